Background: an optimization exercise with open tools, aiming at small area and few clock cycles. Do not read the settings as production practice.
At most, simulation tests tie the RTL to the original design; equivalence was not proved.
The runs stand in the order in which they began. Some may have run side by side, so a run need not build on the results above it, and the first need not be the original design.
Not every run is shown, and edits may drop behaviour that the tests do not exercise.
Function not checked in run 3: the RTL went through the layout flow alone.
Power figures rest on the tool's default switching activity, not on a simulated workload.

**design.v**
```verilog
module nios_codec (
    input  wire        clk,
    input  wire        rst,             
    input  wire        op_valid,
    output wire        op_ready,
    input  wire [63:0] op,
    output reg         rsp_valid,
    output wire [1:0]  rsp_kind,        
    output wire [63:0] rsp_data,
    output wire        ev_notice,
    output wire [5:0]  ev_notice_obs,
    output wire [5:0]  ev_notice_exp,
    output wire        ev_suppressed,
    output wire        ev_sample,
    output wire [31:0] ev_sample_val,
    output wire        ev_summary,
    output wire [34:0] ev_summary_val
);
    localparam [2:0] OP_NOP = 3'd0, OP_ENC = 3'd1, OP_CMDRD = 3'd2, OP_DSTART = 3'd3,
                     OP_DBYTE = 3'd4, OP_DEND = 3'd5, OP_READ = 3'd6, OP_RESET = 3'd7;
    localparam [1:0] PH_IDLE = 2'd0, PH_CMD = 2'd1, PH_DEC = 2'd2, PH_DONE = 2'd3;
    localparam [2:0] E_NONE = 3'd0, E_ARG = 3'd1, E_INPUT = 3'd2, E_SEQ = 3'd3, E_ILL = 3'd4;
    localparam [1:0] R_OK = 2'd0, R_VAL = 2'd1, R_FAULT = 2'd2, R_REFUSED = 2'd3;
    reg [1:0]  ph;
    reg [2:0]  err;
    reg [31:0] cmd;
    reg [34:0] rec_done;
    reg [1:0]  byte_idx;
    reg [23:0] asm_buf;
    reg [34:0] loss;
    reg [31:0] last_word;
    reg        last_mis;
    reg        have_rec;        
    reg [1:0]  r_kind;
    reg        r_cmdrd;
    reg [2:0]  r_sel;
    reg        r_sample;
    reg        r_summary;
    reg [5:0]  r_exp;
    assign op_ready = ~(busy & op[63]);
    wire       fire     = op_valid & op_ready;
    wire [2:0] opc      = op[63:61];
    wire       in_fault = |err;
    reg rsv_bad;
    always @* begin
        case (opc)
            OP_NOP, OP_DSTART, OP_DEND: rsv_bad = |op[60:0];
            OP_CMDRD:                   rsv_bad = |op[60:2];
            OP_DBYTE:                   rsv_bad = |op[60:8];
            OP_READ:                    rsv_bad = |op[60:3];
            default:                    rsv_bad = 1'b0;
        endcase
    end
    reg admitted;
    always @* begin
        case (opc)
            OP_ENC:    admitted = (ph == PH_IDLE);
            OP_CMDRD:  admitted = (ph != PH_IDLE);
            OP_DSTART: admitted = (ph == PH_CMD);
            OP_DBYTE:  admitted = (ph == PH_DEC);
            OP_DEND:   admitted = (ph == PH_DEC);
            default:   admitted = 1'b1;
        endcase
    end
    reg  [33:0] half_total;
    reg  [2:0]  mcnt;
    wire        busy       = |mcnt;
    wire [34:0] total_calc = {half_total, 1'b0};
    wire [34:0] rec_total  = ph[1] ? total_calc : 35'd0;
    wire        all_done   = (rec_done == total_calc);
    wire [5:0]  exp_ctr  = have_rec ? last_word[26:21] + 6'd1 : 6'd0;
    wire [31:0] rec_word = {asm_buf, op[7:0]};
    wire [5:0]  rec_ctr  = rec_word[26:21];
    wire        rec_mis  = (rec_ctr != exp_ctr);
    wire [31:0] enc_ch     = op[57:26];
    wire        enc_ch_bad = enc_ch[31] | (|enc_ch[30:3]);
    reg        fault;
    reg [2:0]  fault_code;
    reg [1:0]  n_kind;
    reg        do_reset, do_enc, do_dstart, do_byte, do_rec, do_dend;
    always @* begin
        fault = 1'b0; fault_code = E_NONE; n_kind = R_OK;
        do_reset = 1'b0; do_enc = 1'b0; do_dstart = 1'b0; do_byte = 1'b0; do_rec = 1'b0; do_dend = 1'b0;
        if (opc == OP_RESET) begin
            do_reset = 1'b1;
        end else if (in_fault) begin
            if ((opc == OP_NOP || opc == OP_READ) && !rsv_bad) n_kind = (opc == OP_READ) ? R_VAL : R_OK;
            else n_kind = R_REFUSED;
        end else if (rsv_bad) begin
            fault = 1'b1; fault_code = E_ILL;
        end else if (!admitted) begin
            fault = 1'b1; fault_code = E_SEQ;
        end else begin
            case (opc)
                OP_ENC: begin
                    if (enc_ch_bad) begin fault = 1'b1; fault_code = E_ARG; end
                    else do_enc = 1'b1;
                end
                OP_CMDRD:  n_kind = R_VAL;
                OP_DSTART: do_dstart = 1'b1;
                OP_DBYTE: begin
                    if (all_done) begin fault = 1'b1; fault_code = E_INPUT; end
                    else if (byte_idx != 2'd3) do_byte = 1'b1;
                    else do_rec = 1'b1;
                end
                OP_DEND: begin
                    if (byte_idx != 2'd0 || !all_done) begin fault = 1'b1; fault_code = E_INPUT; end
                    else do_dend = 1'b1;
                end
                OP_READ:   n_kind = R_VAL;
                default:   n_kind = R_OK;
            endcase
        end
        if (fault) n_kind = R_FAULT;
    end
    always @(posedge clk) begin
        if (rst || (fire && do_reset)) begin
            ph        <= PH_IDLE;
            err       <= E_NONE;
            cmd       <= 32'd0;
            rec_done  <= 35'd0;
            byte_idx  <= 2'd0;
            loss      <= 35'd0;
            last_word <= 32'd0;
            last_mis  <= 1'b0;
            have_rec  <= 1'b0;
        end else if (fire) begin
            if (fault) err <= fault_code;
            if (do_enc) begin
                cmd <= {op[60], op[59:58], enc_ch[2:0], op[25:0]};
                ph  <= PH_CMD;
            end
            if (do_dstart) ph <= PH_DEC;
            if (do_dend)   ph <= PH_DONE;
            if (do_byte)   byte_idx <= byte_idx + 2'd1;
            if (do_rec) begin
                byte_idx  <= 2'd0;
                if (rec_mis) loss <= loss + 35'd1;
                last_word <= rec_word;
                last_mis  <= rec_mis;
                have_rec  <= 1'b1;
                rec_done  <= rec_done + 35'd1;
            end
        end
    end
    always @(posedge clk) begin
        if (rst) mcnt <= 3'd0;
        else if (fire && do_enc) mcnt <= 3'd4;
        else if (busy) mcnt <= mcnt - 3'd1;
    end
    always @(posedge clk) begin
        if (fire && do_enc) half_total <= {8'd0, op[25:0]};
        else if (busy) half_total <= {half_total[31:0], 2'b00} - ((mcnt == 3'd2) ? 34'd0 : {8'd0, cmd[25:0]});
    end
    always @(posedge clk)
        if (fire && opc == OP_DBYTE) asm_buf <= {asm_buf[15:0], op[7:0]};
    always @(posedge clk) begin
        if (rst) rsp_valid <= 1'b0;
        else     rsp_valid <= fire;
    end
    always @(posedge clk) begin
        if (fire) begin
            r_kind    <= n_kind;
            r_cmdrd   <= (opc == OP_CMDRD);
            r_sel     <= op[2:0];
            r_sample  <= do_rec;
            r_summary <= do_dend && (loss > 35'd5);
            r_exp     <= exp_ctr;
        end
    end
    wire [63:0] status_word = {52'd0, (loss >= 35'd5), last_mis, byte_idx, 1'b0, err, 1'b0, |err, ph & {2{~|err}}};
    reg  [34:0] read_val;
    always @* begin
        case (r_sel)
            3'd0: read_val = status_word[34:0];
            3'd1: read_val = {3'd0, cmd};
            3'd2: read_val = rec_total;
            3'd3: read_val = rec_done;
            3'd4: read_val = {29'd0, exp_ctr};
            3'd5: read_val = loss;
            3'd6: read_val = {3'd0, last_word};
            default: read_val = {3'd0, {10{last_word[21]}}, last_word[21:0]};
        endcase
    end
    reg [7:0] cmd_byte;
    always @* begin
        case (r_sel[1:0])
            2'd0: cmd_byte = cmd[31:24];
            2'd1: cmd_byte = cmd[23:16];
            2'd2: cmd_byte = cmd[15:8];
            default: cmd_byte = cmd[7:0];
        endcase
    end
    assign rsp_kind = r_kind;
    assign rsp_data = r_kind[1] ? {61'd0, err} : r_cmdrd ? {56'd0, cmd_byte} : {29'd0, read_val};
    assign ev_sample      = r_sample;
    assign ev_notice      = r_sample & last_mis & (loss <= 35'd5);
    assign ev_suppressed  = r_sample & last_mis & (loss == 35'd5);
    assign ev_notice_obs  = last_word[26:21];
    assign ev_notice_exp  = r_exp;
    assign ev_sample_val  = {{10{last_word[21]}}, last_word[21:0]};
    assign ev_summary     = r_summary;
    assign ev_summary_val = loss;
endmodule
```
**config.mk**
```make
export PLATFORM = sky130hd
export DESIGN_NAME = nios_codec
export DESIGN_NICKNAME = nios_codec
export VERILOG_FILES = /design/flow/design.v
export SDC_FILE = /design/flow/constraint.sdc
export NUM_CORES = 4
export LEC_CHECK = 0
export CAP_MARGIN = 20
export CORE_MARGIN = 2
export CORE_UTILIZATION = 40
export SLEW_MARGIN = 20
```
**run.sh**
```bash
#!/bin/bash
# synth_recipe.tcl (not shown) runs the flow's synth.tcl, then flattens the netlist and writes it again
# the make line also repeats each setting of config.mk as NAME=value (left out here)
make -C /OpenROAD-flow-scripts/flow DESIGN_CONFIG=/design/flow/config.mk WORK_HOME=/design/flow/orfs CLKGATE_MAP_FILE= SYNTH_SCRIPT=/design/flow/synth_recipe.tcl finish
```
**constraint.sdc**
```tcl
create_clock -name core_clock -period 7.0 [get_ports {clk}]
set_input_delay 1.4000 -clock core_clock [delete_from_list [all_inputs] [get_ports {clk}]]
set_output_delay 1.4000 -clock core_clock [all_outputs]
set_load 0.01 [all_outputs]
```
==> results of run 1 <==
==> worst reg2reg max path, delay by kind of cell (launching register included) <==
| kind | cells | cell delay, ns |
|---|---|---|
| AO/OA/AOI/OAI | 2 | 0.30 |
| flip-flops | 1 | 0.30 |
| adder cells (fa/ha/maj) | 1 | 0.20 |
| buffers and inverters | 4 | 0.75 |
| AND/OR/NAND/NOR | 6 | 2.40 |
==> registers in the layout, summed over array words and instances, names as in the netlist, 3 cells and up <==
name        flops
r_sel           3
last_word      32
cmd            32
asm_buf        24
rec_done       35
half_total     34
err             3
r_exp           6
loss           35
mcnt            3
==> stage by stage <==
| stage | power, µW | utilization, % | instances | area [µm²] | setup slack, ns |
|---|---|---|---|---|---|
| floorplan | 2770 | - | 1664 | 13600 | 2.90 |
| global placement | 3250 | 45.8 | 2152 | 15300 | 1.73 |
| detailed placement | 3260 | 45.8 | 2152 | 15300 | 1.58 |
| CTS | 4670 | 48.5 | 2200 | 16200 | 1.40 |
| global route | 4930 | 48.5 | 2200 | 16200 | 1.24 |
| finish | 4690 | 48.5 | 2201 | 16200 | 1.33 |
==> routing by layer <==
layer / global-route usage (%) / wire [µm]
met5: 0 / 0
met4: 10.9 / 2040
met3: 6.79 / 5380
met2: 44.4 / 22700
met1: 37.1 / 21100
==> how the worst max path moves through the flow <==
stage	start	end	slack, ns	cells after the start
after floorplan	op[62]	half_total[0]$_DFFE_PP_	2.90	9
after global placement	op[8]	loss[25]$_SDFFE_PP0P_	1.73	9
after detailed placement	op[8]	loss[31]$_SDFFE_PP0P_	1.58	9
after CTS	r_sel[0]$_DFFE_PP_	rsp_data[4]	1.40	9
after global routing	r_sel[0]$_DFFE_PP_	rsp_data[4]	1.24	9
final	r_sel[0]$_DFFE_PP_	rsp_data[4]	1.33	9
==> Yosys cell counts (5+ instances only) <==
master and instances:
mux4_2 8, buf_4 67, nor2_1 127, a22oi_1 20, xor2_1 66, o31ai_1 16, edfxtp_1 64, nand2b_1 5
nor3_1 31, ha_1 34, and3_1 20, mux2i_1 40, and2_1 13, inv_1 38, nor2b_1 10, or2_2 9
xnor2_1 42, nand3_1 48, buf_2 6, buf_1 8, a21oi_1 131, a222oi_1 14, a221oi_1 7, dfxtp_1 155
mux2_2 7, o21bai_1 6, a22o_1 8, o21ai_0 95, nand4_1 38, nor4_1 44, nand2_1 246, a211oi_1 6
or3_1 22, clkbuf_1 80, a21o_1 10, a31oi_1 9, and4_1 5, or4_1 10, o211ai_1 5, o22ai_1 9
==> layout make-up <==
cell class | count | area (µm²)
diodes | 1 | 2.50
clock buffers | 37 | 773
clock inverters | 11 | 111
fillers | 3213 | 17200
inverters | 39 | 146
multi-input cells | 1243 | 7610
flip-flops and latches | 219 | 5020
well taps | 448 | 561
repair buffers | 203 | 1990
==> layout by cell type, fill, tap and decap left out, types with 14 or more instances in the layout <==
cell type | synthesis | layout
nand4_1 | 38 | 38
clkbuf_16 | 0 | 27
xnor2_1 | 42 | 42
a22oi_1 | 20 | 20
o31ai_1 | 16 | 16
nand2_1 | 246 | 246
xor2_1 | 66 | 66
conb_1 | 1 | 29
nor4_1 | 44 | 43
mux2i_1 | 40 | 40
and3_1 | 20 | 20
a21oi_1 | 131 | 131
nor2_1 | 127 | 126
a222oi_1 | 14 | 14
nand3_1 | 48 | 48
nor3_1 | 31 | 31
o21ai_0 | 95 | 95
buf_4 | 67 | 15
ha_1 | 34 | 34
edfxtp_1 | 64 | 64
or3_1 | 22 | 22
inv_1 | 38 | 38
dfxtp_1 | 155 | 155
clkdlybuf4s50_1 | 0 | 188
==> power by group through the flow <==
stage | registers (µW) | clock network (µW) | logic, µW
2_1_floorplan | 1640 | 0 | 1130
3_3_place_gp | 1790 | 0 | 1460
4_1_cts | 1760 | 1420 | 1490
5_1_grt | 1780 | 1480 | 1670
3_5_place_dp | 1780 | 0 | 1480
6_report | 1770 | 1410 | 1510
==> kinds of logic after synthesis <==
| logic type | after synthesis | share of synthesized area, % |
|---|---|---|
| AOI/OAI and AO/OA | 366 | 16.7 |
| and+or+nand+nor | 651 | 23.5 |
| xor gates and xnor gates | 108 | 6.99 |
| buffers and inverters | 202 | 7.63 |
| DFF | 219 | 37.2 |
| other | 1 | 0.0277 |
| adders and majority gates | 34 | 3.15 |
| muxes | 55 | 4.88 |
==> flow_results.org, run 1 <==
** Yosys
- Post-synth top area cell :: dfxtp_1
- By area the synthesized netlist is led by dfxtp_1, edfxtp_1, nand2_1.
- For this run, the number of Yosys warnings is 1.
- Number of enable flip-flop cells after synthesis :: 64
- Count of cell types in the netlist :: 74
- Of all flip-flops after synthesis, the portion carrying an async set or reset was 0%.
- Averaged over all synthesized cells, the footprint is 8.27 µm².
- Proportion of netlist area held by the largest area contributor :: 22.9%
- Area of the mapped netlist :: 0.0135 mm²
- After synthesis the netlist holds a flip-flop and latch count of 219.
- In the synthesized netlist the dominant register cell turns out to be dfxtp_1.
- Portion of the post-synthesis area used by sequential elements :: 37.2%
- Synthesized instance count :: 1636

** STA
- Worst slew slack as a fraction of its limit :: 29.7%
- For the final routed database, the setup TNS stands at 0 ns.
- The hold violation count in the final report was 0.
- At the pin with the least slew margin, the transition time is 1.05 ns.
- Final number of setup-violating endpoints :: 0
- Clock skew on the completed layout was measured at 0.0157 ns.
- Setup repair after global routing left no endpoint under its margin.
- Dividing the final minimum period by the clock period gives 81.0%.
- The clock period could shrink to 5.67 ns.
- Based on the critical path, the design can be clocked at up to 0.176 GHz.
- Number of max-slew violations in the final report :: 0
- WHS :: 0.447 ns

** Clock network
- CTS built an H-tree with a depth of 1.
- At the later pin of the worst-skew pair, clock insertion delay measures 0.54 ns.
- Post CTS Setup Buffer Count :: 0
- Clock tree from TritonCTS :: done
- The cell sitting at the root of the clock tree is a clkbuf_16.
- The tree built by TritonCTS fans out to 219 sinks.
- Max Buffers Root-to-Sink :: 3
- Once the clock tree was built, the resizer swapped 0 gates to a different size.
- In this run, CTS created clock tree buffers numbering 27.
- Post-CTS Hold Fix Bufs :: 0
- Clock transition at the registers of the reported paths :: 0.06 ns

** Floorplanning
- Vertical die dimension :: 188 µm
- Area enclosed by the die boundary :: 0.0353 mm²
- Core Rows :: 67
- Starting density of the core :: 40.4%
- In this run the count of I/O pins placed on the die edge is 218.
- The core region is 0.0334 mm².
- Chip Width :: 188 µm

** Min path
- In this run the most critical hold path is launched from asm_buf[1]$_DFFE_PP_.
- Type of the worst min-delay path :: flop to flop
- The worst hold path terminates at asm_buf[9]$_DFFE_PP_.
- The worst hold path was traced through 0 stages.

** Worst setup path
- Worst path required time :: 5.60 ns
- In this run the critical register-to-register path is captured at loss[31]$_SDFFE_PP0P_.
- Of all nets on the critical path, the largest fanout is 44.
- By startpoint and endpoint, the worst setup path is classified as flop to primary output.
- For this run, the slowest stage of the critical path takes 0.76 ns.
- Counting cells, the worst reg-to-reg path comes to 13.
- Minimum setup slack among reg-to-reg paths :: 2.97 ns
- Critical path buffer and inverter count :: 3
- Startpoint of the lowest-slack register-to-register path :: mcnt[0]$_SDFFE_PP0N_
- Critical path launch point type :: flop
- Cell breakdown of the critical path :: buf_4 -> clkinv_1 -> nor2_1 -> a221o_1 -> a221oi_1 -> o21ai_0 -> a21oi_1 -> nor3_1 -> clkdlybuf4s50_1
- Slowest library cell on the worst path :: nor2_1
- The worst setup path is captured at a primary output.
- At the worst endpoint, the arrival time is 4.27 ns.
- Grouping stages by cell kind, the critical path spends the most delay in buffers and inverters.

** Placement
- IO Port Bufs :: 188
- Routability-driven placement finished with a final weighted congestion of 0.995.
- Detailed placement ended at an HPWL of 37900 µm.

** Detailed routing
- For this block, the routed nets add up to 51300 µm of wire.
- Avg Vias per Cell :: 5.93
- Via count of the routed design :: 13000
- For this run, the detailed router's first-pass iteration total came to 8.
- After detailed routing, the average wire length per cell comes to 23.3 µm.
- DRC viols :: 0
- In this run the remaining antenna-violating nets after routing total 0.
- For this block, the initial DRC count from the detailed router was 1452.

** Power
- Power spent charging and discharging nets :: 1720 µW
- Of the total power, the share spent switching nets is 36.7%.
- Highest ir drop seen on vdd :: 0.187 mV
- PwrDens :: 289 mW/mm²
- Leakage power :: 0.00555 µW
- Sequential Power Share :: 37.7%
- The clock network is responsible for 30.1% of the overall power.
- Internal cell power :: 2970 µW
- Share of power burned in combinational logic :: 32.2%

** Finish
- The area growth from synthesis to layout is 20.0%.
- Final nets :: 1834
- In the final layout, the share of cells above drive strength 1 is 5.71%.

** Run status
- The run finished with no timing, DRC or antenna violations.

** GRT
- Wire length of the first global-routing pass :: 75800 µm
- Global-route usage over all layers :: 28.1%
- Vias in the first global route :: 12300
- Overflow after GRT :: 0
- Entering global routing, the biggest net connects 88 pins.
- Number of antenna violations at the first check in global routing :: 0

** Flow run
- Maxcap violations :: 0
Testbench counts, summed over its fixed seeds: cycles 49,495.
==> run 2, diff against run 1 <==
--- a/design.v
+++ b/design.v
@@ -37,6 +37,36 @@
     reg        r_sample;
     reg        r_summary;
     reg [5:0]  r_exp;
+    function [34:0] inc35(input [34:0] a);
+        integer i; reg c;
+        begin
+            c = 1'b1;
+            for (i = 0; i < 35; i = i + 1) begin
+                inc35[i] = a[i] ^ c;
+                c = c & a[i];
+            end
+        end
+    endfunction
+    function [5:0] inc6(input [5:0] a);
+        integer i; reg c;
+        begin
+            c = 1'b1;
+            for (i = 0; i < 6; i = i + 1) begin
+                inc6[i] = a[i] ^ c;
+                c = c & a[i];
+            end
+        end
+    endfunction
+    function [33:0] sub34(input [33:0] a, input [33:0] b);
+        integer i; reg c;
+        begin
+            c = 1'b1;
+            for (i = 0; i < 34; i = i + 1) begin
+                sub34[i] = a[i] ^ ~b[i] ^ c;
+                c = (a[i] & ~b[i]) | (a[i] & c) | (~b[i] & c);
+            end
+        end
+    endfunction
     assign op_ready = ~(busy & op[63]);
     wire       fire     = op_valid & op_ready;
     wire [2:0] opc      = op[63:61];
@@ -68,10 +98,14 @@
     wire [34:0] total_calc = {half_total, 1'b0};
     wire [34:0] rec_total  = ph[1] ? total_calc : 35'd0;
     wire        all_done   = (rec_done == total_calc);
-    wire [5:0]  exp_ctr  = have_rec ? last_word[26:21] + 6'd1 : 6'd0;
+    wire [5:0]  exp_ctr  = have_rec ? inc6(last_word[26:21]) : 6'd0;
     wire [31:0] rec_word = {asm_buf, op[7:0]};
     wire [5:0]  rec_ctr  = rec_word[26:21];
     wire        rec_mis  = (rec_ctr != exp_ctr);
+    wire        loss_hz  = ~|loss[34:3];
+    wire        loss_le5 = loss_hz & ~(loss[2] & loss[1]);
+    wire        loss_eq5 = loss_hz & (loss[2:0] == 3'd5);
+    wire        loss_ge5 = ~loss_hz | (loss[2] & (loss[1] | loss[0]));
     wire [31:0] enc_ch     = op[57:26];
     wire        enc_ch_bad = enc_ch[31] | (|enc_ch[30:3]);
     reg        fault;
@@ -132,14 +166,14 @@
             end
             if (do_dstart) ph <= PH_DEC;
             if (do_dend)   ph <= PH_DONE;
-            if (do_byte)   byte_idx <= byte_idx + 2'd1;
+            if (do_byte)   byte_idx <= {byte_idx[1] ^ byte_idx[0], ~byte_idx[0]};
             if (do_rec) begin
                 byte_idx  <= 2'd0;
-                if (rec_mis) loss <= loss + 35'd1;
+                if (rec_mis) loss <= inc35(loss);
                 last_word <= rec_word;
                 last_mis  <= rec_mis;
                 have_rec  <= 1'b1;
-                rec_done  <= rec_done + 35'd1;
+                rec_done  <= inc35(rec_done);
             end
         end
     end
@@ -150,7 +184,7 @@
     end
     always @(posedge clk) begin
         if (fire && do_enc) half_total <= {8'd0, op[25:0]};
-        else if (busy) half_total <= {half_total[31:0], 2'b00} - ((mcnt == 3'd2) ? 34'd0 : {8'd0, cmd[25:0]});
+        else if (busy) half_total <= sub34({half_total[31:0], 2'b00}, (mcnt == 3'd2) ? 34'd0 : {8'd0, cmd[25:0]});
     end
     always @(posedge clk)
         if (fire && opc == OP_DBYTE) asm_buf <= {asm_buf[15:0], op[7:0]};
@@ -164,11 +198,11 @@
             r_cmdrd   <= (opc == OP_CMDRD);
             r_sel     <= op[2:0];
             r_sample  <= do_rec;
-            r_summary <= do_dend && (loss > 35'd5);
+            r_summary <= do_dend && ~loss_le5;
             r_exp     <= exp_ctr;
         end
     end
-    wire [63:0] status_word = {52'd0, (loss >= 35'd5), last_mis, byte_idx, 1'b0, err, 1'b0, |err, ph & {2{~|err}}};
+    wire [63:0] status_word = {52'd0, loss_ge5, last_mis, byte_idx, 1'b0, err, 1'b0, |err, ph & {2{~|err}}};
     reg  [34:0] read_val;
     always @* begin
         case (r_sel)
@@ -194,8 +228,8 @@
     assign rsp_kind = r_kind;
     assign rsp_data = r_kind[1] ? {61'd0, err} : r_cmdrd ? {56'd0, cmd_byte} : {29'd0, read_val};
     assign ev_sample      = r_sample;
-    assign ev_notice      = r_sample & last_mis & (loss <= 35'd5);
-    assign ev_suppressed  = r_sample & last_mis & (loss == 35'd5);
+    assign ev_notice      = r_sample & last_mis & loss_le5;
+    assign ev_suppressed  = r_sample & last_mis & loss_eq5;
     assign ev_notice_obs  = last_word[26:21];
     assign ev_notice_exp  = r_exp;
     assign ev_sample_val  = {{10{last_word[21]}}, last_word[21:0]};
==> flow_results.org, run 2 <==
** Run status
- The flow ran to the end, but the layout failed its checks.
- Layout check faults :: negative setup slack

** STA
- Setup clock skew after layout :: 0.0130 ns
- Shortest period the worst path allows :: 10.56 ns
- For the pin with the worst max-slew slack, the measured transition is 1.10 ns.
- Maximum achievable frequency :: 0.0947 GHz
- After layout, the worst setup slack is -3.56 ns.
- Portion of the clock cycle consumed by the worst path in the final layout :: 151%
- Setup violations remaining at the end of the flow were counted as 16.
- The worst pin sits at a relative slew slack of 26.4%.
- Adding up every negative setup slack in the final design gives -35.99 ns.
- Setup repair after global routing missed its margin :: yes
- The count of pins over their slew limit was 0.
- The tightest hold path in the finished design has a slack of 0.453 ns.
- The hold violation count in the final report came to 0.

** Placement
- The count of buffers added on input and output ports is 188.
- Pre-CTS WS :: -3.61 ns
- Detailed placement finished with a half-perimeter wire length of 33300 µm.
- The congestion estimate from routability-driven global placement came to 0.954.

** Clock network
- Counting along the longest clock path gives a buffer depth of 3.
- CTS saw 219 sinks.
- Post-CTS Hold Fix Bufs :: 0
- Max H-tree Level :: 1
- TritonCTS built the clock tree.
- Clock transition at the registers of the reported paths :: 0.06 ns
- Counting the buffers created by CTS gives 26.
- The later pin in the worst-skew pair is clocked with a latency of 0.54 ns.
- Clock tree synthesis selected as its root buffer the cell clkbuf_16.

** Worst setup path
- Cell repeated most along the worst path :: fa_2
- STA classifies the critical path startpoint as a flop.
- Maximum single-stage delay on the critical path :: 0.37 ns
- Data arrives at the worst endpoint at 11.01 ns.
- Slowest library cell on the worst path :: fa_2
- Grouping stages by cell kind, the critical path spends the most delay in adder cells.
- Startpoint of the lowest-slack register-to-register path :: mcnt[0]$_SDFFE_PP0N_
- Number of cells on the worst reg-to-reg path :: 41
- Worst path required time :: 7.45 ns
- Terminus of the critical flop-to-flop path :: half_total[33]$_SDFFE_PP0N_
- Minimum setup slack among reg-to-reg paths :: -3.56 ns
- CP Capture Type :: flop
- Critical path buffer and inverter count :: 4
- Top fanout value on the critical path :: 3
- The worst setup path is of the flop to flop kind.

** Detailed routing
- First drt pass iteration count :: 7
- Detailed-route wire length per cell :: 21.9 µm
- Once detail routing completed, the nets flagged for antenna violations numbered 0.
- Via count of the routed design :: 11800
- After detailed routing, the total wire length is 45000 µm.
- In the routed design, unresolved DRC markers number 0.
- Avg Vias per Cell :: 5.75
- Number of DRC markers in iteration 0 :: 1352

** Floorplanning
- The floorplan step defined a core boundary enclosing 0.0316 mm².
- Top-level port count :: 218
- For this configuration, the core starts out at a cell density of 40.8%.
- Row generation in the floorplan step produced 65 rows.
- The floorplan step defined a die boundary enclosing 0.0337 mm².
- In this run the horizontal extent of the chip is 184 µm.
- From bottom edge to top edge, the die measures 184 µm.

** GRT
- Vias in the first global route :: 11000
- Number of antenna violations at the first check in global routing :: 1
- Wire length of the first global-routing pass :: 67200 µm
- Global-route usage over all layers :: 26.3%
- Global routing finished with a remaining overflow of 0.
- Entering global routing, the biggest net connects 103 pins.

** Yosys
- Post-synth top area cell :: dfxtp_1
- Proportion of netlist area held by the largest area contributor :: 24.0%
- Yosys warning total :: 1
- Portion of the post-synthesis area used by sequential elements :: 38.9%
- Most frequent cell after synthesis :: nand2_1
- Share of flip-flops with an asynchronous set or reset after synthesis :: 0%
- Counting instances in the post-synthesis netlist gives the leading cell types as nand2_1, a21oi_1, dfxtp_1.
- Counting flops with a built-in enable in the synthesized netlist gives 64.
- Main area contributors after synthesis :: dfxtp_1, edfxtp_1, nand2_1
- A synthesized cell averages 8.57 µm².
- Synthesis produced 1507 cells.
- Number of synthesized register bits :: 219
- Area of the mapped netlist :: 0.0129 mm²
- Primary FF master, synth :: dfxtp_1
- In this run, distinct cell masters in the synthesized netlist total 58.

** Power
- PwrDens :: 247 mW/mm²
- For this design the static power due to leakage is 0.00605 µW.
- IR analysis of the VDD net gives a maximum drop of 0.229 mV.

** Finish
- Most frequent standard cell in the layout excluding fill and tap cells :: nand2_1
- Largest registers in the final layout :: loss (35), rec_done (35), half_total (34)
- The net count of the finished layout is 1812.
- Cells fill 50.8% of the core in the end.
- The repair_antennas step left the layout with diodes totalling 0.
- In the final layout, the share of cells above drive strength 1 is 11.1%.
- Post-synthesis to final-layout area growth :: 24.5%
- Leaving out fill and tap cells, the most frequent cells in the layout are nand2_1, clkdlybuf4s50_1, a21oi_1.

** Flow run
- The tool flagged a number of max-cap violations equal to 0.

** Min path
- The worst hold path begins at asm_buf[0]$_DFFE_PP_.
- Worst hold path depth :: 0
- Worst hold endpoint :: asm_buf[8]$_DFFE_PP_
- In this run the worst hold path is classified as flop to flop.
[run 2: power breakdown]
part,internal (µW),leakage [µW],total (µW),switching (µW)
combinational,378,0.00375,917,539
clock,828,0.000440,1400,572
sequential,1490,0.00186,1660,166
[run 2: logic make-up (layout without fill, tap and decap cells)]
| logic type | Yosys count | count (layout) | share of synthesized area, % |
|---|---|---|---|
| flops | 219 | 219 | 38.9 |
| xor+xnor | 44 | 44 | 2.99 |
| fa+ha+maj | 109 | 109 | 12.0 |
| compound gates | 348 | 348 | 15.5 |
| simple gates | 524 | 524 | 18.0 |
| other cells | 1 | 29 | 0.0290 |
| buf+inv | 220 | 341 | 8.50 |
| mux | 42 | 42 | 4.12 |
[run 2: through the flow]
stage | area, µm² | std cells | power [µW]
6_report | 16100 | 2058 | 3980
2_1_floorplan | 13200 | 1535 | 2180
4_1_cts | 16000 | 2057 | 3960
3_5_place_dp | 15100 | 2009 | 2560
3_3_place_gp | 15100 | 2009 | 2550
5_1_grt | 16100 | 2058 | 4140
[run 2: how the worst max path moves through the flow]
| stage | cells after the start | endpoint | slack, ns | startpoint |
|---|---|---|---|---|
| 2_1_floorplan | 42 | half_total[33]$_SDFFE_PP0N_ | -3.35 | mcnt[0]$_SDFFE_PP0N_ |
| 3_3_place_gp | 41 | half_total[33]$_SDFFE_PP0N_ | -3.48 | mcnt[0]$_SDFFE_PP0N_ |
| 3_5_place_dp | 40 | half_total[33]$_SDFFE_PP0N_ | -3.61 | mcnt[1]$_SDFFE_PP0N_ |
| 4_1_cts | 41 | half_total[33]$_SDFFE_PP0N_ | -3.56 | mcnt[0]$_SDFFE_PP0N_ |
| 5_1_grt | 41 | half_total[33]$_SDFFE_PP0N_ | -3.81 | mcnt[0]$_SDFFE_PP0N_ |
| 6_report | 41 | half_total[33]$_SDFFE_PP0N_ | -3.56 | mcnt[0]$_SDFFE_PP0N_ |
[run 2: routing by layer]
layer	global-route usage, %	up-vias	routed length [µm]
met5	0	-	0
met3	4.10	97	4160
met2	40.0	652	19500
met4	12.6	0	2200
li1	-	5428	-
met1	36.6	5653	19200
[run 2: cell type report]
cell class / count / area, µm²
inverters: 53 / 201
fillers: 2931 / 15600
repair buffers: 240 / 2280
clock buffers: 31 / 742
multi-input cells: 1096 / 7180
flip-flops and latches: 219 / 5030
well taps: 402 / 503
clock inverters: 17 / 140
[run 2: timing repair]
action / 4_1_cts / 5_1_grt
endpoints found under the setup margin: 16 / 18
gates resized for setup: 4 / 15
pin swaps: 1 / 5
setup buffers: 0 / 1
cloned: 0 / 0
Testbench counts for the RTL of run 2, summed over its fixed seeds: cycles 49,495.
==> run 3, diff against run 2 <==
--- a/design.v
+++ b/design.v
@@ -21,6 +21,36 @@
     localparam [1:0] PH_IDLE = 2'd0, PH_CMD = 2'd1, PH_DEC = 2'd2, PH_DONE = 2'd3;
     localparam [2:0] E_NONE = 3'd0, E_ARG = 3'd1, E_INPUT = 3'd2, E_SEQ = 3'd3, E_ILL = 3'd4;
     localparam [1:0] R_OK = 2'd0, R_VAL = 2'd1, R_FAULT = 2'd2, R_REFUSED = 2'd3;
+    function [34:0] inc35(input [34:0] a);
+        integer i; reg c;
+        begin
+            c = 1'b1;
+            for (i = 0; i < 35; i = i + 1) begin
+                inc35[i] = a[i] ^ c;
+                c = c & a[i];
+            end
+        end
+    endfunction
+    function [5:0] inc6(input [5:0] a);
+        integer i; reg c;
+        begin
+            c = 1'b1;
+            for (i = 0; i < 6; i = i + 1) begin
+                inc6[i] = a[i] ^ c;
+                c = c & a[i];
+            end
+        end
+    endfunction
+    function [33:0] sub34(input [33:0] a, input [33:0] b);
+        integer i; reg c;
+        begin
+            c = 1'b1;
+            for (i = 0; i < 34; i = i + 1) begin
+                sub34[i] = a[i] ^ ~b[i] ^ c;
+                c = (a[i] & ~b[i]) | (a[i] & c) | (~b[i] & c);
+            end
+        end
+    endfunction
     reg [1:0]  ph;
     reg [2:0]  err;
     reg [31:0] cmd;
@@ -30,43 +60,16 @@
     reg [34:0] loss;
     reg [31:0] last_word;
     reg        last_mis;
-    reg        have_rec;        
+    reg        have_rec;      
+    reg  [33:0] half_total;
+    reg  [2:0]  mcnt;
+    wire        busy = |mcnt;
     reg [1:0]  r_kind;
     reg        r_cmdrd;
     reg [2:0]  r_sel;
     reg        r_sample;
     reg        r_summary;
     reg [5:0]  r_exp;
-    function [34:0] inc35(input [34:0] a);
-        integer i; reg c;
-        begin
-            c = 1'b1;
-            for (i = 0; i < 35; i = i + 1) begin
-                inc35[i] = a[i] ^ c;
-                c = c & a[i];
-            end
-        end
-    endfunction
-    function [5:0] inc6(input [5:0] a);
-        integer i; reg c;
-        begin
-            c = 1'b1;
-            for (i = 0; i < 6; i = i + 1) begin
-                inc6[i] = a[i] ^ c;
-                c = c & a[i];
-            end
-        end
-    endfunction
-    function [33:0] sub34(input [33:0] a, input [33:0] b);
-        integer i; reg c;
-        begin
-            c = 1'b1;
-            for (i = 0; i < 34; i = i + 1) begin
-                sub34[i] = a[i] ^ ~b[i] ^ c;
-                c = (a[i] & ~b[i]) | (a[i] & c) | (~b[i] & c);
-            end
-        end
-    endfunction
     assign op_ready = ~(busy & op[63]);
     wire       fire     = op_valid & op_ready;
     wire [2:0] opc      = op[63:61];
@@ -92,22 +95,16 @@
             default:   admitted = 1'b1;
         endcase
     end
-    reg  [33:0] half_total;
-    reg  [2:0]  mcnt;
-    wire        busy       = |mcnt;
     wire [34:0] total_calc = {half_total, 1'b0};
-    wire [34:0] rec_total  = ph[1] ? total_calc : 35'd0;
     wire        all_done   = (rec_done == total_calc);
     wire [5:0]  exp_ctr  = have_rec ? inc6(last_word[26:21]) : 6'd0;
     wire [31:0] rec_word = {asm_buf, op[7:0]};
-    wire [5:0]  rec_ctr  = rec_word[26:21];
-    wire        rec_mis  = (rec_ctr != exp_ctr);
+    wire        rec_mis  = (rec_word[26:21] != exp_ctr);
     wire        loss_hz  = ~|loss[34:3];
     wire        loss_le5 = loss_hz & ~(loss[2] & loss[1]);
     wire        loss_eq5 = loss_hz & (loss[2:0] == 3'd5);
     wire        loss_ge5 = ~loss_hz | (loss[2] & (loss[1] | loss[0]));
-    wire [31:0] enc_ch     = op[57:26];
-    wire        enc_ch_bad = enc_ch[31] | (|enc_ch[30:3]);
+    wire        enc_ch_bad = |op[57:29];
     reg        fault;
     reg [2:0]  fault_code;
     reg [1:0]  n_kind;
@@ -151,32 +148,32 @@
         if (rst || (fire && do_reset)) begin
             ph        <= PH_IDLE;
             err       <= E_NONE;
-            cmd       <= 32'd0;
             rec_done  <= 35'd0;
             byte_idx  <= 2'd0;
             loss      <= 35'd0;
-            last_word <= 32'd0;
             last_mis  <= 1'b0;
             have_rec  <= 1'b0;
         end else if (fire) begin
             if (fault) err <= fault_code;
-            if (do_enc) begin
-                cmd <= {op[60], op[59:58], enc_ch[2:0], op[25:0]};
-                ph  <= PH_CMD;
-            end
+            if (do_enc)    ph <= PH_CMD;
             if (do_dstart) ph <= PH_DEC;
             if (do_dend)   ph <= PH_DONE;
             if (do_byte)   byte_idx <= {byte_idx[1] ^ byte_idx[0], ~byte_idx[0]};
             if (do_rec) begin
                 byte_idx  <= 2'd0;
                 if (rec_mis) loss <= inc35(loss);
-                last_word <= rec_word;
                 last_mis  <= rec_mis;
                 have_rec  <= 1'b1;
                 rec_done  <= inc35(rec_done);
             end
         end
     end
+    always @(posedge clk)
+        if (fire && do_enc) cmd <= {op[60], op[59:58], op[28:26], op[25:0]};
+    always @(posedge clk)
+        if (fire && do_rec) last_word <= rec_word;
+    always @(posedge clk)
+        if (fire && opc == OP_DBYTE) asm_buf <= {asm_buf[15:0], op[7:0]};
     always @(posedge clk) begin
         if (rst) mcnt <= 3'd0;
         else if (fire && do_enc) mcnt <= 3'd4;
@@ -186,8 +183,6 @@
         if (fire && do_enc) half_total <= {8'd0, op[25:0]};
         else if (busy) half_total <= sub34({half_total[31:0], 2'b00}, (mcnt == 3'd2) ? 34'd0 : {8'd0, cmd[25:0]});
     end
-    always @(posedge clk)
-        if (fire && opc == OP_DBYTE) asm_buf <= {asm_buf[15:0], op[7:0]};
     always @(posedge clk) begin
         if (rst) rsp_valid <= 1'b0;
         else     rsp_valid <= fire;
@@ -198,35 +193,37 @@
             r_cmdrd   <= (opc == OP_CMDRD);
             r_sel     <= op[2:0];
             r_sample  <= do_rec;
-            r_summary <= do_dend && ~loss_le5;
+            r_summary <= do_dend && !loss_le5;
             r_exp     <= exp_ctr;
         end
     end
-    wire [63:0] status_word = {52'd0, loss_ge5, last_mis, byte_idx, 1'b0, err, 1'b0, |err, ph & {2{~|err}}};
-    reg  [34:0] read_val;
-    always @* begin
-        case (r_sel)
-            3'd0: read_val = status_word[34:0];
-            3'd1: read_val = {3'd0, cmd};
-            3'd2: read_val = rec_total;
-            3'd3: read_val = rec_done;
-            3'd4: read_val = {29'd0, exp_ctr};
-            3'd5: read_val = loss;
-            3'd6: read_val = {3'd0, last_word};
-            default: read_val = {3'd0, {10{last_word[21]}}, last_word[21:0]};
-        endcase
-    end
-    reg [7:0] cmd_byte;
-    always @* begin
-        case (r_sel[1:0])
-            2'd0: cmd_byte = cmd[31:24];
-            2'd1: cmd_byte = cmd[23:16];
-            2'd2: cmd_byte = cmd[15:8];
-            default: cmd_byte = cmd[7:0];
-        endcase
-    end
+    wire [12:0] status_word = {loss_ge5, last_mis, byte_idx, 1'b0, err, 1'b0, in_fault, ph & {2{~in_fault}}};
+    wire        is_read = ~r_kind[1] & ~r_cmdrd;
+    wire        is_cb   = ~r_kind[1] & r_cmdrd;
+    wire s_status = is_read & (r_sel == 3'd0);
+    wire s_cmd    = is_read & (r_sel == 3'd1) & (ph != PH_IDLE);
+    wire s_total  = is_read & (r_sel == 3'd2) & ph[1];
+    wire s_done   = is_read & (r_sel == 3'd3);
+    wire s_exp    = is_read & (r_sel == 3'd4);
+    wire s_loss   = is_read & (r_sel == 3'd5);
+    wire s_lw     = is_read & (r_sel[2:1] == 2'b11) & have_rec;
+    wire s_sx     = s_lw & r_sel[0];
+    wire s_err    = r_kind[1];
+    wire [34:0] dsel =
+          ({35{s_status}} & {22'd0, status_word})
+        | ({35{s_cmd}}    & {3'd0, cmd})
+        | ({35{s_total}}  & total_calc)
+        | ({35{s_done}}   & rec_done)
+        | ({35{s_exp}}    & {29'd0, exp_ctr})
+        | ({35{s_loss}}   & loss)
+        | ({35{s_lw}}     & {3'd0, s_sx ? {10{last_word[21]}} : last_word[31:22], last_word[21:0]})
+        | ({35{s_err}}    & {32'd0, err})
+        | ({35{is_cb & (r_sel[1:0] == 2'd0)}} & {27'd0, cmd[31:24]})
+        | ({35{is_cb & (r_sel[1:0] == 2'd1)}} & {27'd0, cmd[23:16]})
+        | ({35{is_cb & (r_sel[1:0] == 2'd2)}} & {27'd0, cmd[15:8]})
+        | ({35{is_cb & (r_sel[1:0] == 2'd3)}} & {27'd0, cmd[7:0]});
     assign rsp_kind = r_kind;
-    assign rsp_data = r_kind[1] ? {61'd0, err} : r_cmdrd ? {56'd0, cmd_byte} : {29'd0, read_val};
+    assign rsp_data = {29'd0, dsel};
     assign ev_sample      = r_sample;
     assign ev_notice      = r_sample & last_mis & loss_le5;
     assign ev_suppressed  = r_sample & last_mis & loss_eq5;
==> flow/run.sh (new file) <==
#!/bin/bash
# Standard ORFS layout (standard.sh, unchanged synthesis), with two
# layout-only changes: ports are buffered with the smallest buffer cell, and
# clock tree synthesis inserts no dummy load cells.
set -euo pipefail
export BUFFER_PORTS_ARGS="-buffer_cell sky130_fd_sc_hd__buf_1"
export CTS_ARGS="-sink_clustering_enable -repair_clock_nets -dont_use_dummy_load"
bash standard.sh > flow.log 2>&1
==> standard.sh (new file) <==
#!/bin/bash
# synth_recipe.tcl (not shown) runs the flow's synth.tcl, then flattens the netlist and writes it again
# the make line also repeats each setting of config.mk as NAME=value (left out here)
make -C /OpenROAD-flow-scripts/flow DESIGN_CONFIG=/design/flow/config.mk WORK_HOME=/design/flow/orfs CLKGATE_MAP_FILE= SYNTH_SCRIPT=/design/flow/synth_recipe.tcl "${@:-finish}"
removed: run.sh
==> flow_results.org, run 3 <==
** Yosys
- Yosys warning total :: 1
- Count of cell types in the netlist :: 58
- Number of enable flip-flop cells after synthesis :: 128
- Among all flip-flop cells after synthesis, the most frequent one is edfxtp_1.
- Most frequent cell after synthesis :: a21oi_1
- Share of synthesized area spent on multiplexers :: 0.909%
- Post-synth top area cell :: edfxtp_1
- Number of synthesized register bits :: 219
- Portion of the post-synthesis area used by sequential elements :: 45.3%
- Summed over its instances, the top area cell type makes up 30.7% of the synthesized netlist area.
- Average cell area after synthesis :: 10.1 µm²
- Synthesis produced a netlist whose cell count is 1237.
- After synthesis, the largest family of logic cells by area is compound AO/OA/AOI/OAI gates.
- In the synthesized netlist the async set-or-reset flop fraction comes to 0%.
- Share of synthesized cell area in full adder, half adder and majority cells :: 12.3%
- Area of the mapped netlist :: 0.0125 mm²
- XOR/XNOR Fraction of Synth Area :: 3.15%
- Compound-gate portion of the synthesized area :: 15.3%
- The commonest cells after synthesis are a21oi_1, edfxtp_1, dfxtp_1.
- Simple-gate area share of the yosys netlist :: 14.4%
- Main area contributors after synthesis :: edfxtp_1, dfxtp_1, ha_1

** STA
- Slack of the critical path :: -3.71 ns
- Setup repair after global routing could not meet its margin everywhere.
- Final Hold Viols :: 0
- The count of pins over their slew limit came to 0.
- Setup clock skew after layout :: 0.0721 ns
- At the pin with the least slew margin, the transition time is 1.16 ns.
- WHS :: 0.415 ns
- Worst slew slack as a fraction of its limit :: 22.6%
- Shortest period the worst path allows :: 10.71 ns
- The worst path uses 153% of the clock period.
- Final number of setup-violating endpoints :: 16
- Based on the critical path, the design can be clocked at up to 0.0934 GHz.

** Worst setup path
- Cell repeated most along the worst path :: fa_2
- For this design, the slowest cell found on the critical path is fa_2.
- Top fanout value on the critical path :: 4
- By startpoint and endpoint, the worst setup path is classified as flop to flop.
- STA classifies the critical path startpoint as a flop.
- On the worst path, the slowest cell contributes a delay of 0.36 ns.
- Number of logic stages on the critical path including buffering :: 43
- Critical path buffer and inverter count :: 4
- The worst setup path is captured at a flop.
- The cell family contributing the most delay on the critical path is adder cells.
- Data on the critical path is required at its endpoint by 7.36 ns.
- Number of cells on the worst reg-to-reg path :: 43
- CP Data Arrival Time :: 11.07 ns

** Power
- The analysis attributes to cell leakage a power of 0.00529 µW.
- Clock Power Share :: 27.7%
- Power, Total :: 4120 µW
- IR analysis of the VDD net gives a maximum drop of 0.174 mV.
- PwrDens :: 287 mW/mm²
- Per report_power, the combinational group accounts for 30.5% of the total.
- Net switching is 32.8% of the power.
- Summed over all nets, the switching power comes to 1350 µW.
- Sequential Power Share :: 41.8%
- Internal cell power :: 2760 µW

** GRT
- The first global-routing pass estimated 61700 µm of wire.
- Overflow after GRT :: 0
- The number of global-route vias before repair came to 9799.
- Number of antenna violations at the first check in global routing :: 0
- Global-route usage over all layers :: 24.7%
- Entering global routing, the biggest net connects 75 pins.

** Finish
- Most frequent cells in the layout :: buf_1, edfxtp_1, a21oi_1
- Post-layout util :: 46.7%
- Most frequent standard cell in the layout excluding fill and tap cells :: buf_1
- In the final design database the tool counted 1557 nets.
- Post-synthesis to final-layout area growth :: 14.5%
- Largest registers in the final layout :: loss (35), rec_done (35), half_total (34)
- Ant. Diodes :: 0
- Area of all placed cells without fillers :: 0.0143 mm²
- Area of the multi-input gates :: 0.00622 mm²
- In the final layout, flip-flops and latches occupy 0.00567 mm².
- Ratio of cells with drive above 1 in the final layout :: 12.3%
- Layout fillers :: 2894

** Floorplanning
- The die is 181 µm wide.
- Vertical die dimension :: 181 µm
- Once the floorplan was initialized, standard cells occupied 40.8% of the core.
- Core area :: 0.0307 mm²
- 218 I/O pins were placed.
- Area enclosed by the die boundary :: 0.0327 mm²
- Core Rows :: 64

** Detailed routing
- Before antenna repair, the detailed router went through 7 iterations.
- Dividing the detail-routed wire length by the instance count gives 23.7 µm.
- Across all layers, the routed design uses 10600 vias.
- The routed design has 42000 µm of wire.
- In the routed design, unresolved DRC markers number 0.
- The count of nets left with antenna violations once routing finished came out at 0.
- Avg Vias per Cell :: 5.96
- For this block, the initial DRC count from the detailed router was 1336.

** Clock network
- In this run the number of H-tree levels came out at 1.
- Buffers inserted to repair hold after CTS numbered 0.
- Worst-skew pair later-pin latency :: 0.56 ns
- Buffers inserted during clock tree synthesis total 26.
- Clock root buffer :: clkbuf_16
- TritonCTS built the clock tree.
- Max Buffers Root-to-Sink :: 3
- Clock transition at the registers of the reported paths :: 0.06 ns
- Counting every sink on the clock net gives 219.

** Min path
- Type of the worst min-delay path :: flop to flop
- Worst hold path depth :: 0

** Placement
- Summed over all nets, the half-perimeter wirelength after detailed placement is 30800 µm.
- IO Port Bufs :: 188
- Placer congestion estimate :: 0.896
- Summing all placed instances gives a cell area of 0.0135 mm².

** Run status
- Status :: complete, but fails checks
- Layout check faults :: negative setup slack

** Flow run
- Maxcap violations :: 0
[run 3: cell types whose count changed in the layout (fill, tap and decap cells not counted), moves of 17 or more]
cell | before | now
dfxtp_1 | 153 | 88
o31ai_1 | 2 | 36
o21ai_0 | 84 | 49
nand2_1 | 282 | 53
mux2i_1 | 25 | 8
clkdlybuf4s50_1 | 188 | 0
a22oi_1 | 17 | 34
edfxtp_1 | 64 | 128
nand4_1 | 16 | 53
a21oi_1 | 170 | 119
buf_1 | 0 | 188
[run 3: logic make-up (layout without fill, tap and decap cells)]
logic type,after synthesis,after routing
DFF,219,219
and+or+nand+nor,342,342
xor gates and xnor gates,45,45
buffers and inverters,205,319
AOI/OAI and AO/OA,305,305
adders and majority gates,109,109
muxes,11,11
other,1,29
[run 3: layout make-up]
class	count	area share, %
inverters	55	1.46
well taps	396	3.46
multi-input cells	841	43.4
flip-flops and latches	219	39.6
clock buffers	26	4.54
repair buffers	238	7.57
[run 3: routing by layer]
layer | vias to the layer above | track usage [%] | routed length, µm
met2 | 624 | 36.9 | 18200
met3 | 94 | 4.01 | 4130
met1 | 5104 | 35.4 | 17800
li1 | 4765 | - | -
met5 | - | 0 | 0
met4 | 0 | 10.2 | 1870
[run 3: per-stage QoR]
| step | TNS (ns) | setup WS, ns | cells |
|---|---|---|---|
| 3_5_place_dp | -37.56 | -3.68 | 1748 |
| 6_report | -37.66 | -3.71 | 1775 |
| 5_1_grt | -40.72 | -3.94 | 1775 |
| 3_3_place_gp | -35.87 | -3.58 | 1748 |
| 4_1_cts | -37.32 | -3.70 | 1774 |
| 2_1_floorplan | -34.09 | -3.40 | 1265 |
[run 3: path summary, 6_finish.rpt]
check                                            from                           to  slack, ns
worst max-delay path             mcnt[0]$_SDFFE_PP0N_  half_total[33]$_SDFFE_PP0N_      -3.71
worst min register to register  asm_buf[20]$_DFFE_PP_      last_word[28]$_DFFE_PP_       0.41
worst max register to register   mcnt[0]$_SDFFE_PP0N_  half_total[33]$_SDFFE_PP0N_      -3.71
worst min-delay path            asm_buf[20]$_DFFE_PP_      last_word[28]$_DFFE_PP_       0.41
[run 3: power groups by stage]
stage / Clock, µW / Combinational (µW) / Sequential [µW]
after detailed placement: 0 / 1170 / 1740
after global routing: 1200 / 1380 / 1740
final: 1140 / 1260 / 1720
after global placement: 0 / 1150 / 1730
after CTS: 1160 / 1180 / 1710
after floorplan: 0 / 784 / 1720
[run 3: timing repair]
item | CTS | global route
setup buffers | 0 | 1
setup endpoints to repair | 16 | 22
resized for setup | 3 | 38
pin swaps | 0 | 2
==> run 4, diff against run 3 <==
--- a/design.v
+++ b/design.v
@@ -21,13 +21,13 @@
     localparam [1:0] PH_IDLE = 2'd0, PH_CMD = 2'd1, PH_DEC = 2'd2, PH_DONE = 2'd3;
     localparam [2:0] E_NONE = 3'd0, E_ARG = 3'd1, E_INPUT = 3'd2, E_SEQ = 3'd3, E_ILL = 3'd4;
     localparam [1:0] R_OK = 2'd0, R_VAL = 2'd1, R_FAULT = 2'd2, R_REFUSED = 2'd3;
-    function [34:0] inc35(input [34:0] a);
-        integer i; reg c;
+    function [34:0] inc35(input [34:0] a, input ci);
+        integer i; reg t;
         begin
-            c = 1'b1;
+            t = 1'b1;
             for (i = 0; i < 35; i = i + 1) begin
-                inc35[i] = a[i] ^ c;
-                c = c & a[i];
+                inc35[i] = a[i] ^ (ci & t);
+                t = t & a[i];
             end
         end
     endfunction
@@ -38,16 +38,6 @@
             for (i = 0; i < 6; i = i + 1) begin
                 inc6[i] = a[i] ^ c;
                 c = c & a[i];
-            end
-        end
-    endfunction
-    function [33:0] sub34(input [33:0] a, input [33:0] b);
-        integer i; reg c;
-        begin
-            c = 1'b1;
-            for (i = 0; i < 34; i = i + 1) begin
-                sub34[i] = a[i] ^ ~b[i] ^ c;
-                c = (a[i] & ~b[i]) | (a[i] & c) | (~b[i] & c);
             end
         end
     endfunction
@@ -62,15 +52,19 @@
     reg        last_mis;
     reg        have_rec;      
     reg  [33:0] half_total;
-    reg  [2:0]  mcnt;
+    reg  [6:0]  mwin;         
+    reg  [2:0]  mcy;          
+    reg  [5:0]  mcnt;
     wire        busy = |mcnt;
+    wire        mb   = half_total[0];     
+    wire [3:0]  msum = mb + mwin[0] + mwin[1] + mwin[2] + mwin[4] + mwin[6] + mcy;
     reg [1:0]  r_kind;
     reg        r_cmdrd;
     reg [2:0]  r_sel;
     reg        r_sample;
     reg        r_summary;
     reg [5:0]  r_exp;
-    assign op_ready = ~(busy & op[63]);
+    assign op_ready = ~(busy & op[63] & op[62]);
     wire       fire     = op_valid & op_ready;
     wire [2:0] opc      = op[63:61];
     wire       in_fault = |err;
@@ -96,7 +90,7 @@
         endcase
     end
     wire [34:0] total_calc = {half_total, 1'b0};
-    wire        all_done   = (rec_done == total_calc);
+    wire        all_done   = busy ? ~|cmd[25:0] : (rec_done == total_calc);
     wire [5:0]  exp_ctr  = have_rec ? inc6(last_word[26:21]) : 6'd0;
     wire [31:0] rec_word = {asm_buf, op[7:0]};
     wire        rec_mis  = (rec_word[26:21] != exp_ctr);
@@ -148,9 +142,7 @@
         if (rst || (fire && do_reset)) begin
             ph        <= PH_IDLE;
             err       <= E_NONE;
-            rec_done  <= 35'd0;
             byte_idx  <= 2'd0;
-            loss      <= 35'd0;
             last_mis  <= 1'b0;
             have_rec  <= 1'b0;
         end else if (fire) begin
@@ -161,12 +153,15 @@
             if (do_byte)   byte_idx <= {byte_idx[1] ^ byte_idx[0], ~byte_idx[0]};
             if (do_rec) begin
                 byte_idx  <= 2'd0;
-                if (rec_mis) loss <= inc35(loss);
                 last_mis  <= rec_mis;
                 have_rec  <= 1'b1;
-                rec_done  <= inc35(rec_done);
             end
         end
+    end
+    wire clr = rst | (fire & do_reset);
+    always @(posedge clk) begin
+        rec_done <= inc35(rec_done, fire & do_rec) & {35{~clr}};
+        loss     <= inc35(loss, fire & do_rec & rec_mis) & {35{~clr}};
     end
     always @(posedge clk)
         if (fire && do_enc) cmd <= {op[60], op[59:58], op[28:26], op[25:0]};
@@ -175,27 +170,32 @@
     always @(posedge clk)
         if (fire && opc == OP_DBYTE) asm_buf <= {asm_buf[15:0], op[7:0]};
     always @(posedge clk) begin
-        if (rst) mcnt <= 3'd0;
-        else if (fire && do_enc) mcnt <= 3'd4;
-        else if (busy) mcnt <= mcnt - 3'd1;
-    end
-    always @(posedge clk) begin
-        if (fire && do_enc) half_total <= {8'd0, op[25:0]};
-        else if (busy) half_total <= sub34({half_total[31:0], 2'b00}, (mcnt == 3'd2) ? 34'd0 : {8'd0, cmd[25:0]});
+        if (rst) mcnt <= 6'd0;
+        else if (fire && do_enc) mcnt <= 6'd34;
+        else if (busy) mcnt <= mcnt - 6'd1;
+    end
+    always @(posedge clk) begin
+        if (fire && do_enc) begin
+            half_total <= {8'd0, op[25:0]};
+            mwin       <= 7'd0;
+            mcy        <= 3'd0;
+        end else if (busy) begin
+            half_total <= {msum[0], half_total[33:1]};
+            mwin       <= {mwin[5:0], mb};
+            mcy        <= msum[3:1];
+        end
     end
     always @(posedge clk) begin
         if (rst) rsp_valid <= 1'b0;
         else     rsp_valid <= fire;
     end
     always @(posedge clk) begin
-        if (fire) begin
-            r_kind    <= n_kind;
-            r_cmdrd   <= (opc == OP_CMDRD);
-            r_sel     <= op[2:0];
-            r_sample  <= do_rec;
-            r_summary <= do_dend && !loss_le5;
-            r_exp     <= exp_ctr;
-        end
+        r_kind    <= n_kind;
+        r_cmdrd   <= (opc == OP_CMDRD);
+        r_sel     <= op[2:0];
+        r_sample  <= do_rec;
+        r_summary <= do_dend && !loss_le5;
+        r_exp     <= exp_ctr;
     end
     wire [12:0] status_word = {loss_ge5, last_mis, byte_idx, 1'b0, err, 1'b0, in_fault, ph & {2{~in_fault}}};
     wire        is_read = ~r_kind[1] & ~r_cmdrd;
@@ -209,9 +209,11 @@
     wire s_lw     = is_read & (r_sel[2:1] == 2'b11) & have_rec;
     wire s_sx     = s_lw & r_sel[0];
     wire s_err    = r_kind[1];
+    wire s_clo = s_cmd | (is_cb & (r_sel[1:0] == 2'd3));
     wire [34:0] dsel =
           ({35{s_status}} & {22'd0, status_word})
-        | ({35{s_cmd}}    & {3'd0, cmd})
+        | ({35{s_cmd}}    & {3'd0, cmd[31:8], 8'd0})
+        | ({35{s_clo}}    & {27'd0, cmd[7:0]})
         | ({35{s_total}}  & total_calc)
         | ({35{s_done}}   & rec_done)
         | ({35{s_exp}}    & {29'd0, exp_ctr})
@@ -220,8 +222,7 @@
         | ({35{s_err}}    & {32'd0, err})
         | ({35{is_cb & (r_sel[1:0] == 2'd0)}} & {27'd0, cmd[31:24]})
         | ({35{is_cb & (r_sel[1:0] == 2'd1)}} & {27'd0, cmd[23:16]})
-        | ({35{is_cb & (r_sel[1:0] == 2'd2)}} & {27'd0, cmd[15:8]})
-        | ({35{is_cb & (r_sel[1:0] == 2'd3)}} & {27'd0, cmd[7:0]});
+        | ({35{is_cb & (r_sel[1:0] == 2'd2)}} & {27'd0, cmd[15:8]});
     assign rsp_kind = r_kind;
     assign rsp_data = {29'd0, dsel};
     assign ev_sample      = r_sample;
==> run.sh (new file) <==
#!/bin/bash
# synth_recipe.tcl (not shown) runs the flow's synth.tcl, then flattens the netlist and writes it again
# the make line also repeats each setting of config.mk as NAME=value (left out here)
make -C /OpenROAD-flow-scripts/flow DESIGN_CONFIG=/design/flow/config.mk WORK_HOME=/design/flow/orfs CLKGATE_MAP_FILE= SYNTH_SCRIPT=/design/flow/synth_recipe.tcl finish
removed: flow/run.sh
removed: standard.sh
==> flow_results.org, run 4 <==
** Finish
- In the layout the commonest cells are nand2_1, clkdlybuf4s50_1, dfxtp_1.
- Post-synthesis to final-layout area growth :: 23.9%
- Area of all sequential standard cells :: 0.00579 mm²
- In the final layout, the registers with the most flip-flops are loss (35), rec_done (35), half_total (34).
- The multi-input combinational cells in the finished layout cover a total of 0.00527 mm².
- Most frequent standard cell in the layout excluding fill and tap cells :: nand2_1
- Of the cells placed in the final design, the portion with a size suffix greater than 1 is 6.20%.
- The filler cells instantiated in the layout total 2703.
- Final nets :: 1465
- The finished layout holds 1789 standard cells, fillers aside.

** Detailed routing
- Summing over every cut layer, the via total after detailed routing is 10600.
- The pre-antenna-repair detailed-routing pass consisted of 6 iterations.
- For this block, the routed nets add up to 40900 µm of wire.
- Detailed-route wire length per cell :: 22.9 µm
- Antenna violation net count after detailed routing :: 0
- DRC viols :: 0
- The first routing iteration left 1289 violations.
- Avg Vias per Cell :: 5.94

** STA
- Setup repair after global routing left no endpoint under its margin.
- Measured against its own limit, the worst slew margin works out to 32.5%.
- The hold violation count in the final report came to 0.
- Portion of the clock cycle consumed by the worst path in the final layout :: 75.5%
- In the post-route analysis, the smallest setup slack over all paths is 1.71 ns.
- For the pin with the worst max-slew slack, the measured transition is 1.01 ns.
- Total Negative Setup Slacks :: 0 ns
- Setup violations remaining at the end of the flow were counted as 0.
- For the finished layout, the period the worst path requires is 5.29 ns.
- For this run, the top clock speed supported by timing is 0.189 GHz.
- Number of max-slew violations in the final report :: 0
- Setup clock skew after layout :: 0.0329 ns

** Yosys
- Number of enable flip-flop cells after synthesis :: 114
- Portion of the post-synthesis area used by sequential elements :: 48.9%
- Count of cell types in the netlist :: 66
- nand2_1 is the most common cell in the netlist.
- After synthesis, the cell types taking the most area are edfxtp_1, dfxtp_1, nand2_1.
- By count the netlist is led by nand2_1, dfxtp_1, edfxtp_1.
- The top cell type by area accounts for 28.9% of the synthesized area.
- For this run, the number of Yosys warnings is 1.
- Post-synth top area cell :: edfxtp_1
- Number of synthesized register bits :: 232
- Area of the mapped netlist :: 0.0118 mm²
- Among all flip-flop cells after synthesis, the most frequent one is dfxtp_1.
- The cell count after synthesis came out at 1255.
- For this run, asynchronously set or reset flops after synthesis account for 0%.
- A synthesized cell averages 9.43 µm².

** Floorplanning
- Measured along the y axis, the die boundary spans 176 µm.
- The floorplan step defined a die boundary enclosing 0.0310 mm².
- From left edge to right edge, the die measures 176 µm.
- Core Rows :: 62
- Core area :: 0.0289 mm²
- Starting density of the core :: 40.9%
- During I/O placement, the number of pins put on the boundary was 218.

** GRT
- Across every metal layer, demand over resource in global routing totals 25.7%.
- Number of antenna violations at the first check in global routing :: 2
- The number of global-route vias before repair came to 9400.
- The first global-routing pass estimated 60100 µm of wire.
- Entering global routing, the biggest net connects 66 pins.
- Overflow after GRT :: 0

** Worst setup path
- The worst setup path is captured at a primary output.
- Maximum single-stage delay on the critical path :: 0.82 ns
- On the critical path, the stage with the largest delay is an instance of and3_1.
- Gate family responsible for the most delay along the worst path :: simple AND/OR/NAND/NOR gates
- By instance count, the cell type seen most on the critical path is buf_4.
- Critical path buffer and inverter count :: 3
- By startpoint and endpoint, the worst setup path is classified as flop to primary output.
- STA classifies the critical path startpoint as a flop.
- Data on the critical path arrives at its endpoint at 3.89 ns.
- For the worst setup path, the data required time is 5.60 ns.
- Traced cell by cell, the critical path runs through buf_4 -> nor2b_1 -> and3_1 -> buf_4 -> a22oi_1 -> nand3_1 -> clkdlybuf4s50_1.
- In this run the worst path has a maximum fanout of 25.

** Clock network
- In this run the number of H-tree levels came out at 1.
- Clock transition at the registers of the reported paths :: 0.06 ns
- Post CTS Setup Buffer Count :: 0
- TritonCTS built the clock tree.
- TritonCTS created 28 clock buffers.
- Clock sink count :: 232
- Post-CTS Hold Fix Bufs :: 0
- After clock tree synthesis, the repair step resized 0 gates.
- Clock root buffer :: clkbuf_16
- No sink is reached through more buffers than the 3 on the longest clock path.
- At the later pin of the worst-skew pair, clock insertion delay measures 0.57 ns.

** Flow run
- Maxcap violations :: 0

** Placement
- Post-placement cell count :: 1736
- Prior to clock tree synthesis, the placed netlist has a worst setup slack of 1.91 ns.
- The HPWL after detailed placement is 30800 µm.
- At the end of routability-driven placement, the weighted congestion stood at 1.02.
- Port buffering added 188 buffers.

** Power
- Highest ir drop seen on vdd :: 0.235 mV
- After layout, the design draws a total of 4220 µW.
- For this design the static power due to leakage is 0.00513 µW.
- PwrDens :: 288 mW/mm²

** Run status
- The run finished with no timing, DRC or antenna violations.

** Min path
- Type of the worst min-delay path :: flop to flop
run 4: changes by cell type after synthesis, moves of 23 or more:
cell     previous run  this run
a21oi_1           130        66
dfxtp_1            91       118
ha_1               85        12
inv_1              55        32
nand2_1            56       203
nand4_1            53        29
or4_1               4        27
run 4: final timing paths:
check | from | slack [ns] | to | cells after the start
setup reg to reg | last_word[21]$_DFFE_PP_ | 2.87 | loss[31]$_DFF_P_ | 11
hold reg to reg | asm_buf[20]$_DFFE_PP_ | 0.42 | last_word[28]$_DFFE_PP_ | 0
hold / removal | asm_buf[20]$_DFFE_PP_ | 0.42 | last_word[28]$_DFFE_PP_ | 0
setup / recovery | r_sel[0]$_DFF_P_ | 1.71 | rsp_data[28] | 7
run 4: area by class of cell:
type / count / area share [%]
repair buffers: 206 / 13.8
clock inverters: 17 / 1.71
clock buffers: 35 / 5.03
flip-flops and latches: 232 / 39.5
diodes: 1 / 0.0171
well taps: 384 / 3.28
multi-input cells: 882 / 35.9
inverters: 32 / 0.819
run 4: power breakdown:
group	internal [µW]	switching, µW
clock network	939	604
registers	1650	211
logic	348	471
run 4: through the flow:
| stage | utilization [%] | hold WS, ns | instance area (µm²) |
|---|---|---|---|
| floorplan | - | 0.400 | 11900 |
| global placement | 47.2 | 0.401 | 13700 |
| detailed placement | 47.2 | 0.405 | 13700 |
| CTS | 50.7 | 0.421 | 14700 |
| global route | 50.7 | 0.426 | 14700 |
| finish | 50.7 | 0.419 | 14700 |
run 4: logic make-up after synthesis:
kind of cell | count (synthesis) | share of synthesized area (%)
and+or+nand+nor | 510 | 21.4
adders and majority gates | 16 | 1.95
DFF | 232 | 48.9
xor gates and xnor gates | 56 | 4.14
buffers and inverters | 169 | 7.60
AOI/OAI and AO/OA | 256 | 14.7
muxes | 15 | 1.27
other | 1 | 0.0317
run 4: metal layers:
layer	global-route usage (%)	routed length (µm)	up-vias
li1	-	-	4806
met1	37.9	17300	5117
met2	37.7	17800	603
met3	3.83	4090	92
met4	10.5	1770	0
met5	0	0	-
Testbench counts for the RTL of run 4, summed over its fixed seeds: cycles 49,534.
==> run 5, diff against run 4 <==
==> flow/run.sh (new file) <==
#!/bin/bash
# Standard ORFS layout (standard.sh, unchanged synthesis), with two
# layout-only changes: ports are buffered with the smallest buffer cell, and
# clock tree synthesis inserts no dummy load cells.
set -euo pipefail
export BUFFER_PORTS_ARGS="-buffer_cell sky130_fd_sc_hd__buf_1"
export CTS_ARGS="-sink_clustering_enable -repair_clock_nets -dont_use_dummy_load"
bash standard.sh > flow.log 2>&1
==> standard.sh (new file) <==
#!/bin/bash
# synth_recipe.tcl (not shown) runs the flow's synth.tcl, then flattens the netlist and writes it again
# the make line also repeats each setting of config.mk as NAME=value (left out here)
make -C /OpenROAD-flow-scripts/flow DESIGN_CONFIG=/design/flow/config.mk WORK_HOME=/design/flow/orfs CLKGATE_MAP_FILE= SYNTH_SCRIPT=/design/flow/synth_recipe.tcl "${@:-finish}"
removed: run.sh
==> flow_results.org, run 5 <==
** Yosys
- Synthesis produced 1255 cells.
- Primary FF master, synth :: dfxtp_1
- Post-synth top area cell :: edfxtp_1
- Counting flops with an async set or reset pin after synthesis yields a share of 0%.
- Number of enable flip-flop cells after synthesis :: 114
- A synthesized cell averages 9.43 µm².
- After synthesis, the share of cell area in mux cells is 1.27%.
- Yosys mapped the design onto 66 distinct sky130hd cell types.
- The share of the Yosys chip area taken by registers is 48.9%.
- Proportion of netlist area held by the largest area contributor :: 28.9%
- Of the total synthesized cell area, the portion taken by AND, OR, NAND and NOR gates is 21.4%.
- The synthesized netlist devotes 1.95% of its cell area to adder and majority cells.
- For this run, the number of Yosys warnings is 1.
- Area of the mapped netlist :: 0.0118 mm²
- Most used standard cells in the synthesized netlist :: nand2_1, dfxtp_1, edfxtp_1
- Most frequent cell after synthesis :: nand2_1
- Compound-gate portion of the synthesized area :: 14.7%
- Main area contributors after synthesis :: edfxtp_1, dfxtp_1, nand2_1
- By area, the combinational part of the netlist is dominated by simple AND/OR/NAND/NOR gates.
- After synthesis the netlist holds a flip-flop and latch count of 232.
- XOR/XNOR Fraction of Synth Area :: 4.14%

** Run status
- Status :: no timing/DRC/antenna violations

** Worst setup path
- The worst register-to-register path has a depth of 11.
- Data on the critical path arrives at its endpoint at 3.58 ns.
- CP Capture Type :: primary output
- The worst setup path is launched from a flop.
- STA puts the critical path data required time at 5.60 ns.
- Top fanout value on the critical path :: 25
- The worst setup path is of the flop to primary output kind.

** Placement
- Post-detailed-placement half-perimeter wirelength :: 30500 µm
- Post-placement cell count :: 1733
- Placer congestion estimate :: 1.01
- The count of buffers added on input and output ports is 188.

** Clock network
- Gates resized during post-CTS repair numbered 0.
- Clock tree from TritonCTS :: done
- Post-CTS Hold Fix Bufs :: 0
- Total CTS buffers :: 25
- Worst-skew pair later-pin latency :: 0.53 ns
- Max H-tree Level :: 1
- Max Buffers Root-to-Sink :: 3
- Clock-pin slew was measured on the worst setup and hold paths at 0.06 ns.
- Post CTS Setup Buffer Count :: 0
- Clock sink count :: 232
- In this run the clock root is driven by a clkbuf_16.

** STA
- Between clock sinks in the finished design, the worst skew comes to 0.0289 ns.
- The count of pins over their slew limit came to 0.
- Portion of the clock cycle consumed by the worst path in the final layout :: 71.1%
- Shortest period the worst path allows :: 4.98 ns
- Setup repair after global routing left no endpoint under its margin.
- Adding up every negative setup slack in the final design gives 0 ns.
- Setup violations remaining at the end of the flow were counted as 0.
- The hold violation count in the final report is 0.
- Worst slew slack as a fraction of its limit :: 31.1%
- Based on the critical path, the design can be clocked at up to 0.201 GHz.
- Slew @ Worst Pin :: 1.03 ns

** Detailed routing
- The detailed router placed 10400 vias in this run.
- The detailed router used layers up to and including met4.
- Antenna violation net count after detailed routing :: 0
- Total wire length after detailed routing :: 40200 µm
- Wire segments on met2 add up to 17800 µm in the final route.
- DRT met1 WL :: 17000 µm
- Met3 WL :: 3930 µm
- DRC viols :: 0
- After detailed routing, the average wire length per cell comes to 22.9 µm.
- Avg Vias per Cell :: 5.91
- First drt pass iteration count :: 8
- Number of DRC markers in iteration 0 :: 1269

** Finish
- Most frequent standard cell in the layout excluding fill and tap cells :: nand2_1
- Final cell count without fillers :: 1758
- Ratio of cells with drive above 1 in the final layout :: 4.59%
- The repair_antennas step left the layout with diodes totalling 0.
- Layout fillers :: 2829
- The net count of the finished layout is 1459.
- Largest registers in the final layout :: loss (35), rec_done (35), half_total (34)
- Most frequent cells in the layout :: nand2_1, buf_1, dfxtp_1
- Post-synthesis to final-layout area growth :: 10.7%

** Floorplanning
- Core area :: 0.0289 mm²
- In this run the core area contains 62 standard-cell rows.
- 218 I/O pins were placed.
- Area enclosed by the die boundary :: 0.0310 mm²
- The floorplan step set the die width to 176 µm.
- Measured along the y axis, the die boundary spans 176 µm.
- Once the floorplan was initialized, standard cells occupied 40.9% of the core.

** Power
- VDD sags by at most 0.215 mV.
- Dividing total power by cell area gives a power density of 288 mW/mm².
- The analysis attributes to cell leakage a power of 0.00447 µW.

** GRT
- The first global-routing pass estimated 58400 µm of wire.
- The number of global-route vias before repair is 9194.
- Global routing finished with a remaining overflow of 0.
- The initial antenna violation count came to 0.
- Global routing used 25.2% of the available tracks.
- Entering global routing, the biggest net connects 70 pins.

** Flow run
- Maxcap violations :: 0

** Min path
- Type of the worst min-delay path :: flop to flop
- Counting instances, the worst hold path has a depth of 0.
==> run 5: final timing paths <==
check                           slack [ns]                      end                    start
worst max register to register        2.90         loss[30]$_DFF_P_  last_word[21]$_DFFE_PP_
worst min-delay path                  0.42  last_word[30]$_DFFE_PP_    asm_buf[22]$_DFFE_PP_
worst min register to register        0.42  last_word[30]$_DFFE_PP_    asm_buf[22]$_DFFE_PP_
worst max-delay path                  2.02              rsp_data[2]         r_sel[0]$_DFF_P_
==> run 5: stage by stage <==
stage	utilization (%)	setup slack (ns)	hold slack [ns]	power (µW)	area (µm²)
2_1_floorplan	-	2.69	0.400	2390	11900
3_3_place_gp	43.1	2.15	0.403	2650	12500
3_5_place_dp	43.1	2.05	0.405	2670	12500
4_1_cts	45.3	2.09	0.417	3780	13100
5_1_grt	45.3	1.78	0.424	3970	13100
6_report	45.3	2.02	0.416	3770	13100
==> run 5: final cells by class <==
| cell class | count | area [µm²] | share of cell area, % |
|---|---|---|---|
| clock buffers | 25 | 626 | 4.78 |
| multi-input cells | 882 | 5270 | 40.2 |
| repair buffers | 203 | 818 | 6.25 |
| flip-flops and latches | 232 | 5790 | 44.2 |
| inverters | 32 | 120 | 0.917 |
| well taps | 384 | 480 | 3.67 |
==> run 5: per-layer routing <==
layer	track usage, %	vias up
li1	-	4762
met1	35.9	4975
met2	38.4	578
met3	4.76	70
met4	8.68	0
met5	0	-
==> run 5: logic make-up (layout without fill, tap and decap cells) <==
group,count (synthesis),in the layout
simple gates,510,510
flops,232,232
xor+xnor,56,56
fa+ha+maj,16,16
buf+inv,169,260
compound gates,256,256
other cells,1,29
mux,15,15
==> run 5: critical path, stage by stage (launching register included) <==
cell and delay (ns):
dfxtp_1 0.86, nor2b_1 0.67, o21ai_0 0.25, o22ai_1 0.59, a221oi_1 0.29, nand2_1 0.22, buf_1 0.17
==> run 5: where the power goes <==
group	switching, µW	total (µW)	internal, µW
clock network	496	1120	623
registers	214	1860	1650
logic	474	789	315
==> run 6, diff against run 5 <==
==> flow/run.sh (replaced) <==
#!/bin/bash
# Standard ORFS layout (standard.sh, unchanged synthesis), with
# layout-only changes: ports are buffered with the smallest buffer cell, and
# clock tree synthesis uses small clock buffers and inserts no dummy loads.
set -euo pipefail
export BUFFER_PORTS_ARGS="-buffer_cell sky130_fd_sc_hd__buf_1"
export CTS_ARGS="-sink_clustering_enable -repair_clock_nets -dont_use_dummy_load -buf_list sky130_fd_sc_hd__clkbuf_4"
bash standard.sh > flow.log 2>&1
==> flow_results.org, run 6 <==
** Power
- Dividing total power by cell area gives a power density of 273 mW/mm².
- The worst-case IR drop observed on VDD is 0.156 mV.
- For this design the static power due to leakage is 0.00444 µW.
- The design draws 3530 µW.

** GRT
- The number of global-route vias before repair was 9517.
- Largest net degree at the start of global routing :: 70
- Global-route usage over all layers :: 25.5%
- Number of antenna violations at the first check in global routing :: 1
- The total overflow left after global routing is 0.
- Wire length of the first global-routing pass :: 58900 µm

** Yosys
- Number of enable flip-flop cells after synthesis :: 114
- Synthesized instance count :: 1255
- XOR/XNOR Fraction of Synth Area :: 4.14%
- Share of flip-flops with an asynchronous set or reset after synthesis :: 0%
- Area of the mapped netlist :: 0.0118 mm²
- Compound-gate portion of the synthesized area :: 14.7%
- A synthesized cell averages 9.43 µm².
- By area the synthesized netlist is led by edfxtp_1, dfxtp_1, nand2_1.
- Counting distinct cell types in the post-synthesis netlist gives 66.
- Of the total synthesized cell area, the portion taken by full adders, half adders and majority gates is 1.95%.
- After synthesis, the share of cell area in mux cells is 1.27%.
- After synthesis, the largest area contributor takes up 28.9% of total cell area.
- Largest family of logic cells by synthesized area :: simple AND/OR/NAND/NOR gates
- Post-synth top area cell :: edfxtp_1
- Sequential cells were found to cover 48.9% of the synthesized design area.
- In the synthesized netlist the dominant register cell turns out to be dfxtp_1.
- Yosys warning total :: 1
- Most frequent cell after synthesis :: nand2_1
- After synthesis, the most frequently instantiated cells are nand2_1, dfxtp_1, edfxtp_1.
- Number of synthesized register bits :: 232
- Simple-gate area share of the yosys netlist :: 21.4%

** Run status
- Status :: no timing/DRC/antenna violations

** Clock network
- The H-tree was split into 2 levels.
- After clock tree synthesis, the clock-pin slew on the worst setup and hold paths is 0.06 ns.
- Clock root buffer :: clkbuf_4
- Clock tree from TritonCTS :: done
- For this design, the CTS-stage hold fixing added 0 buffers.
- In this run, CTS created clock tree buffers numbering 61.
- The clock reaches the later pin of the worst-skew pair after 0.73 ns.
- Count of cells resized by post-cts repair :: 0
- Post CTS Setup Buffer Count :: 0
- No sink is reached through more buffers than the 3 on the longest clock path.
- Clock sink count :: 232

** STA
- Maximum achievable frequency :: 0.193 GHz
- Setup violations remaining at the end of the flow were counted as 0.
- The count of pins over their slew limit was 0.
- The final critical path takes up 74.1% of the cycle.
- Setup clock skew after layout :: 0.0931 ns
- Total Negative Setup Slacks :: 0 ns
- Final Hold Viols :: 0
- The worst pin sits at a relative slew slack of 31.7%.
- After layout, the minimum clock period comes to 5.19 ns.
- Setup repair after global routing left no endpoint under its margin.
- For the pin with the worst max-slew slack, the measured transition is 1.02 ns.

** Detailed routing
- DRC viols :: 0
- Number of DRC markers in iteration 0 :: 1324
- Dividing the detail-routed wire length by the instance count gives 22.6 µm.
- First drt pass iteration count :: 7
- The count of nets left with antenna violations once routing finished came out at 0.
- Via count of the routed design :: 10600
- Total wire length after detailed routing :: 40600 µm
- Avg Vias per Cell :: 5.88

** Floorplanning
- Chip Width :: 176 µm
- Area enclosed by the die boundary :: 0.0310 mm²
- Vertical die dimension :: 176 µm
- The initial utilization of the core area, before any placement, comes to 40.9%.
- Core area :: 0.0289 mm²
- The initialized floorplan defines 62 standard-cell rows.
- For this design the top-level I/O count stands at 218.

** Worst setup path
- Worst path required time :: 5.60 ns
- Critical path launch point type :: flop
- CP Data Arrival Time :: 3.79 ns
- The setup path with the least slack is of type flop to primary output.
- CP Capture Type :: primary output
- In this run the worst path has a maximum fanout of 25.

** Finish
- The filler cells instantiated in the layout total 2868.
- The net count of the finished layout is 1495.
- Across the whole layout, storage elements account for 0.00579 mm².
- Area of the multi-input gates :: 0.00527 mm²
- In the final layout, the share of cells above drive strength 1 is 7.02%.
- Largest registers in the final layout :: loss (35), rec_done (35), half_total (34)
- Most frequent standard cell in the layout excluding fill and tap cells :: nand2_1
- Compared with the post-synthesis result, the final layout area differs by 9.32%.
- Leaving out fill and tap cells, the most frequent cells in the layout are nand2_1, buf_1, dfxtp_1.

** Min path
- The tightest min-delay check is of the flop to flop type.

** Flow run
- Maxcap violations :: 0

** Placement
- Placer congestion estimate :: 1.01
- The wire-length estimate of the detail-placed layout is 30500 µm.
- Port buffering added 188 buffers.
run 6: final timing paths:
check	from	end	slack [ns]	cells after the start
max reg2reg	last_word[21]$_DFFE_PP_	loss[30]$_DFF_P_	2.88	11
min	asm_buf[22]$_DFFE_PP_	last_word[30]$_DFFE_PP_	0.41	0
max	r_sel[0]$_DFF_P_	rsp_data[2]	1.81	6
min reg2reg	asm_buf[22]$_DFFE_PP_	last_word[30]$_DFFE_PP_	0.41	0
run 6: through the flow:
step | instances | area [µm²] | setup WS [ns] | hold slack (ns) | util, %
floorplan | 1283 | 11900 | 2.69 | 0.400 | -
global route | 1796 | 12900 | 1.58 | 0.425 | 44.7
detailed placement | 1733 | 12500 | 2.05 | 0.405 | 43.1
global placement | 1733 | 12500 | 2.15 | 0.403 | 43.1
finish | 1796 | 12900 | 1.81 | 0.408 | 44.7
CTS | 1794 | 12900 | 1.88 | 0.411 | 44.7
run 6: power by group:
group,switching [µW],leakage (µW),internal [µW]
clock,493,0.000281,391
combinational,471,0.00214,316
sequential,214,0.00202,1650
total,1180,0.00444,2350
run 6: final cells by class:
type	instances	share of cell area (%)
well taps	384	3.71
diodes	2	0.0387
repair buffers	203	6.32
clock buffers	61	3.54
inverters	32	0.928
flip-flops and latches	232	44.7
multi-input cells	882	40.7
run 6: logic make-up after synthesis:
| kind of cell | Yosys count |
|---|---|
| muxes | 15 |
| adders and majority gates | 16 |
| xor gates and xnor gates | 56 |
| AOI/OAI and AO/OA | 256 |
| other | 1 |
| and+or+nand+nor | 510 |
| buffers and inverters | 169 |
| DFF | 232 |
run 6: worst max-delay path: stages, from the launching register on:
cell and delay, ns:
dfxtp_1 0.84, nor2b_1 0.69, o21ai_0 0.26, o22ai_1 0.60, a221oi_1 0.29, nand2_1 0.22
buf_1 0.17
run 6: layer usage:
layer  up-vias  part of all wire [%]  global-route usage, %
met3        85                   9.6                   5.73
met2       600                    44                   38.0
met4         0                   4.2                   11.4
li1       4860                     -                      -
met1      5008                    42                   35.4
met5         -                     0                      0
==> run 7, diff against run 6 <==
--- a/design.v
+++ b/design.v
@@ -68,27 +68,23 @@
     wire       fire     = op_valid & op_ready;
     wire [2:0] opc      = op[63:61];
     wire       in_fault = |err;
-    reg rsv_bad;
-    always @* begin
-        case (opc)
-            OP_NOP, OP_DSTART, OP_DEND: rsv_bad = |op[60:0];
-            OP_CMDRD:                   rsv_bad = |op[60:2];
-            OP_DBYTE:                   rsv_bad = |op[60:8];
-            OP_READ:                    rsv_bad = |op[60:3];
-            default:                    rsv_bad = 1'b0;
-        endcase
-    end
-    reg admitted;
-    always @* begin
-        case (opc)
-            OP_ENC:    admitted = (ph == PH_IDLE);
-            OP_CMDRD:  admitted = (ph != PH_IDLE);
-            OP_DSTART: admitted = (ph == PH_CMD);
-            OP_DBYTE:  admitted = (ph == PH_DEC);
-            OP_DEND:   admitted = (ph == PH_DEC);
-            default:   admitted = 1'b1;
-        endcase
-    end
+    wire is_nop   = (opc == OP_NOP);
+    wire is_enc   = (opc == OP_ENC);
+    wire is_cmdrd = (opc == OP_CMDRD);
+    wire is_dst   = (opc == OP_DSTART);
+    wire is_dbyte = (opc == OP_DBYTE);
+    wire is_dend  = (opc == OP_DEND);
+    wire is_read  = (opc == OP_READ);
+    wire is_reset = (opc == OP_RESET);
+    wire or_hi   = |op[60:8];
+    wire or_mid  = |op[7:3];
+    wire or_lo   = |op[1:0];
+    wire no_arg  = is_nop | is_dst | is_dend;
+    wire rsv_bad = (or_hi & ~is_enc & ~is_reset) | (or_mid & (no_arg | is_cmdrd | is_read)) | (op[2] & (no_arg | is_cmdrd)) | (or_lo & no_arg);
+    wire admitted = is_enc   ? (ph == PH_IDLE) :
+                    is_cmdrd ? (ph != PH_IDLE) :
+                    is_dst   ? (ph == PH_CMD)  :
+                    (is_dbyte | is_dend) ? (ph == PH_DEC) : 1'b1;
     wire [34:0] total_calc = {half_total, 1'b0};
     wire        all_done   = busy ? ~|cmd[25:0] : (rec_done == total_calc);
     wire [5:0]  exp_ctr  = have_rec ? inc6(last_word[26:21]) : 6'd0;
@@ -99,45 +95,23 @@
     wire        loss_eq5 = loss_hz & (loss[2:0] == 3'd5);
     wire        loss_ge5 = ~loss_hz | (loss[2] & (loss[1] | loss[0]));
     wire        enc_ch_bad = |op[57:29];
-    reg        fault;
-    reg [2:0]  fault_code;
-    reg [1:0]  n_kind;
-    reg        do_reset, do_enc, do_dstart, do_byte, do_rec, do_dend;
-    always @* begin
-        fault = 1'b0; fault_code = E_NONE; n_kind = R_OK;
-        do_reset = 1'b0; do_enc = 1'b0; do_dstart = 1'b0; do_byte = 1'b0; do_rec = 1'b0; do_dend = 1'b0;
-        if (opc == OP_RESET) begin
-            do_reset = 1'b1;
-        end else if (in_fault) begin
-            if ((opc == OP_NOP || opc == OP_READ) && !rsv_bad) n_kind = (opc == OP_READ) ? R_VAL : R_OK;
-            else n_kind = R_REFUSED;
-        end else if (rsv_bad) begin
-            fault = 1'b1; fault_code = E_ILL;
-        end else if (!admitted) begin
-            fault = 1'b1; fault_code = E_SEQ;
-        end else begin
-            case (opc)
-                OP_ENC: begin
-                    if (enc_ch_bad) begin fault = 1'b1; fault_code = E_ARG; end
-                    else do_enc = 1'b1;
-                end
-                OP_CMDRD:  n_kind = R_VAL;
-                OP_DSTART: do_dstart = 1'b1;
-                OP_DBYTE: begin
-                    if (all_done) begin fault = 1'b1; fault_code = E_INPUT; end
-                    else if (byte_idx != 2'd3) do_byte = 1'b1;
-                    else do_rec = 1'b1;
-                end
-                OP_DEND: begin
-                    if (byte_idx != 2'd0 || !all_done) begin fault = 1'b1; fault_code = E_INPUT; end
-                    else do_dend = 1'b1;
-                end
-                OP_READ:   n_kind = R_VAL;
-                default:   n_kind = R_OK;
-            endcase
-        end
-        if (fault) n_kind = R_FAULT;
-    end
+    wire go       = ~is_reset & ~in_fault;            
+    wire legal    = go & ~rsv_bad & admitted;
+    wire byte_bad = is_dbyte & all_done;
+    wire end_bad  = is_dend & (byte_idx != 2'd0 || !all_done);
+    wire arg_bad  = is_enc & enc_ch_bad;
+    wire fault    = go & (rsv_bad | ~admitted | arg_bad | byte_bad | end_bad);
+    wire [2:0] fault_code = rsv_bad ? E_ILL : ~admitted ? E_SEQ : arg_bad ? E_ARG : E_INPUT;
+    wire do_reset  = is_reset;
+    wire do_enc    = legal & is_enc & ~enc_ch_bad;
+    wire do_dstart = legal & is_dst;
+    wire do_byte   = legal & is_dbyte & ~all_done & (byte_idx != 2'd3);
+    wire do_rec    = legal & is_dbyte & ~all_done & (byte_idx == 2'd3);
+    wire do_dend   = legal & is_dend & ~end_bad;
+    wire fault_ok  = (is_nop | is_read) & ~rsv_bad;   
+    wire [1:0] n_kind = (~is_reset & in_fault) ? (fault_ok ? {1'b0, is_read} : R_REFUSED) :
+                        fault ? R_FAULT :
+                        {1'b0, go & (is_cmdrd | is_read)};
     always @(posedge clk) begin
         if (rst || (fire && do_reset)) begin
             ph        <= PH_IDLE;
@@ -198,15 +172,15 @@
         r_exp     <= exp_ctr;
     end
     wire [12:0] status_word = {loss_ge5, last_mis, byte_idx, 1'b0, err, 1'b0, in_fault, ph & {2{~in_fault}}};
-    wire        is_read = ~r_kind[1] & ~r_cmdrd;
+    wire        rd_resp = ~r_kind[1] & ~r_cmdrd;
     wire        is_cb   = ~r_kind[1] & r_cmdrd;
-    wire s_status = is_read & (r_sel == 3'd0);
-    wire s_cmd    = is_read & (r_sel == 3'd1) & (ph != PH_IDLE);
-    wire s_total  = is_read & (r_sel == 3'd2) & ph[1];
-    wire s_done   = is_read & (r_sel == 3'd3);
-    wire s_exp    = is_read & (r_sel == 3'd4);
-    wire s_loss   = is_read & (r_sel == 3'd5);
-    wire s_lw     = is_read & (r_sel[2:1] == 2'b11) & have_rec;
+    wire s_status = rd_resp & (r_sel == 3'd0);
+    wire s_cmd    = rd_resp & (r_sel == 3'd1) & (ph != PH_IDLE);
+    wire s_total  = rd_resp & (r_sel == 3'd2) & ph[1];
+    wire s_done   = rd_resp & (r_sel == 3'd3);
+    wire s_exp    = rd_resp & (r_sel == 3'd4);
+    wire s_loss   = rd_resp & (r_sel == 3'd5);
+    wire s_lw     = rd_resp & (r_sel[2:1] == 2'b11) & have_rec;
     wire s_sx     = s_lw & r_sel[0];
     wire s_err    = r_kind[1];
     wire s_clo = s_cmd | (is_cb & (r_sel[1:0] == 2'd3));
==> flow/run.sh (replaced) <==
#!/bin/bash
# Standard ORFS layout (standard.sh, unchanged synthesis), with two
# layout-only changes: ports are buffered with the smallest buffer cell, and
# clock tree synthesis inserts no dummy load cells.
set -euo pipefail
export BUFFER_PORTS_ARGS="-buffer_cell sky130_fd_sc_hd__buf_1"
export CTS_ARGS="-sink_clustering_enable -repair_clock_nets -dont_use_dummy_load"
bash standard.sh > flow.log 2>&1
==> flow_results.org, run 7 <==
** Finish
- Most frequent standard cell in the layout excluding fill and tap cells :: buf_1
- Most frequent cells in the layout :: buf_1, dfxtp_1, edfxtp_1
- Largest registers in the final layout :: loss (35), rec_done (35), half_total (34)
- Ant. Diodes :: 0
- Post-synthesis to final-layout area growth :: 11.5%
- Layout fillers :: 2811
- The post-route netlist has 7.10% of its cells at a drive strength greater than 1.
- Area of the multi-input gates :: 0.00519 mm²
- Across the whole layout, storage elements account for 0.00579 mm².
- In the final design database the tool counted 1394 nets.
- Excluding fillers, the count of instances in the completed layout stands at 1693.

** Worst setup path
- CP Capture Type :: flop
- The number of cells on the worst reg-to-reg path is 12.
- Along the worst path, the maximum fanout reaches 58.
- Cell breakdown of the critical path :: buf_1 -> nor4_1 -> nand4_1 -> o41ai_2 -> nand2_1 -> nor3_1 -> nand4_1 -> inv_2 -> buf_12 -> mux2_2
- Cell repeated most along the worst path :: nand4_1
- Worst Setup Path Type :: input port to flop
- STA puts the critical path data arrival time at 5.16 ns.
- The worst register-to-register path begins at last_word[21]$_DFFE_PP_.
- The worst setup path is launched from an input port.
- Data on the critical path is required at its endpoint by 7.27 ns.
- The kind of cell with the highest combined delay along the critical path is simple AND/OR/NAND/NOR gates.
- Across all register-to-register paths, the minimum setup slack is 2.91 ns.
- Slowest library cell on the worst path :: nor4_1
- The critical path contains buffers and inverters numbering 3 combined.
- Maximum single-stage delay on the critical path :: 0.76 ns
- The worst register-to-register path ends at loss[5]$_DFF_P_.

** Yosys
- Synthesized instance count :: 1185
- Number of synthesized register bits :: 232
- Most used standard cells in the synthesized netlist :: dfxtp_1, edfxtp_1, nand2_1
- Area of the mapped netlist :: 0.0118 mm²
- The most used flip-flop cell after synthesis is dfxtp_1.
- By area the synthesized netlist is led by edfxtp_1, dfxtp_1, buf_4.
- Most frequent cell after synthesis :: dfxtp_1
- For this run, the number of Yosys warnings is 1.
- The netlist uses 69 different library cells.
- Counting flops with a built-in enable in the synthesized netlist gives 114.
- Average cell area after synthesis :: 9.95 µm²
- Portion of the post-synthesis area used by sequential elements :: 49.1%
- Of all cell types, the one taking the most synthesized area is edfxtp_1.
- Share of flip-flops with an asynchronous set or reset after synthesis :: 0%
- The share of synthesized area in the top cell type comes to 29.0%.

** Clock network
- Clock tree synthesis found a total of 232 sinks.
- Post CTS Setup Buffer Count :: 0
- Worst-skew pair later-pin latency :: 0.55 ns
- Clock tree from TritonCTS :: done
- Gates resized during post-CTS repair numbered 0.
- After clock tree synthesis, the clock-pin slew on the worst setup and hold paths is 0.05 ns.
- The root buffer cell chosen for the clock tree is clkbuf_16.
- Max H-tree Level :: 1
- Buffers inserted during clock tree synthesis total 27.
- Hold repair after CTS inserted 0 buffers.
- In this run the deepest clock path goes through 3 buffers.

** Detailed routing
- Antenna violation net count after detailed routing :: 0
- Before antenna repair, the detailed router went through 8 iterations.
- Detailed routing inserted a total of 10400 vias.
- Detailed-route wire length per cell :: 23.9 µm
- Using the TritonRoute via totals, the vias-per-cell ratio works out to 6.15.
- Total wire length after detailed routing :: 40400 µm
- For this run, design rule violations remaining after detail routing come to 0.
- Number of DRC markers in iteration 0 :: 1608

** Min path
- The startpoint identified for the worst hold timing path is asm_buf[19]$_DFFE_PP_.
- Worst hold path depth :: 0
- The path with the worst hold slack has its endpoint at last_word[27]$_DFFE_PP_.
- Type of the worst min-delay path :: flop to flop

** Placement
- At the end of routability-driven placement, the weighted congestion stood at 0.952.
- IO Port Bufs :: 188
- Post-placement cell count :: 1666
- Detailed placement finished with a half-perimeter wire length of 30100 µm.

** Power
- Power spent charging and discharging nets :: 1190 µW
- Share of power burned in combinational logic :: 20.8%
- Sequential Power Share :: 48.1%
- The analysis attributes to cell leakage a power of 0.00440 µW.
- Highest ir drop seen on vdd :: 0.192 mV
- PwrDens :: 290 mW/mm²
- In this run switching power makes up 31.1% of total power.
- The clock network burns 31.1% of the power.
- The internal power of the cells totals 2630 µW.
- Power comes to 3820 µW.

** STA
- Slew @ Worst Pin :: 1.05 ns
- Final number of setup-violating endpoints :: 0
- Final Hold Viols :: 0
- Setup clock skew after layout :: 0.0393 ns
- Shortest period the worst path allows :: 4.89 ns
- After layout, the worst path uses 69.9% of the clock period.
- Maximum achievable frequency :: 0.204 GHz
- The worst pin sits at a relative slew slack of 29.3%.
- Number of max-slew violations in the final report :: 0
- Setup repair after global routing missed its margin :: no
- Total Negative Setup Slacks :: 0 ns

** Floorplanning
- Vertical die dimension :: 176 µm
- Chip Width :: 176 µm
- Once the floorplan was initialized, standard cells occupied 40.8% of the core.
- The die covers 0.0309 mm².
- In this run the count of I/O pins placed on the die edge is 218.
- Core area :: 0.0289 mm²
- Core Rows :: 62

** GRT
- Vias in the first global route :: 9170
- Number of antenna violations at the first check in global routing :: 1
- Wire length of the first global-routing pass :: 58600 µm
- In the global route stage, overall resource usage came out at 25.3%.
- Overflow after GRT :: 0
- Entering global routing, the biggest net connects 59 pins.

** Flow run
- Maxcap violations :: 0

** Run status
- The flow ran to the end and the layout has no timing, DRC or antenna violations.
run 7: changes by cell type in the layout (fill, tap and decap cells not counted), moves of 13 or more:
cell / previous run / this run
mux2_2: 0 / 26
nand2_1: 202 / 97
xnor2_1: 52 / 22
xor2_1: 4 / 37
a22oi_1: 52 / 35
nor4_1: 37 / 50
clkbuf_4: 61 / 0
or3_1: 20 / 36
clkbuf_16: 0 / 27
run 7: power groups by stage:
stage / clock network [µW] / registers [µW] / logic, µW
detailed placement: 0 / 1860 / 784
global placement: 0 / 1860 / 764
floorplan: 0 / 1770 / 590
global route: 1250 / 1850 / 891
finish: 1190 / 1840 / 793
CTS: 1200 / 1830 / 789
run 7: area by class of cell:
cell class,count,share of cell area [%]
clock buffer,27,5.14
sequential,232,44.0
timing repair buffer,204,6.47
inverter,42,1.20
multi-input combinational,804,39.5
tap,384,3.66
run 7: logic make-up after synthesis:
group           count (synthesis)  share of synthesized area, %
mux                            37                          3.42
xor+xnor                       59                          4.38
other cells                     1                        0.0318
simple gates                  400                          18.1
buf+inv                       177                          7.97
fa+ha+maj                      16                          1.95
compound gates                263                          15.1
flops                         232                          49.1
run 7: how the worst max path moves through the flow:
stage                startpoint                  endpoint  cells after the start
4_1_cts        r_sel[1]$_DFF_P_              rsp_data[23]                      5
2_1_floorplan            op[35]       rec_done[0]$_DFF_P_                      8
3_5_place_dp             op[27]  half_total[16]$_DFFE_PP_                     10
5_1_grt                  op[27]  half_total[16]$_DFFE_PP_                     10
3_3_place_gp             op[27]       rec_done[7]$_DFF_P_                      9
6_report                 op[27]  half_total[16]$_DFFE_PP_                     10
run 7: routing by layer:
metal,routed length (µm),global-route usage [%],share of wire [%]
met3,4630,5.06,11
met4,1470,8.13,3.6
met2,17800,38.2,44
met1,16500,36.4,41
met5,0,0,0
run 7: per-stage QoR:
stage	utilization [%]	cell area (µm²)	worst slack, ns	hold WS (ns)
after floorplan	-	11900	0.908	0.400
final	45.5	13100	2.11	0.425
after CTS	45.5	13100	2.28	0.427
after global routing	45.5	13100	1.94	0.438
after detailed placement	43.2	12500	1.79	0.415
after global placement	43.2	12500	1.92	0.402
Testbench counts for the RTL of run 7, summed over its fixed seeds: cycles 49,534.
==> run 8, diff against run 7 <==
==> flow/run.sh (replaced) <==
#!/bin/bash
# Standard ORFS layout (standard.sh, unchanged synthesis), with
# layout-only changes: ports are buffered with the smallest buffer cell, the
# clock tree uses small clock buffers in larger clusters and no dummy loads,
# Yosys/ABC buffers are removed at floorplan, placement is not timing driven
# (the design has ample slack), and the tie cell of the constant outputs is
# not split per output.
set -euo pipefail
export BUFFER_PORTS_ARGS="-buffer_cell sky130_fd_sc_hd__buf_1"
export CTS_ARGS="-sink_clustering_enable -repair_clock_nets -dont_use_dummy_load -buf_list sky130_fd_sc_hd__clkbuf_8 -sink_clustering_size 20 -sink_clustering_max_diameter 60"
export REMOVE_ABC_BUFFERS=1
export GPL_TIMING_DRIVEN=0
export SKIP_REPAIR_TIE_FANOUT=1
bash standard.sh > flow.log 2>&1
==> flow_results.org, run 8 <==
** Clock network
- Clock tree from TritonCTS :: done
- Count of cells resized by post-cts repair :: 0
- In this run the post-CTS setup repair buffer count came out at 0.
- Clock transition at the registers of the reported paths :: 0.10 ns
- Total CTS buffers :: 22
- Worst-skew pair later-pin latency :: 0.57 ns
- Clock sink count :: 232
- CTS placed an instance of clkbuf_8 at the clock tree root.
- Max H-tree Level :: 1
- Post-CTS Hold Fix Bufs :: 0
- Counting along the longest clock path gives a buffer depth of 3.

** Finish
- Most frequent cells in the layout :: buf_1, dfxtp_1, edfxtp_1
- Relative to the synthesized area, the layout overhead comes to 7.99%.
- Post-layout util :: 44.1%
- After routing the design area is 0.0127 mm².
- Layout fillers :: 2851
- Final cell count without fillers :: 1659
- Area of all sequential standard cells :: 0.00579 mm²
- The library cell used most frequently in the layout, excluding fill and tap cells, is buf_1.
- Final nets :: 1360
- The multi-input combinational cells in the finished layout cover a total of 0.00512 mm².
- In the final layout, the share of cells above drive strength 1 is 7.29%.
- Largest registers in the final layout :: loss (35), rec_done (35), half_total (34)
- The number of antenna diodes in the final layout is 0.

** STA
- Setup repair after global routing left no endpoint under its margin.
- Portion of the clock cycle consumed by the worst path in the final layout :: 73.2%
- Slack of the critical path :: 1.88 ns
- The hold violation count in the final report was 0.
- Setup clock skew after layout :: 0.0546 ns
- Setup violations remaining at the end of the flow were counted as 0.
- After layout, the minimum clock period comes to 5.12 ns.
- The count of pins over their slew limit was 0.
- Static timing analysis puts the maximum clock frequency at 0.195 GHz.
- At the pin with the least slew margin, the transition time is 1.10 ns.
- Measured against its own limit, the worst slew margin works out to 26.5%.

** Floorplanning
- The die is 176 µm wide.
- The floorplan step set the die height to 176 µm.
- Starting density of the core :: 40.8%
- Area enclosed by the die boundary :: 0.0309 mm²
- The region available for standard cell placement spans 0.0289 mm².
- Pin placement for this block handled 218 I/O pins.
- The initialized floorplan defines 62 standard-cell rows.

** Worst setup path
- STA classifies the critical path endpoint as a primary output.
- For this run, the slowest stage of the critical path takes 0.85 ns.
- Slowest library cell on the worst path :: dfxtp_1
- Data on the critical path is required at its endpoint by 5.60 ns.
- Along the worst path, the maximum fanout reaches 25.
- Worst Setup Path Type :: flop to primary output
- CP Data Arrival Time :: 3.72 ns
- Cell breakdown of the critical path :: nor2b_1 -> o21ai_0 -> nor2_2 -> buf_6 -> a22oi_1 -> nand3_1 -> buf_1
- Critical path buffer and inverter count :: 2
- The worst setup path is launched from a flop.
- Grouping stages by cell kind, the critical path spends the most delay in simple AND/OR/NAND/NOR gates.

** Yosys
- Synthesized instance count :: 1185
- Average cell area after synthesis :: 9.95 µm²
- Primary FF master, synth :: dfxtp_1
- The commonest cells after synthesis are dfxtp_1, edfxtp_1, nand2_1.
- Portion of the post-synthesis area used by sequential elements :: 49.1%
- The top cell type by area accounts for 29.0% of the synthesized area.
- Main area contributors after synthesis :: edfxtp_1, dfxtp_1, buf_4
- Count of cell types in the netlist :: 69
- In the post-synthesis netlist, the cell with the most instances is dfxtp_1.
- Area of the mapped netlist :: 0.0118 mm²
- After synthesis the netlist holds a flip-flop and latch count of 232.
- For this run, the number of Yosys warnings is 1.
- In the synthesized netlist the async set-or-reset flop fraction comes to 0%.
- Summed over all instances, the cell type with the most area after synthesis is edfxtp_1.
- Yosys mapped a number of flops with a built-in enable equal to 114.

** Detailed routing
- In the final routing, the length of wire on met1 measures 16600 µm.
- For this run, the detailed router's first-pass iteration total came to 9.
- Via count of the routed design :: 10100
- Highest metal layer used by the detailed router :: met5
- Detailed-route wire length per cell :: 23.4 µm
- Number of DRC markers in iteration 0 :: 1342
- After detailed routing, the number of vias per cell comes to 6.11.
- For this run, design rule violations remaining after detail routing come to 0.
- The routed design uses 4240 µm of met3 wire.
- After detailed routing, the met2 layer carries 16800 µm of wire.
- Total wire length after detailed routing :: 38900 µm
- Antenna violation net count after detailed routing :: 0

** GRT
- Largest net degree at the start of global routing :: 61
- Wire length of the first global-routing pass :: 57000 µm
- Global-route usage over all layers :: 24.4%
- The initial antenna violation count came to 1.
- After global routing the overflow that remains totals 0.
- The number of global-route vias before repair was 9099.

** Placement
- Pre-CTS WS :: 1.72 ns
- Post-detailed-placement half-perimeter wirelength :: 29100 µm
- Post-place instance area :: 0.0124 mm²
- Post-placement cell count :: 1637
- Input and output buffers added on the ports amount to 188.
- The congestion estimate from routability-driven global placement came to 0.956.

** Power
- Leakage power :: 0.00415 µW
- The worst-case IR drop observed on VDD is 0.164 mV.
- PwrDens :: 260 mW/mm²
- Power, Total :: 3310 µW

** Run status
- The run finished with no timing, DRC or antenna violations.

** Flow run
- Max-cap violations in this run came to 0.

** Min path
- In this run the worst hold path is classified as flop to flop.
[run 8: cell counts after synthesis]
No cell type changed its count.
[run 8: area by class of cell]
cell class / count / area share (%)
Inverter: 42 / 1.26
Tap cell: 384 / 3.77
Clock buffer: 22 / 2.38
Multi-Input combinational cell: 776 / 40.2
Timing Repair Buffer: 203 / 6.90
Sequential cell: 232 / 45.5
[run 8: stage by stage]
step	TNS [ns]	hold WS, ns
final	0	0.432
after global routing	0	0.450
after CTS	0	0.438
after detailed placement	0	0.406
after global placement	-110.77	0.404
after floorplan	0	0.400
[run 8: worst reg2reg max path, stage by stage (launching register included)]
cell and delay (ns):
edfxtp_1 0.68, ha_1 0.32, ha_1 0.18, ha_1 0.18
ha_1 0.37, and2_1 0.22, o2111ai_1 0.20, o221a_2 0.23
o311ai_1 0.29, or3_2 0.85, or4_1 0.64, a21oi_1 0.14
[run 8: power by group]
group	total, µW	internal (µW)	leakage (µW)	switching (µW)
Combinational	763	305	0.00197	457
Sequential	1820	1640	0.00202	175
Clock	727	281	0.000158	446
[run 8: path summary, 6_finish.rpt]
kind                                start                 endpoint  slack, ns  cells after the start
setup reg to reg  last_word[21]$_DFFE_PP_         loss[25]$_DFF_P_       2.59                     11
setup / recovery         r_sel[0]$_DFF_P_             rsp_data[27]       1.88                      7
hold reg to reg     asm_buf[23]$_DFFE_PP_  last_word[31]$_DFFE_PP_       0.43                      0
hold / removal      asm_buf[23]$_DFFE_PP_  last_word[31]$_DFFE_PP_       0.43                      0
[run 8: cell families (layout without fill, tap and decap cells)]
kind of cell / count (synthesis) / in the layout / share of synthesized area, %
AOI/OAI and AO/OA: 263 / 263 / 15.1
xor gates and xnor gates: 59 / 59 / 4.38
adders and majority gates: 16 / 16 / 1.95
buffers and inverters: 177 / 267 / 7.97
DFF: 232 / 232 / 49.1
muxes: 37 / 37 / 3.42
other: 1 / 1 / 0.0318
and+or+nand+nor: 400 / 400 / 18.1
[run 8: metal layers]
layer / track usage [%] / up-vias
met5: 0 / -
met3: 6.04 / 81
met1: 34.6 / 4900
met2: 36.7 / 580
met4: 7.16 / 2
li1: - / 4573
==> run 9, diff against run 8 <==
--- a/flow/run.sh
+++ b/flow/run.sh
@@ -7,7 +7,7 @@
 # not split per output.
 set -euo pipefail
 export BUFFER_PORTS_ARGS="-buffer_cell sky130_fd_sc_hd__buf_1"
-export CTS_ARGS="-sink_clustering_enable -repair_clock_nets -dont_use_dummy_load -buf_list sky130_fd_sc_hd__clkbuf_8 -sink_clustering_size 20 -sink_clustering_max_diameter 60"
+export CTS_ARGS="-sink_clustering_enable -repair_clock_nets -dont_use_dummy_load -buf_list sky130_fd_sc_hd__clkbuf_4 -sink_clustering_size 10 -sink_clustering_max_diameter 40"
 export REMOVE_ABC_BUFFERS=1
 export GPL_TIMING_DRIVEN=0
 export SKIP_REPAIR_TIE_FANOUT=1
==> flow_results.org, run 9 <==
** Yosys
- The cell area that synthesis handed to floorplanning was 0.0118 mm².
- Number of enable flip-flop cells after synthesis :: 114
- Main area contributors after synthesis :: edfxtp_1, dfxtp_1, buf_4
- The share of the Yosys chip area taken by registers is 49.1%.
- Primary FF master, synth :: dfxtp_1
- Post-synth top area cell :: edfxtp_1
- Averaged over all synthesized cells, the footprint is 9.95 µm².
- In the post-synthesis netlist, the cell with the most instances is dfxtp_1.
- In this run, distinct cell masters in the synthesized netlist total 69.
- For this run, the number of Yosys warnings is 1.
- After synthesis the netlist holds a flip-flop and latch count of 232.
- In the synthesized netlist, the cells that appear most often are dfxtp_1, edfxtp_1, nand2_1.
- Synthesized instance count :: 1185
- The top cell type by area accounts for 29.0% of the synthesized area.
- Counting flops with an async set or reset pin after synthesis yields a share of 0%.

** STA
- Portion of the clock cycle consumed by the worst path in the final layout :: 75.5%
- The count of pins over their slew limit was 0.
- Final Hold Viols :: 0
- Shortest period the worst path allows :: 5.29 ns
- Maximum achievable frequency :: 0.189 GHz
- After routing, the total negative slack on setup checks comes to 0 ns.
- Slew @ Worst Pin :: 1.10 ns
- Setup violations remaining at the end of the flow were counted as 0.
- Setup repair after global routing left no endpoint under its margin.
- The clock arrives with 0.0998 ns of skew.
- Measured against its own limit, the worst slew margin works out to 26.4%.

** Floorplanning
- From bottom edge to top edge, the die measures 176 µm.
- Core Rows :: 62
- Chip Width :: 176 µm
- Starting density of the core :: 40.8%
- The floorplan step defined a die boundary enclosing 0.0309 mm².
- The core region is 0.0289 mm².
- Top-level port count :: 218

** Worst setup path
- Number of cells on the worst reg-to-reg path :: 11
- STA classifies the critical path startpoint as a flop.
- Minimum setup slack among reg-to-reg paths :: 2.64 ns
- Startpoint of the lowest-slack register-to-register path :: last_word[21]$_DFFE_PP_
- Worst Setup Path Type :: flop to primary output
- Data on the critical path is required at its endpoint by 5.60 ns.
- Terminus of the critical flop-to-flop path :: loss[18]$_DFF_P_
- STA classifies the critical path endpoint as a primary output.
- Cell breakdown of the critical path :: nor2b_1 -> o21ai_0 -> nor2_2 -> buf_6 -> a22oi_1 -> nand3_1 -> buf_1
- Slowest library cell on the worst path :: dfxtp_1
- In this design, the stage delay of the slowest critical-path cell is 0.87 ns.
- Top fanout value on the critical path :: 25
- CP Data Arrival Time :: 3.89 ns

** Power
- In this run the power density over the cells is 258 mW/mm².
- Sequential Power Share :: 55.4%
- Internal cell power :: 2190 µW
- Highest ir drop seen on vdd :: 0.158 mV
- Share of total power consumed by net switching :: 33.2%
- Share of power burned in combinational logic :: 23.2%
- Power spent charging and discharging nets :: 1090 µW
- Clock Power Share :: 21.4%
- Leakage power :: 0.00416 µW

** Detailed routing
- For this block, the via count after detailed routing is 10300.
- Total wire length after detailed routing :: 38900 µm
- For this run, the detailed router's first-pass iteration total came to 9.
- Using the TritonRoute via totals, the vias-per-cell ratio works out to 6.15.
- Number of DRC markers in iteration 0 :: 1413
- After detailed routing, the number of remaining DRC violations is 0.
- The detail route stage leaves a number of antenna-violating nets equal to 0.
- Dividing the detail-routed wire length by the instance count gives 23.2 µm.

** Placement
- IO Port Bufs :: 188
- Post-placement cell count :: 1637
- Placer congestion estimate :: 0.956
- Summed over all nets, the half-perimeter wirelength after detailed placement is 29100 µm.

** GRT
- Vias in the first global route :: 9210
- Global-route usage over all layers :: 24.6%
- The initial antenna violation count was 2.
- Entering global routing, the biggest net connects 61 pins.
- The first global-routing pass estimated 57500 µm of wire.
- Overflow after GRT :: 0

** Run status
- The run finished with no timing, DRC or antenna violations.

** Min path
- The startpoint identified for the worst hold timing path is asm_buf[5]$_DFFE_PP_.
- The path with the worst hold slack has its endpoint at asm_buf[13]$_DFFE_PP_.
- The worst hold path passes through 0 cells.
- In this run the worst hold path is classified as flop to flop.

** Clock network
- TritonCTS built the clock tree.
- The number of hold buffers added after CTS was 0.
- Total CTS buffers :: 37
- Clock root buffer :: clkbuf_4
- Worst-skew pair later-pin latency :: 0.68 ns
- Post CTS Setup Buffer Count :: 0
- Max Buffers Root-to-Sink :: 3
- Clock-pin slew was measured on the worst setup and hold paths at 0.11 ns.
- Max H-tree Level :: 2
- The clock drives 232 sinks.
- In this run, post-CTS repair resized a total of 0 instances.

** Finish
- Relative to the synthesized area, the layout overhead comes to 7.80%.
- Leaving out fill and tap cells, the most frequent cells in the layout are buf_1, dfxtp_1, edfxtp_1.
- At the end of the flow, the number of nets in the layout was 1375.
- The post-route netlist has 8.37% of its cells at a drive strength greater than 1.
- Largest registers in the final layout :: loss (35), rec_done (35), half_total (34)
- Most frequent standard cell in the layout excluding fill and tap cells :: buf_1
- The finished layout holds 1675 standard cells, fillers aside.

** Flow run
- Maxcap violations :: 0
==> run 9: kinds of logic after synthesis <==
logic type      synth area share, %
buf+inv                        7.97
compound gates                 15.1
other cells                  0.0318
flops                          49.1
mux                            3.42
simple gates                   18.1
xor+xnor                       4.38
fa+ha+maj                      1.95
==> run 9: layout make-up <==
class | instances | area (µm²)
Antenna cell | 1 | 2.50
Clock buffer | 37 | 278
Fill cell | 2859 | 16200
Inverter | 42 | 160
Multi-Input combinational cell | 776 | 5120
Sequential cell | 232 | 5790
Tap cell | 384 | 480
Timing Repair Buffer | 203 | 878
==> run 9: critical path, delay by kind of cell, from the launching register on <==
| family | cells | cell delay [ns] |
|---|---|---|
| flops | 1 | 0.87 |
| buf+inv | 2 | 0.43 |
| simple gates | 3 | 1.51 |
| compound gates | 2 | 0.40 |
==> run 9: stage by stage <==
step	util, %	total power, µW	setup slack [ns]	instance area (µm²)	hold slack [ns]
after detailed placement	43.1	2600	1.72	12400	0.406
after global placement	42.2	2580	-2.00	12200	0.404
final	44.0	3280	1.71	12700	0.419
after floorplan	-	2330	0.886	11000	0.400
after CTS	44.0	3290	1.87	12700	0.427
after global routing	44.0	3470	1.55	12700	0.429
==> run 9: layer usage <==
metal	wire length, µm	global-route usage (%)	vias up
met5	15	0	-
met4	1330	8.20	2
met3	4270	6.08	96
met2	16700	37.0	621
met1	16500	34.8	4970
li1	-	-	4612
==> run 9: power by group through the flow <==
stage	logic (µW)	clock network [µW]	registers, µW
after global routing	858	781	1830
after detailed placement	758	0	1840
after floorplan	554	0	1780
final	761	702	1810
after global placement	736	0	1840
after CTS	761	725	1810
==> run 9: how the worst max path moves through the flow <==
stage	from	end	cells past startpoint
finish	r_sel[0]$_DFF_P_	rsp_data[27]	7
global route	r_sel[0]$_DFF_P_	rsp_data[27]	7
CTS	r_sel[0]$_DFF_P_	rsp_data[27]	7
detailed placement	op[61]	loss[16]$_DFF_P_	7
global placement	mcnt[0]$_SDFFE_PP0N_	rec_done[1]$_DFF_P_	10
floorplan	op[35]	rec_done[1]$_DFF_P_	8
==> run 10, diff against run 9 <==
--- a/design.v
+++ b/design.v
@@ -22,12 +22,16 @@
     localparam [2:0] E_NONE = 3'd0, E_ARG = 3'd1, E_INPUT = 3'd2, E_SEQ = 3'd3, E_ILL = 3'd4;
     localparam [1:0] R_OK = 2'd0, R_VAL = 2'd1, R_FAULT = 2'd2, R_REFUSED = 2'd3;
     function [34:0] inc35(input [34:0] a, input ci);
-        integer i; reg t;
+        integer i, k; reg c, cb;
         begin
-            t = 1'b1;
-            for (i = 0; i < 35; i = i + 1) begin
-                inc35[i] = a[i] ^ (ci & t);
-                t = t & a[i];
+            cb = ci;
+            for (i = 0; i < 35; i = i + 7) begin
+                c = cb;
+                for (k = 0; k < 7; k = k + 1) begin
+                    inc35[i+k] = a[i+k] ^ c;
+                    c = c & a[i+k];
+                end
+                cb = cb & (&a[i +: 7]);
             end
         end
     endfunction
==> flow/run.sh (replaced) <==
#!/bin/bash
# Standard ORFS layout (standard.sh, unchanged synthesis), with
# layout-only changes: ports are buffered with the smallest buffer cell, the
# clock tree uses small clock buffers in clusters of up to 10 and no dummy
# loads, and the tie cell of the constant outputs is not split per output.
set -euo pipefail
export BUFFER_PORTS_ARGS="-buffer_cell sky130_fd_sc_hd__buf_1"
export CTS_ARGS="-sink_clustering_enable -repair_clock_nets -dont_use_dummy_load -buf_list sky130_fd_sc_hd__clkbuf_4 -sink_clustering_size 10 -sink_clustering_max_diameter 40"
export SKIP_REPAIR_TIE_FANOUT=1
bash standard.sh > flow.log 2>&1
==> flow_results.org, run 10 <==
** Min path
- For hold timing, the worst endpoint is last_word[27]$_DFFE_PN_.
- The startpoint identified for the worst hold timing path is asm_buf[19]$_DFFE_PP_.
- The min-delay analysis places its worst path in the category flop to flop.
- Worst hold path depth :: 0

** STA
- Portion of the clock cycle consumed by the worst path in the final layout :: 67.3%
- Final number of setup-violating endpoints :: 0
- WHS :: 0.419 ns
- Shortest period the worst path allows :: 4.71 ns
- Measured against its own limit, the worst slew margin works out to 31.4%.
- Setup repair after global routing left no endpoint under its margin.
- Final Hold Viols :: 0
- Maximum achievable frequency :: 0.212 GHz
- Setup clock skew after layout :: 0.0631 ns
- Number of max-slew violations in the final report :: 0
- At the pin with the least slew margin, the transition time is 1.03 ns.
- Total Negative Setup Slacks :: 0 ns

** Placement
- Routability-driven placement finished with a final weighted congestion of 0.973.
- IO Port Bufs :: 188
- The wire-length estimate of the detail-placed layout is 27400 µm.

** Clock network
- The cell sitting at the root of the clock tree is a clkbuf_4.
- Post-CTS timing repair inserted 0 buffers for setup.
- At the later pin of the worst-skew pair, clock insertion delay measures 0.65 ns.
- Buffers inserted during clock tree synthesis total 39.
- CTS built an H-tree with a depth of 2.
- Max Buffers Root-to-Sink :: 3
- The number of hold buffers added after CTS was 0.
- Clock tree from TritonCTS :: done
- Clock-pin slew was measured on the worst setup and hold paths at 0.09 ns.
- Count of cells resized by post-cts repair :: 0
- The clock net in this run drives a total of 232 sinks.

** Worst setup path
- Startpoint of the lowest-slack register-to-register path :: last_word[21]$_DFFE_PN_
- STA classifies the critical path startpoint as a flop.
- For the worst flop-to-flop path, the logic depth is 19.
- CP Data Arrival Time :: 3.31 ns
- CP Capture Type :: primary output
- Worst path required time :: 5.60 ns
- For flop-to-flop paths, the worst setup slack is 2.68 ns.
- In this run the critical register-to-register path is captured at loss[34]$_DFF_P_.
- Along the worst path, the maximum fanout reaches 16.
- The worst setup path is of the flop to primary output kind.

** Finish
- Cells fill 44.1% of the core in the end.
- Most frequent cells in the layout :: buf_1, nand2_1, dfxtp_1
- From synthesis to final layout, the design area changed by 7.98%.
- Largest registers in the final layout :: loss (35), rec_done (35), half_total (34)
- Ratio of cells with drive above 1 in the final layout :: 6.28%
- After the last flow step, the layout net total stands at 1354.
- The library cell used most frequently in the layout, excluding fill and tap cells, is buf_1.

** Detailed routing
- DRC viols :: 0
- Via count of the routed design :: 8908
- Antenna violation net count after detailed routing :: 0
- Before antenna repair, the detailed router went through 12 iterations.
- The routed design has 35900 µm of wire.
- After detailed routing, the number of vias per cell comes to 5.60.
- Number of DRC markers in iteration 0 :: 941
- Detailed-route wire length per cell :: 22.6 µm

** Yosys
- Of all flip-flops after synthesis, the portion carrying an async set or reset was 0%.
- Synthesized instance count :: 1085
- For this run, the number of Yosys warnings is 1.
- In the post-synthesis netlist, the cell with the most instances is nand2_1.
- The synthesized design contains 232 register bits.
- Portion of the post-synthesis area used by sequential elements :: 50.7%
- Area of the mapped netlist :: 0.0114 mm²
- Count of cell types in the netlist :: 65
- The most used flip-flop cell after synthesis is dfxtp_1.
- Proportion of netlist area held by the largest area contributor :: 30.0%
- The biggest area contributor in the post-synthesis netlist is edfxtp_1.
- Most used standard cells in the synthesized netlist :: nand2_1, dfxtp_1, edfxtp_1
- Average cell area after synthesis :: 10.5 µm²
- By area the synthesized netlist is led by edfxtp_1, dfxtp_1, ha_1.
- Yosys mapped a number of flops with a built-in enable equal to 114.

** Floorplanning
- For this configuration, the core starts out at a cell density of 40.8%.
- Core Rows :: 61
- Core area :: 0.0279 mm²
- For this design the top-level I/O count stands at 218.
- Area enclosed by the die boundary :: 0.0299 mm²
- Measured along the y axis, the die boundary spans 173 µm.
- From left edge to right edge, the die measures 173 µm.

** GRT
- Global-route usage over all layers :: 23.7%
- Entering global routing, the biggest net connects 85 pins.
- Number of antenna violations at the first check in global routing :: 1
- Wire length of the first global-routing pass :: 53300 µm
- Overflow after GRT :: 0
- The number of global-route vias before repair came to 8505.

** Run status
- The run finished with no timing, DRC or antenna violations.

** Power
- Highest ir drop seen on vdd :: 0.232 mV
- PwrDens :: 269 mW/mm²
- Total power for the finished layout comes to 3310 µW.
- In this run the static leakage power is 0.00488 µW.

** Flow run
- Maxcap violations :: 0
run 10: worst max-delay path, cell delays in order (launching register included):
cell     delay, ns
dfxtp_1       0.84
nand2_1       0.15
nor3_1        0.76
o21ai_0       0.55
nand3_1       0.22
buf_1         0.17
run 10: per-layer routing:
metal	GRT usage, %	vias to the layer above	wire length, µm
met5	0	-	0
met4	12.0	0	1710
met3	5.19	80	3290
met2	35.3	477	15700
met1	32.5	4232	15300
li1	-	4119	-
run 10: how the worst max path moves through the flow:
| stage | slack [ns] | from | end |
|---|---|---|---|
| floorplan | 1.75 | op[29] | rec_done[33]$_DFF_P_ |
| global placement | 2.02 | op[61] | loss[34]$_DFF_P_ |
| detailed placement | 1.92 | op[61] | loss[34]$_DFF_P_ |
| CTS | 2.30 | last_word[21]$_DFFE_PN_ | rsp_data[5] |
| global route | 2.09 | r_sel[1]$_DFF_P_ | rsp_data[27] |
| finish | 2.29 | r_sel[1]$_DFF_P_ | rsp_data[27] |
run 10: kinds of logic after synthesis:
logic type      synth area share (%)
fa+ha+maj                       8.38
flops                           50.7
mux                            0.878
simple gates                    18.5
buf+inv                         7.00
xor+xnor                        4.07
other cells                   0.0329
compound gates                  10.4
run 10: cell type report:
class                   count  area, µm²
diodes                      1       2.50
clock buffers              39        293
fillers                  2793      15600
inverters                  28        105
multi-input cells         711       4850
flip-flops and latches    232       5790
well taps                 378        473
repair buffers            201        803
run 10: power by group:
part | internal (µW) | leakage, µW | switching (µW)
registers | 1640 | 0.00202 | 177
logic | 299 | 0.00269 | 484
clock network | 256 | 0.000179 | 455
total | 2200 | 0.00488 | 1120
run 10: stage by stage:
step                worst slack, ns  instances  area, µm²
floorplan                      1.75       1085      11400
global placement               2.02       1550      12000
detailed placement             1.92       1550      12000
CTS                            2.30       1589      12300
global route                   2.09       1590      12300
finish                         2.29       1590      12300
Testbench counts for the RTL of run 10, summed over its fixed seeds: cycles 49,534.
==> run 11, diff against run 10 <==
==> flow/run.sh (replaced) <==
#!/bin/bash
# Standard ORFS layout (standard.sh, unchanged synthesis), with
# layout-only changes: ports are buffered with the smallest buffer cell, the
# clock tree uses mid-size clock buffers in larger clusters and no dummy
# loads, and the tie cell of the constant outputs is not split per output.
set -euo pipefail
export BUFFER_PORTS_ARGS="-buffer_cell sky130_fd_sc_hd__buf_1"
export CTS_ARGS="-sink_clustering_enable -repair_clock_nets -dont_use_dummy_load -buf_list sky130_fd_sc_hd__clkbuf_8 -sink_clustering_size 20 -sink_clustering_max_diameter 60"
export SKIP_REPAIR_TIE_FANOUT=1
bash standard.sh > flow.log 2>&1
==> flow_results.org, run 11 <==
** Floorplanning
- The region available for standard cell placement spans 0.0279 mm².
- Top-level port count :: 218
- Area enclosed by the die boundary :: 0.0299 mm²
- Chip Width :: 173 µm
- The floorplan step set the die height to 173 µm.
- Starting density of the core :: 40.8%
- The floorplan has 61 rows.

** Clock network
- After clock tree synthesis, the repair step resized 0 gates.
- Clock tree synthesis found a total of 232 sinks.
- Max Buffers Root-to-Sink :: 3
- The number of clock buffers added by TritonCTS is 23.
- Clock transition at the registers of the reported paths :: 0.11 ns
- Post-CTS Hold Fix Bufs :: 0
- TritonCTS built the clock tree.
- CTS built an H-tree with a depth of 1.
- Buffers added to address setup during post-CTS repair amount to 0.
- Clock latency on the worst-skew pair, taken at its later pin, is 0.57 ns.
- The tree is rooted in a clkbuf_8.

** Detailed routing
- Once detail routing completed, the nets flagged for antenna violations numbered 0.
- Number of DRC markers in iteration 0 :: 1115
- Detailed-route wire length per cell :: 22.8 µm
- For this run, the detailed router's first-pass iteration total came to 8.
- DRC viols :: 0
- The final layout contains routed wiring with a total length of 35900 µm.
- Via count of the routed design :: 8846
- Avg Vias per Cell :: 5.62

** Power
- In this run, flip-flops and latches consume 54.4% of the power.
- Highest ir drop seen on vdd :: 0.227 mV
- In this run switching power makes up 33.2% of total power.
- The design draws 3350 µW.
- Cell internal power was estimated by the tool at 2240 µW.
- Of the total power, the clock network draws 22.1%.
- For this design the total switching power over the nets is 1110 µW.
- Of the total power, combinational logic draws 23.5%.
- Dividing total power by cell area gives a power density of 271 mW/mm².
- For this design the static power due to leakage is 0.00487 µW.

** Finish
- Post-synthesis to final-layout area growth :: 8.16%
- Most frequent standard cell in the layout excluding fill and tap cells :: buf_1
- Layout fillers :: 2789
- 0 antenna diodes ended up in the layout.
- In the final layout, the registers with the most flip-flops are loss (35), rec_done (35), half_total (34).
- Most frequent cells in the layout :: buf_1, nand2_1, dfxtp_1
- Of the cells placed in the final design, the portion with a size suffix greater than 1 is 5.02%.
- At the end of the flow, the number of nets in the layout was 1338.

** Worst setup path
- Maximum single-stage delay on the critical path :: 0.84 ns
- Cell breakdown of the critical path :: nand2_1 -> nor3_1 -> o21ai_0 -> nand3_1 -> buf_1
- STA puts the critical path data required time at 5.60 ns.
- The setup path with the least slack is of type flop to primary output.
- Slowest library cell on the worst path :: dfxtp_1
- CP Data Arrival Time :: 3.19 ns
- Critical path launch point type :: flop
- The worst setup path is captured at a primary output.
- In this run the worst path has a maximum fanout of 16.

** STA
- Total Negative Setup Slacks :: 0 ns
- Across the routed clock network, the largest skew measured is 0.0552 ns.
- Setup violations remaining at the end of the flow were counted as 0.
- For the pin with the worst max-slew slack, the measured transition is 1.05 ns.
- Portion of the clock cycle consumed by the worst path in the final layout :: 65.5%
- The count of pins over their slew limit is 0.
- Worst slew slack as a fraction of its limit :: 29.9%
- Final Hold Viols :: 0
- Shortest period the worst path allows :: 4.59 ns
- Setup repair after global routing left no endpoint under its margin.
- WHS :: 0.371 ns
- Maximum achievable frequency :: 0.218 GHz

** Yosys
- A synthesized cell averages 10.5 µm².
- Yosys warning total :: 1
- Synthesized instance count :: 1085
- Primary FF master, synth :: dfxtp_1
- Of the post-synthesis cell area, the dominant cell type holds 30.0%.
- Number of enable flip-flop cells after synthesis :: 114
- By instance count, the leading cell after synthesis is nand2_1.
- Yosys mapped the design onto 65 distinct sky130hd cell types.
- Synthesis inferred 232 register bits.
- The synthesized netlist occupies a cell area of 0.0114 mm².
- Most used standard cells in the synthesized netlist :: nand2_1, dfxtp_1, edfxtp_1
- For this run, asynchronously set or reset flops after synthesis account for 0%.
- The synthesized design spends more area on one cell type than any other, namely edfxtp_1.
- Summing the sequential cell areas from Yosys gives 50.7% of the chip area.
- By area the synthesized netlist is led by edfxtp_1, dfxtp_1, ha_1.

** GRT
- Global-route usage over all layers :: 23.5%
- Overflow after GRT :: 0
- The initial antenna violation count is 0.
- The first global-routing pass estimated 53200 µm of wire.
- The number of global-route vias before repair was 8382.
- Largest net degree at the start of global routing :: 85

** Run status
- The run finished with no timing, DRC or antenna violations.

** Placement
- Placer congestion estimate :: 0.973
- Detailed placement finished with a half-perimeter wire length of 27400 µm.
- Buffers placed on the I/O ports in this run total 188.

** Flow run
- Maxcap violations :: 0

** Min path
- The worst hold path belongs to the class flop to flop.
run 11: layer usage:
metal  track usage (%)  share of wire (%)
met5                 0                  0
met4              10.7                5.0
met3              4.66                8.6
met2              35.3                 43
met1              32.8                 43
run 11: area by class of cell:
cell class,instances,area (µm²),area share (%)
Inverter,28,105,0.852
Multi-Input combinational cell,711,4850,39.3
Sequential cell,232,5790,46.9
Timing Repair Buffer,201,803,6.51
Clock buffer,23,317,2.57
Tap cell,378,473,3.83
run 11: through the flow:
stage	util (%)	instances	setup WS [ns]	area [µm²]
after floorplan	-	1085	1.75	11400
after global placement	43.0	1550	2.02	12000
after detailed placement	43.0	1550	1.92	12000
after CTS	44.2	1573	2.44	12300
after global routing	44.2	1573	2.11	12300
final	44.2	1573	2.41	12300
run 11: cells by family after synthesis:
family	count (synthesis)	share of synthesized area, %
simple gates	409	18.5
flops	232	50.7
compound gates	164	10.4
buf+inv	142	7.00
fa+ha+maj	74	8.38
xor+xnor	53	4.07
mux	10	0.878
other cells	1	0.0329
run 11: power by group through the flow:
| stage | combinational, µW | sequential [µW] | clock (µW) |
|---|---|---|---|
| after floorplan | 599 | 1780 | 0 |
| after global placement | 770 | 1840 | 0 |
| after detailed placement | 786 | 1840 | 0 |
| after CTS | 789 | 1810 | 762 |
| after global routing | 896 | 1840 | 815 |
| final | 785 | 1820 | 740 |
run 11: path summary, 6_finish.rpt:
| kind | start | end | slack [ns] | cells past startpoint |
|---|---|---|---|---|
| hold / removal | asm_buf[19]$_DFFE_PP_ | last_word[27]$_DFFE_PN_ | 0.37 | 0 |
| hold reg to reg | asm_buf[19]$_DFFE_PP_ | last_word[27]$_DFFE_PN_ | 0.37 | 0 |
| setup / recovery | r_sel[1]$_DFF_P_ | rsp_data[27] | 2.41 | 5 |
| setup reg to reg | last_word[21]$_DFFE_PN_ | loss[34]$_DFF_P_ | 2.78 | 19 |
run 11: critical path: cells and delay by family, from the launching register on:
| kind | cells | cell delay, ns |
|---|---|---|
| DFF | 1 | 0.84 |
| and+or+nand+nor | 3 | 1.11 |
| buffers and inverters | 1 | 0.17 |
| AOI/OAI and AO/OA | 1 | 0.55 |
==> run 12, diff against run 11 <==
--- a/config.mk
+++ b/config.mk
@@ -7,5 +7,6 @@
 export LEC_CHECK = 0
 export CAP_MARGIN = 20
 export CORE_MARGIN = 2
-export CORE_UTILIZATION = 40
+export CORE_UTILIZATION = 65
+export PLACE_DENSITY = 0.75
 export SLEW_MARGIN = 20
==> flow_results.org, run 12 <==
** Run status
- Status :: no timing/DRC/antenna violations

** STA
- Portion of the clock cycle consumed by the worst path in the final layout :: 68.7%
- Shortest period the worst path allows :: 4.81 ns
- Final Hold Viols :: 0
- Worst slew slack as a fraction of its limit :: 34.1%
- Setup total negative slack on the finished layout was measured at 0 ns.
- Slew @ Worst Pin :: 0.983 ns
- Maximum achievable frequency :: 0.208 GHz
- Final number of setup-violating endpoints :: 0
- Setup repair after global routing left no endpoint under its margin.
- Setup clock skew after layout :: 0.0307 ns
- The count of pins over their slew limit was 0.

** Clock network
- TritonCTS created 16 clock buffers.
- CTS built an H-tree with a depth of 1.
- At the later pin of the worst-skew pair, clock insertion delay measures 0.51 ns.
- The longest clock path from root to sink contains 3 buffers.
- The root buffer cell chosen for the clock tree is clkbuf_8.
- The number of gates resized after CTS was 0.
- After clock tree synthesis, the clock-pin slew on the worst setup and hold paths is 0.11 ns.
- For this design, the sink count on the clock tree is 232.
- Buffers added to address setup during post-CTS repair amount to 0.
- Post-CTS Hold Fix Bufs :: 0
- Clock tree from TritonCTS :: done

** Placement
- After detailed placement, the total cell area comes to 0.0118 mm².
- Post-detailed-placement half-perimeter wirelength :: 24800 µm
- IO Port Bufs :: 188
- Routability-driven placement finished with a final weighted congestion of 1.01.

** GRT
- Global-route usage over all layers :: 34.7%
- Vias in the first global route :: 7881
- In this run the most used layer during global routing was met1.
- Number of antenna violations at the first check in global routing :: 1
- The total overflow left after global routing is 0.
- Grt met3 use :: 4.14%
- Global routing used 52.3% of the available met1 tracks.
- Wire length of the first global-routing pass :: 47700 µm
- Global routing met2 resource utilization :: 51.1%
- Largest net degree at the start of global routing :: 66

** Yosys
- A synthesized cell averages 10.5 µm².
- Sorting the synthesized cells by how often they occur yields nand2_1, dfxtp_1, edfxtp_1.
- The synthesized netlist devotes 10.4% of its cell area to compound gates.
- By area the synthesized netlist is led by edfxtp_1, dfxtp_1, ha_1.
- Yosys mapped the design onto 65 distinct sky130hd cell types.
- Share of synthesized area spent on multiplexers :: 0.878%
- In this run, synthesis produced a sequential element count of 232.
- For this run, the leading register cell type out of synthesis is dfxtp_1.
- The cell count after synthesis came out at 1085.
- Simple-gate area share of the yosys netlist :: 18.5%
- After synthesis, the share of flip-flops with an asynchronous set or reset is 0%.
- By area, the combinational part of the netlist is dominated by simple AND/OR/NAND/NOR gates.
- For this run, the register share of the synthesized area comes to 50.7%.
- The synthesized netlist devotes 4.07% of its cell area to XOR and XNOR gates.
- Counting flops with a built-in enable in the synthesized netlist gives 114.
- Proportion of netlist area held by the largest area contributor :: 30.0%
- nand2_1 is the most common cell in the netlist.
- Summed over all instances, the cell type with the most area after synthesis is edfxtp_1.
- For this run, the number of Yosys warnings is 1.
- The mapped netlist covers 0.0114 mm².
- Summing the areas of all fa, ha and maj instances in the mapped netlist gives 8.38% of the synthesized area.

** Floorplanning
- Core area :: 0.0172 mm²
- The floorplan has 48 rows.
- During I/O placement, the number of pins put on the boundary was 218.
- Chip Width :: 136 µm
- Vertical die dimension :: 136 µm
- Area enclosed by the die boundary :: 0.0186 mm²
- Starting density of the core :: 66.2%

** Detailed routing
- DRC viols :: 0
- Antenna violation net count after detailed routing :: 0
- The first detailed-routing pass took 7 iterations.
- Detailed-route wire length per cell :: 22.9 µm
- Wires add up to 32400 µm.
- Via count of the routed design :: 8939
- In the routed layout, each cell is associated on average with a via count of 6.33.
- Number of DRC markers in iteration 0 :: 1280

** Finish
- Compared with the post-synthesis result, the final layout area differs by 5.75%.
- Cells fill 70.0% of the core in the end.
- In the final layout, the registers with the most flip-flops are loss (35), rec_done (35), half_total (34).
- The layout has 1340 filler cells.
- At the end of the flow, the number of nets in the layout was 1331.
- Most frequent standard cell in the layout excluding fill and tap cells :: buf_1
- The repair_antennas step left the layout with diodes totalling 0.
- Ratio of cells with drive above 1 in the final layout :: 4.46%
- Most frequent cells in the layout :: buf_1, nand2_1, dfxtp_1
- Summing all multi-input logic gate instances after layout gives 0.00485 mm².
- After routing the design area is 0.0121 mm².
- The sequential cells in the finished layout cover a total of 0.00579 mm².

** Worst setup path
- Critical path launch point type :: input port
- Walking the worst path, the cells encountered are buf_1 -> a21oi_1 -> o31ai_1 -> nand4b_4 -> nor4_4 -> buf_4 -> nand2_2 -> nor4_2 -> ha_1 -> ha_1 -> ha_1 -> ha_1 -> ha_1 -> ha_1 -> and2_1.
- CP Capture Type :: flop
- Maximum single-stage delay on the critical path :: 0.71 ns
- The largest individual stage delay along the critical path comes from the cell buf_1.
- CP Data Arrival Time :: 5.20 ns
- Cell repeated most along the worst path :: ha_1
- Of all nets on the critical path, the largest fanout is 36.
- Worst Setup Path Type :: input port to flop
- The worst register-to-register path has a setup slack of 2.40 ns.
- At the worst endpoint, the required time is 7.39 ns.

** Power
- IR analysis of the VDD net gives a maximum drop of 0.455 mV.
- PwrDens :: 266 mW/mm²
- Leakage power :: 0.00482 µW

** Flow run
- The tool flagged a number of max-cap violations equal to 0.

** Min path
- In this run the worst hold path is classified as flop to flop.
## run 12: per-stage QoR
stage                     power, µW  setup slack, ns  hold WS [ns]  std cells
final                          3210             2.19         0.433       1413
after global routing           3390             1.83         0.439       1413
after CTS                      3200             2.15         0.430       1413
after detailed placement       2620             1.62         0.407       1397
after global placement         2590             1.73         0.403       1397
after floorplan                2380             1.75         0.400       1085
## run 12: cells by family (layout without fill, tap and decap cells)
logic type,Yosys count,count (layout)
xor+xnor,53,53
mux,10,10
compound gates,164,164
flops,232,232
other cells,1,1
buf+inv,142,245
fa+ha+maj,74,74
simple gates,409,409
## run 12: routing by layer
metal / share of wire, % / vias to the layer above
li1: - / 4060
met1: 42 / 4228
met2: 44 / 570
met3: 9.5 / 81
met4: 4.5 / 0
met5: 0 / -
## run 12: path summary, 6_finish.rpt
check | end | start | depth (start not counted)
worst max-delay path | rec_done[33]$_DFF_P_ | op[61] | 15
worst min-delay path | last_word[29]$_DFFE_PN_ | asm_buf[21]$_DFFE_PP_ | 0
worst max register to register | loss[34]$_DFF_P_ | last_word[21]$_DFFE_PN_ | 19
worst min register to register | last_word[29]$_DFFE_PN_ | asm_buf[21]$_DFFE_PP_ | 0
## run 12: area by class of cell
class,instances,area share (%)
clock buffer,16,1.83
inverter,28,0.872
multi-input combinational,711,40.2
sequential,232,48.0
tap,225,2.33
timing repair buffer,201,6.76
## run 12: critical path: cells and delay by family
kind / cells / cell delay [ns]
buffers and inverters: 2 / 1.18
AND/OR/NAND/NOR: 5 / 1.00
adder cells (fa/ha/maj): 6 / 0.98
AO/OA/AOI/OAI: 2 / 0.62
## run 12: report_power, final
part | total, µW | switching (µW) | internal (µW) | leakage, µW
registers | 1830 | 187 | 1640 | 0.00202
logic | 773 | 475 | 299 | 0.00269
clock network | 603 | 395 | 208 | 0.000115
==> run 13, diff against run 12 <==
==> flow/run.sh (replaced) <==
#!/bin/bash
# Standard ORFS layout (standard.sh, unchanged synthesis), with
# layout-only changes: ports are buffered with the smallest buffer cell, the
# clock tree uses mid-size clock buffers in clusters of up to 16 and no dummy
# loads, and the tie cell of the constant outputs is not split per output.
set -euo pipefail
export BUFFER_PORTS_ARGS="-buffer_cell sky130_fd_sc_hd__buf_1"
export CTS_ARGS="-sink_clustering_enable -repair_clock_nets -dont_use_dummy_load -buf_list sky130_fd_sc_hd__clkbuf_8 -sink_clustering_size 16 -sink_clustering_max_diameter 45"
export SKIP_REPAIR_TIE_FANOUT=1
bash standard.sh > flow.log 2>&1
==> flow_results.org, run 13 <==
** Run status
- The flow ran to the end and the layout has no timing, DRC or antenna violations.

** Clock network
- Total CTS buffers :: 27
- The tree is rooted in a clkbuf_8.
- Max Buffers Root-to-Sink :: 3
- TritonCTS built the clock tree.
- The number of hold buffers added after CTS was 0.
- Clock sink count :: 232
- Max H-tree Level :: 1
- Count of cells resized by post-cts repair :: 0
- The clock reaches the later pin of the worst-skew pair after 0.57 ns.
- Post CTS Setup Buffer Count :: 0
- After clock tree synthesis, the clock-pin slew on the worst setup and hold paths is 0.08 ns.

** STA
- Setup repair after global routing missed its margin :: no
- Setup clock skew after layout :: 0.0615 ns
- Headroom to the max-slew limit came out at 30.7%.
- Portion of the clock cycle consumed by the worst path in the final layout :: 69.2%
- The count of pins over their slew limit was 0.
- Maximum achievable frequency :: 0.206 GHz
- Total Negative Setup Slacks :: 0 ns
- Setup violations remaining at the end of the flow were counted as 0.
- Shortest period the worst path allows :: 4.85 ns
- Slew @ Worst Pin :: 1.04 ns
- Final Hold Viols :: 0

** Worst setup path
- The critical path contains buffers and inverters numbering 2 combined.
- Maximum single-stage delay on the critical path :: 0.75 ns
- Cell breakdown of the critical path :: buf_1 -> a21oi_1 -> o31ai_1 -> nand4b_4 -> nor4_4 -> buf_4 -> nand2_2 -> nor4_2 -> ha_1 -> ha_1 -> ha_1 -> ha_1 -> ha_1 -> ha_1 -> and2_1
- Gate family responsible for the most delay along the worst path :: buffers and inverters
- CP Capture Type :: flop
- Cell repeated most along the worst path :: ha_1
- Among all stages on the critical path, the largest delay is contributed by buf_1.
- CP Data Arrival Time :: 5.25 ns
- The worst setup path is of the input port to flop kind.
- Worst path required time :: 7.40 ns
- In this run the worst path has a maximum fanout of 36.
- STA classifies the critical path startpoint as an input port.

** GRT
- Wire length of the first global-routing pass :: 48000 µm
- Grt met3 use :: 4.92%
- Entering global routing, the biggest net connects 66 pins.
- Met1 track utilization from global routing :: 51.7%
- Global routing met2 resource utilization :: 51.9%
- In the global route stage, overall resource usage came out at 34.9%.
- Overflow after GRT :: 0
- The global routing stage identified its most utilized layer as met2.
- The number of global-route vias before repair was 8028.
- The initial antenna violation count is 1.

** Yosys
- Among all cell types in the netlist, the one instantiated most often is nand2_1.
- Share of flip-flops with an asynchronous set or reset after synthesis :: 0%
- Number of enable flip-flop cells after synthesis :: 114
- Average cell area after synthesis :: 10.5 µm²
- Post-synth top area cell :: edfxtp_1
- In the synthesized netlist the dominant register cell turns out to be dfxtp_1.
- By area the synthesized netlist is led by edfxtp_1, dfxtp_1, ha_1.
- Of the synthesized area, sequential elements account for 50.7%.
- Synthesized instance count :: 1085
- The netlist uses 65 different library cells.
- Proportion of netlist area held by the largest area contributor :: 30.0%
- In this run, synthesis produced a sequential element count of 232.
- For this run, the number of Yosys warnings is 1.
- In this run the cell area of the synthesized design comes to 0.0114 mm².
- Most used standard cells in the synthesized netlist :: nand2_1, dfxtp_1, edfxtp_1

** Min path
- The min-delay analysis places its worst path in the category flop to flop.

** Detailed routing
- Number of DRC markers in iteration 0 :: 1345
- Dividing the detail-routed wire length by the instance count gives 22.9 µm.
- DRC viols :: 0
- The detail route stage leaves a number of antenna-violating nets equal to 0.
- The pre-antenna-repair detailed-routing pass consisted of 10 iterations.
- Total wire length after detailed routing :: 32600 µm
- Using the TritonRoute via totals, the vias-per-cell ratio works out to 6.30.
- Via count of the routed design :: 8971

** Floorplanning
- The die is 136 µm wide.
- Starting density of the core :: 66.2%
- Core area :: 0.0172 mm²
- Top-level port count :: 218
- From bottom edge to top edge, the die measures 136 µm.
- The floorplan step defined a die boundary enclosing 0.0186 mm².
- The floorplan has 48 rows.

** Finish
- The filler cells instantiated in the layout total 1324.
- Final nets :: 1342
- Most frequent cells in the layout :: buf_1, nand2_1, dfxtp_1
- Most frequent standard cell in the layout excluding fill and tap cells :: buf_1
- Once layout is complete, the utilization of the core stands at 70.8%.
- In the final layout, the registers with the most flip-flops are loss (35), rec_done (35), half_total (34).
- Ratio of cells with drive above 1 in the final layout :: 5.34%
- Ant. Diodes :: 0
- Across the whole layout, storage elements account for 0.00579 mm².
- The multi-input combinational cells in the finished layout cover a total of 0.00485 mm².
- The area growth from synthesis to layout is 7.08%.

** Placement
- At the end of routability-driven placement, the weighted congestion stood at 1.01.
- Input and output buffers added on the ports amount to 188.
- Post-detailed-placement half-perimeter wirelength :: 24800 µm

** Power
- Dividing total power by cell area gives a power density of 276 mW/mm².
- Across the VDD grid, the largest voltage drop is 0.459 mV.
- Summed over all cells, the static leakage comes to 0.00490 µW.

** Flow run
- The tool flagged a number of max-cap violations equal to 0.
-- run 13: path summary, 6_finish.rpt --
check                                             start  depth (start not counted)                    to  slack [ns]
worst max register to register  last_word[21]$_DFFE_PN_                         19      loss[34]$_DFF_P_        2.36
worst min register to register     mwin[3]$_SDFFE_PP0N_                          2  mwin[4]$_SDFFE_PP0N_        0.43
worst max-delay path                             op[61]                         15  rec_done[33]$_DFF_P_        2.15
worst min-delay path               mwin[3]$_SDFFE_PP0N_                          2  mwin[4]$_SDFFE_PP0N_        0.43
-- run 13: area by class of cell --
| type | instances | area share, % |
|---|---|---|
| tap | 225 | 2.31 |
| clock buffer | 27 | 3.04 |
| inverter | 28 | 0.861 |
| timing repair buffer | 201 | 6.68 |
| multi-input combinational | 711 | 39.7 |
| sequential | 232 | 47.4 |
-- run 13: where the power goes --
part | switching (µW) | leakage, µW | internal [µW]
Sequential | 189 | 0.00202 | 1640
Combinational | 474 | 0.00269 | 299
Clock | 429 | 0.000194 | 340
-- run 13: cell families after synthesis --
group	synth area share (%)
compound gates	10.4
xor+xnor	4.07
fa+ha+maj	8.38
buf+inv	7.00
flops	50.7
mux	0.878
other cells	0.0329
simple gates	18.5
-- run 13: layer usage --
layer | routed length, µm | vias up | share of wire (%)
met5 | 0 | - | 0
met4 | 1360 | 0 | 4.2
met3 | 3230 | 85 | 9.9
met2 | 14300 | 574 | 44
met1 | 13700 | 4232 | 42
li1 | - | 4080 | -
-- run 13: worst register-to-register path, stage by stage, from the launching register on --
cell and delay (ns):
edfxtp_1 0.68, ha_1 0.34, ha_1 0.19, ha_1 0.18, ha_1 0.18, xor2_1 0.12
nand2_1 0.15, xnor2_1 0.17, nor4_1 0.74, nor2_2 0.14, nand4_1 0.25, nor4_2 0.09
ha_1 0.19, ha_1 0.18, ha_1 0.18, ha_1 0.18, ha_1 0.18, ha_1 0.18
xnor2_1 0.15, nor2_1 0.05
-- run 13: per-stage QoR --
step | power, µW | cell area (µm²) | instances | hold slack [ns] | setup slack (ns)
after detailed placement | 2620 | 11800 | 1397 | 0.407 | 1.62
after CTS | 3370 | 12200 | 1424 | 0.427 | 2.15
after global routing | 3560 | 12200 | 1424 | 0.432 | 1.85
after floorplan | 2380 | 11400 | 1085 | 0.400 | 1.75
final | 3380 | 12200 | 1424 | 0.427 | 2.15
after global placement | 2590 | 11800 | 1397 | 0.403 | 1.73
==> run 14, diff against run 13 <==
==> flow/run.sh (replaced) <==
#!/bin/bash
set -euo pipefail
export BUFFER_PORTS_ARGS="-buffer_cell sky130_fd_sc_hd__buf_1"
export CTS_ARGS="-sink_clustering_enable -repair_clock_nets -dont_use_dummy_load -buf_list sky130_fd_sc_hd__clkbuf_8 -sink_clustering_size 20 -sink_clustering_max_diameter 60"
export SKIP_REPAIR_TIE_FANOUT=1
bash standard.sh > flow.log 2>&1
==> flow_results.org, run 14 <==
** Power
- Share of power burned in combinational logic :: 24.1%
- Net switching is 32.9% of the power.
- Internal cell power :: 2150 µW
- Summed over all cells, the static leakage comes to 0.00482 µW.
- The worst-case IR drop observed on VDD is 0.455 mV.
- Dividing total power by cell area gives a power density of 266 mW/mm².
- In this run, flip-flops and latches consume 57.1% of the power.
- Power spent charging and discharging nets :: 1060 µW
- The clock network burns 18.8% of the power.

** Yosys
- Synthesized instance count :: 1085
- Portion of the post-synthesis area used by sequential elements :: 50.7%
- Most frequent cell after synthesis :: nand2_1
- Average cell area after synthesis :: 10.5 µm²
- Summed over its instances, the top area cell type makes up 30.0% of the synthesized netlist area.
- Count of cell types in the netlist :: 65
- Share of flip-flops with an asynchronous set or reset after synthesis :: 0%
- The most used flip-flop cell after synthesis is dfxtp_1.
- Post-synth top area cell :: edfxtp_1
- The cell area that synthesis handed to floorplanning was 0.0114 mm².
- For this run, the number of Yosys warnings is 1.
- Number of synthesized register bits :: 232
- By area the synthesized netlist is led by edfxtp_1, dfxtp_1, ha_1.
- In the synthesized netlist, the cells that appear most often are nand2_1, dfxtp_1, edfxtp_1.
- Number of enable flip-flop cells after synthesis :: 114

** Detailed routing
- Summed over all layers, the routed wires come to 32400 µm.
- First drt pass iteration count :: 7
- After detailed routing, the average wire length per cell comes to 22.9 µm.
- Antenna violation net count after detailed routing :: 0
- Number of DRC markers in iteration 0 :: 1280
- After detailed routing, the wire length on met1 is 13700 µm.
- Via count of the routed design :: 8939
- Highest metal layer used by the detailed router :: met4
- Met2 WL :: 14100 µm
- Summed over all nets, wire length on met3 after detailed routing comes to 3090 µm.
- Avg Vias per Cell :: 6.33
- DRC viols :: 0

** Worst setup path
- Cell breakdown of the critical path :: buf_1 -> a21oi_1 -> o31ai_1 -> nand4b_4 -> nor4_4 -> buf_4 -> nand2_2 -> nor4_2 -> ha_1 -> ha_1 -> ha_1 -> ha_1 -> ha_1 -> ha_1 -> and2_1
- The critical path is of the input port to flop type.
- Critical path launch point type :: input port
- Cell repeated most along the worst path :: ha_1
- For this run, the slowest stage of the critical path takes 0.71 ns.
- Slowest library cell on the worst path :: buf_1
- Top fanout value on the critical path :: 36
- Worst path required time :: 7.39 ns
- CP Data Arrival Time :: 5.20 ns
- STA classifies the critical path endpoint as a flop.

** Finish
- Most frequent standard cell in the layout excluding fill and tap cells :: buf_1
- In the final layout, the registers with the most flip-flops are loss (35), rec_done (35), half_total (34).
- The filler cells instantiated in the layout total 1340.
- Final cell count without fillers :: 1413
- Post-synthesis to final-layout area growth :: 5.75%
- Post-layout util :: 70.0%
- Final nets :: 1331
- Ant. Diodes :: 0
- Cells with a size suffix above 1 make up 4.46% of the layout.
- Leaving out fill and tap cells, the most frequent cells in the layout are buf_1, nand2_1, dfxtp_1.

** STA
- The count of pins over their slew limit is 0.
- Across all setup checks in the final design, the least slack found is 2.19 ns.
- Clock skew on the completed layout was measured at 0.0307 ns.
- Summed over all failing endpoints, the final setup total negative slack is 0 ns.
- WHS :: 0.433 ns
- Of the available clock period, the critical path in the final layout requires 68.7%.
- For the pin with the worst max-slew slack, the measured transition is 0.983 ns.
- Setup repair after global routing missed its margin :: no
- Maximum achievable frequency :: 0.208 GHz
- After layout, the minimum clock period comes to 4.81 ns.
- Worst slew slack as a fraction of its limit :: 34.1%
- Setup violations remaining at the end of the flow were counted as 0.
- Final Hold Viols :: 0

** Floorplanning
- Top-level port count :: 218
- After floorplanning, the core was sized to cover 0.0172 mm².
- Row generation in the floorplan step produced 48 rows.
- Starting density of the core :: 66.2%
- The floorplan step defined a die boundary enclosing 0.0186 mm².
- The die is 136 µm tall.
- In this run the horizontal extent of the chip is 136 µm.

** Clock network
- The tree is rooted in a clkbuf_8.
- After clock tree synthesis, the clock-pin slew on the worst setup and hold paths is 0.11 ns.
- Max Buffers Root-to-Sink :: 3
- The clock drives 232 sinks.
- Clock tree from TritonCTS :: done
- The number of setup buffers added after CTS is 0.
- In this run, post-CTS hold repair placed 0 buffers.
- Total CTS buffers :: 16
- The number of gates resized after CTS was 0.
- Max H-tree Level :: 1
- Worst-skew pair later-pin latency :: 0.51 ns

** GRT
- Number of antenna violations at the first check in global routing :: 1
- The number of global-route vias before repair is 7881.
- Entering global routing, the biggest net connects 66 pins.
- The first global-routing pass estimated 47700 µm of wire.
- Overflow after GRT :: 0
- Global-route usage over all layers :: 34.7%

** Placement
- Post-placement cell count :: 1397
- Prior to clock tree synthesis, the placed netlist has a worst setup slack of 1.62 ns.
- At the end of routability-driven placement, the weighted congestion stood at 1.01.
- In this run the tool buffered the top-level ports with 188 buffer cells.
- Post-detailed-placement half-perimeter wirelength :: 24800 µm

** Flow run
- Maxcap violations :: 0

** Run status
- Status :: no timing/DRC/antenna violations

** Min path
- Type of the worst min-delay path :: flop to flop
## run 14: cell counts after synthesis
No cell type changed its count.
## run 14: cell families after synthesis
logic type	count (synthesis)	share of synthesized area (%)
simple gates	409	18.5
flops	232	50.7
compound gates	164	10.4
buf+inv	142	7.00
fa+ha+maj	74	8.38
xor+xnor	53	4.07
mux	10	0.878
other cells	1	0.0329
## run 14: metrics by stage
step           total power, µW  cell area [µm²]
3_5_place_dp              2620            11800
6_report                  3210            12100
5_1_grt                   3390            12100
3_3_place_gp              2590            11800
4_1_cts                   3200            12100
2_1_floorplan             2380            11400
## run 14: power by group through the flow
stage          registers, µW  logic, µW  clock network (µW)
6_report                1830        773                 603
3_3_place_gp            1850        744                   0
5_1_grt                 1840        889                 655
4_1_cts                 1820        771                 611
3_5_place_dp            1850        768                   0
2_1_floorplan           1780        599                   0
## run 14: critical path: cells and delay by family
kind | cells | cell delay (ns)
and+or+nand+nor | 5 | 1.00
buffers and inverters | 2 | 1.18
AOI/OAI and AO/OA | 2 | 0.62
adders and majority gates | 6 | 0.98
## run 14: final cells by class
class	instances	area, µm²	area share [%]
multi-input combinational	711	4850	40.2
timing repair buffer	201	816	6.76
tap	225	282	2.33
inverter	28	105	0.872
clock buffer	16	220	1.83
sequential	232	5790	48.0
## run 14: worst paths after layout
check / from / to / slack [ns] / cells past startpoint
min reg2reg: asm_buf[21]$_DFFE_PP_ / last_word[29]$_DFFE_PN_ / 0.43 / 0
max: op[61] / rec_done[33]$_DFF_P_ / 2.19 / 15
min: asm_buf[21]$_DFFE_PP_ / last_word[29]$_DFFE_PN_ / 0.43 / 0
max reg2reg: last_word[21]$_DFFE_PN_ / loss[34]$_DFF_P_ / 2.40 / 19
## run 14: metal layers
metal / track usage [%] / vias up
met2: 51.1 / 570
li1: - / 4060
met1: 52.3 / 4228
met5: 0 / -
met3: 4.14 / 81
met4: 13.8 / 0
==> run 15, diff against run 14 <==
==> flow/run.sh (replaced) <==
#!/bin/bash
set -euo pipefail
export BUFFER_PORTS_ARGS="-buffer_cell sky130_fd_sc_hd__buf_1"
export CTS_ARGS="-sink_clustering_enable -repair_clock_nets -dont_use_dummy_load -buf_list sky130_fd_sc_hd__clkbuf_16 -sink_clustering_size 30 -sink_clustering_max_diameter 70"
export SKIP_REPAIR_TIE_FANOUT=1
bash standard.sh > flow.log 2>&1
==> flow_results.org, run 15 <==
** STA
- The clock arrives with 0.0424 ns of skew.
- Final number of setup-violating endpoints :: 0
- Shortest period the worst path allows :: 4.91 ns
- Slew @ Worst Pin :: 1.03 ns
- The count of pins over their slew limit was 0.
- Setup repair after global routing missed its margin :: no
- Headroom to the max-slew limit came out at 31.6%.
- Timing would allow up to 0.204 GHz.
- WHS :: 0.428 ns
- Setup total negative slack on the finished layout was measured at 0 ns.
- Portion of the clock cycle consumed by the worst path in the final layout :: 70.2%
- Final Hold Viols :: 0

** Finish
- Layout fillers :: 1336
- Final cell count without fillers :: 1410
- In the final layout, the multi-input gates occupy 0.00485 mm².
- Most frequent standard cell in the layout excluding fill and tap cells :: buf_1
- Of the cells placed in the final design, the portion with a size suffix greater than 1 is 4.22%.
- Largest registers in the final layout :: loss (35), rec_done (35), half_total (34)
- The top cell types in the final layout, fill and taps aside, are buf_1, nand2_1, dfxtp_1.
- Relative to the synthesized area, the layout overhead comes to 6.67%.
- For this run, the share of the core covered by cells in the final layout is 70.6%.
- Area of all sequential standard cells :: 0.00579 mm²
- Ant. Diodes :: 0
- Final nets :: 1328

** Yosys
- The synthesized design contains 114 enable-type register cells.
- Count of cell types in the netlist :: 65
- XOR/XNOR Fraction of Synth Area :: 4.07%
- Portion of the post-synthesis area used by sequential elements :: 50.7%
- The synthesized netlist devotes 10.4% of its cell area to compound gates.
- Average cell area after synthesis :: 10.5 µm²
- In the synthesized netlist the async set-or-reset flop fraction comes to 0%.
- For this run, the number of Yosys warnings is 1.
- Post-synth top area cell :: edfxtp_1
- Summed over its instances, the top area cell type makes up 30.0% of the synthesized netlist area.
- Share of synthesized cell area in full adder, half adder and majority cells :: 8.38%
- Of the total synthesized cell area, the portion taken by AND, OR, NAND and NOR gates is 18.5%.
- Most used standard cells in the synthesized netlist :: nand2_1, dfxtp_1, edfxtp_1
- nand2_1 is the most common cell in the netlist.
- Number of synthesized register bits :: 232
- Summing every instance area after synthesis gives 0.0114 mm².
- After synthesis, the share of cell area in mux cells is 0.878%.
- In the post-synthesis netlist, the biggest area contributors are edfxtp_1, dfxtp_1, ha_1.
- Synthesized instance count :: 1085
- Largest family of logic cells by synthesized area :: simple AND/OR/NAND/NOR gates
- Primary FF master, synth :: dfxtp_1

** Detailed routing
- Via count of the routed design :: 8974
- First drt pass iteration count :: 9
- Antenna violation net count after detailed routing :: 0
- For this block, the initial DRC count from the detailed router was 1330.
- DRC viols :: 0
- Total wire length after detailed routing :: 32600 µm
- Detailed-route wire length per cell :: 23.1 µm
- Using the TritonRoute via totals, the vias-per-cell ratio works out to 6.36.

** Floorplanning
- Core Rows :: 48
- Top-level port count :: 218
- Area enclosed by the die boundary :: 0.0186 mm²
- In this run the horizontal extent of the chip is 136 µm.
- The die is 136 µm tall.
- Core area :: 0.0172 mm²
- The initial utilization of the core area, before any placement, comes to 66.2%.

** GRT
- Across every metal layer, demand over resource in global routing totals 34.9%.
- Entering global routing, the biggest net connects 66 pins.
- Wire length of the first global-routing pass :: 47800 µm
- Global routing finished with a remaining overflow of 0.
- The number of global-route vias before repair is 7927.
- The initial antenna violation count came to 1.

** Placement
- Once placement completed, the tool counted placed cells totaling 1397.
- Port buffering added 188 buffers.
- Placer congestion estimate :: 1.01
- Post-detailed-placement half-perimeter wirelength :: 24800 µm

** Worst setup path
- STA puts the critical path data required time at 7.33 ns.
- In this run the critical register-to-register path is captured at loss[34]$_DFF_P_.
- The worst setup path is launched from an input port.
- Data arrives at the worst endpoint at 5.25 ns.
- Worst Setup Path Type :: input port to flop
- STA classifies the critical path endpoint as a flop.
- Number of cells on the worst reg-to-reg path :: 19
- Startpoint of the lowest-slack register-to-register path :: last_word[21]$_DFFE_PN_
- Tracing the worst setup path back leads to its startpoint at op[61].
- Along the worst path, the maximum fanout reaches 36.
- Minimum setup slack among reg-to-reg paths :: 2.43 ns
- Following the worst setup path forward leads to its endpoint at rec_done[33]$_DFF_P_.

** Clock network
- Count of cells resized by post-cts repair :: 0
- No sink is reached through more buffers than the 3 on the longest clock path.
- Clock tree synthesis selected as its root buffer the cell clkbuf_16.
- CTS built an H-tree with a depth of 1.
- Post CTS Setup Buffer Count :: 0
- Worst-skew pair later-pin latency :: 0.48 ns
- Post-CTS Hold Fix Bufs :: 0
- Total CTS buffers :: 13
- TritonCTS built the clock tree.
- Clock-pin slew was measured on the worst setup and hold paths at 0.09 ns.
- Clock sink count :: 232

** Power
- After layout, the design draws a total of 3340 µW.
- Leakage power :: 0.00487 µW
- Highest ir drop seen on vdd :: 0.454 mV
- In this run the power density over the cells is 275 mW/mm².

** Flow run
- The tool flagged a number of max-cap violations equal to 0.

** Min path
- Type of the worst min-delay path :: flop to flop

** Run status
- The run finished with no timing, DRC or antenna violations.
[run 15: cell count changes in the layout (fill, tap and decap cells not counted)]
cell	delta
clkbuf_8	-16
clkbuf_16	+13
[run 15: metrics by stage]
step	setup slack (ns)	area, µm²
2_1_floorplan	1.75	11400
3_5_place_dp	1.62	11800
3_3_place_gp	1.73	11800
4_1_cts	2.07	12200
5_1_grt	1.75	12200
6_report	2.09	12200
[run 15: critical path: stages]
cell and delay, ns:
buf_1 0.74, a21oi_1 0.08, o31ai_1 0.55, nand4b_4 0.23, nor4_4 0.17, buf_4 0.46
nand2_2 0.17, nor4_2 0.30, ha_1 0.19, ha_1 0.14, ha_1 0.14, ha_1 0.14
ha_1 0.15, ha_1 0.22, and2_1 0.13
[run 15: cell families after synthesis]
kind of cell,Yosys count
AOI/OAI and AO/OA,164
xor gates and xnor gates,53
adders and majority gates,74
buffers and inverters,142
DFF,232
muxes,10
other,1
and+or+nand+nor,409
[run 15: layer usage]
layer	vias up	track usage, %	share of wire (%)
met5	-	0	0
met2	604	52.6	44
met4	0	12.3	4.3
met1	4237	51.6	42
met3	68	4.70	9.5
li1	4065	-	-
[run 15: cell type report]
type	instances	area share [%]
well taps	225	2.31
flip-flops and latches	232	47.6
multi-input cells	711	39.9
inverters	28	0.864
repair buffers	201	6.71
clock buffers	13	2.67
[run 15: how the worst min path moves through the flow]
stage,cells after the start,from,endpoint
after floorplan,0,asm_buf[19]$_DFFE_PP_,last_word[27]$_DFFE_PN_
after global placement,0,asm_buf[22]$_DFFE_PP_,last_word[30]$_DFFE_PN_
after detailed placement,0,asm_buf[22]$_DFFE_PP_,last_word[30]$_DFFE_PN_
after CTS,0,asm_buf[22]$_DFFE_PP_,last_word[30]$_DFFE_PN_
after global routing,0,asm_buf[22]$_DFFE_PP_,last_word[30]$_DFFE_PN_
final,0,asm_buf[22]$_DFFE_PP_,last_word[30]$_DFFE_PN_
[run 15: power by group]
part           internal [µW]  leakage, µW  switching (µW)
Clock                    334     0.000160             404
Combinational            299      0.00269             476
Sequential              1640      0.00202             189

port drivers added, routing unchanged:
No port has a modelled driver above. Below, the same layouts with a new extraction and two added sets of constraints.
Step 1 assumes that a clkbuf_16 drives the clock port and a buf_2 every other input.
Step 2 moves the port delays by t, midway between the first and last clock arrival at a register: inputs arrive t later, outputs are due t later. That takes back most of the time a late clock gives input paths.
a / b / c = ideal ports / drivers / drivers and shift; a / b = the first two.
run	t (ns)	setup slack, ns	hold WS [ns]	worst setup path at the end	worst register clock-pin slew, ns
run 1	0.585	1.330 / 1.279 / 1.615	0.447 / 0.447 / 0.447	input to register	0.07 / 0.07
run 2	0.589	-3.561 / -3.561 / -3.561	0.453 / 0.453 / 0.453	register to register	0.07 / 0.07
run 3	0.575	-3.709 / -3.709 / -3.709	0.415 / 0.415 / 0.415	register to register	0.06 / 0.06
run 4	0.605	1.714 / 1.661 / 1.825	0.419 / 0.419 / 0.419	input to register	0.06 / 0.06
run 5	0.567	2.021 / 1.970 / 2.283	0.416 / 0.416 / 0.416	input to register	0.06 / 0.06
run 6	0.725	1.812 / 1.766 / 2.265	0.408 / 0.408 / 0.408	input to register	0.07 / 0.07
run 7	0.578	2.109 / 2.135 / 1.558	0.425 / 0.425 / 0.425	input to register	0.07 / 0.07
run 8	0.589	1.877 / 1.831 / 1.597	0.432 / 0.432 / 0.432	input to register	0.12 / 0.12
run 9	0.677	1.713 / 1.666 / 1.611	0.419 / 0.419 / 0.419	input to register	0.11 / 0.11
run 10	0.660	2.287 / 2.244 / 1.874	0.419 / 0.419 / 0.419	input to register	0.12 / 0.12
run 11	0.589	2.414 / 2.368 / 1.895	0.371 / 0.371 / 0.371	input to register	0.11 / 0.11
run 12	0.532	2.192 / 2.202 / 1.669	0.433 / 0.433 / 0.433	input to register	0.12 / 0.12
run 13	0.577	2.153 / 2.165 / 1.588	0.427 / 0.427 / 0.427	input to register	0.10 / 0.10
run 14	0.532	2.192 / 2.202 / 1.669	0.433 / 0.433 / 0.433	input to register	0.12 / 0.12
run 15	0.506	2.087 / 2.103 / 1.598	0.428 / 0.428 / 0.428	input to register	0.11 / 0.11
The setup slack of run 13, which loses most, moves by +0.012 ns with the drivers and by -0.565 ns with both steps.
